From an optimization exercise on the open Yosys and OpenROAD flow, aimed at small area, a short achievable clock period and few clock cycles; shortcuts taken in it are not production practice.
RTL that was checked went through simulation tests only; none was proved equivalent to the original.
The runs stand in the order in which they began. Some may have run side by side, so a run need not build on the results above it, and the first need not be the original design.
Some runs may be left out. An edit can pass the tests and still lose a function that they never use.
For runs 2 and 6 to 9, only the layout was checked, not whether the RTL still works.
Power is estimated from default activity; no workload was simulated.

**flow/design.v**
```verilog
module ascii_codec (
    input  wire        clk,
    input  wire        rst,
    input  wire        cmd_valid,
    output wire        cmd_ready,
    input  wire [1:0]  cmd_op,
    input  wire [15:0] cmd_len,
    input  wire        in_valid,
    output wire        in_ready,
    input  wire [7:0]  in_data,
    output wire        out_valid,
    input  wire        out_ready,
    output wire [7:0]  out_data,
    output wire        done,
    output wire [7:0]  err_code
);
    localparam OP_AHXD = 2'd0;
    localparam OP_AHXE = 2'd1;
    localparam OP_A85D = 2'd2;
    localparam OP_A85E = 2'd3;
    localparam ERR_NONE        = 8'h00;
    localparam ERR_AHX_EOD     = 8'h01;
    localparam ERR_AHX_BADCHAR = 8'h02;
    localparam ERR_A85_BADCHAR = 8'h10;
    localparam ERR_A85_EOD     = 8'h11;
    localparam ERR_A85_OVERFLOW= 8'h12;
    localparam ERR_A85_ZINGRP  = 8'h13;
    localparam S_IDLE = 2'd0;
    localparam S_RUN  = 2'd1;
    localparam S_PAD  = 2'd2;    
    localparam S_DIV  = 2'd3;    
    reg [1:0]  state;
    reg [1:0]  op;
    reg [15:0] remaining;        
    reg        stopped;          
    reg [7:0]  err_r;
    reg        done_r;
    reg [47:0] obuf;
    reg [3:0]  ocount;
    reg        hi_valid;
    reg [3:0]  hi_nib;
    reg        tilde;            
    reg [2:0]  gcnt;             
    reg [2:0]  pad_n;            
    reg [32:0] acc;              
    reg        enc_last;         
    reg [2:0]  div_i;            
    reg [6:0]  dig0, dig1, dig2, dig3;         
    assign cmd_ready = (state == S_IDLE);
    assign in_ready  = (state == S_RUN) && (remaining != 16'd0) && (ocount == 4'd0);
    assign out_valid = (ocount != 4'd0);
    assign out_data  = obuf[7:0];
    assign done      = done_r;
    assign err_code  = err_r;
    wire in_fire  = in_valid && in_ready;
    wire out_fire = out_valid && out_ready;
    wire [7:0] c = in_data;
    wire is_ws = (c == 8'h09) || (c == 8'h0A) || (c == 8'h0C) || (c == 8'h0D) || (c == 8'h20);
    reg       is_hex;
    reg [3:0] hex_val;
    always @(*) begin
        is_hex  = 1'b1;
        hex_val = 4'd0;
        if (c >= 8'h30 && c <= 8'h39)      hex_val = c[3:0];
        else if (c >= 8'h41 && c <= 8'h46) hex_val = c[3:0] + 4'd9;
        else if (c >= 8'h61 && c <= 8'h66) hex_val = c[3:0] + 4'd9;
        else                               is_hex  = 1'b0;
    end
    wire       is_a85_digit = (c >= 8'h21) && (c <= 8'h75);
    wire [6:0] a85_val      = c[6:0] - 7'd33;
    wire [3:0] enc_hi = c[7:4];
    wire [3:0] enc_lo = c[3:0];
    wire [7:0] enc_hi_ch = (enc_hi < 4'd10) ? (8'h30 + {4'd0, enc_hi}) : (8'h57 + {4'd0, enc_hi});
    wire [7:0] enc_lo_ch = (enc_lo < 4'd10) ? (8'h30 + {4'd0, enc_lo}) : (8'h57 + {4'd0, enc_lo});
    wire [6:0]  acc_digit = (state == S_PAD) ? 7'd84 : a85_val;
    wire [32:0] acc_next  = acc * 33'd85 + {26'd0, acc_digit};
    wire        acc_ovf   = acc_next[32];
    wire [31:0] div_q = acc[31:0] / 32'd85;
    wire [31:0] div_r = acc[31:0] % 32'd85;    
    wire [31:0] enc_word = {acc[23:0], c};
    wire [7:0] ch0_l = {1'b0, div_r[6:0]} + 8'd33;   
    wire [7:0] ch1_l = {1'b0, dig3} + 8'd33;         
    wire [7:0] ch2_l = {1'b0, dig2} + 8'd33;         
    wire [7:0] ch3_l = {1'b0, dig1} + 8'd33;         
    wire [7:0] ch4_l = {1'b0, dig0} + 8'd33;         
    always @(posedge clk) begin
        if (rst) begin
            state    <= S_IDLE;
            ocount   <= 4'd0;
            done_r   <= 1'b0;
            err_r    <= ERR_NONE;
            stopped  <= 1'b0;
        end else begin
            done_r <= 1'b0;
            if (out_fire) begin
                obuf[39:0] <= obuf[47:8];
                ocount <= ocount - 4'd1;
            end
            case (state)
            S_IDLE: begin
                if (cmd_valid) begin
                    state     <= S_RUN;
                    op        <= cmd_op;
                    remaining <= cmd_len;
                    stopped   <= 1'b0;
                    err_r     <= ERR_NONE;
                    hi_valid  <= 1'b0;
                    tilde     <= 1'b0;
                    gcnt      <= 3'd0;
                    acc       <= 33'd0;
                end
            end
            S_RUN: begin
                if (in_fire) begin
                    remaining <= remaining - 16'd1;
                    if (!stopped) begin
                        case (op)
                        OP_AHXD: begin
                            if (c == 8'h3E) begin
                                stopped <= 1'b1;
                                if (hi_valid) begin
                                    obuf[7:0] <= {hi_nib, 4'd0};
                                    ocount <= 4'd1;
                                end
                            end else if (is_ws) begin
                            end else if (is_hex) begin
                                if (hi_valid) begin
                                    obuf[7:0] <= {hi_nib, hex_val};
                                    ocount   <= 4'd1;
                                    hi_valid <= 1'b0;
                                end else begin
                                    hi_nib   <= hex_val;
                                    hi_valid <= 1'b1;
                                end
                            end else begin
                                stopped <= 1'b1;
                                err_r   <= ERR_AHX_BADCHAR;
                            end
                        end
                        OP_AHXE: begin
                            obuf[15:0] <= {enc_lo_ch, enc_hi_ch};
                            ocount <= 4'd2;
                        end
                        OP_A85D: begin
                            if (tilde) begin
                                if (is_ws) begin
                                end else if (c == 8'h3E) begin
                                    stopped <= 1'b1;
                                    if (gcnt != 3'd0) begin
                                        pad_n <= gcnt;
                                        state <= S_PAD;
                                    end
                                end else begin
                                    stopped <= 1'b1;
                                    err_r   <= ERR_A85_BADCHAR;
                                end
                            end else if (is_ws) begin
                            end else if (c == 8'h7E) begin
                                tilde <= 1'b1;
                            end else if (c == 8'h7A) begin
                                if (gcnt != 3'd0) begin
                                    stopped <= 1'b1;
                                    err_r   <= ERR_A85_ZINGRP;
                                end else begin
                                    obuf[31:0] <= 32'd0;
                                    ocount <= 4'd4;
                                end
                            end else if (is_a85_digit) begin
                                if (gcnt == 3'd4) begin
                                    if (acc_ovf) begin
                                        stopped <= 1'b1;
                                        err_r   <= ERR_A85_OVERFLOW;
                                    end else begin
                                        obuf[31:0] <= {acc_next[7:0], acc_next[15:8],
                                                       acc_next[23:16], acc_next[31:24]};
                                        ocount <= 4'd4;
                                    end
                                    gcnt <= 3'd0;
                                    acc  <= 33'd0;
                                end else begin
                                    gcnt <= gcnt + 3'd1;
                                    acc  <= acc_next;
                                end
                            end else begin
                                stopped <= 1'b1;
                                err_r   <= ERR_A85_BADCHAR;
                            end
                        end
                        OP_A85E: begin
                            acc[31:0] <= enc_word;
                            if (gcnt == 3'd3) begin
                                gcnt <= 3'd0;
                                if (enc_word == 32'd0) begin
                                    obuf[7:0] <= 8'h7A;
                                    ocount <= 4'd1;
                                end else begin
                                    enc_last <= 1'b0;
                                    div_i    <= 3'd0;
                                    state    <= S_DIV;
                                end
                            end else begin
                                gcnt <= gcnt + 3'd1;
                            end
                        end
                        endcase
                    end
                end else if (remaining == 16'd0 && ocount == 4'd0) begin
                    if (stopped) begin
                        state  <= S_IDLE;
                        done_r <= 1'b1;
                    end else begin
                        case (op)
                        OP_AHXD: begin
                            stopped <= 1'b1;
                            err_r   <= ERR_AHX_EOD;
                        end
                        OP_AHXE: begin
                            stopped <= 1'b1;
                            obuf[7:0] <= 8'h3E;
                            ocount  <= 4'd1;
                        end
                        OP_A85D: begin
                            stopped <= 1'b1;
                            if (tilde) begin
                                err_r <= ERR_A85_EOD;
                            end else if (gcnt != 3'd0) begin
                                pad_n <= gcnt;
                                state <= S_PAD;
                            end
                        end
                        OP_A85E: begin
                            stopped <= 1'b1;
                            if (gcnt != 3'd0) begin
                                case (gcnt)
                                    3'd1:    acc[31:0] <= {acc[7:0], 24'd0};
                                    3'd2:    acc[31:0] <= {acc[15:0], 16'd0};
                                    default: acc[31:0] <= {acc[23:0], 8'd0};
                                endcase
                                enc_last <= 1'b1;
                                div_i    <= 3'd0;
                                state    <= S_DIV;
                            end else begin
                                obuf[15:0] <= {8'h3E, 8'h7E};
                                ocount <= 4'd2;
                            end
                        end
                        endcase
                    end
                end
            end
            S_PAD: begin
                if (gcnt == 3'd4) begin
                    if (acc_ovf) begin
                        err_r <= ERR_A85_OVERFLOW;
                    end else begin
                        obuf[31:0] <= {acc_next[7:0], acc_next[15:8],
                                       acc_next[23:16], acc_next[31:24]};
                        ocount <= {1'b0, pad_n} - 4'd1;
                    end
                    gcnt  <= 3'd0;
                    acc   <= 33'd0;
                    state <= S_RUN;
                end else begin
                    gcnt <= gcnt + 3'd1;
                    acc  <= acc_next;
                end
            end
            S_DIV: begin
                acc[31:0] <= div_q;
                div_i     <= div_i + 3'd1;
                dig0 <= dig1;
                dig1 <= dig2;
                dig2 <= dig3;
                dig3 <= div_r[6:0];
                if (div_i == 3'd4) begin
                    state <= S_RUN;
                    if (enc_last) begin
                        case (gcnt)
                            3'd1: begin
                                obuf[31:0] <= {8'h3E, 8'h7E, ch1_l, ch0_l};
                                ocount <= 4'd4;
                            end
                            3'd2: begin
                                obuf[39:0] <= {8'h3E, 8'h7E, ch2_l, ch1_l, ch0_l};
                                ocount <= 4'd5;
                            end
                            default: begin
                                obuf <= {8'h3E, 8'h7E, ch3_l, ch2_l, ch1_l, ch0_l};
                                ocount <= 4'd6;
                            end
                        endcase
                        gcnt <= 3'd0;
                    end else begin
                        obuf[39:0] <= {ch4_l, ch3_l, ch2_l, ch1_l, ch0_l};
                        ocount <= 4'd5;
                    end
                end
            end
            endcase
        end
    end
endmodule
```
**flow/run.sh**
```bash
#!/bin/bash
# synth_recipe.tcl (not shown) runs the flow's synth.tcl, then flattens the netlist and writes it again
# the make line also repeats each setting of config.mk as NAME=value (left out here)
make -C /OpenROAD-flow-scripts/flow DESIGN_CONFIG=/design/flow/config.mk WORK_HOME=/design/flow/orfs CLKGATE_MAP_FILE= SYNTH_SCRIPT=/design/flow/synth_recipe.tcl finish
```
**flow/config.mk**
```make
export PLATFORM = sky130hd
export DESIGN_NAME = ascii_codec
export DESIGN_NICKNAME = ascii_codec
export VERILOG_FILES = /design/flow/design.v
export SDC_FILE = /design/flow/constraint.sdc
export NUM_CORES = 4
export LEC_CHECK = 0
export CAP_MARGIN = 20
export CORE_MARGIN = 2
export CORE_UTILIZATION = 40
export SLEW_MARGIN = 20
```
**flow/constraint.sdc**
```tcl
create_clock -name core_clock -period 28.0 [get_ports {clk}]
set_input_delay 5.6000 -clock core_clock [delete_from_list [all_inputs] [get_ports {clk}]]
set_output_delay 5.6000 -clock core_clock [all_outputs]
set_load 0.01 [all_outputs]
```
==> implementation parameters, run 1 <==
Parameter                              Value

Outcome
  Run status    finished clean

Worst setup path
  Largest delay share family, worst path    compound AO/OA/AOI/OAI gates
  Worst Path Required    ~28 ns
  Crit-path max cell delay    between 0.7 and 0.8 ns
  Startpoint kind of the worst setup timing path    register
  Critical path buffer and inverter count    0
  Setup CP Type    reg -> reg
  Library cell contributing the largest single delay on the critical path    sky130_fd_sc_hd__o41ai_2
  R2R Path Start    acc[26]
  Depth of the worst register-to-register path    78
  Worst flop-to-flop path endpoint    obuf[1]
  Max FO, Critical Path    17
  Data arrival time of the worst path    25.63 ns
  Category of the worst setup path capture point    register
  Worst-case register-to-register setup slack    2.54 ns

Routing
  Iteration-0 DRC Markers    3099
  Average wire length per cell after detail routing    20.5 um
  Via Count    26375
  1st-pass router iterations    9
  Remaining antenna violation count after routing    0
  Post-detailed-routing wire length    85900 um
  Post-route DRC    0
  Routed via count divided by cell count    6.30

Synthesis
  Synthesized instance count    3407
  Post-synthesis async set-or-reset flop share    0%
  Portion of the post-synthesis area used by sequential elements    16.8%
  Mean cell area of the mapped netlist    7.62 um2
  Distinct cell type count after synthesis    140
  Total standard cell area after synthesis    0.0260 mm2
  Yosys warning count    1
  Synthesis-stage register bit count    151
  Most frequently used flop master after synthesis    sky130_fd_sc_hd__edfxtp_1
  Number of flops mapped to enable cells by yosys    135

Worst hold path
  Type of the worst min-delay path    reg -> reg
  Worst hold path depth    1
  Endpoint of the worst hold-timing path    err_r[3]
  Worst hold path startpoint    err_r[3]

Die
  Boundary pin count    51
  Die X-Extent    259 um
  Effective utilization at floorplan    between 40% and 50%
  Die Area    0.0670 mm2
  # rows    93
  Placeable core area    0.0643 mm2
  Die Y-Extent    between 200 and 300 um

Global routing
  Wire length of the first global-routing pass    roughly 140000 um
  Tot GR Track Use    about 25%
  Largest net degree at the start of global routing    between 70 and 80
  Met3 track utilization from global routing    3.68%
  Met2 usage in global routing    38.8%
  Met1 track demand over resource in global routing    ~36%
  Number of global-route vias before repair    24159
  Busiest grt layer    met2
  Total global routing overflow    0
  Antenna violations before repair    4

CTS
  CTS resizes    0
  Longest Clk Path Bufs    2
  CTS tree    built
  Hold Buf Count CTS    0
  Clock Root Buffer    sky130_fd_sc_hd__clkbuf_16
  Number of H-tree levels    4
  Post CTS Setup Buffer Count    0
  Clock latency on the worst-skew pair    0.46 ns
  Clock transition at the registers of the reported paths    roughly 0.070 ns
  Num CTS Buffers    17
  # clock sinks    151

STA
  Period utilisation layout    90.9%
  Achievable frequency    39.3 MHz
  Worst slew margin relative to its limit    between 20% and 30%
  Slew Limit Fails    0
  Max Clock Skew    0.0134 ns
  Final Hold Viols    0
  Unrepaired setup endpoints after global routing    no
  Clock period minus worst slack    25.46 ns
  Worst Max-Slew Pin Slew    approximately 1.1 ns
  Endpoints failing setup    0
  Total negative slack for setup checks    0 ns

Job
  Total of max-cap violations    0

Placement
  Routability congestion estimate    0.956
  Count of input and output buffers    50
  Placed wire-length estimate after detailed placement    63200 um

Layout
  Post-layout nets    3536
  Synth-to-Final Area Change    6.53%
  Share of layout cells above drive strength 1    7.57%
synth_stat cells (22+ instances only):
| library cell | n | area [um2] |
|---|---|---|
| sky130_fd_sc_hd__a211oi_1 | 43 | 323 |
| sky130_fd_sc_hd__a21o_1 | 36 | 270 |
| sky130_fd_sc_hd__a21oi_1 | 312 | 1560 |
| sky130_fd_sc_hd__a221oi_1 | 39 | 342 |
| sky130_fd_sc_hd__a222oi_1 | 22 | 220 |
| sky130_fd_sc_hd__a22oi_1 | 31 | 233 |
| sky130_fd_sc_hd__a31oi_1 | 46 | 288 |
| sky130_fd_sc_hd__and2_1 | 50 | 313 |
| sky130_fd_sc_hd__and3_1 | 28 | 175 |
| sky130_fd_sc_hd__buf_1 | 22 | 82.6 |
| sky130_fd_sc_hd__clkbuf_1 | 140 | 526 |
| sky130_fd_sc_hd__edfxtp_1 | 135 | 4050 |
| sky130_fd_sc_hd__fa_1 | 58 | 1160 |
| sky130_fd_sc_hd__ha_1 | 131 | 1640 |
| sky130_fd_sc_hd__inv_1 | 198 | 743 |
| sky130_fd_sc_hd__mux2i_1 | 74 | 741 |
| sky130_fd_sc_hd__nand2_1 | 317 | 1190 |
| sky130_fd_sc_hd__nand3_1 | 114 | 571 |
| sky130_fd_sc_hd__nand4_1 | 30 | 188 |
| sky130_fd_sc_hd__nor2_1 | 292 | 1100 |
| sky130_fd_sc_hd__nor2b_1 | 22 | 138 |
| sky130_fd_sc_hd__nor3_1 | 91 | 455 |
| sky130_fd_sc_hd__nor4_1 | 23 | 144 |
| sky130_fd_sc_hd__o211ai_1 | 41 | 308 |
| sky130_fd_sc_hd__o21a_1 | 32 | 240 |
| sky130_fd_sc_hd__o21ai_0 | 194 | 971 |
| sky130_fd_sc_hd__o21ai_1 | 42 | 210 |
| sky130_fd_sc_hd__o21bai_1 | 30 | 225 |
| sky130_fd_sc_hd__o22ai_1 | 54 | 338 |
| sky130_fd_sc_hd__or3_1 | 26 | 163 |
| sky130_fd_sc_hd__xnor2_1 | 130 | 1140 |
| sky130_fd_sc_hd__xor2_1 | 57 | 499 |
placed cells by master, fill, tap and decap left out, drive strengths merged, types with 36 or more instances in the layout:
cell type | Yosys | layout
a21oi | 324 | 324
nand2 | 319 | 319
nor2 | 297 | 297
o21ai | 242 | 242
inv | 204 | 212
xnor2 | 137 | 137
edfxtp | 135 | 135
ha | 131 | 131
nand3 | 117 | 117
nor3 | 96 | 96
mux2i | 79 | 79
fa | 58 | 58
xor2 | 58 | 58
o22ai | 55 | 55
and2 | 51 | 51
clkdlybuf4s50 | 0 | 50
buf | 69 | 50
a31oi | 49 | 49
a211oi | 47 | 47
o211ai | 42 | 42
a221oi | 42 | 42
a21o | 36 | 36
state kept, by name, summed over array words and instances (netlist names):
signal,count
obuf,40
acc,33
remaining,16
err_r,8
dig0,7
dig1,7
dig2,7
dig3,7
hi_nib,4
ocount,4
div_i,3
gcnt,3
pad_n,3
op,2
state,2
done_r,1
enc_last,1
hi_valid,1
stopped,1
tilde,1
kinds of logic after synthesis:
logic type / Yosys count / share of synthesized area, %
buf+inv: 426 / 6.76
simple gates: 1092 / 20.0
mux: 111 / 4.81
flops: 151 / 16.8
fa+ha+maj: 198 / 11.1
xor+xnor: 195 / 6.89
compound gates: 1234 / 33.6
per-stage QoR:
step	hold WS [ns]	utilization (%)	area (um2)	setup slack, ns	cells
4_1_cts	0.468	42.9	27600	1.76	4184
5_1_grt	0.495	43.0	27700	0.224	4186
3_5_place_dp	0.450	42.0	27000	1.90	4152
3_3_place_gp	0.446	42.0	27000	2.64	4152
6_report	0.463	43.0	27700	2.54	4186
2_1_floorplan	0.446	-	26000	7.86	3407
how the worst max path moves through the flow:
stage,from,end,slack [ns],cells past startpoint
after global routing,acc[29],obuf[1],0.22,78
after detailed placement,acc[29],obuf[1],1.90,75
after CTS,acc[26],obuf[1],1.76,74
final,acc[26],obuf[1],2.54,78
after floorplan,acc[25],obuf[1],7.86,86
after global placement,acc[29],obuf[1],2.64,73
worst reg2reg max path: cells and delay by family (launching register included):
kind / cells / cell delay (ns)
and+or+nand+nor: 19 / 4.81
AOI/OAI and AO/OA: 40 / 12.13
xor gates and xnor gates: 7 / 3.15
adders and majority gates: 4 / 1.29
DFF: 1 / 0.63
muxes: 8 / 3.17
cell type report:
| class | count | area, um2 |
|---|---|---|
| fillers | 6549 | 36700 |
| multi-input cells | 2830 | 19900 |
| well taps | 855 | 1070 |
| flip-flops and latches | 151 | 4370 |
| repair buffers | 100 | 876 |
| inverters | 216 | 811 |
| diodes | 2 | 5.00 |
| clock buffers | 17 | 425 |
| clock inverters | 15 | 183 |
routing by layer:
| layer | part of all wire (%) | routed length, um |
|---|---|---|
| met5 | 0.033 | 28 |
| met4 | 3.1 | 2690 |
| met3 | 7.1 | 6080 |
| met2 | 44 | 37900 |
| met1 | 46 | 39200 |
Testbench counts, summed over its fixed seeds: cycles 116,197.
Power of run 1 is not shown: default switching activity piles up to over one toggle a cycle in this logic, so the estimate is an artifact.
==> inputs of run 2 (changes only) <==
==> flow/design.v (replaced) <==
module ascii_codec (
    input  wire        clk,
    input  wire        rst,
    input  wire        cmd_valid,
    output wire        cmd_ready,
    input  wire [1:0]  cmd_op,
    input  wire [15:0] cmd_len,
    input  wire        in_valid,
    output wire        in_ready,
    input  wire [7:0]  in_data,
    output wire        out_valid,
    input  wire        out_ready,
    output wire [7:0]  out_data,
    output wire        done,
    output wire [7:0]  err_code
);
    localparam OP_AHXD = 2'd0;
    localparam OP_AHXE = 2'd1;
    localparam OP_A85D = 2'd2;
    localparam OP_A85E = 2'd3;
    reg        busy;             
    reg        cmd_rdy;          
    reg        in_rdy;
    reg        done_r;
    reg [1:0]  op;
    reg [15:0] rem;              
    reg [7:0]  f0, f1;           
    reg        f0v, f1v;
    reg        stopped;          
    reg        e0, e1, e4;       
    reg        hv;               
    reg [3:0]  hn;
    reg        tilde;            
    reg [2:0]  gcnt;             
    reg [25:0] acc;              
    reg        padding;          
    reg [2:0]  pad_n;            
    reg [34:0] dg;               
    reg        zf;               
    reg        mv;               
    reg        mvz;              
    reg [2:0]  mvk;              
    reg        tailp;            
    reg [7:0]  ob0, ob1, ob2, ob3, ob4, ob5;    
    reg [2:0]  occ;
    reg        ov;               
    assign cmd_ready = cmd_rdy;
    assign in_ready  = in_rdy;
    assign out_valid = ov;
    assign out_data  = ob0;
    assign done      = done_r;
    assign err_code  = {3'b000, e4, 2'b00, e1, e0};
    wire in_fire  = in_valid & in_rdy;
    wire fire     = ov & out_ready;
    wire can_push = (occ[2:1] == 2'b00);        
    wire [7:0] c = f0;
    wire is_ws = (c == 8'h09) || (c == 8'h0A) || (c == 8'h0C) || (c == 8'h0D) || (c == 8'h20);
    reg       is_hex;
    reg [3:0] hex_val;
    always @(*) begin
        is_hex  = 1'b1;
        hex_val = c[3:0];
        if (c >= 8'h30 && c <= 8'h39)      hex_val = c[3:0];
        else if (c >= 8'h41 && c <= 8'h46) hex_val = c[3:0] + 4'd9;
        else if (c >= 8'h61 && c <= 8'h66) hex_val = c[3:0] + 4'd9;
        else                               is_hex  = 1'b0;
    end
    wire       is_a85_digit = (c >= 8'h21) && (c <= 8'h75);
    function [7:0] hexch(input [3:0] v);
        hexch = (v < 4'd10) ? (8'h30 + {4'd0, v}) : (8'h57 + {4'd0, v});
    endfunction
    wire [6:0]  dd      = padding ? 7'd84 : (c[6:0] - 7'd33);
    wire [32:0] acc33   = {7'd0, acc};
    wire [32:0] acc_nx  = (acc33 << 6) + (acc33 << 4) + (acc33 << 2) + acc33 + {26'd0, dd};
    wire        acc_ovf = acc_nx[32];
    wire [7:0]  hb   = padding ? 8'd0 : c;
    wire [34:0] dsrc = (gcnt == 3'd0) ? 35'd0 : dg;
    function [1:0] q85(input [8:0] s);
        q85 = (s >= 9'd255) ? 2'd3 : (s >= 9'd170) ? 2'd2 : (s >= 9'd85) ? 2'd1 : 2'd0;
    endfunction
    function [6:0] r85(input [8:0] s, input [1:0] q);
        r85 = s[6:0] - ({5'd0, q} * 7'd85);
    endfunction
    wire [6:0] d0 = dsrc[6:0],   d1 = dsrc[13:7],  d2 = dsrc[20:14];
    wire [6:0] d3 = dsrc[27:21], d4 = dsrc[34:28];
    wire [8:0] s0 = {2'd0, d0} + {1'b0, hb};
    wire [1:0] k0 = q85(s0);
    wire [8:0] s1 = {2'd0, d1} + {1'b0, d0, 1'b0} + {2'd0, d0} + {7'd0, k0};
    wire [1:0] k1 = q85(s1);
    wire [8:0] s2 = {2'd0, d2} + {1'b0, d1, 1'b0} + {2'd0, d1} + {7'd0, k1};
    wire [1:0] k2 = q85(s2);
    wire [8:0] s3 = {2'd0, d3} + {1'b0, d2, 1'b0} + {2'd0, d2} + {7'd0, k2};
    wire [1:0] k3 = q85(s3);
    wire [8:0] s4 = {2'd0, d4} + {1'b0, d3, 1'b0} + {2'd0, d3} + {7'd0, k3};
    wire [1:0] k4 = q85(s4);
    wire [34:0] dg_nx = {r85(s4, k4), r85(s3, k3), r85(s2, k2), r85(s1, k1), r85(s0, k0)};
    reg        pcons;            
    reg        push;             
    reg [2:0]  pk;
    reg [7:0]  P0, P1, P2, P3, P4;
    reg        stopped_n, e0_n, e1_n, e4_n;
    reg        hv_n;  reg [3:0] hn_n;
    reg        tilde_n; reg [2:0] gcnt_n; reg [25:0] acc_n;
    reg        padding_n; reg [2:0] pad_n_n;
    reg [34:0] dg_n; reg zf_n, mv_n, mvz_n, tailp_n; reg [2:0] mvk_n;
    reg        dfree;
    reg        pend;             
    always @(*) begin
        pcons = 1'b0; push = 1'b0; pk = 3'd1;
        P0 = 8'd0; P1 = 8'd0; P2 = 8'd0; P3 = 8'd0; P4 = 8'd0;
        stopped_n = stopped; e0_n = e0; e1_n = e1; e4_n = e4;
        hv_n = hv; hn_n = hn;
        tilde_n = tilde; gcnt_n = gcnt; acc_n = acc;
        padding_n = padding; pad_n_n = pad_n;
        dg_n = dg; zf_n = zf; mv_n = mv; mvz_n = mvz; tailp_n = tailp; mvk_n = mvk;
        dfree = 1'b0;
        pend  = 1'b0;
        if (busy) begin
            if (stopped) pcons = f0v;
            case (op)
            OP_AHXD: begin
                if (!stopped) begin
                    if (f0v) begin
                        if (c == 8'h3E) begin
                            if (!hv || can_push) begin
                                pcons = 1'b1;
                                stopped_n = 1'b1;
                                push = hv;
                                P0 = {hn, 4'd0};
                            end
                        end else if (is_ws) begin
                            pcons = 1'b1;
                        end else if (is_hex) begin
                            if (hv) begin
                                if (can_push) begin
                                    pcons = 1'b1;
                                    push = 1'b1;
                                    P0 = {hn, hex_val};
                                    hv_n = 1'b0;
                                end
                            end else begin
                                pcons = 1'b1;
                                hn_n = hex_val;
                                hv_n = 1'b1;
                            end
                        end else begin
                            pcons = 1'b1;
                            stopped_n = 1'b1;
                            e1_n = 1'b1;                     
                        end
                    end else if (rem == 16'd0) begin
                        stopped_n = 1'b1;
                        e0_n = 1'b1;                         
                    end
                end
            end
            OP_AHXE: begin
                P0 = hexch(c[7:4]);
                P1 = hexch(c[3:0]);
                pk = 3'd2;
                if (!stopped) begin
                    if (f0v) begin
                        if (can_push) begin
                            pcons = 1'b1;
                            push = 1'b1;
                        end
                    end else if (rem == 16'd0) begin
                        if (can_push) begin
                            push = 1'b1;
                            pk = 3'd1;
                            P0 = 8'h3E;
                            stopped_n = 1'b1;
                        end
                    end
                end
            end
            OP_A85D: begin
                P0 = acc_nx[31:24];
                P1 = acc_nx[23:16];
                P2 = acc_nx[15:8];
                P3 = acc_nx[7:0];
                pk = 3'd4;
                pend = padding;
                if (padding) begin
                    if (gcnt == 3'd4) begin
                        if (can_push) begin
                            if (acc_ovf) begin
                                e1_n = 1'b1; e4_n = 1'b1;    
                            end else begin
                                push = (pad_n != 3'd1);
                                pk = pad_n - 3'd1;
                            end
                            padding_n = 1'b0;
                            gcnt_n = 3'd0;
                        end
                    end else begin
                        acc_n  = acc_nx[25:0];
                        gcnt_n = gcnt + 3'd1;
                    end
                end else if (!stopped) begin
                    if (f0v) begin
                        if (tilde) begin
                            pcons = 1'b1;
                            if (is_ws) begin
                            end else if (c == 8'h3E) begin
                                stopped_n = 1'b1;
                                if (gcnt != 3'd0) begin
                                    padding_n = 1'b1;
                                    pad_n_n = gcnt;
                                end
                            end else begin
                                stopped_n = 1'b1;
                                e4_n = 1'b1;                 
                            end
                        end else if (is_ws) begin
                            pcons = 1'b1;
                        end else if (c == 8'h7E) begin
                            pcons = 1'b1;
                            tilde_n = 1'b1;
                        end else if (c == 8'h7A) begin
                            if (gcnt != 3'd0) begin
                                pcons = 1'b1;
                                stopped_n = 1'b1;
                                e0_n = 1'b1; e1_n = 1'b1; e4_n = 1'b1;   
                            end else if (can_push) begin
                                pcons = 1'b1;
                                push = 1'b1;
                                P0 = 8'd0; P1 = 8'd0; P2 = 8'd0; P3 = 8'd0;
                            end
                        end else if (is_a85_digit) begin
                            if (gcnt == 3'd4) begin
                                if (can_push) begin
                                    pcons = 1'b1;
                                    if (acc_ovf) begin
                                        stopped_n = 1'b1;
                                        e1_n = 1'b1; e4_n = 1'b1;    
                                    end else begin
                                        push = 1'b1;
                                    end
                                    gcnt_n = 3'd0;
                                    acc_n  = 26'd0;
                                end
                            end else begin
                                pcons = 1'b1;
                                acc_n  = acc_nx[25:0];
                                gcnt_n = gcnt + 3'd1;
                            end
                        end else begin
                            pcons = 1'b1;
                            stopped_n = 1'b1;
                            e4_n = 1'b1;                     
                        end
                    end else if (rem == 16'd0) begin
                        stopped_n = 1'b1;
                        if (tilde) begin
                            e0_n = 1'b1; e4_n = 1'b1;        
                        end else if (gcnt != 3'd0) begin
                            padding_n = 1'b1;
                            pad_n_n = gcnt;
                        end
                    end
                end
            end
            OP_A85E: begin
                pend = padding | mv | tailp;
                if (mv) begin
                    if (mvz && zf) begin
                        P0 = 8'h7A;
                        pk = 3'd1;
                    end else begin
                        P0 = {1'b0, dg[34:28]} + 8'd33;
                        P1 = {1'b0, dg[27:21]} + 8'd33;
                        P2 = {1'b0, dg[20:14]} + 8'd33;
                        P3 = {1'b0, dg[13:7]}  + 8'd33;
                        P4 = {1'b0, dg[6:0]}   + 8'd33;
                        pk = mvk;
                    end
                    if (can_push) begin
                        push = 1'b1;
                        mv_n = 1'b0;
                    end
                end else begin
                    P0 = 8'h7E;
                    P1 = 8'h3E;
                    pk = 3'd2;
                    if (tailp && can_push) begin
                        push = 1'b1;
                        tailp_n = 1'b0;
                    end
                end
                dfree = !mv || can_push;
                if (padding) begin
                    if (dfree) begin
                        dg_n = dg_nx;
                        if (gcnt == 3'd3) begin
                            gcnt_n = 3'd0;
                            padding_n = 1'b0;
                            mv_n = 1'b1;
                            mvz_n = 1'b0;
                            mvk_n = pad_n;
                            tailp_n = 1'b1;
                        end else begin
                            gcnt_n = gcnt + 3'd1;
                        end
                    end
                end else if (!stopped) begin
                    if (f0v) begin
                        if (dfree) begin
                            pcons = 1'b1;
                            dg_n = dg_nx;
                            zf_n = ((gcnt == 3'd0) || zf) && (c == 8'd0);
                            if (gcnt == 3'd3) begin
                                gcnt_n = 3'd0;
                                mv_n = 1'b1;
                                mvz_n = 1'b1;
                                mvk_n = 3'd5;
                            end else begin
                                gcnt_n = gcnt + 3'd1;
                            end
                        end
                    end else if (rem == 16'd0) begin
                        stopped_n = 1'b1;
                        if (gcnt != 3'd0) begin
                            padding_n = 1'b1;
                            pad_n_n = gcnt + 3'd1;
                        end else begin
                            tailp_n = 1'b1;
                        end
                    end
                end
            end
            endcase
        end
    end
    wire [2:0] base  = occ - {2'd0, fire};      
    wire       base0 = (base == 3'd0);
    function [7:0] slot(input keep, input [7:0] cur, input [7:0] nxt,
                        input [7:0] pj, input [7:0] pjm1);
        slot = keep ? (fire ? nxt : cur) : (base0 ? pj : pjm1);
    endfunction
    wire [2:0] occ_nx = base + (push ? pk : 3'd0);
    wire [1:0] fin_cnt = {1'b0, f0v} + {1'b0, f1v} + {1'b0, in_fire} - {1'b0, pcons & f0v};
    wire [15:0] rem_nx = rem - {15'd0, in_fire};
    wire finish = busy && !done_r && stopped_n && !pend && !padding_n && !mv_n && !tailp_n
                  && (rem == 16'd0) && !f1v && (!f0v || pcons) && (occ_nx == 3'd0);
    always @(posedge clk) begin
        if (rst) begin
            busy    <= 1'b0;
            cmd_rdy <= 1'b1;
            in_rdy  <= 1'b0;
            done_r  <= 1'b0;
            f0v     <= 1'b0;
            f1v     <= 1'b0;
            occ     <= 3'd0;
            ov      <= 1'b0;
            e0      <= 1'b0;
            e1      <= 1'b0;
            e4      <= 1'b0;
        end else begin
            done_r <= 1'b0;
            ob0 <= slot(1'b0 < base, ob0, ob1, P0, P0);
            ob1 <= slot(3'd1 < base, ob1, ob2, P1, P0);
            ob2 <= slot(3'd2 < base, ob2, ob3, P2, P1);
            ob3 <= slot(3'd3 < base, ob3, ob4, P3, P2);
            ob4 <= slot(3'd4 < base, ob4, ob5, P4, P3);
            ob5 <= slot(3'd5 < base, ob5, ob5, P4, P4);
            occ <= occ_nx;
            ov  <= (occ_nx != 3'd0);
            if (pcons) begin
                f0  <= f1v ? f1 : in_data;
                f0v <= f1v | in_fire;
                f1  <= in_data;
                f1v <= f1v & in_fire;
            end else begin
                if (!f0v) f0 <= in_data;
                if (!f1v) f1 <= in_data;
                f0v <= f0v | in_fire;
                f1v <= f1v | (f0v & in_fire);
            end
            rem <= rem_nx;
            stopped <= stopped_n;
            e0 <= e0_n; e1 <= e1_n; e4 <= e4_n;
            hv <= hv_n; hn <= hn_n;
            tilde <= tilde_n; gcnt <= gcnt_n; acc <= acc_n;
            padding <= padding_n; pad_n <= pad_n_n;
            dg <= dg_n; zf <= zf_n; mv <= mv_n; mvz <= mvz_n; mvk <= mvk_n; tailp <= tailp_n;
            if (!busy) begin
                in_rdy <= 1'b0;
                if (cmd_valid) begin
                    busy    <= 1'b1;
                    cmd_rdy <= 1'b0;
                    op      <= cmd_op;
                    rem     <= cmd_len;
                    in_rdy  <= (cmd_len != 16'd0);
                    stopped <= 1'b0;
                    e0 <= 1'b0; e1 <= 1'b0; e4 <= 1'b0;
                    hv      <= 1'b0;
                    tilde   <= 1'b0;
                    gcnt    <= 3'd0;
                    acc     <= 26'd0;
                    padding <= 1'b0;
                    mv      <= 1'b0;
                    tailp   <= 1'b0;
                end
            end else begin
                in_rdy <= (rem_nx != 16'd0) && !fin_cnt[1];
                if (finish) begin
                    busy    <= 1'b0;
                    cmd_rdy <= 1'b1;
                    in_rdy  <= 1'b0;
                    done_r  <= 1'b1;
                end
            end
        end
    end
endmodule
==> implementation parameters, run 2 <==
Parameter                              Value

Global routing
  Tot GR Track Use    23.1%
  Number of global-route vias before repair    15681
  Antenna violations before repair    0
  Total global routing overflow    0
  Wire length of the first global-routing pass    87900 um
  Largest net degree at the start of global routing    47

Die
  # rows    around 80
  Die Y-Extent    220 um
  Boundary pin count    51
  Die X-Extent    220 um
  Placeable core area    0.0464 mm2
  Effective utilization at floorplan    about two fifths
  Die Area    just under 0.05 mm2

STA
  Max Clock Skew    0.0157 ns
  Slew Limit Fails    0
  Period utilisation layout    about 62%
  Unrepaired setup endpoints after global routing    no
  Achievable frequency    about 58 MHz
  Worst Max-Slew Pin Slew    1.10 ns
  Final Hold Viols    0
  Endpoints failing setup    0
  Clock period minus worst slack    around 17 ns
  Worst slew margin relative to its limit    approximately a quarter
  Final worst-path setup slack    10.76 ns
  Total negative slack for setup checks    0 ns

Layout
  Max reg flops    35
  Final antenna diode count    0
  Commonest non-fill, non-tap cell in the layout    sky130_fd_sc_hd__nand2_1
  Post-layout nets    2414
  Share of layout cells above drive strength 1    5.95%
  Highest-count cells in the layout ignoring fill and taps    sky130_fd_sc_hd__nand2_1, sky130_fd_sc_hd__nor2_1, sky130_fd_sc_hd__ha_1
  Final core occ    43.9%
  Synth-to-Final Area Change    8.55%
  Finished Cell Area    ~0.02 mm2
  Register containing the most flip-flops in the final layout    dg
  Largest registers    dg x35, acc x26, rem x16

Synthesis
  Synth area leader    sky130_fd_sc_hd__edfxtp_1
  Post-synthesis async set-or-reset flop share    0%
  Yosys warning count    1
  Synthesized instance count    2127
  Most area-consuming cells after synthesis    sky130_fd_sc_hd__edfxtp_1, sky130_fd_sc_hd__ha_1, sky130_fd_sc_hd__fa_1
  Portion of the post-synthesis area used by sequential elements    27.7%
  Leading post-synthesis cells by instance count    sky130_fd_sc_hd__nand2_1, sky130_fd_sc_hd__nor2_1, sky130_fd_sc_hd__ha_1, sky130_fd_sc_hd__edfxtp_1
  Total standard cell area after synthesis    0.0187 mm2
  Most frequently used cell type in the post-synthesis netlist    sky130_fd_sc_hd__nand2_1
  Number of flops mapped to enable cells by yosys    roughly 160
  Share of Yosys cell area claimed by the top area cell type    26.3%
  Mean cell area of the mapped netlist    8.81 um2
  Distinct cell type count after synthesis    102
  Most frequently used flop master after synthesis    sky130_fd_sc_hd__edfxtp_1
  Synthesis-stage register bit count    between 150 and 200

Routing
  Via Count    roughly 16000
  Routed via count divided by cell count    5.83
  Post-route DRC    0
  Detailed route wirelength on metal3    a little over 3000 um
  Wire length on met1    24200 um
  Remaining antenna violation count after routing    0
  Post-detailed-routing wire length    approximately 55000 um
  Detail Route met2 WL    25800 um
  Highest routed metal layer    met4
  1st-pass router iterations    5
  Iteration-0 DRC Markers    between 1500 and 2000
  Average wire length per cell after detail routing    20.0 um

Worst setup path
  Category of the worst setup path capture point    register
  Max FO, Critical Path    19
  Worst Path Required    28.21 ns
  Data arrival time of the worst path    17.45 ns
  Crit-path max cell delay    0.79 ns
  Library cell contributing the largest single delay on the critical path    sky130_fd_sc_hd__nor2b_2
  Startpoint kind of the worst setup timing path    register
  Most common cell on crit path    sky130_fd_sc_hd__a21o_1
  Setup CP Type    reg -> reg

Placement
  Placed wire-length estimate after detailed placement    43100 um
  Count of input and output buffers    45
  Setup slack at placement    10.83 ns
  Post-placement cell area    0.0197 mm2
  Routability congestion estimate    ~0.95

CTS
  Clock latency on the worst-skew pair    0.47 ns
  CTS tree    built
  Clock Root Buffer    sky130_fd_sc_hd__clkbuf_16
  # clock sinks    approximately 180
  Clock transition at the registers of the reported paths    0.08 ns
  Hold Buf Count CTS    0
  Number of H-tree levels    4
  Longest Clk Path Bufs    2
  Num CTS Buffers    17
  CTS resizes    0
  Post CTS Setup Buffer Count    0

Worst hold path
  Type of the worst min-delay path    reg -> reg

Job
  Total of max-cap violations    0

Outcome
  Run status    finished clean
==> run 2: cell types whose count changed after synthesis, moves of 33 or more <==
| cell | delta |
|---|---|
| sky130_fd_sc_hd__mux2i_1 | -69 |
| sky130_fd_sc_hd__nor2_1 | -106 |
| sky130_fd_sc_hd__ha_1 | +51 |
| sky130_fd_sc_hd__a21oi_1 | -157 |
| sky130_fd_sc_hd__o21ai_0 | -39 |
| sky130_fd_sc_hd__o22ai_1 | -47 |
| sky130_fd_sc_hd__xnor2_1 | -39 |
| sky130_fd_sc_hd__o21ai_1 | -36 |
| sky130_fd_sc_hd__nand2_1 | -124 |
| sky130_fd_sc_hd__inv_1 | -43 |
| sky130_fd_sc_hd__nand3_1 | -66 |
| sky130_fd_sc_hd__nor3_1 | -33 |
| sky130_fd_sc_hd__clkbuf_1 | -68 |
==> run 2: worst max-delay path, delay by kind of cell (launching register included) <==
family | cells | cell delay [ns]
buffers and inverters | 6 | 0.72
and+or+nand+nor | 15 | 3.26
xor gates and xnor gates | 4 | 0.73
adders and majority gates | 12 | 4.21
AOI/OAI and AO/OA | 40 | 7.57
DFF | 1 | 0.49
==> run 2: path summary, 6_finish.rpt <==
path | from | endpoint | slack (ns) | cells past startpoint
hold reg to reg | cmd_rdy | cmd_rdy | 0.50 | 2
setup reg to reg | gcnt[0] | dg[34] | 10.76 | 77
hold / removal | cmd_rdy | cmd_rdy | 0.50 | 2
setup / recovery | gcnt[0] | dg[34] | 10.76 | 77
==> run 2: through the flow <==
stage | std cells | hold slack (ns)
after floorplan | 2131 | 0.449
after global placement | 2709 | 0.479
after detailed placement | 2709 | 0.481
after CTS | 2741 | 0.499
after global routing | 2741 | 0.521
final | 2741 | 0.500
==> run 2: layer usage <==
layer,vias to the layer above,GRT usage [%]
met5,-,0
met4,0,7.70
met3,107,2.96
met2,560,38.7
met1,7674,30.8
li1,7640,-
==> run 2: cell type report <==
cell class | count | area (um2)
inverter | 158 | 593
fill | 4480 | 26000
multi-input combinational | 1701 | 12600
sequential | 177 | 5180
clock buffer | 17 | 425
tap | 607 | 759
clock inverter | 15 | 181
timing repair buffer | 66 | 608
==> run 2: cells by family (layout without fill, tap and decap cells) <==
group / count (synthesis) / count (layout) / share of synthesized area (%)
flip-flops: 177 / 177 / 27.7
adder cells (fa/ha/maj): 263 / 263 / 20.8
XOR/XNOR: 136 / 136 / 6.47
AND/OR/NAND/NOR: 679 / 679 / 17.4
AO/OA/AOI/OAI: 590 / 590 / 20.6
other: 1 / 5 / 0.0200
multiplexers: 28 / 28 / 1.70
buffers and inverters: 253 / 256 / 5.35
Power of run 2 is not shown: the default activity estimate is doubtful for this run.
==> inputs of run 3 (changes only) <==
--- a/flow/design.v
+++ b/flow/design.v
@@ -35,6 +35,7 @@
     reg [25:0] acc;              
     reg        padding;          
     reg [2:0]  pad_n;            
+    reg        gstart;           
     reg [34:0] dg;               
     reg        zf;               
     reg        mv;               
@@ -52,6 +53,11 @@
     assign err_code  = {3'b000, e4, 2'b00, e1, e0};
     wire in_fire  = in_valid & in_rdy;
     wire fire     = ov & out_ready;
+    wire [15:0] rem_dec = rem - 16'd1;
+    wire        rem_z   = (rem == 16'd0);
+    wire        rem_1   = (rem == 16'd1);
+    wire [15:0] rem_nx  = in_fire ? rem_dec : rem;
+    wire        rem_nz_nx = in_fire ? !rem_1 : !rem_z;
     wire can_push = (occ[2:1] == 2'b00);        
     wire [7:0] c = f0;
     wire is_ws = (c == 8'h09) || (c == 8'h0A) || (c == 8'h0C) || (c == 8'h0D) || (c == 8'h20);
@@ -74,26 +80,60 @@
     wire [32:0] acc_nx  = (acc33 << 6) + (acc33 << 4) + (acc33 << 2) + acc33 + {26'd0, dd};
     wire        acc_ovf = acc_nx[32];
     wire [7:0]  hb   = padding ? 8'd0 : c;
-    wire [34:0] dsrc = (gcnt == 3'd0) ? 35'd0 : dg;
-    function [1:0] q85(input [8:0] s);
-        q85 = (s >= 9'd255) ? 2'd3 : (s >= 9'd170) ? 2'd2 : (s >= 9'd85) ? 2'd1 : 2'd0;
+    wire [34:0] dsrc = gstart ? 35'd0 : dg;
+    function [6:0] mod85(input [8:0] t, input [1:0] q);
+        mod85 = t[6:0] + ((q == 2'd0) ? 7'd0 : (q == 2'd1) ? 7'd43 : (q == 2'd2) ? 7'd86 : 7'd1);
     endfunction
-    function [6:0] r85(input [8:0] s, input [1:0] q);
-        r85 = s[6:0] - ({5'd0, q} * 7'd85);
+    function [1:0] div85(input [8:0] t);
+        div85 = (t >= 9'd255) ? 2'd3 : (t >= 9'd170) ? 2'd2 : (t >= 9'd85) ? 2'd1 : 2'd0;
+    endfunction
+    function [8:0] tsum(input [6:0] w, input [6:0] u);
+        reg [7:0] x, y, z, s, cy;
+        begin
+            x = {1'b0, w}; y = {u, 1'b0}; z = {1'b0, u};
+            s  = x ^ y ^ z;
+            cy = (x & y) | (x & z) | (y & z);
+            tsum = {1'b0, s} + {cy, 1'b0};
+        end
+    endfunction
+    function [6:0] addk(input [6:0] m, input [1:0] k, input o);
+        reg [6:0] mk;
+        begin
+            mk = (k == 2'd0) ? m : (k == 2'd1) ? m + 7'd1 : (k == 2'd2) ? m + 7'd2 : m + 7'd3;
+            addk = o ? {5'd0, mk[1:0] - 2'd1} : mk;
+        end
+    endfunction
+    function wrap(input [8:0] t, input [1:0] k);
+        reg [6:0] m;
+        begin
+            m = t[6:0];
+            case (k)
+                2'd0: wrap = 1'b0;
+                2'd1: wrap = (t == 9'd84) || (t == 9'd169) || (t == 9'd254);
+                2'd2: wrap = (t == 9'd83) || (t == 9'd84) || (t == 9'd168) || (t == 9'd169)
+                          || (t == 9'd253) || (t == 9'd254);
+                default: wrap = (t == 9'd82) || (t == 9'd83) || (t == 9'd84) || (t == 9'd167)
+                          || (t == 9'd168) || (t == 9'd169) || (t == 9'd252) || (t == 9'd253)
+                          || (t == 9'd254);
+            endcase
+        end
     endfunction
     wire [6:0] d0 = dsrc[6:0],   d1 = dsrc[13:7],  d2 = dsrc[20:14];
     wire [6:0] d3 = dsrc[27:21], d4 = dsrc[34:28];
-    wire [8:0] s0 = {2'd0, d0} + {1'b0, hb};
-    wire [1:0] k0 = q85(s0);
-    wire [8:0] s1 = {2'd0, d1} + {1'b0, d0, 1'b0} + {2'd0, d0} + {7'd0, k0};
-    wire [1:0] k1 = q85(s1);
-    wire [8:0] s2 = {2'd0, d2} + {1'b0, d1, 1'b0} + {2'd0, d1} + {7'd0, k1};
-    wire [1:0] k2 = q85(s2);
-    wire [8:0] s3 = {2'd0, d3} + {1'b0, d2, 1'b0} + {2'd0, d2} + {7'd0, k2};
-    wire [1:0] k3 = q85(s3);
-    wire [8:0] s4 = {2'd0, d4} + {1'b0, d3, 1'b0} + {2'd0, d3} + {7'd0, k3};
-    wire [1:0] k4 = q85(s4);
-    wire [34:0] dg_nx = {r85(s4, k4), r85(s3, k3), r85(s2, k2), r85(s1, k1), r85(s0, k0)};
+    wire [8:0] t0 = {2'd0, d0} + {1'b0, hb};
+    wire [8:0] t1 = tsum(d1, d0), t2 = tsum(d2, d1), t3 = tsum(d3, d2), t4 = tsum(d4, d3);
+    wire [1:0] q0 = div85(t0), q1 = div85(t1), q2 = div85(t2), q3 = div85(t3), q4 = div85(t4);
+    wire [6:0] m0 = mod85(t0, q0), m1 = mod85(t1, q1), m2 = mod85(t2, q2);
+    wire [6:0] m3 = mod85(t3, q3), m4 = mod85(t4, q4);
+    wire [1:0] k0 = q0;
+    wire       o1 = wrap(t1, k0);
+    wire [1:0] k1 = o1 ? q1 + 2'd1 : q1;
+    wire       o2 = wrap(t2, k1);
+    wire [1:0] k2 = o2 ? q2 + 2'd1 : q2;
+    wire       o3 = wrap(t3, k2);
+    wire [1:0] k3 = o3 ? q3 + 2'd1 : q3;
+    wire       o4 = wrap(t4, k3);
+    wire [34:0] dg_nx = {addk(m4, k3, o4), addk(m3, k2, o3), addk(m2, k1, o2), addk(m1, k0, o1), m0};
     reg        pcons;            
     reg        push;             
     reg [2:0]  pk;
@@ -148,7 +188,7 @@
                             stopped_n = 1'b1;
                             e1_n = 1'b1;                     
                         end
-                    end else if (rem == 16'd0) begin
+                    end else if (rem_z) begin
                         stopped_n = 1'b1;
                         e0_n = 1'b1;                         
                     end
@@ -164,7 +204,7 @@
                             pcons = 1'b1;
                             push = 1'b1;
                         end
-                    end else if (rem == 16'd0) begin
+                    end else if (rem_z) begin
                         if (can_push) begin
                             push = 1'b1;
                             pk = 3'd1;
@@ -250,7 +290,7 @@
                             stopped_n = 1'b1;
                             e4_n = 1'b1;                     
                         end
-                    end else if (rem == 16'd0) begin
+                    end else if (rem_z) begin
                         stopped_n = 1'b1;
                         if (tilde) begin
                             e0_n = 1'b1; e4_n = 1'b1;        
@@ -308,7 +348,7 @@
                         if (dfree) begin
                             pcons = 1'b1;
                             dg_n = dg_nx;
-                            zf_n = ((gcnt == 3'd0) || zf) && (c == 8'd0);
+                            zf_n = (gstart || zf) && (c == 8'd0);
                             if (gcnt == 3'd3) begin
                                 gcnt_n = 3'd0;
                                 mv_n = 1'b1;
@@ -318,7 +358,7 @@
                                 gcnt_n = gcnt + 3'd1;
                             end
                         end
-                    end else if (rem == 16'd0) begin
+                    end else if (rem_z) begin
                         stopped_n = 1'b1;
                         if (gcnt != 3'd0) begin
                             padding_n = 1'b1;
@@ -338,11 +378,13 @@
                         input [7:0] pj, input [7:0] pjm1);
         slot = keep ? (fire ? nxt : cur) : (base0 ? pj : pjm1);
     endfunction
-    wire [2:0] occ_nx = base + (push ? pk : 3'd0);
-    wire [1:0] fin_cnt = {1'b0, f0v} + {1'b0, f1v} + {1'b0, in_fire} - {1'b0, pcons & f0v};
-    wire [15:0] rem_nx = rem - {15'd0, in_fire};
-    wire finish = busy && !done_r && stopped_n && !pend && !padding_n && !mv_n && !tailp_n
-                  && (rem == 16'd0) && !f1v && (!f0v || pcons) && (occ_nx == 3'd0);
+    wire [2:0] pkk    = push ? pk : 3'd0;
+    wire [2:0] occ_p  = occ + pkk;
+    wire [2:0] occ_m  = occ + pkk - 3'd1;
+    wire [2:0] occ_nx = fire ? occ_m : occ_p;
+    wire [1:0] fin_cnt = {pcons ? (f1v & in_fire) : (f1v | (f0v & in_fire)), 1'b0};
+    wire finish = busy && stopped && !pend && rem_z && !f1v
+                  && ((occ == 3'd0) || ((occ == 3'd1) && out_ready));
     always @(posedge clk) begin
         if (rst) begin
             busy    <= 1'b0;
@@ -353,64 +395,61 @@
             f1v     <= 1'b0;
             occ     <= 3'd0;
             ov      <= 1'b0;
-            e0      <= 1'b0;
-            e1      <= 1'b0;
-            e4      <= 1'b0;
         end else begin
-            done_r <= 1'b0;
-            ob0 <= slot(1'b0 < base, ob0, ob1, P0, P0);
-            ob1 <= slot(3'd1 < base, ob1, ob2, P1, P0);
-            ob2 <= slot(3'd2 < base, ob2, ob3, P2, P1);
-            ob3 <= slot(3'd3 < base, ob3, ob4, P3, P2);
-            ob4 <= slot(3'd4 < base, ob4, ob5, P4, P3);
-            ob5 <= slot(3'd5 < base, ob5, ob5, P4, P4);
             occ <= occ_nx;
             ov  <= (occ_nx != 3'd0);
             if (pcons) begin
-                f0  <= f1v ? f1 : in_data;
                 f0v <= f1v | in_fire;
-                f1  <= in_data;
                 f1v <= f1v & in_fire;
             end else begin
-                if (!f0v) f0 <= in_data;
-                if (!f1v) f1 <= in_data;
                 f0v <= f0v | in_fire;
                 f1v <= f1v | (f0v & in_fire);
             end
-            rem <= rem_nx;
-            stopped <= stopped_n;
-            e0 <= e0_n; e1 <= e1_n; e4 <= e4_n;
-            hv <= hv_n; hn <= hn_n;
-            tilde <= tilde_n; gcnt <= gcnt_n; acc <= acc_n;
-            padding <= padding_n; pad_n <= pad_n_n;
-            dg <= dg_n; zf <= zf_n; mv <= mv_n; mvz <= mvz_n; mvk <= mvk_n; tailp <= tailp_n;
+            done_r <= finish;
             if (!busy) begin
-                in_rdy <= 1'b0;
                 if (cmd_valid) begin
                     busy    <= 1'b1;
                     cmd_rdy <= 1'b0;
-                    op      <= cmd_op;
-                    rem     <= cmd_len;
                     in_rdy  <= (cmd_len != 16'd0);
-                    stopped <= 1'b0;
-                    e0 <= 1'b0; e1 <= 1'b0; e4 <= 1'b0;
-                    hv      <= 1'b0;
-                    tilde   <= 1'b0;
-                    gcnt    <= 3'd0;
-                    acc     <= 26'd0;
-                    padding <= 1'b0;
-                    mv      <= 1'b0;
-                    tailp   <= 1'b0;
                 end
             end else begin
-                in_rdy <= (rem_nx != 16'd0) && !fin_cnt[1];
+                in_rdy <= rem_nz_nx && !fin_cnt[1];
                 if (finish) begin
                     busy    <= 1'b0;
                     cmd_rdy <= 1'b1;
-                    in_rdy  <= 1'b0;
-                    done_r  <= 1'b1;
                 end
             end
         end
     end
+    always @(posedge clk) begin
+        ob0 <= slot(1'b0 < base, ob0, ob1, P0, P0);
+        ob1 <= slot(3'd1 < base, ob1, ob2, P1, P0);
+        ob2 <= slot(3'd2 < base, ob2, ob3, P2, P1);
+        ob3 <= slot(3'd3 < base, ob3, ob4, P3, P2);
+        ob4 <= slot(3'd4 < base, ob4, ob5, P4, P3);
+        ob5 <= slot(3'd5 < base, ob5, ob5, P4, P4);
+        f0 <= (pcons ? !f1v : !f0v) ? in_data : (pcons ? f1 : f0);
+        f1 <= (pcons || !f1v) ? in_data : f1;
+        rem <= rem_nx;
+        stopped <= stopped_n;
+        e0 <= e0_n; e1 <= e1_n; e4 <= e4_n;
+        hv <= hv_n; hn <= hn_n;
+        tilde <= tilde_n; gcnt <= gcnt_n; acc <= acc_n;
+        padding <= padding_n; pad_n <= pad_n_n;
+        dg <= dg_n; gstart <= (gcnt_n == 3'd0); zf <= zf_n; mv <= mv_n; mvz <= mvz_n; mvk <= mvk_n; tailp <= tailp_n;
+        if (!busy) begin
+            op      <= cmd_op;
+            rem     <= cmd_len;
+            stopped <= 1'b0;
+            e0 <= 1'b0; e1 <= 1'b0; e4 <= 1'b0;
+            hv      <= 1'b0;
+            tilde   <= 1'b0;
+            gcnt    <= 3'd0;
+            gstart  <= 1'b1;
+            acc     <= 26'd0;
+            padding <= 1'b0;
+            mv      <= 1'b0;
+            tailp   <= 1'b0;
+        end
+    end
 endmodule
==> implementation parameters, run 3 <==
Parameter                              Value

CTS
  Post CTS Setup Buffer Count    0
  Clock transition at the registers of the reported paths    0.07 ns
  CTS tree    built
  Longest Clk Path Bufs    2
  Clock latency on the worst-skew pair    about 0.46 ns
  # clock sinks    178
  Hold Buf Count CTS    0
  Number of H-tree levels    4
  CTS resizes    0
  Clock Root Buffer    sky130_fd_sc_hd__clkbuf_16
  Num CTS Buffers    17

Global routing
  Met3 track utilization from global routing    2.56%
  Tot GR Track Use    about 22%
  Met2 usage in global routing    a little over a third
  Antenna violations before repair    0
  Wire length of the first global-routing pass    86700 um
  Total global routing overflow    0
  Largest net degree at the start of global routing    53
  Number of global-route vias before repair    approximately 16000
  Busiest grt layer    met2
  Met1 track demand over resource in global routing    29.8%

Worst setup path
  Category of the worst setup path capture point    register
  Max FO, Critical Path    33
  Data arrival time of the worst path    8.90 ns
  Crit-path max cell delay    0.72 ns
  Worst flop-to-flop path endpoint    ov
  Worst-case register-to-register setup slack    approximately 20 ns
  Worst path cell trace    clkdlybuf4s50_1 -> nand2_1 -> inv_1 -> ha_1 -> ha_1 -> nand2_1 -> nor2_1 -> mux2_2
  Startpoint kind of the worst setup timing path    input pin
  Depth of the worst register-to-register path    30
  Library cell contributing the largest single delay on the critical path    sky130_fd_sc_hd__nand2_1
  R2R Path Start    f0[1]
  Worst Path Required    28.21 ns
  Setup CP Type    in -> reg

Synthesis
  Post-synthesis async set-or-reset flop share    0%
  Most area-consuming cells after synthesis    sky130_fd_sc_hd__edfxtp_1, sky130_fd_sc_hd__ha_1, sky130_fd_sc_hd__fa_1
  Leading post-synthesis cells by instance count    sky130_fd_sc_hd__nor2_1, sky130_fd_sc_hd__ha_1, sky130_fd_sc_hd__nand2_1, sky130_fd_sc_hd__a21oi_1, sky130_fd_sc_hd__xnor2_1
  Synth area leader    sky130_fd_sc_hd__edfxtp_1
  Total standard cell area after synthesis    around 0.019 mm2
  Most frequently used cell type in the post-synthesis netlist    sky130_fd_sc_hd__nor2_1
  Number of flops mapped to enable cells by yosys    ~130
  Portion of the post-synthesis area used by sequential elements    between 20% and 30%
  Share of Yosys cell area claimed by the top area cell type    around a fifth
  Synthesis-stage register bit count    178
  Distinct cell type count after synthesis    96
  Yosys warning count    1
  Synthesized instance count    2211
  Most frequently used flop master after synthesis    sky130_fd_sc_hd__edfxtp_1
  Mean cell area of the mapped netlist    8.58 um2

Routing
  1st-pass router iterations    17
  Remaining antenna violation count after routing    0
  Iteration-0 DRC Markers    1521
  Post-detailed-routing wire length    around 54000 um
  Via Count    16407
  Routed via count divided by cell count    5.85
  Average wire length per cell after detail routing    ~19 um
  Post-route DRC    0

Layout
  Highest-count cells in the layout ignoring fill and taps    sky130_fd_sc_hd__nor2_1, sky130_fd_sc_hd__ha_1, sky130_fd_sc_hd__nand2_1
  Largest registers    dg x35, acc x26, rem x16
  Final antenna diode count    0
  Register containing the most flip-flops in the final layout    dg
  Final core occ    about 44%
  Share of layout cells above drive strength 1    4.59%
  Synth-to-Final Area Change    7.81%
  Max reg flops    35
  Commonest non-fill, non-tap cell in the layout    sky130_fd_sc_hd__nor2_1
  Count of placed standard cells in the final layout, fillers left out    2807
  Post-layout nets    2482
  Filler cells    4645

Die
  Die Area    0.0492 mm2
  Placeable core area    0.0467 mm2
  Effective utilization at floorplan    between 40% and 50%
  Boundary pin count    51
  # rows    79
  Die X-Extent    roughly 220 um
  Die Y-Extent    222 um

Power and ir drop
  Worst VDD drop    between 0.00004 and 0.00005 V
  Cell area power density    50.3 mW/mm2
  Lkg Pwr    8.50 nW

Job
  Total of max-cap violations    0

Placement
  Placed wire-length estimate after detailed placement    roughly 42000 um
  Routability congestion estimate    about 0.95
  Count of input and output buffers    45
  Placed Cells    2775

Worst hold path
  Endpoint of the worst hold-timing path    cmd_rdy
  Worst hold path startpoint    cmd_rdy
  Worst hold path depth    2
  Type of the worst min-delay path    reg -> reg

STA
  Max Clock Skew    between 0.015 and 0.02 ns
  Endpoints failing setup    0
  Achievable frequency    115 MHz
  Period utilisation layout    31.0%
  Final Hold Viols    0
  Total negative slack for setup checks    0 ns
  Slew Limit Fails    0
  Unrepaired setup endpoints after global routing    no
  Worst slew margin relative to its limit    32.7%
  Clock period minus worst slack    8.69 ns
  Worst Max-Slew Pin Slew    1.01 ns

Outcome
  Run status    finished clean
[run 3: cell types whose count changed after synthesis, sizes merged, moves of 22 or more]
cell,delta
o21ai,-41
edfxtp,-35
dfxtp,+36
xnor2,+45
nor2b,+23
inv,-22
nor2,+39
[run 3: worst max-delay path by stage]
stage,start,to,cells after the start
CTS,out_ready,ob0[6],7
detailed placement,out_ready,ob0[6],7
finish,out_ready,ob0[0],8
global placement,out_ready,ob0[0],7
floorplan,out_ready,ob4[0],9
global route,gstart,dg[32],32
[run 3: report_power, final]
part | internal, W | switching (W) | total, W
Combinational | 0.000153 | 0.000267 | 0.000421
Clock | 0.000122 | 0.000113 | 0.000235
Sequential | 0.000349 | 0.0000227 | 0.000372
[run 3: area by class of cell]
cell class	count	area, um2	area share, %
repair buffers	57	561	2.74
clock inverters	13	113	0.551
inverters	133	499	2.44
flip-flops and latches	178	4860	23.8
clock buffers	19	433	2.12
multi-input cells	1800	13200	64.7
well taps	607	759	3.72
[run 3: critical path: cells and delay by family]
family | cells | cell delay [ns]
simple gates | 3 | 1.56
fa+ha+maj | 2 | 0.82
buf+inv | 2 | 0.54
mux | 1 | 0.38
[run 3: logic make-up after synthesis]
| family | share of synthesized area, % |
|---|---|
| buffers and inverters | 4.90 |
| AOI/OAI and AO/OA | 20.7 |
| other | 0.0198 |
| xor gates and xnor gates | 8.45 |
| adders and majority gates | 20.3 |
| DFF | 25.6 |
| muxes | 1.95 |
| and+or+nand+nor | 18.1 |
[run 3: layer usage]
| layer | share of wire [%] | vias to the layer above |
|---|---|---|
| met5 | 0 | - |
| met4 | 2.9 | 0 |
| met3 | 4.7 | 80 |
| met2 | 47 | 492 |
| met1 | 46 | 7893 |
| li1 | - | 7942 |
[run 3: per-stage QoR]
step	area (um2)	setup slack [ns]	hold WS, ns	power [W]
final	20400	19.31	0.477	0.00103
after CTS	20400	19.38	0.481	0.00103
after floorplan	19000	20.25	0.421	0.000677
after detailed placement	19900	18.90	0.470	0.000793
after global placement	19900	18.97	0.455	0.000785
after global routing	20400	18.89	0.515	0.00109
Testbench counts for the RTL of run 3, summed over its fixed seeds: cycles 65,816.
==> inputs of run 4 (changes only) <==
--- a/flow/design.v
+++ b/flow/design.v
@@ -32,7 +32,6 @@
     reg [3:0]  hn;
     reg        tilde;            
     reg [2:0]  gcnt;             
-    reg [25:0] acc;              
     reg        padding;          
     reg [2:0]  pad_n;            
     reg        gstart;           
@@ -75,6 +74,7 @@
     function [7:0] hexch(input [3:0] v);
         hexch = (v < 4'd10) ? (8'h30 + {4'd0, v}) : (8'h57 + {4'd0, v});
     endfunction
+    wire [25:0] acc     = dg[25:0];
     wire [6:0]  dd      = padding ? 7'd84 : (c[6:0] - 7'd33);
     wire [32:0] acc33   = {7'd0, acc};
     wire [32:0] acc_nx  = (acc33 << 6) + (acc33 << 4) + (acc33 << 2) + acc33 + {26'd0, dd};
@@ -140,7 +140,7 @@
     reg [7:0]  P0, P1, P2, P3, P4;
     reg        stopped_n, e0_n, e1_n, e4_n;
     reg        hv_n;  reg [3:0] hn_n;
-    reg        tilde_n; reg [2:0] gcnt_n; reg [25:0] acc_n;
+    reg        tilde_n; reg [2:0] gcnt_n;
     reg        padding_n; reg [2:0] pad_n_n;
     reg [34:0] dg_n; reg zf_n, mv_n, mvz_n, tailp_n; reg [2:0] mvk_n;
     reg        dfree;
@@ -150,7 +150,7 @@
         P0 = 8'd0; P1 = 8'd0; P2 = 8'd0; P3 = 8'd0; P4 = 8'd0;
         stopped_n = stopped; e0_n = e0; e1_n = e1; e4_n = e4;
         hv_n = hv; hn_n = hn;
-        tilde_n = tilde; gcnt_n = gcnt; acc_n = acc;
+        tilde_n = tilde; gcnt_n = gcnt;
         padding_n = padding; pad_n_n = pad_n;
         dg_n = dg; zf_n = zf; mv_n = mv; mvz_n = mvz; tailp_n = tailp; mvk_n = mvk;
         dfree = 1'b0;
@@ -234,7 +234,7 @@
                             gcnt_n = 3'd0;
                         end
                     end else begin
-                        acc_n  = acc_nx[25:0];
+                        dg_n = {9'd0, acc_nx[25:0]};
                         gcnt_n = gcnt + 3'd1;
                     end
                 end else if (!stopped) begin
@@ -278,11 +278,11 @@
                                         push = 1'b1;
                                     end
                                     gcnt_n = 3'd0;
-                                    acc_n  = 26'd0;
+                                    dg_n = 35'd0;
                                 end
                             end else begin
                                 pcons = 1'b1;
-                                acc_n  = acc_nx[25:0];
+                                dg_n = {9'd0, acc_nx[25:0]};
                                 gcnt_n = gcnt + 3'd1;
                             end
                         end else begin
@@ -372,8 +372,10 @@
             endcase
         end
     end
-    wire [2:0] base  = occ - {2'd0, fire};      
-    wire       base0 = (base == 3'd0);
+    wire       base0 = fire ? (occ == 3'd1) : (occ == 3'd0);
+    wire [6:0] occ_gt;                           
+    assign occ_gt = {1'b0, occ == 3'd6, occ >= 3'd5, occ >= 3'd4, occ >= 3'd3, occ >= 3'd2, occ >= 3'd1};
+    wire [5:0] keep  = fire ? occ_gt[6:1] : occ_gt[5:0];
     function [7:0] slot(input keep, input [7:0] cur, input [7:0] nxt,
                         input [7:0] pj, input [7:0] pjm1);
         slot = keep ? (fire ? nxt : cur) : (base0 ? pj : pjm1);
@@ -422,19 +424,19 @@
         end
     end
     always @(posedge clk) begin
-        ob0 <= slot(1'b0 < base, ob0, ob1, P0, P0);
-        ob1 <= slot(3'd1 < base, ob1, ob2, P1, P0);
-        ob2 <= slot(3'd2 < base, ob2, ob3, P2, P1);
-        ob3 <= slot(3'd3 < base, ob3, ob4, P3, P2);
-        ob4 <= slot(3'd4 < base, ob4, ob5, P4, P3);
-        ob5 <= slot(3'd5 < base, ob5, ob5, P4, P4);
+        ob0 <= slot(keep[0], ob0, ob1, P0, P0);
+        ob1 <= slot(keep[1], ob1, ob2, P1, P0);
+        ob2 <= slot(keep[2], ob2, ob3, P2, P1);
+        ob3 <= slot(keep[3], ob3, ob4, P3, P2);
+        ob4 <= slot(keep[4], ob4, ob5, P4, P3);
+        ob5 <= slot(keep[5], ob5, ob5, P4, P4);
         f0 <= (pcons ? !f1v : !f0v) ? in_data : (pcons ? f1 : f0);
         f1 <= (pcons || !f1v) ? in_data : f1;
         rem <= rem_nx;
         stopped <= stopped_n;
         e0 <= e0_n; e1 <= e1_n; e4 <= e4_n;
         hv <= hv_n; hn <= hn_n;
-        tilde <= tilde_n; gcnt <= gcnt_n; acc <= acc_n;
+        tilde <= tilde_n; gcnt <= gcnt_n;
         padding <= padding_n; pad_n <= pad_n_n;
         dg <= dg_n; gstart <= (gcnt_n == 3'd0); zf <= zf_n; mv <= mv_n; mvz <= mvz_n; mvk <= mvk_n; tailp <= tailp_n;
         if (!busy) begin
@@ -446,7 +448,7 @@
             tilde   <= 1'b0;
             gcnt    <= 3'd0;
             gstart  <= 1'b1;
-            acc     <= 26'd0;
+            dg      <= 35'd0;
             padding <= 1'b0;
             mv      <= 1'b0;
             tailp   <= 1'b0;
==> implementation parameters, run 4 <==
Parameter                              Value

Outcome
  Run status    finished clean

Routing
  1st-pass router iterations    5
  Post-route DRC    0
  Post-detailed-routing wire length    54200 um
  Iteration-0 DRC Markers    1367
  Routed via count divided by cell count    5.89
  Via Count    16838
  Remaining antenna violation count after routing    0
  Average wire length per cell after detail routing    18.9 um

Worst setup path
  Library cell contributing the largest single delay on the critical path    sky130_fd_sc_hd__a31oi_2
  Startpoint kind of the worst setup timing path    register
  Category of the worst setup path capture point    register
  Crit-path max cell delay    0.80 ns
  Worst Path Required    28.32 ns
  Setup CP Type    reg -> reg
  Max FO, Critical Path    34
  Data arrival time of the worst path    8.36 ns

STA
  Final Hold Viols    0
  Period utilisation layout    28.7%
  Endpoints failing setup    0
  Final worst-path setup slack    19.96 ns
  Slew Limit Fails    0
  Total negative slack for setup checks    0 ns
  Worst hold slack    0.470 ns
  Achievable frequency    124 MHz
  Max Clock Skew    0.0203 ns
  Worst Max-Slew Pin Slew    1.08 ns
  Clock period minus worst slack    8.04 ns
  Worst slew margin relative to its limit    27.7%
  Unrepaired setup endpoints after global routing    no

Synthesis
  Yosys warning count    1
  Most frequently used flop master after synthesis    sky130_fd_sc_hd__edfxtp_1
  Synthesis-stage register bit count    152
  Share of Yosys cell area claimed by the top area cell type    between 10% and 20%
  Share of synthesized area spent on multiplexers    2.30%
  Total standard cell area after synthesis    0.0187 mm2
  Synthesized instance count    2272
  Fraction of the mapped netlist area in adder cells    20.5%
  Mean cell area of the mapped netlist    8.23 um2
  Dominant combinational cell family by area after synthesis    compound AO/OA/AOI/OAI gates
  Synth area leader    sky130_fd_sc_hd__edfxtp_1
  Portion of the post-synthesis area used by sequential elements    21.3%
  Post-synthesis simple-gate area fraction    just under 20%
  Most frequently used cell type in the post-synthesis netlist    sky130_fd_sc_hd__nor2_1
  Number of flops mapped to enable cells by yosys    94
  Post-synthesis async set-or-reset flop share    0%
  Post-synthesis share of cell area spent on xor and xnor gates    approximately 8.4%
  Distinct cell type count after synthesis    112
  Fraction of the mapped netlist area in compound gates    between 20% and 30%
  Most area-consuming cells after synthesis    sky130_fd_sc_hd__edfxtp_1, sky130_fd_sc_hd__ha_1, sky130_fd_sc_hd__fa_1
  Leading post-synthesis cells by instance count    sky130_fd_sc_hd__nor2_1, sky130_fd_sc_hd__a21oi_1, sky130_fd_sc_hd__ha_1, sky130_fd_sc_hd__nand2_1, sky130_fd_sc_hd__o21ai_0

Die
  Die Y-Extent    220 um
  Effective utilization at floorplan    approximately 40%
  Die X-Extent    220 um
  Die Area    0.0485 mm2
  Boundary pin count    between 50 and 60
  # rows    79
  Placeable core area    roughly 0.046 mm2

CTS
  Clock transition at the registers of the reported paths    0.07 ns
  Num CTS Buffers    17
  Clock Root Buffer    sky130_fd_sc_hd__clkbuf_16
  Number of H-tree levels    4
  Post CTS Setup Buffer Count    0
  CTS tree    built
  CTS resizes    0
  Longest Clk Path Bufs    2
  Clock latency on the worst-skew pair    0.45 ns
  # clock sinks    152
  Hold Buf Count CTS    0

Placement
  Routability congestion estimate    between 0.9 and 1
  Count of input and output buffers    between 40 and 50
  Placed wire-length estimate after detailed placement    41700 um
  Setup slack at placement    between 15 and 20 ns

Layout
  Register cell area after layout    about 0.0040 mm2
  Final antenna diode count    0
  Commonest non-fill, non-tap cell in the layout    sky130_fd_sc_hd__nor2_1
  Multi-input logic area    0.0137 mm2
  Largest registers    dg x35, rem x16
  Highest-count cells in the layout ignoring fill and taps    sky130_fd_sc_hd__nor2_1, sky130_fd_sc_hd__a21oi_1, sky130_fd_sc_hd__ha_1
  Share of layout cells above drive strength 1    under 10%
  Filler cells    4576
  Max reg flops    35
  Register containing the most flip-flops in the final layout    dg
  Synth-to-Final Area Change    7.39%
  Post-layout nets    2534

Power and ir drop
  Power Internal    0.000504 W
  Lkg Pwr    8.51 nW
  Switching pwr    0.000323 W
  Cell area power density    41.2 mW/mm2
  Share of power burned in combinational logic    around a third
  Part of the power in registers    a little under two fifths
  Clock Power Share    approximately 28%
  Worst VDD drop    around 0.00011 V
  Switching power as a share of total power    39.1%

Global routing
  Number of global-route vias before repair    16018
  Antenna violations before repair    0
  Total global routing overflow    0
  Wire length of the first global-routing pass    86500 um
  Tot GR Track Use    22.4%
  Largest net degree at the start of global routing    between 60 and 70

Job
  Total of max-cap violations    0

Worst hold path
  Type of the worst min-delay path    reg -> reg
==> run 4: worst paths after layout <==
path,cells after the start,slack (ns),startpoint,end
hold reg to reg,2,0.47,e1,e1
setup reg to reg,29,19.96,padding,dg[32]
setup / recovery,29,19.96,padding,dg[32]
hold / removal,2,0.47,e1,e1
==> run 4: cells by family after synthesis <==
logic type,count (synthesis)
AO/OA/AOI/OAI,649
buffers and inverters,246
flip-flops,152
other,1
multiplexers,37
AND/OR/NAND/NOR,747
XOR/XNOR,177
adder cells (fa/ha/maj),263
==> run 4: final cells by class <==
cell class	count	area share, %
flip-flops and latches	152	19.9
multi-input cells	1878	68.2
well taps	607	3.78
clock inverters	14	0.698
inverters	129	2.44
clock buffers	18	2.14
repair buffers	62	2.88
==> run 4: through the flow <==
stage,cell area (um2),total power (W),cells,utilization [%]
final,20100,0.000828,2860,43.3
after global routing,20100,0.000871,2860,43.3
after global placement,19500,0.000591,2828,42.1
after CTS,20100,0.000826,2860,43.3
after floorplan,18700,0.000507,2276,-
after detailed placement,19500,0.000596,2828,42.1
==> run 4: layer usage <==
metal	GRT usage (%)	vias up	routed length, um
li1	-	8141	-
met1	31.4	8090	25300
met2	36.4	535	24700
met3	2.58	72	3060
met4	6.00	0	1110
met5	0	-	0
==> run 4: critical path, delay by kind of cell, from the launching register on <==
kind	cells	cell delay, ns
xor+xnor	3	0.66
fa+ha+maj	2	0.58
buf+inv	2	0.74
mux	3	0.85
simple gates	7	1.46
flops	1	0.30
compound gates	12	3.30
==> run 4: power groups by stage <==
stage               combinational, W  clock (W)  sequential [W]
floorplan                   0.000205          0        0.000302
global placement            0.000279          0        0.000312
detailed placement          0.000284          0        0.000312
CTS                         0.000285   0.000234        0.000308
global route                0.000318   0.000242        0.000312
finish                      0.000288   0.000232        0.000308
Testbench counts for the RTL of run 4, summed over its fixed seeds: cycles 65,816.
==> inputs of run 5 (changes only) <==
==> flow/flow/run.sh (new file) <==
#!/bin/bash
# The standard layout, with the repair steps aiming for extra setup slack
# (the SDC and the clock period are the design's, unchanged).
set -euo pipefail
bash standard.sh SETUP_SLACK_MARGIN=21 finish > standard_flow.log 2>&1
==> flow/standard.sh (new file) <==
#!/bin/bash
# synth_recipe.tcl (not shown) runs the flow's synth.tcl, then flattens the netlist and writes it again
# the make line also repeats each setting of config.mk as NAME=value (left out here)
make -C /OpenROAD-flow-scripts/flow DESIGN_CONFIG=/design/flow/config.mk WORK_HOME=/design/flow/orfs CLKGATE_MAP_FILE= SYNTH_SCRIPT=/design/flow/synth_recipe.tcl "${@:-finish}"
removed: flow/run.sh
==> implementation parameters, run 5 <==
Parameter                              Value

Worst setup path
  Depth of the worst register-to-register path    33
  Category of the worst setup path capture point    output port
  Worst-case register-to-register setup slack    21.34 ns
  Largest delay share family, worst path    buffers and inverters
  Library cell contributing the largest single delay on the critical path    sky130_fd_sc_hd__clkdlybuf4s50_1
  Critical path buffer and inverter count    1
  Setup CP Type    reg -> out
  Data arrival time of the worst path    1.39 ns
  Worst path cell trace    clkdlybuf4s50_1
  Worst flop-to-flop path endpoint    dg[32]
  Max FO, Critical Path    5
  R2R Path Start    f0[0]
  Crit-path max cell delay    0.55 ns
  Worst Path Required    22.40 ns
  Startpoint kind of the worst setup timing path    register

Die
  Effective utilization at floorplan    40.3%
  Die Y-Extent    220 um
  # rows    79
  Die X-Extent    220 um
  Placeable core area    roughly 0.046 mm2
  Boundary pin count    51
  Die Area    0.0485 mm2

STA
  Worst slew margin relative to its limit    a little under a third
  Endpoints failing setup    0
  Clock period minus worst slack    roughly 7.0 ns
  Max Clock Skew    0.0207 ns
  Unrepaired setup endpoints after global routing    yes
  Slew Limit Fails    0
  Achievable frequency    143 MHz
  Total negative slack for setup checks    0 ns
  Final Hold Viols    0
  Worst Max-Slew Pin Slew    about 1.0 ns
  Period utilisation layout    25.0%

Power and ir drop
  Worst VDD drop    0.0000965 V
  Total power of the final layout    0.000844 W
  Share of power burned in combinational logic    36.0%
  Switching power as a share of total power    just under 40%
  Lkg Pwr    8.66 nW
  Part of the power in registers    36.4%
  Cell area power density    between 40 and 50 mW/mm2
  Clock Power Share    27.6%
  Switching pwr    around 0.00033 W
  Power Internal    a little over 0.0005 W

Synthesis
  Total standard cell area after synthesis    0.0187 mm2
  Most frequently used cell type in the post-synthesis netlist    sky130_fd_sc_hd__nor2_1
  Dominant combinational cell family by area after synthesis    compound AO/OA/AOI/OAI gates
  Number of flops mapped to enable cells by yosys    94
  Fraction of the mapped netlist area in adder cells    20.5%
  Portion of the post-synthesis area used by sequential elements    21.3%
  Synthesis-stage register bit count    152
  Synthesized instance count    ~2300
  Distinct cell type count after synthesis    112
  Synth area leader    sky130_fd_sc_hd__edfxtp_1
  Yosys warning count    1
  Post-synthesis simple-gate area fraction    19.4%
  Post-synthesis async set-or-reset flop share    0%
  Leading post-synthesis cells by instance count    sky130_fd_sc_hd__nor2_1, sky130_fd_sc_hd__a21oi_1, sky130_fd_sc_hd__ha_1, sky130_fd_sc_hd__nand2_1, sky130_fd_sc_hd__o21ai_0
  Post-synthesis share of cell area spent on xor and xnor gates    8.37%
  Most frequently used flop master after synthesis    sky130_fd_sc_hd__edfxtp_1
  Mean cell area of the mapped netlist    8.23 um2
  Share of Yosys cell area claimed by the top area cell type    15.1%
  Fraction of the mapped netlist area in compound gates    22.6%
  Most area-consuming cells after synthesis    sky130_fd_sc_hd__edfxtp_1, sky130_fd_sc_hd__ha_1, sky130_fd_sc_hd__fa_1
  Share of synthesized area spent on multiplexers    2.30%

Routing
  1st-pass router iterations    6
  Iteration-0 DRC Markers    1613
  Via Count    16954
  Post-detailed-routing wire length    55400 um
  Post-route DRC    0
  Average wire length per cell after detail routing    19.3 um
  Remaining antenna violation count after routing    0
  Routed via count divided by cell count    5.89

Global routing
  Met1 track demand over resource in global routing    31.8%
  Met2 usage in global routing    between 30% and 40%
  Largest net degree at the start of global routing    65
  Antenna violations before repair    0
  Busiest grt layer    met2
  Tot GR Track Use    roughly 23%
  Met3 track utilization from global routing    2.47%
  Number of global-route vias before repair    16072
  Wire length of the first global-routing pass    87300 um
  Total global routing overflow    0

CTS
  Clock transition at the registers of the reported paths    0.08 ns
  Num CTS Buffers    17
  Longest Clk Path Bufs    2
  Hold Buf Count CTS    0
  # clock sinks    152
  CTS tree    built
  Number of H-tree levels    4
  Clock latency on the worst-skew pair    ~0.45 ns
  Clock Root Buffer    sky130_fd_sc_hd__clkbuf_16

Worst hold path
  Worst hold path startpoint    e1
  Endpoint of the worst hold-timing path    e1
  Type of the worst min-delay path    reg -> reg
  Worst hold path depth    2

Layout
  Register cell area after layout    0.00400 mm2
  Finished Cell Area    0.0204 mm2
  Synth-to-Final Area Change    9.33%
  Filler cells    approximately 4500
  Highest-count cells in the layout ignoring fill and taps    sky130_fd_sc_hd__nor2_1, sky130_fd_sc_hd__a21oi_1, sky130_fd_sc_hd__ha_1
  Multi-input logic area    between 0.01 and 0.015 mm2
  Post-layout nets    ~2600
  Final core occ    44.1%
  Register containing the most flip-flops in the final layout    dg
  Final antenna diode count    0
  Commonest non-fill, non-tap cell in the layout    sky130_fd_sc_hd__nor2_1
  Count of placed standard cells in the final layout, fillers left out    2878
  Largest registers    dg x35, rem x16
  Max reg flops    35
  Share of layout cells above drive strength 1    7.97%

Job
  Total of max-cap violations    0

Placement
  Count of input and output buffers    45
  Routability congestion estimate    roughly 0.9
  Placed wire-length estimate after detailed placement    41700 um
  Post-placement cell area    0.0195 mm2
  Placed Cells    2828

Outcome
  Run status    finished clean
[run 5: cell counts after synthesis]
Identical to the previous run, type by type.
[run 5: through the flow]
stage / setup WS (ns) / hold slack, ns
after floorplan: 21.06 / 0.426
after CTS: 20.93 / 0.472
after detailed placement: 19.81 / 0.456
after global routing: 20.97 / 0.499
after global placement: 19.92 / 0.443
final: 21.01 / 0.467
[run 5: how the worst max path moves through the flow]
| stage | start | end | depth (start not counted) |
|---|---|---|---|
| 2_1_floorplan | out_ready | ob2[1] | 5 |
| 3_3_place_gp | out_ready | ob4[0] | 7 |
| 3_5_place_dp | out_ready | ob4[0] | 7 |
| 4_1_cts | out_ready | ob1[1] | 7 |
| 5_1_grt | ov | out_valid | 1 |
| 6_report | ov | out_valid | 1 |
[run 5: layout make-up]
type	instances	share of cell area (%)
tap	607	3.72
timing repair buffer	79	3.78
clock buffer	18	2.10
sequential	152	19.6
clock inverter	14	0.686
inverter	129	2.42
multi-input combinational	1879	67.7
[run 5: per-layer routing]
| metal | vias to the layer above | routed length, um |
|---|---|---|
| met5 | - | 0 |
| met4 | 0 | 1330 |
| met3 | 104 | 3010 |
| met2 | 554 | 25400 |
| met1 | 8119 | 25700 |
| li1 | 8177 | - |
[run 5: repair_timing]
item	in CTS	in global routing
pin swaps	1	4
cloned	0	2
setup buffers	10	6
resized for setup	18	37
endpoints found under the setup margin	60	54
[run 5: cells by family (layout without fill, tap and decap cells)]
family | count (synthesis) | in the layout
adder cells (fa/ha/maj) | 263 | 263
AO/OA/AOI/OAI | 649 | 649
AND/OR/NAND/NOR | 747 | 748
multiplexers | 37 | 37
buffers and inverters | 246 | 240
flip-flops | 152 | 152
XOR/XNOR | 177 | 177
other | 1 | 5
[run 5: power groups by stage]
stage	clock network (W)	logic (W)	registers, W
final	0.000233	0.000303	0.000307
after global routing	0.000242	0.000334	0.000311
after CTS	0.000234	0.000290	0.000307
after detailed placement	0	0.000284	0.000312
after global placement	0	0.000279	0.000312
after floorplan	0	0.000205	0.000302
==> inputs of run 6 (changes only) <==
--- a/flow/design.v
+++ b/flow/design.v
@@ -33,6 +33,7 @@
     reg        tilde;            
     reg [2:0]  gcnt;             
     reg        padding;          
+    reg        dpad, epad;       
     reg [2:0]  pad_n;            
     reg        gstart;           
     reg [34:0] dg;               
@@ -75,11 +76,11 @@
         hexch = (v < 4'd10) ? (8'h30 + {4'd0, v}) : (8'h57 + {4'd0, v});
     endfunction
     wire [25:0] acc     = dg[25:0];
-    wire [6:0]  dd      = padding ? 7'd84 : (c[6:0] - 7'd33);
+    wire [6:0]  dd      = dpad ? 7'd84 : (c[6:0] - 7'd33);
     wire [32:0] acc33   = {7'd0, acc};
     wire [32:0] acc_nx  = (acc33 << 6) + (acc33 << 4) + (acc33 << 2) + acc33 + {26'd0, dd};
     wire        acc_ovf = acc_nx[32];
-    wire [7:0]  hb   = padding ? 8'd0 : c;
+    wire [7:0]  hb   = epad ? 8'd0 : c;
     wire [34:0] dsrc = gstart ? 35'd0 : dg;
     function [6:0] mod85(input [8:0] t, input [1:0] q);
         mod85 = t[6:0] + ((q == 2'd0) ? 7'd0 : (q == 2'd1) ? 7'd43 : (q == 2'd2) ? 7'd86 : 7'd1);
@@ -88,13 +89,7 @@
         div85 = (t >= 9'd255) ? 2'd3 : (t >= 9'd170) ? 2'd2 : (t >= 9'd85) ? 2'd1 : 2'd0;
     endfunction
     function [8:0] tsum(input [6:0] w, input [6:0] u);
-        reg [7:0] x, y, z, s, cy;
-        begin
-            x = {1'b0, w}; y = {u, 1'b0}; z = {1'b0, u};
-            s  = x ^ y ^ z;
-            cy = (x & y) | (x & z) | (y & z);
-            tsum = {1'b0, s} + {cy, 1'b0};
-        end
+        tsum = {2'd0, w} + {1'b0, u, 1'b0} + {2'd0, u};
     endfunction
     function [6:0] addk(input [6:0] m, input [1:0] k, input o);
         reg [6:0] mk;
@@ -372,18 +367,24 @@
             endcase
         end
     end
-    wire       base0 = fire ? (occ == 3'd1) : (occ == 3'd0);
     wire [6:0] occ_gt;                           
     assign occ_gt = {1'b0, occ == 3'd6, occ >= 3'd5, occ >= 3'd4, occ >= 3'd3, occ >= 3'd2, occ >= 3'd1};
-    wire [5:0] keep  = fire ? occ_gt[6:1] : occ_gt[5:0];
-    function [7:0] slot(input keep, input [7:0] cur, input [7:0] nxt,
+    wire       b0_f = (occ[2:1] == 2'b00);       
+    wire       b0_n = (occ == 3'd0);
+    function [7:0] slot(input j_gt, input j1_gt, input [7:0] cur, input [7:0] nxt,
                         input [7:0] pj, input [7:0] pjm1);
-        slot = keep ? (fire ? nxt : cur) : (base0 ? pj : pjm1);
+        reg [7:0] vf, vn;
+        begin
+            vf = j1_gt ? nxt : (b0_f ? pj : pjm1);
+            vn = j_gt  ? cur : (b0_n ? pj : pjm1);
+            slot = out_ready ? vf : vn;
+        end
     endfunction
     wire [2:0] pkk    = push ? pk : 3'd0;
     wire [2:0] occ_p  = occ + pkk;
-    wire [2:0] occ_m  = occ + pkk - 3'd1;
-    wire [2:0] occ_nx = fire ? occ_m : occ_p;
+    wire [2:0] occ_m  = b0_n ? pkk : occ + pkk - 3'd1;
+    wire [2:0] occ_nx = out_ready ? occ_m : occ_p;
+    wire       ov_nx  = out_ready ? (occ_m != 3'd0) : (occ_p != 3'd0);
     wire [1:0] fin_cnt = {pcons ? (f1v & in_fire) : (f1v | (f0v & in_fire)), 1'b0};
     wire finish = busy && stopped && !pend && rem_z && !f1v
                   && ((occ == 3'd0) || ((occ == 3'd1) && out_ready));
@@ -399,7 +400,7 @@
             ov      <= 1'b0;
         end else begin
             occ <= occ_nx;
-            ov  <= (occ_nx != 3'd0);
+            ov  <= ov_nx;
             if (pcons) begin
                 f0v <= f1v | in_fire;
                 f1v <= f1v & in_fire;
@@ -424,12 +425,12 @@
         end
     end
     always @(posedge clk) begin
-        ob0 <= slot(keep[0], ob0, ob1, P0, P0);
-        ob1 <= slot(keep[1], ob1, ob2, P1, P0);
-        ob2 <= slot(keep[2], ob2, ob3, P2, P1);
-        ob3 <= slot(keep[3], ob3, ob4, P3, P2);
-        ob4 <= slot(keep[4], ob4, ob5, P4, P3);
-        ob5 <= slot(keep[5], ob5, ob5, P4, P4);
+        ob0 <= slot(occ_gt[0], occ_gt[1], ob0, ob1, P0, P0);
+        ob1 <= slot(occ_gt[1], occ_gt[2], ob1, ob2, P1, P0);
+        ob2 <= slot(occ_gt[2], occ_gt[3], ob2, ob3, P2, P1);
+        ob3 <= slot(occ_gt[3], occ_gt[4], ob3, ob4, P3, P2);
+        ob4 <= slot(occ_gt[4], occ_gt[5], ob4, ob5, P4, P3);
+        ob5 <= slot(occ_gt[5], occ_gt[6], ob5, ob5, P4, P4);
         f0 <= (pcons ? !f1v : !f0v) ? in_data : (pcons ? f1 : f0);
         f1 <= (pcons || !f1v) ? in_data : f1;
         rem <= rem_nx;
@@ -438,6 +439,8 @@
         hv <= hv_n; hn <= hn_n;
         tilde <= tilde_n; gcnt <= gcnt_n;
         padding <= padding_n; pad_n <= pad_n_n;
+        dpad <= padding_n && (op == OP_A85D);
+        epad <= padding_n && (op == OP_A85E);
         dg <= dg_n; gstart <= (gcnt_n == 3'd0); zf <= zf_n; mv <= mv_n; mvz <= mvz_n; mvk <= mvk_n; tailp <= tailp_n;
         if (!busy) begin
             op      <= cmd_op;
@@ -450,6 +453,8 @@
             gstart  <= 1'b1;
             dg      <= 35'd0;
             padding <= 1'b0;
+            dpad    <= 1'b0;
+            epad    <= 1'b0;
             mv      <= 1'b0;
             tailp   <= 1'b0;
         end
==> implementation parameters, run 6 <==
Parameter                              Value

Job
  Total of max-cap violations    0

Layout
  Commonest non-fill, non-tap cell in the layout    sky130_fd_sc_hd__nor2_1
  Final antenna diode count    0
  Share of layout cells above drive strength 1    7.71%
  Largest registers    dg x35, rem x16
  Max reg flops    35
  Filler cells    4660
  Register containing the most flip-flops in the final layout    dg
  Highest-count cells in the layout ignoring fill and taps    sky130_fd_sc_hd__nor2_1, sky130_fd_sc_hd__ha_1, sky130_fd_sc_hd__a21oi_1
  Post-layout nets    around 2600
  Count of placed standard cells in the final layout, fillers left out    2949
  Synth-to-Final Area Change    9.47%

Power and ir drop
  Worst VDD drop    0.0000400 V
  Cell area power density    34.8 mW/mm2
  Clock Power Share    33.5%
  Switching pwr    0.000263 W
  Lkg Pwr    8.86 nW
  Power Internal    0.000474 W
  Switching power as a share of total power    a little over a third
  Part of the power in registers    37.7%
  Share of power burned in combinational logic    between 20% and 30%

Synthesis
  Fraction of the mapped netlist area in compound gates    25.4%
  Synth area leader    sky130_fd_sc_hd__edfxtp_1
  Post-synthesis async set-or-reset flop share    0%
  Synthesized instance count    approximately 2300
  Share of Yosys cell area claimed by the top area cell type    14.6%
  Share of synthesized area spent on multiplexers    1.54%
  Fraction of the mapped netlist area in adder cells    20.5%
  Yosys warning count    1
  Portion of the post-synthesis area used by sequential elements    20.8%
  Most frequently used flop master after synthesis    sky130_fd_sc_hd__edfxtp_1
  Leading post-synthesis cells by instance count    sky130_fd_sc_hd__nor2_1, sky130_fd_sc_hd__ha_1, sky130_fd_sc_hd__a21oi_1, sky130_fd_sc_hd__nand2_1, sky130_fd_sc_hd__o21ai_0
  Most frequently used cell type in the post-synthesis netlist    sky130_fd_sc_hd__nor2_1
  Synthesis-stage register bit count    154
  Dominant combinational cell family by area after synthesis    compound AO/OA/AOI/OAI gates
  Distinct cell type count after synthesis    112
  Post-synthesis simple-gate area fraction    roughly a fifth
  Mean cell area of the mapped netlist    slightly above 8 um2
  Number of flops mapped to enable cells by yosys    94
  Most area-consuming cells after synthesis    sky130_fd_sc_hd__edfxtp_1, sky130_fd_sc_hd__ha_1, sky130_fd_sc_hd__fa_1
  Post-synthesis share of cell area spent on xor and xnor gates    roughly 7.3%
  Total standard cell area after synthesis    0.0194 mm2

Global routing
  Largest net degree at the start of global routing    55
  Wire length of the first global-routing pass    about 97000 um
  Total global routing overflow    0
  Number of global-route vias before repair    17273
  Tot GR Track Use    24.4%
  Antenna violations before repair    0

Worst setup path
  Startpoint kind of the worst setup timing path    register
  Category of the worst setup path capture point    output port
  Worst Path Required    roughly 22 ns
  Levels on crit path    1
  Depth of the worst register-to-register path    28
  Max FO, Critical Path    1
  Setup CP Type    reg -> out
  Worst path cell trace    clkdlybuf4s50_1
  Data arrival time of the worst path    between 1 and 1.5 ns
  Critical path buffer and inverter count    1
  Crit-path max cell delay    roughly 0.54 ns
  Library cell contributing the largest single delay on the critical path    sky130_fd_sc_hd__clkdlybuf4s50_1
  Largest delay share family, worst path    buffers and inverters

Routing
  Via Count    between 15000 and 20000
  Post-route DRC    0
  1st-pass router iterations    6
  Post-detailed-routing wire length    62700 um
  Average wire length per cell after detail routing    about 21 um
  Remaining antenna violation count after routing    0
  Iteration-0 DRC Markers    between 1500 and 2000
  Routed via count divided by cell count    6.18

Placement
  Placed wire-length estimate after detailed placement    48100 um
  Setup slack at placement    20.03 ns
  Placed Cells    2905
  Routability congestion estimate    just over 0.9
  Count of input and output buffers    45

Die
  Die Area    0.0502 mm2
  Boundary pin count    51
  Placeable core area    0.0477 mm2
  Effective utilization at floorplan    40.6%
  Die X-Extent    between 200 and 250 um
  # rows    80
  Die Y-Extent    224 um

STA
  Period utilisation layout    24.8%
  Clock period minus worst slack    ~6.9 ns
  Worst Max-Slew Pin Slew    1.10 ns
  Final Hold Viols    0
  Total negative slack for setup checks    0 ns
  Final worst-path setup slack    21.05 ns
  Unrepaired setup endpoints after global routing    no
  Worst slew margin relative to its limit    25.9%
  Endpoints failing setup    0
  Max Clock Skew    between 0.01 and 0.015 ns
  Slew Limit Fails    0
  Achievable frequency    between 100 and 150 MHz

CTS
  Clock latency on the worst-skew pair    around 0.46 ns
  Hold Buf Count CTS    0
  CTS tree    built
  Clock transition at the registers of the reported paths    0.07 ns
  Longest Clk Path Bufs    2
  Num CTS Buffers    17
  Number of H-tree levels    4
  # clock sinks    154
  Clock Root Buffer    sky130_fd_sc_hd__clkbuf_16

Worst hold path
  Worst hold path depth    1
  Type of the worst min-delay path    reg -> reg

Outcome
  Run status    finished clean
-- run 6: cell types whose count changed in the layout (fill, tap and decap cells not counted), moves of 9 or more --
| cell | previous run | this run |
|---|---|---|
| sky130_fd_sc_hd__nor2b_1 | 34 | 45 |
| sky130_fd_sc_hd__nand2_1 | 180 | 162 |
| sky130_fd_sc_hd__nand2b_1 | 41 | 32 |
| sky130_fd_sc_hd__inv_1 | 123 | 114 |
| sky130_fd_sc_hd__xor2_1 | 60 | 40 |
| sky130_fd_sc_hd__a211oi_1 | 16 | 32 |
| sky130_fd_sc_hd__nand3_1 | 68 | 58 |
| sky130_fd_sc_hd__a21o_1 | 37 | 50 |
| sky130_fd_sc_hd__nor2_1 | 226 | 246 |
| sky130_fd_sc_hd__a31oi_1 | 38 | 22 |
-- run 6: area by class of cell --
cell class / count / area, um2 / area share, %
multi-input combinational: 1950 / 14600 / 68.6
clock inverter: 15 / 181 / 0.856
inverter: 122 / 462 / 2.18
timing repair buffer: 76 / 769 / 3.63
sequential: 154 / 4040 / 19.1
tap: 615 / 769 / 3.63
clock buffer: 17 / 425 / 2.01
-- run 6: repair_timing --
item	CTS	global route
gates cloned	1	2
setup buffers	6	3
endpoints found under the hold margin	0	0
resized for setup	16	39
setup endpoints to repair	72	23
pin swaps	1	3
-- run 6: kinds of logic after synthesis --
logic type	Yosys count
buf+inv	236
xor+xnor	159
compound gates	727
fa+ha+maj	271
other cells	1
simple gates	762
flops	154
mux	26
-- run 6: per-layer routing --
layer,track usage (%),share of wire [%],vias up,routed length [um]
met5,0,0,-,0
met4,7.91,2.9,0,1800
met3,2.82,6.8,114,4260
met2,39.0,45,706,28300
met1,34.2,45,8833,28400
li1,-,-,8571,-
-- run 6: power groups by stage --
stage               clock network [W]  logic (W)  registers, W
global route                 0.000257   0.000231      0.000280
finish                       0.000247   0.000212      0.000278
global placement                    0   0.000196      0.000283
floorplan                           0   0.000141      0.000273
CTS                          0.000248   0.000203      0.000277
detailed placement                  0   0.000198      0.000283
-- run 6: final timing paths --
check	startpoint	end	slack, ns
max	ob0[5]	out_data[5]	21.05
min	e4	e4	0.49
max reg2reg	gstart	dg[29]	21.38
min reg2reg	e4	e4	0.49
-- run 6: worst reg2reg max path: cells and delay by family (launching register included) --
family,cells,cell delay [ns]
xor+xnor,1,0.12
fa+ha+maj,1,0.26
compound gates,16,3.38
mux,3,1.08
buf+inv,1,0.20
simple gates,6,1.04
flops,1,0.45
-- run 6: through the flow --
stage | cell area (um2) | hold WS, ns | total power [W] | utilization, %
floorplan | 19400 | 0.438 | 0.000415 | -
global placement | 20300 | 0.456 | 0.000479 | 42.4
detailed placement | 20300 | 0.468 | 0.000481 | 42.4
CTS | 21000 | 0.489 | 0.000729 | 44.0
global route | 21200 | 0.500 | 0.000768 | 44.4
finish | 21200 | 0.486 | 0.000737 | 44.4
==> inputs of run 7 (changes only) <==
--- a/flow/design.v
+++ b/flow/design.v
@@ -89,12 +89,18 @@
         div85 = (t >= 9'd255) ? 2'd3 : (t >= 9'd170) ? 2'd2 : (t >= 9'd85) ? 2'd1 : 2'd0;
     endfunction
     function [8:0] tsum(input [6:0] w, input [6:0] u);
-        tsum = {2'd0, w} + {1'b0, u, 1'b0} + {2'd0, u};
+        reg [7:0] x, y, z, s, cy;
+        begin
+            x = {1'b0, w}; y = {u, 1'b0}; z = {1'b0, u};
+            s  = x ^ y ^ z;
+            cy = (x & y) | (x & z) | (y & z);
+            tsum = {1'b0, s} + {cy, 1'b0};
+        end
     endfunction
     function [6:0] addk(input [6:0] m, input [1:0] k, input o);
         reg [6:0] mk;
         begin
-            mk = (k == 2'd0) ? m : (k == 2'd1) ? m + 7'd1 : (k == 2'd2) ? m + 7'd2 : m + 7'd3;
+            mk = m + {5'd0, k};
             addk = o ? {5'd0, mk[1:0] - 2'd1} : mk;
         end
     endfunction
==> flow/flow/run.sh (replaced) <==
#!/bin/bash
# The standard layout, with two changes to how it is made (the SDC, clock
# period and every other setting are the design's):
#  - every port still gets a buffer, but a plain buf_2 rather than the slow
#    delay buffer buffer_ports picks by default;
#  - the repair steps aim for extra setup slack.
set -euo pipefail
bash standard.sh "BUFFER_PORTS_ARGS=-buffer_cell sky130_fd_sc_hd__buf_2" SETUP_SLACK_MARGIN=21 finish > standard_flow.log 2>&1
==> implementation parameters, run 7 <==
Parameter                              Value

Placement
  Post-placement cell area    0.0192 mm2
  Count of input and output buffers    45
  Placed Cells    2752
  Routability congestion estimate    0.922
  Placed wire-length estimate after detailed placement    45000 um

Worst setup path
  Crit-path max cell delay    around 0.76 ns
  Startpoint kind of the worst setup timing path    register
  Max FO, Critical Path    13
  Largest delay share family, worst path    compound AO/OA/AOI/OAI gates
  Most common cell on crit path    sky130_fd_sc_hd__xnor2_1
  Setup CP Type    reg -> reg
  Data arrival time of the worst path    about 7.6 ns
  Depth of the worst register-to-register path    27
  Critical path buffer and inverter count    2
  Levels on crit path    27
  Worst Path Required    28.33 ns
  Category of the worst setup path capture point    register
  Library cell contributing the largest single delay on the critical path    sky130_fd_sc_hd__dfxtp_1

Layout
  Register cell area after layout    slightly above 0.004 mm2
  Filler cells    around 4500
  Largest registers    dg x35, rem x16
  Post-layout nets    2507
  Count of placed standard cells in the final layout, fillers left out    2822
  Commonest non-fill, non-tap cell in the layout    sky130_fd_sc_hd__nor2_1
  Final antenna diode count    0
  Multi-input logic area    between 0.01 and 0.015 mm2
  Register containing the most flip-flops in the final layout    dg
  Highest-count cells in the layout ignoring fill and taps    sky130_fd_sc_hd__nor2_1, sky130_fd_sc_hd__ha_1, sky130_fd_sc_hd__nand2_1
  Max reg flops    35
  Synth-to-Final Area Change    11.0%
  Finished Cell Area    0.0204 mm2
  Share of layout cells above drive strength 1    12.7%

Synthesis
  Portion of the post-synthesis area used by sequential elements    21.9%
  Leading post-synthesis cells by instance count    sky130_fd_sc_hd__nor2_1, sky130_fd_sc_hd__ha_1, sky130_fd_sc_hd__nand2_1, sky130_fd_sc_hd__a21oi_1, sky130_fd_sc_hd__o21ai_0
  Most frequently used flop master after synthesis    sky130_fd_sc_hd__edfxtp_1
  Yosys warning count    1
  Most frequently used cell type in the post-synthesis netlist    sky130_fd_sc_hd__nor2_1
  Share of Yosys cell area claimed by the top area cell type    about 15%
  Synth area leader    sky130_fd_sc_hd__edfxtp_1
  Synthesis-stage register bit count    roughly 150
  Post-synthesis async set-or-reset flop share    0%
  Mean cell area of the mapped netlist    between 8 and 9 um2
  Distinct cell type count after synthesis    103
  Number of flops mapped to enable cells by yosys    94
  Synthesized instance count    2199
  Most area-consuming cells after synthesis    sky130_fd_sc_hd__edfxtp_1, sky130_fd_sc_hd__ha_1, sky130_fd_sc_hd__fa_1
  Total standard cell area after synthesis    ~0.018 mm2

STA
  Period utilisation layout    25.8%
  Final Hold Viols    0
  Endpoints failing setup    0
  Worst Max-Slew Pin Slew    1.11 ns
  Unrepaired setup endpoints after global routing    yes
  Max Clock Skew    about 0.013 ns
  Total negative slack for setup checks    0 ns
  Clock period minus worst slack    7.22 ns
  Slew Limit Fails    0
  Achievable frequency    138 MHz
  Worst slew margin relative to its limit    25.1%

CTS
  Clock transition at the registers of the reported paths    0.07 ns
  Number of H-tree levels    4
  Num CTS Buffers    17
  Longest Clk Path Bufs    2
  Clock Root Buffer    sky130_fd_sc_hd__clkbuf_16
  Hold Buf Count CTS    0
  Clock latency on the worst-skew pair    0.45 ns
  CTS tree    built
  # clock sinks    154

Routing
  Via Count    17219
  Iteration-0 DRC Markers    between 1500 and 2000
  Average wire length per cell after detail routing    21.0 um
  Post-detailed-routing wire length    59100 um
  1st-pass router iterations    5
  Routed via count divided by cell count    6.10
  Post-route DRC    0
  Remaining antenna violation count after routing    0

Global routing
  Tot GR Track Use    24.6%
  Wire length of the first global-routing pass    91900 um
  Number of global-route vias before repair    16142
  Antenna violations before repair    0
  Largest net degree at the start of global routing    59
  Total global routing overflow    0

Power and ir drop
  Share of power burned in combinational logic    30.7%
  Worst VDD drop    a little over 0.00003 V
  Power Internal    0.000485 W
  Part of the power in registers    37.0%
  Clock Power Share    ~32%
  Switching pwr    0.000270 W
  Switching power as a share of total power    35.8%
  Lkg Pwr    8.94 nW
  Total power of the final layout    0.000755 W
  Cell area power density    between 30 and 40 mW/mm2

Die
  Boundary pin count    slightly above 50
  Placeable core area    0.0454 mm2
  # rows    between 70 and 80
  Effective utilization at floorplan    40.6%
  Die X-Extent    around 220 um
  Die Area    0.0477 mm2
  Die Y-Extent    218 um

Worst hold path
  Type of the worst min-delay path    reg -> reg
  Worst hold path depth    2

Outcome
  Run status    finished clean

Job
  Total of max-cap violations    0
==> run 7: kinds of logic (layout without fill, tap and decap cells) <==
| logic type | after synthesis | in the layout | share of synthesized area (%) |
|---|---|---|---|
| DFF | 154 | 154 | 21.9 |
| muxes | 19 | 19 | 1.18 |
| xor gates and xnor gates | 155 | 155 | 7.38 |
| other | 1 | 5 | 0.0204 |
| buffers and inverters | 229 | 248 | 5.12 |
| AOI/OAI and AO/OA | 667 | 667 | 24.4 |
| adders and majority gates | 267 | 267 | 21.4 |
| and+or+nand+nor | 707 | 707 | 18.6 |
==> run 7: routing by layer <==
layer	global-route usage (%)	up-vias	wire length [um]
li1	-	8086	-
met1	34.6	8411	26800
met2	38.7	646	26900
met3	4.31	76	4220
met4	6.26	0	1240
met5	0	-	0
==> run 7: area by class of cell <==
type | instances | share of cell area [%]
tap | 600 | 3.68
clock inverter | 10 | 0.564
timing repair buffer | 101 | 3.36
sequential | 154 | 19.9
multi-input combinational | 1820 | 68.0
inverter | 115 | 2.14
clock buffer | 22 | 2.37
==> run 7: path summary, 6_finish.rpt <==
path	end	slack, ns	startpoint
hold reg to reg	e4	0.47	e4
setup reg to reg	dg[34]	20.78	dg[8]
hold / removal	e4	0.47	e4
setup / recovery	dg[34]	20.78	dg[8]
==> run 7: repair_timing <==
action	CTS	global route
endpoints found under the setup margin	34	39
gates resized for setup	37	54
pin swaps	18	25
endpoints found under the hold margin	0	0
setup buffers	22	16
==> run 7: power groups by stage <==
stage / Combinational [W] / Sequential [W] / Clock, W
detailed placement: 0.000210 / 0.000288 / 0
global placement: 0.000207 / 0.000287 / 0
finish: 0.000232 / 0.000279 / 0.000244
global route: 0.000252 / 0.000282 / 0.000253
floorplan: 0.000154 / 0.000276 / 0
CTS: 0.000223 / 0.000279 / 0.000246
==> run 7: metrics by stage <==
stage | setup WS [ns] | hold slack [ns] | util [%]
6_report | 20.78 | 0.471 | 45.0
3_5_place_dp | 20.20 | 0.460 | 42.2
3_3_place_gp | 20.41 | 0.449 | 42.2
2_1_floorplan | 20.89 | 0.438 | -
4_1_cts | 20.86 | 0.476 | 44.3
5_1_grt | 20.48 | 0.501 | 45.0
==> run 7: worst min-delay path, cell delays in order (launching register included) <==
cell and delay, ns:
sky130_fd_sc_hd__dfxtp_1 0.32, sky130_fd_sc_hd__nor2_1 0.05, sky130_fd_sc_hd__nor2_1 0.07
==> inputs of run 8 (changes only) <==
--- a/flow/design.v
+++ b/flow/design.v
@@ -373,24 +373,18 @@
             endcase
         end
     end
+    wire       base0 = fire ? (occ == 3'd1) : (occ == 3'd0);
     wire [6:0] occ_gt;                           
     assign occ_gt = {1'b0, occ == 3'd6, occ >= 3'd5, occ >= 3'd4, occ >= 3'd3, occ >= 3'd2, occ >= 3'd1};
-    wire       b0_f = (occ[2:1] == 2'b00);       
-    wire       b0_n = (occ == 3'd0);
-    function [7:0] slot(input j_gt, input j1_gt, input [7:0] cur, input [7:0] nxt,
+    wire [5:0] keep  = fire ? occ_gt[6:1] : occ_gt[5:0];
+    function [7:0] slot(input keep, input [7:0] cur, input [7:0] nxt,
                         input [7:0] pj, input [7:0] pjm1);
-        reg [7:0] vf, vn;
-        begin
-            vf = j1_gt ? nxt : (b0_f ? pj : pjm1);
-            vn = j_gt  ? cur : (b0_n ? pj : pjm1);
-            slot = out_ready ? vf : vn;
-        end
+        slot = keep ? (fire ? nxt : cur) : (base0 ? pj : pjm1);
     endfunction
     wire [2:0] pkk    = push ? pk : 3'd0;
     wire [2:0] occ_p  = occ + pkk;
-    wire [2:0] occ_m  = b0_n ? pkk : occ + pkk - 3'd1;
-    wire [2:0] occ_nx = out_ready ? occ_m : occ_p;
-    wire       ov_nx  = out_ready ? (occ_m != 3'd0) : (occ_p != 3'd0);
+    wire [2:0] occ_m  = occ + pkk - 3'd1;
+    wire [2:0] occ_nx = fire ? occ_m : occ_p;
     wire [1:0] fin_cnt = {pcons ? (f1v & in_fire) : (f1v | (f0v & in_fire)), 1'b0};
     wire finish = busy && stopped && !pend && rem_z && !f1v
                   && ((occ == 3'd0) || ((occ == 3'd1) && out_ready));
@@ -406,7 +400,7 @@
             ov      <= 1'b0;
         end else begin
             occ <= occ_nx;
-            ov  <= ov_nx;
+            ov  <= (occ_nx != 3'd0);
             if (pcons) begin
                 f0v <= f1v | in_fire;
                 f1v <= f1v & in_fire;
@@ -431,12 +425,12 @@
         end
     end
     always @(posedge clk) begin
-        ob0 <= slot(occ_gt[0], occ_gt[1], ob0, ob1, P0, P0);
-        ob1 <= slot(occ_gt[1], occ_gt[2], ob1, ob2, P1, P0);
-        ob2 <= slot(occ_gt[2], occ_gt[3], ob2, ob3, P2, P1);
-        ob3 <= slot(occ_gt[3], occ_gt[4], ob3, ob4, P3, P2);
-        ob4 <= slot(occ_gt[4], occ_gt[5], ob4, ob5, P4, P3);
-        ob5 <= slot(occ_gt[5], occ_gt[6], ob5, ob5, P4, P4);
+        ob0 <= slot(keep[0], ob0, ob1, P0, P0);
+        ob1 <= slot(keep[1], ob1, ob2, P1, P0);
+        ob2 <= slot(keep[2], ob2, ob3, P2, P1);
+        ob3 <= slot(keep[3], ob3, ob4, P3, P2);
+        ob4 <= slot(keep[4], ob4, ob5, P4, P3);
+        ob5 <= slot(keep[5], ob5, ob5, P4, P4);
         f0 <= (pcons ? !f1v : !f0v) ? in_data : (pcons ? f1 : f0);
         f1 <= (pcons || !f1v) ? in_data : f1;
         rem <= rem_nx;
==> implementation parameters, run 8 <==
Parameter                              Value

CTS
  Num CTS Buffers    17
  Clock Root Buffer    sky130_fd_sc_hd__clkbuf_16
  Hold Buf Count CTS    0
  Longest Clk Path Bufs    2
  Number of H-tree levels    4
  CTS tree    built
  Clock latency on the worst-skew pair    0.45 ns
  Clock transition at the registers of the reported paths    0.08 ns
  # clock sinks    154

Global routing
  Tot GR Track Use    between 20% and 30%
  Largest net degree at the start of global routing    62
  Total global routing overflow    0
  Wire length of the first global-routing pass    86700 um
  Antenna violations before repair    0
  Number of global-route vias before repair    15655

STA
  Endpoints failing setup    0
  Total negative slack for setup checks    0 ns
  Worst slew margin relative to its limit    around a quarter
  Period utilisation layout    27.3%
  Worst Max-Slew Pin Slew    1.11 ns
  Clock period minus worst slack    7.63 ns
  Slew Limit Fails    0
  Max Clock Skew    0.0139 ns
  Final worst-path setup slack    approximately 20 ns
  Unrepaired setup endpoints after global routing    yes
  Final Hold Viols    0
  Achievable frequency    131 MHz

Power and ir drop
  Share of power burned in combinational logic    30.1%
  Clock Power Share    a little under a third
  Switching power as a share of total power    36.8%
  Cell area power density    approximately 39 mW/mm2
  Lkg Pwr    8.60 nW
  Part of the power in registers    38.4%
  Worst VDD drop    around 0.000066 V
  Switching pwr    0.000286 W
  Power Internal    0.000492 W

Die
  Effective utilization at floorplan    40.3%
  Die Y-Extent    215 um
  # rows    77
  Die Area    0.0461 mm2
  Placeable core area    between 0.04 and 0.05 mm2
  Boundary pin count    51
  Die X-Extent    215 um

Worst setup path
  Worst Path Required    between 20 and 30 ns
  Depth of the worst register-to-register path    37
  Crit-path max cell delay    about 0.54 ns
  Max FO, Critical Path    5
  Worst flop-to-flop path endpoint    dg[34]
  Largest delay share family, worst path    compound AO/OA/AOI/OAI gates
  Library cell contributing the largest single delay on the critical path    sky130_fd_sc_hd__or4b_4
  R2R Path Start    f0[0]
  Category of the worst setup path capture point    register
  Data arrival time of the worst path    about 8.0 ns
  Setup CP Type    reg -> reg
  Startpoint kind of the worst setup timing path    register
  Critical path buffer and inverter count    2
  Worst-case register-to-register setup slack    20.37 ns
  Most common cell on crit path    sky130_fd_sc_hd__a21oi_2

Worst hold path
  Endpoint of the worst hold-timing path    e4
  Type of the worst min-delay path    reg -> reg
  Worst hold path depth    1
  Worst hold path startpoint    e4

Synthesis
  Synthesis-stage register bit count    154
  Post-synthesis async set-or-reset flop share    0%
  Share of Yosys cell area claimed by the top area cell type    15.9%
  Yosys warning count    1
  Synthesized instance count    roughly 2100
  Most area-consuming cells after synthesis    sky130_fd_sc_hd__edfxtp_1, sky130_fd_sc_hd__ha_1, sky130_fd_sc_hd__fa_1
  Number of flops mapped to enable cells by yosys    94
  Distinct cell type count after synthesis    90
  Leading post-synthesis cells by instance count    sky130_fd_sc_hd__nor2_1, sky130_fd_sc_hd__a21oi_1, sky130_fd_sc_hd__ha_1, sky130_fd_sc_hd__nand2_1, sky130_fd_sc_hd__o21ai_0
  Synth area leader    sky130_fd_sc_hd__edfxtp_1
  Portion of the post-synthesis area used by sequential elements    a little under a quarter
  Mean cell area of the mapped netlist    8.29 um2
  Most frequently used cell type in the post-synthesis netlist    sky130_fd_sc_hd__nor2_1
  Most frequently used flop master after synthesis    sky130_fd_sc_hd__edfxtp_1
  Total standard cell area after synthesis    0.0178 mm2

Layout
  Synth-to-Final Area Change    11.3%
  Final core occ    ~45%
  Register containing the most flip-flops in the final layout    dg
  Max reg flops    35
  Filler cells    4309
  Post-layout nets    2460
  Highest-count cells in the layout ignoring fill and taps    sky130_fd_sc_hd__nor2_1, sky130_fd_sc_hd__ha_1, sky130_fd_sc_hd__nand2_1
  Finished Cell Area    0.0198 mm2
  Largest registers    dg x35, rem x16
  Share of layout cells above drive strength 1    roughly an eighth
  Commonest non-fill, non-tap cell in the layout    sky130_fd_sc_hd__nor2_1
  Count of placed standard cells in the final layout, fillers left out    2768
  Final antenna diode count    0

Routing
  Remaining antenna violation count after routing    0
  Via Count    16220
  Post-detailed-routing wire length    ~54000 um
  Post-route DRC    0
  Average wire length per cell after detail routing    19.7 um
  Routed via count divided by cell count    5.86
  Iteration-0 DRC Markers    ~1600
  1st-pass router iterations    6

Placement
  Post-placement cell area    0.0186 mm2
  Setup slack at placement    roughly 20 ns
  Routability congestion estimate    0.968
  Count of input and output buffers    between 40 and 50
  Placed wire-length estimate after detailed placement    41400 um
  Placed Cells    2693

Job
  Total of max-cap violations    0

Outcome
  Run status    finished clean
run 8: layout make-up:
cell class	count	area, um2	area share (%)
Clock buffer	19	454	2.30
Clock inverter	13	149	0.753
Inverter	106	400	2.03
Multi-Input combinational cell	1780	13300	67.2
Sequential cell	154	4040	20.5
Tap cell	592	741	3.75
Timing Repair Buffer	104	704	3.56
run 8: repair_timing:
action / in CTS / in global routing
pin swaps: 27 / 35
endpoints found under the setup margin: 19 / 23
gates resized for setup: 30 / 34
gates cloned: 0 / 0
setup buffers: 27 / 16
run 8: metal layers:
layer / vias to the layer above / part of all wire, % / global-route usage [%] / wire length, um
met4: 0 / 2.5 / 7.06 / 1370
li1: 7773 / - / - / -
met2: 599 / 46 / 38.0 / 25100
met3: 87 / 6.3 / 3.24 / 3450
met1: 7761 / 45 / 32.1 / 24500
met5: - / 0 / 0 / 0
run 8: stage by stage:
stage               hold WS (ns)  total power [W]
floorplan                  0.438         0.000460
global placement           0.445         0.000522
detailed placement         0.453         0.000524
CTS                        0.472         0.000775
global route               0.506         0.000813
finish                     0.467         0.000777
run 8: logic make-up (layout without fill, tap and decap cells):
kind of cell	count (synthesis)	in the layout	synth area share (%)
AO/OA/AOI/OAI	611	611	22.3
other	1	5	0.0211
multiplexers	17	17	1.06
flip-flops	154	154	22.7
AND/OR/NAND/NOR	723	723	19.3
buffers and inverters	212	242	4.68
adder cells (fa/ha/maj)	266	266	22.1
XOR/XNOR	158	158	7.79
run 8: worst max-delay path by stage:
stage | end | depth (start not counted) | slack, ns | from
floorplan | dg[34] | 37 | 20.70 | gstart
global placement | dg[34] | 33 | 20.07 | gstart
detailed placement | dg[34] | 33 | 19.89 | gstart
CTS | dg[34] | 36 | 20.41 | f0[0]
global route | dg[34] | 37 | 20.04 | f0[0]
finish | dg[34] | 37 | 20.37 | f0[0]
run 8: power groups by stage:
| stage | Clock (W) | Sequential (W) | Combinational [W] |
|---|---|---|---|
| after floorplan | 0 | 0.000297 | 0.000163 |
| after global placement | 0 | 0.000305 | 0.000216 |
| after detailed placement | 0 | 0.000306 | 0.000218 |
| after CTS | 0.000249 | 0.000298 | 0.000228 |
| after global routing | 0.000256 | 0.000302 | 0.000256 |
| final | 0.000245 | 0.000298 | 0.000234 |
==> inputs of run 9 (changes only) <==
--- a/flow/design.v
+++ b/flow/design.v
@@ -122,10 +122,10 @@
     wire [6:0] d0 = dsrc[6:0],   d1 = dsrc[13:7],  d2 = dsrc[20:14];
     wire [6:0] d3 = dsrc[27:21], d4 = dsrc[34:28];
     wire [8:0] t0 = {2'd0, d0} + {1'b0, hb};
-    wire [8:0] t1 = tsum(d1, d0), t2 = tsum(d2, d1), t3 = tsum(d3, d2), t4 = tsum(d4, d3);
-    wire [1:0] q0 = div85(t0), q1 = div85(t1), q2 = div85(t2), q3 = div85(t3), q4 = div85(t4);
+    wire [8:0] t1 = tsum(d1, d0), t2 = tsum(d2, d1), t3 = tsum({2'd0, d3[4:0]}, d2);    
+    wire [1:0] q0 = div85(t0), q1 = div85(t1), q2 = div85(t2), q3 = div85(t3);
     wire [6:0] m0 = mod85(t0, q0), m1 = mod85(t1, q1), m2 = mod85(t2, q2);
-    wire [6:0] m3 = mod85(t3, q3), m4 = mod85(t4, q4);
+    wire [6:0] m3 = mod85(t3, q3);
     wire [1:0] k0 = q0;
     wire       o1 = wrap(t1, k0);
     wire [1:0] k1 = o1 ? q1 + 2'd1 : q1;
@@ -133,8 +133,8 @@
     wire [1:0] k2 = o2 ? q2 + 2'd1 : q2;
     wire       o3 = wrap(t3, k2);
     wire [1:0] k3 = o3 ? q3 + 2'd1 : q3;
-    wire       o4 = wrap(t4, k3);
-    wire [34:0] dg_nx = {addk(m4, k3, o4), addk(m3, k2, o3), addk(m2, k1, o2), addk(m1, k0, o1), m0};
+    wire [6:0] n4 = {d3[4:0], 1'b0} + {2'd0, d3[4:0]} + {5'd0, k3};
+    wire [34:0] dg_nx = {n4, addk(m3, k2, o3), addk(m2, k1, o2), addk(m1, k0, o1), m0};
     reg        pcons;            
     reg        push;             
     reg [2:0]  pk;
==> flow/flow/run.sh (replaced) <==
#!/bin/bash
# The standard layout, with these changes to how it is made (the SDC, clock
# period and every other setting are the design's):
#  - every port still gets a buffer, but a plain buf_2 rather than the slow
#    delay buffer buffer_ports picks by default;
#  - the repair steps aim for extra setup slack, and may resize a cell to
#    any drive strength (not only ones with the same footprint).
set -euo pipefail
bash standard.sh "BUFFER_PORTS_ARGS=-buffer_cell sky130_fd_sc_hd__buf_2" \
    SETUP_SLACK_MARGIN=21 MATCH_CELL_FOOTPRINT=0 finish > standard_flow.log 2>&1
==> implementation parameters, run 9 <==
Parameter                              Value

Power and ir drop
  Cell area power density    approximately 44 mW/mm2
  Worst VDD drop    about 0.000038 V
  Lkg Pwr    8.31 nW

Outcome
  Run status    finished clean

Worst setup path
  Startpoint kind of the worst setup timing path    register
  Library cell contributing the largest single delay on the critical path    sky130_fd_sc_hd__or4b_4
  Worst Path Required    28.37 ns
  Data arrival time of the worst path    7.81 ns
  Setup CP Type    reg -> reg
  Max FO, Critical Path    3
  R2R Path Start    f0[0]
  Crit-path max cell delay    ~0.5 ns
  Depth of the worst register-to-register path    35
  Most common cell on crit path    sky130_fd_sc_hd__a21oi_2
  Worst-case register-to-register setup slack    20.56 ns
  Worst flop-to-flop path endpoint    dg[33]
  Category of the worst setup path capture point    register

STA
  Period utilisation layout    about a quarter
  Final Hold Viols    0
  Achievable frequency    134 MHz
  Final worst-path setup slack    20.56 ns
  Clock period minus worst slack    7.44 ns
  Slew Limit Fails    0
  Max Clock Skew    around 0.012 ns
  Worst hold slack    0.453 ns
  Endpoints failing setup    0
  Unrepaired setup endpoints after global routing    yes
  Worst Max-Slew Pin Slew    0.999 ns
  Total negative slack for setup checks    0 ns
  Worst slew margin relative to its limit    33.4%

Routing
  Routed via count divided by cell count    approximately 6.0
  Via Count    15659
  Remaining antenna violation count after routing    0
  Average wire length per cell after detail routing    20.9 um
  Iteration-0 DRC Markers    1513
  Post-detailed-routing wire length    54500 um
  Post-route DRC    0
  1st-pass router iterations    6

Synthesis
  Distinct cell type count after synthesis    90
  Portion of the post-synthesis area used by sequential elements    23.5%
  Total standard cell area after synthesis    0.0171 mm2
  Post-synthesis async set-or-reset flop share    0%
  Leading post-synthesis cells by instance count    sky130_fd_sc_hd__nand2_1, sky130_fd_sc_hd__nor2_1, sky130_fd_sc_hd__ha_1, sky130_fd_sc_hd__a21oi_1, sky130_fd_sc_hd__o21ai_0
  Most frequently used flop master after synthesis    sky130_fd_sc_hd__edfxtp_1
  Synthesized instance count    2050
  Mean cell area of the mapped netlist    between 8 and 9 um2
  Synthesis-stage register bit count    154
  Synth area leader    sky130_fd_sc_hd__edfxtp_1
  Most area-consuming cells after synthesis    sky130_fd_sc_hd__edfxtp_1, sky130_fd_sc_hd__ha_1, sky130_fd_sc_hd__fa_1
  Yosys warning count    1
  Number of flops mapped to enable cells by yosys    94
  Share of Yosys cell area claimed by the top area cell type    ~16%

Placement
  Setup slack at placement    20.02 ns
  Placed wire-length estimate after detailed placement    40900 um
  Count of input and output buffers    45
  Placed Cells    2544
  Routability congestion estimate    0.936

CTS
  Clock latency on the worst-skew pair    0.45 ns
  Number of H-tree levels    4
  Longest Clk Path Bufs    2
  Clock Root Buffer    sky130_fd_sc_hd__clkbuf_16
  Num CTS Buffers    17
  # clock sinks    154
  CTS tree    built
  Clock transition at the registers of the reported paths    0.07 ns

Global routing
  Largest net degree at the start of global routing    65
  Number of global-route vias before repair    14849
  Total global routing overflow    0
  Tot GR Track Use    24.3%
  Wire length of the first global-routing pass    84500 um
  Antenna violations before repair    1

Die
  # rows    75
  Boundary pin count    51
  Die X-Extent    211 um
  Die Area    0.0445 mm2
  Effective utilization at floorplan    40.6%
  Die Y-Extent    between 200 and 250 um
  Placeable core area    0.0421 mm2

Layout
  Register containing the most flip-flops in the final layout    dg
  Highest-count cells in the layout ignoring fill and taps    sky130_fd_sc_hd__nand2_1, sky130_fd_sc_hd__nor2_1, sky130_fd_sc_hd__ha_1
  Max reg flops    35
  Synth-to-Final Area Change    10.0%
  Largest registers    dg x35, rem x16
  Commonest non-fill, non-tap cell in the layout    sky130_fd_sc_hd__nand2_1
  Count of placed standard cells in the final layout, fillers left out    2609
  Share of layout cells above drive strength 1    11.3%
  Post-layout nets    2337

Worst hold path
  Worst hold path depth    2
  Type of the worst min-delay path    reg -> reg
  Endpoint of the worst hold-timing path    e4
  Worst hold path startpoint    e4

Job
  Total of max-cap violations    0
## run 9: report_power, final
group	internal, W	switching (W)
combinational	0.000102	0.000193
sequential	0.000279	0.0000272
clock	0.000118	0.000114
total	0.000499	0.000334
## run 9: cell families after synthesis
logic type,after synthesis,synth area share [%]
multiplexers,22,1.48
buffers and inverters,204,4.79
adder cells (fa/ha/maj),250,21.3
XOR/XNOR,142,7.26
AO/OA/AOI/OAI,580,21.9
flip-flops,154,23.5
other,1,0.0219
AND/OR/NAND/NOR,697,19.7
## run 9: routing by layer
metal  wire length (um)  up-vias  GRT usage, %
met4               1250        0          6.78
met1              25200     7596          34.5
met2              24700      553          38.6
li1                   -     7438             -
met5                  0        -             0
met3               3340       72          3.55
## run 9: metrics by stage
step                utilization [%]  total power, W  instance area, um2
floorplan                         -        0.000500               17300
global placement               42.2        0.000588               17800
detailed placement             42.3        0.000591               17800
CTS                            44.4        0.000828               18700
global route                   44.7        0.000874               18800
finish                         44.7        0.000833               18800
## run 9: how the worst max path moves through the flow
stage	slack, ns	from	to	cells past startpoint
after CTS	20.61	f0[0]	dg[27]	36
after global placement	20.15	out_ready	ob4[6]	7
after global routing	20.18	f0[0]	dg[33]	35
after floorplan	20.85	gstart	dg[33]	34
final	20.56	f0[0]	dg[33]	35
after detailed placement	20.02	f0[1]	dg[33]	32
## run 9: worst max-delay path: cells and delay by family, from the launching register on
family | cells | cell delay (ns)
AO/OA/AOI/OAI | 15 | 2.56
XOR/XNOR | 3 | 0.44
adder cells (fa/ha/maj) | 5 | 1.45
buffers and inverters | 3 | 0.41
flip-flops | 1 | 0.41
multiplexers | 2 | 0.59
AND/OR/NAND/NOR | 7 | 1.49
## run 9: cell type report
cell class	instances	area (um2)
Antenna cell	1	2.50
Fill cell	4104	23300
Tap cell	539	674
Inverter	93	352
Clock buffer	18	429
Sequential cell	154	4040
Clock inverter	14	134
Multi-Input combinational cell	1696	12600
Timing Repair Buffer	94	609
## run 9: what timing repair did
action | CTS | global route
pin swaps | 18 | 22
setup buffers | 25 | 7
setup endpoints to repair | 38 | 20
endpoints found under the hold margin | 0 | 0
hold buffers | 0 | 0
resized for setup | 29 | 22
==> inputs of run 10 (changes only) <==
==> flow/design.v: back to that of run 4 <==
==> implementation parameters, run 10 <==
Parameter                              Value

Layout
  Commonest non-fill, non-tap cell in the layout    sky130_fd_sc_hd__nor2_1
  Post-layout nets    2551
  Register containing the most flip-flops in the final layout    dg
  Final antenna diode count    0
  Finished Cell Area    0.0201 mm2
  Largest registers    dg x35, rem x16
  Max reg flops    35
  Highest-count cells in the layout ignoring fill and taps    sky130_fd_sc_hd__nor2_1, sky130_fd_sc_hd__a21oi_1, sky130_fd_sc_hd__ha_1
  Share of layout cells above drive strength 1    roughly a tenth
  Synth-to-Final Area Change    7.71%

Global routing
  Tot GR Track Use    22.8%
  Number of global-route vias before repair    around 16000
  Wire length of the first global-routing pass    88400 um
  Largest net degree at the start of global routing    67
  Total global routing overflow    0
  Antenna violations before repair    0

Worst setup path
  Worst flop-to-flop path endpoint    dg[32]
  Setup CP Type    in -> reg
  Max FO, Critical Path    34
  Worst Path Required    around 28 ns
  Worst setup path endpoint    ob4[1]
  Data arrival time of the worst path    7.01 ns
  R2R Path Start    gstart
  Timing startpoint of the critical path    out_ready
  Startpoint kind of the worst setup timing path    input pin
  Worst-case register-to-register setup slack    21.36 ns
  Depth of the worst register-to-register path    30
  Category of the worst setup path capture point    register

Placement
  Placed wire-length estimate after detailed placement    approximately 42000 um
  Setup slack at placement    20.32 ns
  Post-placement cell area    0.0193 mm2
  Routability congestion estimate    between 0.9 and 1
  Count of input and output buffers    45

Routing
  Post-route DRC    0
  Via Count    17042
  Post-detailed-routing wire length    approximately 55000 um
  Remaining antenna violation count after routing    0
  Routed via count divided by cell count    ~6
  Iteration-0 DRC Markers    around 1400
  1st-pass router iterations    5
  Average wire length per cell after detail routing    19.2 um

STA
  Final worst-path setup slack    21.20 ns
  Endpoints failing setup    0
  Period utilisation layout    24.3%
  Slew Limit Fails    0
  Unrepaired setup endpoints after global routing    no
  Worst slew margin relative to its limit    between 20% and 30%
  Total negative slack for setup checks    0 ns
  Max Clock Skew    around 0.012 ns
  Final Hold Viols    0
  Achievable frequency    between 100 and 150 MHz
  Clock period minus worst slack    6.80 ns
  Worst Max-Slew Pin Slew    around 1.1 ns

Synthesis
  Synthesis-stage register bit count    152
  Total standard cell area after synthesis    around 0.019 mm2
  Yosys warning count    1
  Mean cell area of the mapped netlist    a little over 8 um2
  Most frequently used cell type in the post-synthesis netlist    sky130_fd_sc_hd__nor2_1
  Portion of the post-synthesis area used by sequential elements    between 20% and 30%
  Most frequently used flop master after synthesis    sky130_fd_sc_hd__edfxtp_1
  Distinct cell type count after synthesis    112
  Leading post-synthesis cells by instance count    sky130_fd_sc_hd__nor2_1, sky130_fd_sc_hd__a21oi_1, sky130_fd_sc_hd__ha_1, sky130_fd_sc_hd__nand2_1, sky130_fd_sc_hd__o21ai_0
  Number of flops mapped to enable cells by yosys    94
  Most area-consuming cells after synthesis    sky130_fd_sc_hd__edfxtp_1, sky130_fd_sc_hd__ha_1, sky130_fd_sc_hd__fa_1
  Synthesized instance count    2272
  Share of Yosys cell area claimed by the top area cell type    15.1%
  Synth area leader    sky130_fd_sc_hd__edfxtp_1
  Post-synthesis async set-or-reset flop share    0%

Power and ir drop
  Lkg Pwr    8.65 nW
  Worst VDD drop    roughly 0.000070 V
  Cell area power density    40.9 mW/mm2
  Total power of the final layout    0.000823 W

Die
  Die Area    around 0.048 mm2
  Die Y-Extent    between 200 and 250 um
  Effective utilization at floorplan    40.3%
  Placeable core area    approximately 0.046 mm2
  Die X-Extent    220 um
  Boundary pin count    a little over 50
  # rows    79

CTS
  Clock Root Buffer    sky130_fd_sc_hd__clkbuf_16
  Hold Buf Count CTS    0
  CTS tree    built
  # clock sinks    between 150 and 200
  Num CTS Buffers    17
  Number of H-tree levels    4
  Clock transition at the registers of the reported paths    0.08 ns
  Longest Clk Path Bufs    2
  Clock latency on the worst-skew pair    around 0.45 ns

Worst hold path
  Type of the worst min-delay path    reg -> reg

Job
  Total of max-cap violations    0

Outcome
  Run status    finished clean
## run 10: repair_timing
| item | 4_1_cts | 5_1_grt |
|---|---|---|
| gates cloned | 0 | 1 |
| endpoints found under the hold margin | 0 | 0 |
| setup buffers | 5 | 5 |
| pin swaps | 1 | 1 |
| endpoints found under the setup margin | 33 | 25 |
| resized for setup | 15 | 28 |
## run 10: power breakdown
group / internal (W) / switching [W] / leakage, nW
Sequential: 0.000282 / 0.0000248 / 1.48
Combinational: 0.000102 / 0.000185 / 6.90
Clock: 0.000120 / 0.000109 / 0.280
## run 10: layout make-up
class	instances	area, um2
well taps	607	759
fillers	4544	26200
flip-flops and latches	152	4000
inverters	129	493
multi-input cells	1878	13800
repair buffers	79	527
clock buffers	18	439
clock inverters	14	135
## run 10: logic make-up after synthesis
group	Yosys count	synth area share, %
flops	152	21.3
mux	37	2.30
compound gates	649	22.6
other cells	1	0.0201
xor+xnor	177	8.37
fa+ha+maj	263	20.5
buf+inv	246	5.52
simple gates	747	19.4
## run 10: per-layer routing
| metal | share of wire, % | global-route usage, % |
|---|---|---|
| met4 | 2.6 | 7.20 |
| met2 | 47 | 37.8 |
| met1 | 45 | 30.9 |
| met3 | 5.3 | 2.65 |
| met5 | 0 | 0 |
## run 10: worst min path at each step
stage / endpoint / depth (start not counted) / startpoint / slack (ns)
2_1_floorplan: e1 / 2 / e1 / 0.43
3_3_place_gp: cmd_rdy / 2 / cmd_rdy / 0.45
3_5_place_dp: e1 / 2 / e1 / 0.46
4_1_cts: tailp / 2 / tailp / 0.47
5_1_grt: cmd_rdy / 2 / cmd_rdy / 0.49
6_report: cmd_rdy / 2 / cmd_rdy / 0.47
## run 10: metrics by stage
stage / utilization (%) / hold WS, ns / cells
after detailed placement: 41.7 / 0.456 / 2833
final: 43.4 / 0.470 / 2877
after CTS: 43.1 / 0.472 / 2870
after global routing: 43.4 / 0.492 / 2877
after floorplan: - / 0.426 / 2276
after global placement: 41.7 / 0.447 / 2833
## run 10: worst max-delay path, stage by stage
cell	delay, ns
sky130_fd_sc_hd__buf_2	0.13
sky130_fd_sc_hd__nand2_1	0.28
sky130_fd_sc_hd__nand2_1	0.16
sky130_fd_sc_hd__nand3_1	0.11
sky130_fd_sc_hd__buf_4	0.33
sky130_fd_sc_hd__a21oi_1	0.11
sky130_fd_sc_hd__mux2_2	0.27
Testbench counts for the RTL of run 10, summed over its fixed seeds: cycles 65,816.
==> inputs of run 11 (changes only) <==
--- a/flow/design.v
+++ b/flow/design.v
@@ -33,6 +33,7 @@
     reg        tilde;            
     reg [2:0]  gcnt;             
     reg        padding;          
+    reg        dpad, epad;       
     reg [2:0]  pad_n;            
     reg        gstart;           
     reg [34:0] dg;               
@@ -75,12 +76,12 @@
         hexch = (v < 4'd10) ? (8'h30 + {4'd0, v}) : (8'h57 + {4'd0, v});
     endfunction
     wire [25:0] acc     = dg[25:0];
-    wire [6:0]  dd      = padding ? 7'd84 : (c[6:0] - 7'd33);
+    wire [6:0]  dd      = dpad ? 7'd84 : (c[6:0] - 7'd33);
     wire [32:0] acc33   = {7'd0, acc};
     wire [32:0] acc_nx  = (acc33 << 6) + (acc33 << 4) + (acc33 << 2) + acc33 + {26'd0, dd};
     wire        acc_ovf = acc_nx[32];
-    wire [7:0]  hb   = padding ? 8'd0 : c;
-    wire [34:0] dsrc = gstart ? 35'd0 : dg;
+    wire [7:0]  hb   = epad ? 8'd0 : c;
+    wire [34:0] dsrc = dg;
     function [6:0] mod85(input [8:0] t, input [1:0] q);
         mod85 = t[6:0] + ((q == 2'd0) ? 7'd0 : (q == 2'd1) ? 7'd43 : (q == 2'd2) ? 7'd86 : 7'd1);
     endfunction
@@ -99,7 +100,7 @@
     function [6:0] addk(input [6:0] m, input [1:0] k, input o);
         reg [6:0] mk;
         begin
-            mk = (k == 2'd0) ? m : (k == 2'd1) ? m + 7'd1 : (k == 2'd2) ? m + 7'd2 : m + 7'd3;
+            mk = m + {5'd0, k};
             addk = o ? {5'd0, mk[1:0] - 2'd1} : mk;
         end
     endfunction
@@ -121,19 +122,35 @@
     wire [6:0] d0 = dsrc[6:0],   d1 = dsrc[13:7],  d2 = dsrc[20:14];
     wire [6:0] d3 = dsrc[27:21], d4 = dsrc[34:28];
     wire [8:0] t0 = {2'd0, d0} + {1'b0, hb};
-    wire [8:0] t1 = tsum(d1, d0), t2 = tsum(d2, d1), t3 = tsum(d3, d2), t4 = tsum(d4, d3);
-    wire [1:0] q0 = div85(t0), q1 = div85(t1), q2 = div85(t2), q3 = div85(t3), q4 = div85(t4);
+    wire [8:0] t1 = tsum(d1, d0), t2 = tsum(d2, d1), t3 = tsum({2'd0, d3[4:0]}, d2);    
+    wire [1:0] q0 = div85(t0), q1 = div85(t1), q2 = div85(t2), q3 = div85(t3);
     wire [6:0] m0 = mod85(t0, q0), m1 = mod85(t1, q1), m2 = mod85(t2, q2);
-    wire [6:0] m3 = mod85(t3, q3), m4 = mod85(t4, q4);
+    wire [6:0] m3 = mod85(t3, q3);
+    function [6:0] pick(input [6:0] mq, input [6:0] mq1, input oin, input o);
+        reg [6:0] mk;
+        begin
+            mk = oin ? mq1 : mq;
+            pick = o ? {5'd0, mk[1:0] - 2'd1} : mk;
+        end
+    endfunction
     wire [1:0] k0 = q0;
     wire       o1 = wrap(t1, k0);
+    wire [6:0] n1 = addk(m1, k0, o1);
     wire [1:0] k1 = o1 ? q1 + 2'd1 : q1;
     wire       o2 = wrap(t2, k1);
+    wire [6:0] m2q = m2 + {5'd0, q1}, m2q1 = m2 + {5'd0, q1} + 7'd1;
+    wire [6:0] n2 = pick(m2q, m2q1, o1, o2);
     wire [1:0] k2 = o2 ? q2 + 2'd1 : q2;
     wire       o3 = wrap(t3, k2);
+    wire [6:0] m3q = m3 + {5'd0, q2}, m3q1 = m3 + {5'd0, q2} + 7'd1;
+    wire [6:0] n3 = pick(m3q, m3q1, o2, o3);
     wire [1:0] k3 = o3 ? q3 + 2'd1 : q3;
-    wire       o4 = wrap(t4, k3);
-    wire [34:0] dg_nx = {addk(m4, k3, o4), addk(m3, k2, o3), addk(m2, k1, o2), addk(m1, k0, o1), m0};
+    wire [6:0] p4q  = {d3[4:0], 1'b0} + {2'd0, d3[4:0]} + {5'd0, q3};
+    wire [6:0] p4q1 = p4q + 7'd1;
+    wire [6:0] n4 = o3 ? p4q1 : p4q;
+    wire [34:0] dg_nx = {n4, n3, n2, n1, m0};
+    wire [1:0]  qs = div85({1'b0, c});
+    wire [34:0] dg_st = {21'd0, 5'd0, qs, mod85({1'b0, c}, qs)};
     reg        pcons;            
     reg        push;             
     reg [2:0]  pk;
@@ -347,7 +364,7 @@
                     if (f0v) begin
                         if (dfree) begin
                             pcons = 1'b1;
-                            dg_n = dg_nx;
+                            dg_n = gstart ? dg_st : dg_nx;
                             zf_n = (gstart || zf) && (c == 8'd0);
                             if (gcnt == 3'd3) begin
                                 gcnt_n = 3'd0;
@@ -438,6 +455,8 @@
         hv <= hv_n; hn <= hn_n;
         tilde <= tilde_n; gcnt <= gcnt_n;
         padding <= padding_n; pad_n <= pad_n_n;
+        dpad <= padding_n && (op == OP_A85D);
+        epad <= padding_n && (op == OP_A85E);
         dg <= dg_n; gstart <= (gcnt_n == 3'd0); zf <= zf_n; mv <= mv_n; mvz <= mvz_n; mvk <= mvk_n; tailp <= tailp_n;
         if (!busy) begin
             op      <= cmd_op;
@@ -450,6 +469,8 @@
             gstart  <= 1'b1;
             dg      <= 35'd0;
             padding <= 1'b0;
+            dpad    <= 1'b0;
+            epad    <= 1'b0;
             mv      <= 1'b0;
             tailp   <= 1'b0;
         end
==> implementation parameters, run 11 <==
Parameter                              Value

Worst setup path
  Worst-case register-to-register setup slack    21.28 ns
  Depth of the worst register-to-register path    27
  Worst flop-to-flop path endpoint    ov
  Startpoint kind of the worst setup timing path    input pin
  R2R Path Start    f0[3]
  Max FO, Critical Path    29
  Worst Path Required    28.18 ns
  Setup CP Type    in -> reg
  Timing startpoint of the critical path    out_ready
  Data arrival time of the worst path    7.00 ns
  Category of the worst setup path capture point    register

Routing
  Remaining antenna violation count after routing    0
  Post-detailed-routing wire length    51400 um
  Post-route DRC    0
  Average wire length per cell after detail routing    19.4 um
  Routed via count divided by cell count    about 5.8
  Iteration-0 DRC Markers    between 1000 and 1500
  1st-pass router iterations    5
  Via Count    15359

Synthesis
  Synthesis-stage register bit count    about 150
  Most area-consuming cells after synthesis    sky130_fd_sc_hd__edfxtp_1, sky130_fd_sc_hd__ha_1, sky130_fd_sc_hd__fa_1
  Distinct cell type count after synthesis    87
  Yosys warning count    1
  Leading post-synthesis cells by instance count    sky130_fd_sc_hd__nor2_1, sky130_fd_sc_hd__ha_1, sky130_fd_sc_hd__nand2_1, sky130_fd_sc_hd__a21oi_1, sky130_fd_sc_hd__o21ai_0
  Total standard cell area after synthesis    0.0173 mm2
  Most frequently used flop master after synthesis    sky130_fd_sc_hd__edfxtp_1
  Portion of the post-synthesis area used by sequential elements    roughly a quarter
  Mean cell area of the mapped netlist    8.46 um2
  Number of flops mapped to enable cells by yosys    94
  Share of Yosys cell area claimed by the top area cell type    16.3%
  Synthesized instance count    2045
  Most frequently used cell type in the post-synthesis netlist    sky130_fd_sc_hd__nor2_1
  Post-synthesis async set-or-reset flop share    0%
  Synth area leader    sky130_fd_sc_hd__edfxtp_1

Placement
  Routability congestion estimate    between 0.9 and 1
  Setup slack at placement    20.24 ns
  Placed wire-length estimate after detailed placement    around 40000 um
  Count of input and output buffers    45

Die
  Die X-Extent    212 um
  Placeable core area    0.0429 mm2
  Effective utilization at floorplan    40.3%
  # rows    76
  Boundary pin count    51
  Die Y-Extent    212 um
  Die Area    0.0449 mm2

Global routing
  Antenna violations before repair    1
  Largest net degree at the start of global routing    between 60 and 70
  Wire length of the first global-routing pass    81800 um
  Number of global-route vias before repair    ~15000
  Total global routing overflow    0
  Tot GR Track Use    roughly 23%

STA
  Worst hold slack    between 0.4 and 0.5 ns
  Unrepaired setup endpoints after global routing    yes
  Clock period minus worst slack    roughly 6.8 ns
  Max Clock Skew    between 0.015 and 0.02 ns
  Period utilisation layout    24.3%
  Slew Limit Fails    0
  Worst slew margin relative to its limit    32.0%
  Final Hold Viols    0
  Achievable frequency    roughly 150 MHz
  Total negative slack for setup checks    0 ns
  Worst Max-Slew Pin Slew    about 1.0 ns
  Endpoints failing setup    0
  Final worst-path setup slack    21.19 ns

Worst hold path
  Worst hold path depth    2
  Worst hold path startpoint    cmd_rdy
  Type of the worst min-delay path    reg -> reg
  Endpoint of the worst hold-timing path    cmd_rdy

Layout
  Share of layout cells above drive strength 1    7.81%
  Largest registers    dg x35, rem x16
  Post-layout nets    ~2400
  Max reg flops    35
  Commonest non-fill, non-tap cell in the layout    sky130_fd_sc_hd__nor2_1
  Register containing the most flip-flops in the final layout    dg
  Synth-to-Final Area Change    8.25%
  Filler cells    approximately 4200
  Highest-count cells in the layout ignoring fill and taps    sky130_fd_sc_hd__nor2_1, sky130_fd_sc_hd__ha_1, sky130_fd_sc_hd__nand2_1

CTS
  CTS tree    built
  Num CTS Buffers    17
  Clock latency on the worst-skew pair    roughly 0.45 ns
  Longest Clk Path Bufs    2
  Hold Buf Count CTS    0
  Clock transition at the registers of the reported paths    ~0.070 ns
  # clock sinks    154
  Clock Root Buffer    sky130_fd_sc_hd__clkbuf_16
  Number of H-tree levels    4

Power and ir drop
  Total power of the final layout    approximately 0.001 W
  Cell area power density    52.5 mW/mm2
  Worst VDD drop    about 0.000049 V
  Lkg Pwr    8.32 nW

Outcome
  Run status    finished clean

Job
  Total of max-cap violations    0
[run 11: power by group]
group / switching (W) / internal [W]
Combinational: 0.000271 / 0.000160
Clock: 0.000105 / 0.000125
Sequential: 0.0000323 / 0.000289
[run 11: logic make-up (layout without fill, tap and decap cells)]
group	Yosys count	count (layout)	share of synthesized area [%]
compound gates	599	599	22.4
mux	19	19	1.27
other cells	1	6	0.0217
buf+inv	210	223	4.80
xor+xnor	148	148	7.49
flops	154	154	23.3
simple gates	640	640	17.3
fa+ha+maj	274	274	23.4
[run 11: through the flow]
step | area, um2 | util [%] | cells
floorplan | 17300 | - | 2049
global placement | 18000 | 42.1 | 2606
detailed placement | 18000 | 42.1 | 2606
CTS | 18600 | 43.4 | 2640
global route | 18700 | 43.7 | 2647
finish | 18700 | 43.7 | 2648
[run 11: cell type report]
| class | instances | area (um2) | area share, % |
|---|---|---|---|
| Tap cell | 585 | 732 | 3.91 |
| Timing Repair Buffer | 72 | 428 | 2.29 |
| Clock buffer | 21 | 483 | 2.58 |
| Multi-Input combinational cell | 1685 | 12500 | 66.8 |
| Antenna cell | 1 | 2.50 | 0.0134 |
| Inverter | 119 | 447 | 2.39 |
| Clock inverter | 11 | 83.8 | 0.448 |
| Sequential cell | 154 | 4050 | 21.6 |
[run 11: what timing repair did]
item / 4_1_cts / 5_1_grt
setup buffers: 2 / 7
setup endpoints to repair: 22 / 26
resized for setup: 1 / 21
[run 11: worst max path at each step]
| stage | end | slack [ns] |
|---|---|---|
| after global placement | ob3[4] | 20.22 |
| after global routing | ov | 20.87 |
| after detailed placement | ob3[4] | 20.24 |
| final | ob1[4] | 21.19 |
| after CTS | ov | 21.01 |
| after floorplan | ob2[2] | 21.08 |
[run 11: routing by layer]
layer	track usage (%)	routed length, um
met4	6.14	1070
met2	37.2	23500
met5	0	0
met1	33.2	24100
met3	2.34	2770
[run 11: critical path, cell delays in order]
cell,delay (ns)
sky130_fd_sc_hd__buf_2,0.16
sky130_fd_sc_hd__nand2_2,0.18
sky130_fd_sc_hd__nand2_1,0.17
sky130_fd_sc_hd__nand3_1,0.09
sky130_fd_sc_hd__buf_4,0.24
sky130_fd_sc_hd__nand2_1,0.16
sky130_fd_sc_hd__a21oi_1,0.06
sky130_fd_sc_hd__a221o_1,0.33
Testbench counts for the RTL of run 11, summed over its fixed seeds: cycles 65,816.
==> inputs of run 12 (changes only) <==
--- a/flow/flow/run.sh
+++ b/flow/flow/run.sh
@@ -7,4 +7,4 @@
 #    any drive strength (not only ones with the same footprint).
 set -euo pipefail
 bash standard.sh "BUFFER_PORTS_ARGS=-buffer_cell sky130_fd_sc_hd__buf_2" \
-    SETUP_SLACK_MARGIN=21 MATCH_CELL_FOOTPRINT=0 finish > standard_flow.log 2>&1
+    SETUP_SLACK_MARGIN=22.5 MATCH_CELL_FOOTPRINT=0 finish > standard_flow.log 2>&1
==> implementation parameters, run 12 <==
Parameter                              Value

Placement
  Placed wire-length estimate after detailed placement    around 40000 um
  Count of input and output buffers    45
  Routability congestion estimate    0.917

CTS
  Clock transition at the registers of the reported paths    0.07 ns
  Longest Clk Path Bufs    2
  CTS tree    built
  Clock latency on the worst-skew pair    between 0.4 and 0.5 ns
  Clock Root Buffer    sky130_fd_sc_hd__clkbuf_16
  Hold Buf Count CTS    0
  Num CTS Buffers    17
  Number of H-tree levels    4
  # clock sinks    154

Layout
  Largest registers    dg x35, rem x16
  Commonest non-fill, non-tap cell in the layout    sky130_fd_sc_hd__ha_1
  Post-layout nets    2496
  Filler cells    a little under 4000
  Max reg flops    35
  Register containing the most flip-flops in the final layout    dg
  Final antenna diode count    0
  Share of layout cells above drive strength 1    26.3%
  Highest-count cells in the layout ignoring fill and taps    sky130_fd_sc_hd__ha_1, sky130_fd_sc_hd__nor2_1, sky130_fd_sc_hd__nand2_1
  Synth-to-Final Area Change    28.8%

Synthesis
  Synth area leader    sky130_fd_sc_hd__edfxtp_1
  Most frequently used cell type in the post-synthesis netlist    sky130_fd_sc_hd__nor2_1
  Most area-consuming cells after synthesis    sky130_fd_sc_hd__edfxtp_1, sky130_fd_sc_hd__ha_1, sky130_fd_sc_hd__fa_1
  Distinct cell type count after synthesis    slightly below 90
  Mean cell area of the mapped netlist    8.46 um2
  Post-synthesis async set-or-reset flop share    0%
  Total standard cell area after synthesis    0.0173 mm2
  Share of Yosys cell area claimed by the top area cell type    approximately 16%
  Number of flops mapped to enable cells by yosys    94
  Most frequently used flop master after synthesis    sky130_fd_sc_hd__edfxtp_1
  Synthesis-stage register bit count    154
  Portion of the post-synthesis area used by sequential elements    23.3%
  Synthesized instance count    2045
  Leading post-synthesis cells by instance count    sky130_fd_sc_hd__nor2_1, sky130_fd_sc_hd__ha_1, sky130_fd_sc_hd__nand2_1, sky130_fd_sc_hd__a21oi_1, sky130_fd_sc_hd__o21ai_0
  Yosys warning count    1

Power and ir drop
  Part of the power in registers    26.9%
  Power Internal    between 0.0006 and 0.0007 W
  Switching pwr    0.000509 W
  Share of power burned in combinational logic    a little over half
  Clock Power Share    20.5%
  Lkg Pwr    about 9.7 nW
  Switching power as a share of total power    between 40 and 50%
  Cell area power density    54.1 mW/mm2
  Worst VDD drop    0.0000496 V

Die
  Boundary pin count    51
  Die Area    0.0449 mm2
  Effective utilization at floorplan    about two fifths
  Die X-Extent    212 um
  # rows    76
  Die Y-Extent    between 200 and 250 um
  Placeable core area    0.0429 mm2

Global routing
  Tot GR Track Use    25.2%
  Wire length of the first global-routing pass    88900 um
  Antenna violations before repair    0
  Total global routing overflow    0
  Largest net degree at the start of global routing    56
  Number of global-route vias before repair    15779

Worst hold path
  Worst hold path startpoint    e1
  Endpoint of the worst hold-timing path    e1
  Type of the worst min-delay path    reg -> reg
  Worst hold path depth    1

Worst setup path
  Worst flop-to-flop path endpoint    ov
  Depth of the worst register-to-register path    23
  Critical path buffer and inverter count    1
  Library cell contributing the largest single delay on the critical path    sky130_fd_sc_hd__edfxtp_1
  Worst Path Required    22.40 ns
  Worst path cell trace    buf_2
  Largest delay share family, worst path    flip-flops
  Worst-case register-to-register setup slack    roughly 22 ns
  Category of the worst setup path capture point    output port
  Startpoint kind of the worst setup timing path    register
  Data arrival time of the worst path    approximately 1.0 ns
  Crit-path max cell delay    ~0.4 ns
  Setup CP Type    reg -> out
  Max FO, Critical Path    1
  R2R Path Start    dg[13]

Routing
  Post-route DRC    0
  Routed via count divided by cell count    5.95
  1st-pass router iterations    6
  Post-detailed-routing wire length    57400 um
  Iteration-0 DRC Markers    between 1000 and 1500
  Average wire length per cell after detail routing    20.6 um
  Remaining antenna violation count after routing    0
  Via Count    16605

STA
  Endpoints failing setup    0
  Period utilisation layout    23.6%
  Total negative slack for setup checks    0 ns
  Clock period minus worst slack    approximately 6.6 ns
  Worst slew margin relative to its limit    23.7%
  Unrepaired setup endpoints after global routing    yes
  Achievable frequency    151 MHz
  Worst Max-Slew Pin Slew    1.14 ns
  Slew Limit Fails    0
  Max Clock Skew    0.0129 ns
  Worst hold slack    0.473 ns
  Final Hold Viols    0

Outcome
  Run status    finished clean

Job
  Total of max-cap violations    0
==> run 12: metrics by stage <==
stage                     std cells  worst slack [ns]  total power, W  util [%]  area, um2
after floorplan                2049             21.37        0.000657         -      17700
after global placement         2599             20.54        0.000751      42.7      18300
after detailed placement       2600             20.50        0.000760      42.7      18300
after CTS                      2741             21.35         0.00113      49.4      21200
after global routing           2789             21.35         0.00127      51.9      22300
final                          2789             21.38         0.00120      51.9      22300
==> run 12: area by class of cell <==
type	instances	area [um2]	share of cell area (%)
multi-input combinational	1689	14300	64.0
sequential	154	4120	18.5
timing repair buffer	210	2110	9.47
tap	585	732	3.29
inverter	119	453	2.03
clock buffer	18	429	1.93
clock inverter	14	161	0.725
==> run 12: routing by layer <==
| layer | track usage [%] | up-vias | routed length [um] |
|---|---|---|---|
| met3 | 3.50 | 126 | 3980 |
| met1 | 34.3 | 8089 | 24700 |
| met2 | 40.8 | 691 | 27000 |
| met4 | 8.81 | 0 | 1760 |
| met5 | 0 | - | 0 |
| li1 | - | 7699 | - |
==> run 12: worst max-delay path by stage <==
| stage | startpoint | to | slack [ns] | cells after the start |
|---|---|---|---|---|
| final | ob0[7] | out_data[7] | 21.38 | 1 |
| after global routing | ob0[7] | out_data[7] | 21.35 | 1 |
| after CTS | ob0[7] | out_data[7] | 21.35 | 1 |
| after detailed placement | out_ready | ob1[4] | 20.50 | 7 |
| after global placement | out_ready | ob3[1] | 20.54 | 6 |
| after floorplan | out_ready | ob1[0] | 21.37 | 7 |
==> run 12: cell families after synthesis <==
logic type / count (synthesis) / share of synthesized area (%)
AND/OR/NAND/NOR: 640 / 17.3
AO/OA/AOI/OAI: 599 / 22.4
adder cells (fa/ha/maj): 274 / 23.4
buffers and inverters: 210 / 4.80
flip-flops: 154 / 23.3
XOR/XNOR: 148 / 7.49
multiplexers: 19 / 1.27
other: 1 / 0.0217
==> run 12: what timing repair did <==
action | 4_1_cts | 5_1_grt
setup buffers | 104 | 47
endpoints found under the setup margin | 182 | 180
gates cloned | 5 | 1
gates resized for setup | 333 | 172
pin swaps | 140 | 140
==> run 12: power groups by stage <==
stage               clock network, W  registers, W  logic (W)
floorplan                          0      0.000315   0.000342
global placement                   0      0.000332   0.000419
detailed placement                 0      0.000332   0.000428
CTS                         0.000246      0.000322   0.000558
global route                0.000256      0.000328   0.000683
finish                      0.000247      0.000324   0.000633
==> inputs of run 13 (changes only) <==
--- a/flow/flow/run.sh
+++ b/flow/flow/run.sh
@@ -7,4 +7,4 @@
 #    any drive strength (not only ones with the same footprint).
 set -euo pipefail
 bash standard.sh "BUFFER_PORTS_ARGS=-buffer_cell sky130_fd_sc_hd__buf_2" \
-    SETUP_SLACK_MARGIN=22.5 MATCH_CELL_FOOTPRINT=0 finish > standard_flow.log 2>&1
+    SETUP_SLACK_MARGIN=21 MATCH_CELL_FOOTPRINT=0 finish > standard_flow.log 2>&1
--- a/flow/config.mk
+++ b/flow/config.mk
@@ -7,5 +7,6 @@
 export LEC_CHECK = 0
 export CAP_MARGIN = 20
 export CORE_MARGIN = 2
-export CORE_UTILIZATION = 40
+export CORE_UTILIZATION = 70
+export PLACE_DENSITY = 0.8
 export SLEW_MARGIN = 20
==> implementation parameters, run 13 <==
Parameter                              Value

Layout
  Largest registers    dg x35, rem x16
  Synth-to-Final Area Change    6.58%
  Highest-count cells in the layout ignoring fill and taps    sky130_fd_sc_hd__nor2_1, sky130_fd_sc_hd__ha_1, sky130_fd_sc_hd__nand2_1
  Register containing the most flip-flops in the final layout    dg
  Final antenna diode count    0
  Max reg flops    35
  Share of layout cells above drive strength 1    7.62%
  Filler cells    1844
  Post-layout nets    between 2000 and 2500
  Commonest non-fill, non-tap cell in the layout    sky130_fd_sc_hd__nor2_1
  Finished Cell Area    0.0184 mm2

CTS
  Clock Root Buffer    sky130_fd_sc_hd__clkbuf_16
  Clock transition at the registers of the reported paths    0.07 ns
  Longest Clk Path Bufs    2
  Clock latency on the worst-skew pair    0.46 ns
  # clock sinks    154
  Num CTS Buffers    17
  Number of H-tree levels    4
  CTS tree    built

Synthesis
  Mean cell area of the mapped netlist    8.46 um2
  Yosys warning count    1
  Number of flops mapped to enable cells by yosys    94
  Post-synthesis simple-gate area fraction    17.3%
  Synth area leader    sky130_fd_sc_hd__edfxtp_1
  Dominant combinational cell family by area after synthesis    adder cells
  Fraction of the mapped netlist area in adder cells    a little under a quarter
  Post-synthesis async set-or-reset flop share    0%
  Share of synthesized area spent on multiplexers    1.27%
  Total standard cell area after synthesis    0.0173 mm2
  Distinct cell type count after synthesis    87
  Share of Yosys cell area claimed by the top area cell type    between 15 and 20%
  Most frequently used cell type in the post-synthesis netlist    sky130_fd_sc_hd__nor2_1
  Portion of the post-synthesis area used by sequential elements    a little under a quarter
  Fraction of the mapped netlist area in compound gates    22.4%
  Synthesized instance count    2045
  Most area-consuming cells after synthesis    sky130_fd_sc_hd__edfxtp_1, sky130_fd_sc_hd__ha_1, sky130_fd_sc_hd__fa_1
  Post-synthesis share of cell area spent on xor and xnor gates    7.49%
  Leading post-synthesis cells by instance count    sky130_fd_sc_hd__nor2_1, sky130_fd_sc_hd__ha_1, sky130_fd_sc_hd__nand2_1, sky130_fd_sc_hd__a21oi_1, sky130_fd_sc_hd__o21ai_0
  Most frequently used flop master after synthesis    sky130_fd_sc_hd__edfxtp_1
  Synthesis-stage register bit count    154

Placement
  Routability congestion estimate    0.959
  Setup slack at placement    19.96 ns
  Post-placement cell area    0.0177 mm2
  Count of input and output buffers    45
  Placed wire-length estimate after detailed placement    37900 um

Routing
  Iteration-0 DRC Markers    2132
  Post-detailed-routing wire length    50500 um
  Routed via count divided by cell count    6.78
  1st-pass router iterations    9
  Via Count    roughly 16000
  Average wire length per cell after detail routing    approximately 21 um
  Post-route DRC    0
  Remaining antenna violation count after routing    0

STA
  Worst slew margin relative to its limit    26.4%
  Period utilisation layout    between 20% and 30%
  Achievable frequency    about 150 MHz
  Clock period minus worst slack    6.88 ns
  Worst Max-Slew Pin Slew    1.09 ns
  Max Clock Skew    0.0181 ns
  Slew Limit Fails    0
  Final Hold Viols    0
  Total negative slack for setup checks    0 ns
  Unrepaired setup endpoints after global routing    yes
  Final worst-path setup slack    21.12 ns
  Endpoints failing setup    0

Die
  # rows    57
  Die Area    around 0.026 mm2
  Die Y-Extent    161 um
  Placeable core area    about 0.024 mm2
  Boundary pin count    51
  Effective utilization at floorplan    71.1%
  Die X-Extent    about 160 um

Power and ir drop
  Switching pwr    approximately 0.00043 W
  Lkg Pwr    8.34 nW
  Power Internal    between 0.0005 and 0.0006 W
  Switching power as a share of total power    between 40% and 50%
  Cell area power density    about 54 mW/mm2
  Part of the power in registers    32.1%
  Worst VDD drop    about 0.000054 V
  Total power of the final layout    0.00100 W
  Clock Power Share    23.9%
  Share of power burned in combinational logic    44.0%

Worst setup path
  Critical path buffer and inverter count    1
  R2R Path Start    f0[0]
  Max FO, Critical Path    15
  Data arrival time of the worst path    7.07 ns
  Startpoint kind of the worst setup timing path    input pin
  Depth of the worst register-to-register path    29
  Largest delay share family, worst path    simple AND/OR/NAND/NOR gates
  Crit-path max cell delay    0.35 ns
  Worst-case register-to-register setup slack    21.17 ns
  Worst Path Required    ~28 ns
  Worst path cell trace    buf_2 -> nand2_2 -> nand2_2 -> nand3_4 -> nand2_1 -> a21oi_1 -> a221o_1
  Worst flop-to-flop path endpoint    ov
  Library cell contributing the largest single delay on the critical path    sky130_fd_sc_hd__a221o_1
  Most common cell on crit path    sky130_fd_sc_hd__nand2_2
  Setup CP Type    in -> reg
  Category of the worst setup path capture point    register

Job
  Total of max-cap violations    0

Worst hold path
  Endpoint of the worst hold-timing path    e0
  Worst hold path depth    1
  Type of the worst min-delay path    reg -> reg
  Worst hold path startpoint    e0

Global routing
  Busiest grt layer    met2
  Tot GR Track Use    38.8%
  Met1 track demand over resource in global routing    53.3%
  Total global routing overflow    0
  Largest net degree at the start of global routing    62
  Met3 track utilization from global routing    7.14%
  Met2 usage in global routing    61.4%
  Wire length of the first global-routing pass    80000 um
  Number of global-route vias before repair    15360
  Antenna violations before repair    0

Outcome
  Run status    finished clean
==> run 13: changes by cell type in the layout (fill, tap and decap cells not counted), moves of 22 or more <==
cell	change
sky130_fd_sc_hd__dfxtp_4	-23
sky130_fd_sc_hd__nor2_1	+35
sky130_fd_sc_hd__nand2_2	-23
sky130_fd_sc_hd__buf_6	-67
sky130_fd_sc_hd__buf_2	+34
sky130_fd_sc_hd__a21oi_1	+43
sky130_fd_sc_hd__buf_4	-79
sky130_fd_sc_hd__a21oi_2	-40
sky130_fd_sc_hd__nor2_4	-22
sky130_fd_sc_hd__nand2_1	+38
sky130_fd_sc_hd__dfxtp_1	+27
sky130_fd_sc_hd__o21ai_0	+34
==> run 13: routing by layer <==
metal,share of wire [%],up-vias
li1,-,7410
met1,41,7616
met2,45,960
met3,11,167
met4,3.5,0
met5,0,-
==> run 13: what timing repair did <==
item	4_1_cts	5_1_grt
setup endpoints to repair	32	29
cloned	0	2
setup buffers	0	6
resized for setup	5	11
hold buffers	0	0
endpoints found under the hold margin	0	0
pin swaps	0	2
==> run 13: how the worst max path moves through the flow <==
stage                    from     end  slack, ns  depth (start not counted)
finish              out_ready  ob1[4]      21.12                          7
global route            f0[0]      ov      20.91                         29
CTS                 out_ready  ob1[4]      21.00                          7
detailed placement  out_ready  ob1[4]      19.96                          7
global placement    out_ready  ob1[4]      20.07                          7
floorplan           out_ready  ob2[2]      21.08                          5
==> run 13: cell families (layout without fill, tap and decap cells) <==
group / after synthesis / count (layout)
xor gates and xnor gates: 148 / 148
adders and majority gates: 274 / 274
and+or+nand+nor: 640 / 642
buffers and inverters: 210 / 219
other: 1 / 5
DFF: 154 / 154
AOI/OAI and AO/OA: 599 / 599
muxes: 19 / 19
==> run 13: worst register-to-register path, delay by kind of cell (launching register included) <==
kind	cells	cell delay [ns]
adders and majority gates	7	2.19
DFF	1	0.57
xor gates and xnor gates	2	0.34
AOI/OAI and AO/OA	10	2.26
buffers and inverters	4	0.45
and+or+nand+nor	6	0.95
==> run 13: final cells by class <==
type	count	area, um2	area share, %
Sequential cell	154	4030	21.9
Tap cell	324	405	2.20
Clock inverter	15	168	0.910
Clock buffer	17	425	2.31
Inverter	119	447	2.42
Timing Repair Buffer	68	402	2.18
Multi-Input combinational cell	1687	12600	68.1
==> run 13: power by group through the flow <==
stage               Combinational, W  Sequential [W]  Clock (W)
floorplan                   0.000313        0.000313          0
global placement            0.000399        0.000324          0
detailed placement          0.000414        0.000325          0
CTS                         0.000421        0.000320   0.000236
global route                0.000482        0.000325   0.000245
finish                      0.000441        0.000322   0.000239
==> run 13: through the flow <==
| stage | cells | utilization, % | hold WS (ns) |
|---|---|---|---|
| 2_1_floorplan | 2049 | - | 0.442 |
| 3_5_place_dp | 2344 | 72.8 | 0.448 |
| 6_report | 2384 | 75.8 | 0.461 |
| 4_1_cts | 2376 | 75.3 | 0.465 |
| 5_1_grt | 2384 | 75.8 | 0.487 |
| 3_3_place_gp | 2344 | 72.8 | 0.441 |
==> inputs of run 14 (changes only) <==
--- a/flow/flow/run.sh
+++ b/flow/flow/run.sh
@@ -7,4 +7,4 @@
 #    any drive strength (not only ones with the same footprint).
 set -euo pipefail
 bash standard.sh "BUFFER_PORTS_ARGS=-buffer_cell sky130_fd_sc_hd__buf_2" \
-    SETUP_SLACK_MARGIN=21 MATCH_CELL_FOOTPRINT=0 finish > standard_flow.log 2>&1
+    SETUP_SLACK_MARGIN=21.35 MATCH_CELL_FOOTPRINT=0 finish > standard_flow.log 2>&1
--- a/flow/config.mk
+++ b/flow/config.mk
@@ -7,6 +7,5 @@
 export LEC_CHECK = 0
 export CAP_MARGIN = 20
 export CORE_MARGIN = 2
-export CORE_UTILIZATION = 70
-export PLACE_DENSITY = 0.8
+export CORE_UTILIZATION = 40
 export SLEW_MARGIN = 20
==> implementation parameters, run 14 <==
Parameter                              Value

Routing
  1st-pass router iterations    5
  Post-route DRC    0
  Via Count    15373
  Post-detailed-routing wire length    51300 um
  Average wire length per cell after detail routing    19.3 um
  Routed via count divided by cell count    5.80
  Iteration-0 DRC Markers    1493
  Remaining antenna violation count after routing    0

Placement
  Routability congestion estimate    0.961
  Placed Cells    roughly 2600
  Count of input and output buffers    45
  Setup slack at placement    just over 20 ns
  Placed wire-length estimate after detailed placement    about 40000 um

Synthesis
  Portion of the post-synthesis area used by sequential elements    23.3%
  Number of flops mapped to enable cells by yosys    94
  Most area-consuming cells after synthesis    sky130_fd_sc_hd__edfxtp_1, sky130_fd_sc_hd__ha_1, sky130_fd_sc_hd__fa_1
  Most frequently used flop master after synthesis    sky130_fd_sc_hd__edfxtp_1
  Mean cell area of the mapped netlist    8.46 um2
  Yosys warning count    1
  Synthesized instance count    2045
  Synthesis-stage register bit count    154
  Post-synthesis async set-or-reset flop share    0%
  Distinct cell type count after synthesis    87
  Synth area leader    sky130_fd_sc_hd__edfxtp_1
  Leading post-synthesis cells by instance count    sky130_fd_sc_hd__nor2_1, sky130_fd_sc_hd__ha_1, sky130_fd_sc_hd__nand2_1, sky130_fd_sc_hd__a21oi_1, sky130_fd_sc_hd__o21ai_0
  Share of Yosys cell area claimed by the top area cell type    about 16%
  Most frequently used cell type in the post-synthesis netlist    sky130_fd_sc_hd__nor2_1
  Total standard cell area after synthesis    0.0173 mm2

Layout
  Highest-count cells in the layout ignoring fill and taps    sky130_fd_sc_hd__nor2_1, sky130_fd_sc_hd__ha_1, sky130_fd_sc_hd__nand2_1
  Register containing the most flip-flops in the final layout    dg
  Synth-to-Final Area Change    9.27%
  Count of placed standard cells in the final layout, fillers left out    2651
  Share of layout cells above drive strength 1    9.00%
  Final antenna diode count    0
  Commonest non-fill, non-tap cell in the layout    sky130_fd_sc_hd__nor2_1
  Post-layout nets    2358
  Largest registers    dg x35, rem x16
  Max reg flops    35
  Filler cells    4242

Worst setup path
  Critical path buffer and inverter count    1
  Startpoint kind of the worst setup timing path    input pin
  Data arrival time of the worst path    6.94 ns
  Levels on crit path    6
  Setup CP Type    in -> reg
  Max FO, Critical Path    15
  Library cell contributing the largest single delay on the critical path    sky130_fd_sc_hd__or3_1
  Worst setup path endpoint    ob1[5]
  Largest delay share family, worst path    simple AND/OR/NAND/NOR gates
  R2R Path Start    dg[13]
  Worst-case register-to-register setup slack    21.70 ns
  Worst path cell trace    buf_2 -> nand2_8 -> nand2_4 -> and3_2 -> or3_1 -> a21oi_1
  Worst Path Required    approximately 28 ns
  Category of the worst setup path capture point    register
  Worst flop-to-flop path endpoint    ov
  Depth of the worst register-to-register path    23
  Crit-path max cell delay    0.41 ns
  Timing startpoint of the critical path    out_ready

CTS
  Longest Clk Path Bufs    2
  Clock Root Buffer    sky130_fd_sc_hd__clkbuf_16
  Num CTS Buffers    17
  CTS tree    built
  # clock sinks    154
  Clock latency on the worst-skew pair    ~0.45 ns
  Clock transition at the registers of the reported paths    approximately 0.070 ns
  Number of H-tree levels    4

Global routing
  Met3 track utilization from global routing    2.91%
  Met1 track demand over resource in global routing    32.0%
  Met2 usage in global routing    37.1%
  Antenna violations before repair    0
  Largest net degree at the start of global routing    63
  Wire length of the first global-routing pass    80700 um
  Total global routing overflow    0
  Number of global-route vias before repair    14593
  Busiest grt layer    met2
  Tot GR Track Use    a little under a quarter

Die
  Effective utilization at floorplan    between 40 and 50%
  Boundary pin count    51
  Die X-Extent    212 um
  Die Area    0.0449 mm2
  # rows    76
  Placeable core area    0.0429 mm2
  Die Y-Extent    212 um

STA
  Unrepaired setup endpoints after global routing    yes
  Clock period minus worst slack    6.64 ns
  Endpoints failing setup    0
  Worst slew margin relative to its limit    26.8%
  Achievable frequency    151 MHz
  Total negative slack for setup checks    0 ns
  Final Hold Viols    0
  Final worst-path setup slack    21.36 ns
  Slew Limit Fails    0
  Worst Max-Slew Pin Slew    1.09 ns
  Period utilisation layout    23.7%
  Max Clock Skew    0.0153 ns

Power and ir drop
  Lkg Pwr    8.37 nW
  Worst VDD drop    0.0000412 V
  Cell area power density    52.8 mW/mm2

Worst hold path
  Worst hold path startpoint    e4
  Type of the worst min-delay path    reg -> reg

Job
  Total of max-cap violations    0

Outcome
  Run status    finished clean
## run 14: cell counts after synthesis
Identical to the previous run, type by type.
## run 14: cells by family after synthesis
family	share of synthesized area (%)
flip-flops	23.3
multiplexers	1.27
other	0.0217
adder cells (fa/ha/maj)	23.4
AO/OA/AOI/OAI	22.4
AND/OR/NAND/NOR	17.3
buffers and inverters	4.80
XOR/XNOR	7.49
## run 14: how the worst min path moves through the flow
stage,slack [ns],cells after the start,end
after floorplan,0.44,1,e1
after global placement,0.44,1,e4
after detailed placement,0.45,1,e4
after CTS,0.48,1,e4
after global routing,0.49,1,e0
final,0.47,1,e4
## run 14: repair_timing
| item | CTS | global route |
|---|---|---|
| setup endpoints to repair | 26 | 23 |
| setup buffers | 8 | 7 |
| gates resized for setup | 17 | 24 |
| hold buffers | 0 | 0 |
| pin swaps | 1 | 1 |
| gates cloned | 1 | 1 |
## run 14: per-stage QoR
stage | total power [W] | cell area [um2] | hold slack, ns | utilization, %
global placement | 0.000740 | 18100 | 0.444 | 42.1
detailed placement | 0.000747 | 18100 | 0.452 | 42.2
CTS | 0.000988 | 18800 | 0.477 | 43.8
finish | 0.000998 | 18900 | 0.469 | 44.1
global route | 0.00106 | 18900 | 0.491 | 44.1
floorplan | 0.000641 | 17400 | 0.442 | -
## run 14: layout make-up
class	instances	area [um2]	area share [%]
flip-flops and latches	154	4070	21.5
inverters	119	447	2.36
clock inverters	15	140	0.742
multi-input cells	1687	12600	66.8
well taps	585	732	3.87
clock buffers	17	425	2.25
repair buffers	74	463	2.45
## run 14: report_power, final
group	switching, W	internal [W]	leakage, nW
clock network	0.000108	0.000124	0.268
logic	0.000277	0.000167	6.60
registers	0.0000328	0.000289	1.50
## run 14: per-layer routing
layer  vias to the layer above  share of wire (%)
li1                       7432                  -
met5                         -                  0
met3                        71                6.4
met2                       497                 46
met1                      7373                 46
met4                         0                2.4
==> inputs of run 15 (changes only) <==
--- a/flow/design.v
+++ b/flow/design.v
@@ -45,6 +45,7 @@
     reg [7:0]  ob0, ob1, ob2, ob3, ob4, ob5;    
     reg [2:0]  occ;
     reg        ov;               
+    reg        sh;               
     assign cmd_ready = cmd_rdy;
     assign in_ready  = in_rdy;
     assign out_valid = ov;
@@ -389,14 +390,16 @@
             endcase
         end
     end
-    wire       base0 = fire ? (occ == 3'd1) : (occ == 3'd0);
     wire [6:0] occ_gt;                           
     assign occ_gt = {1'b0, occ == 3'd6, occ >= 3'd5, occ >= 3'd4, occ >= 3'd3, occ >= 3'd2, occ >= 3'd1};
-    wire [5:0] keep  = fire ? occ_gt[6:1] : occ_gt[5:0];
+    wire       occ0 = (occ == 3'd0);
+    wire       occ1 = (occ == 3'd1);
     function [7:0] slot(input keep, input [7:0] cur, input [7:0] nxt,
                         input [7:0] pj, input [7:0] pjm1);
-        slot = keep ? (fire ? nxt : cur) : (base0 ? pj : pjm1);
+        slot = keep ? (sh ? nxt : cur) : (occ0 ? pj : pjm1);
     endfunction
+    wire [7:0] ob0_f = occ1 ? P0 : (sh ? ob2 : ob1);    
+    wire [7:0] ob0_n = occ0 ? P0 : ob0;                 
     wire [2:0] pkk    = push ? pk : 3'd0;
     wire [2:0] occ_p  = occ + pkk;
     wire [2:0] occ_m  = occ + pkk - 3'd1;
@@ -414,7 +417,9 @@
             f1v     <= 1'b0;
             occ     <= 3'd0;
             ov      <= 1'b0;
+            sh      <= 1'b0;
         end else begin
+            sh  <= fire;
             occ <= occ_nx;
             ov  <= (occ_nx != 3'd0);
             if (pcons) begin
@@ -441,12 +446,12 @@
         end
     end
     always @(posedge clk) begin
-        ob0 <= slot(keep[0], ob0, ob1, P0, P0);
-        ob1 <= slot(keep[1], ob1, ob2, P1, P0);
-        ob2 <= slot(keep[2], ob2, ob3, P2, P1);
-        ob3 <= slot(keep[3], ob3, ob4, P3, P2);
-        ob4 <= slot(keep[4], ob4, ob5, P4, P3);
-        ob5 <= slot(keep[5], ob5, ob5, P4, P4);
+        ob0 <= fire ? ob0_f : ob0_n;
+        ob1 <= slot(occ_gt[1], ob1, ob2, P1, P0);
+        ob2 <= slot(occ_gt[2], ob2, ob3, P2, P1);
+        ob3 <= slot(occ_gt[3], ob3, ob4, P3, P2);
+        ob4 <= slot(occ_gt[4], ob4, ob5, P4, P3);
+        ob5 <= slot(occ_gt[5], ob5, ob5, P4, P4);
         f0 <= (pcons ? !f1v : !f0v) ? in_data : (pcons ? f1 : f0);
         f1 <= (pcons || !f1v) ? in_data : f1;
         rem <= rem_nx;
--- a/flow/flow/run.sh
+++ b/flow/flow/run.sh
@@ -7,4 +7,4 @@
 #    any drive strength (not only ones with the same footprint).
 set -euo pipefail
 bash standard.sh "BUFFER_PORTS_ARGS=-buffer_cell sky130_fd_sc_hd__buf_2" \
-    SETUP_SLACK_MARGIN=21.35 MATCH_CELL_FOOTPRINT=0 finish > standard_flow.log 2>&1
+    SETUP_SLACK_MARGIN=21 MATCH_CELL_FOOTPRINT=0 finish > standard_flow.log 2>&1
==> implementation parameters, run 15 <==
Parameter                              Value

Worst setup path
  Library cell contributing the largest single delay on the critical path    sky130_fd_sc_hd__dfxtp_1
  Setup CP Type    reg -> out
  Worst flop-to-flop path endpoint    ov
  Crit-path max cell delay    0.44 ns
  Data arrival time of the worst path    1.06 ns
  Max FO, Critical Path    5
  Worst path cell trace    buf_2
  Depth of the worst register-to-register path    26
  R2R Path Start    dg[1]
  Category of the worst setup path capture point    output port
  Critical path buffer and inverter count    1
  Startpoint kind of the worst setup timing path    register
  Worst-case register-to-register setup slack    between 20 and 25 ns
  Largest delay share family, worst path    flip-flops
  Worst Path Required    22.40 ns

CTS
  # clock sinks    155
  CTS tree    built
  Clock transition at the registers of the reported paths    0.06 ns
  Number of H-tree levels    4
  Num CTS Buffers    17
  Hold Buf Count CTS    0
  Clock latency on the worst-skew pair    0.45 ns
  Clock Root Buffer    sky130_fd_sc_hd__clkbuf_16
  Longest Clk Path Bufs    2

Synthesis
  Number of flops mapped to enable cells by yosys    86
  Most frequently used flop master after synthesis    sky130_fd_sc_hd__edfxtp_1
  Post-synthesis share of cell area spent on xor and xnor gates    6.65%
  Total standard cell area after synthesis    0.0178 mm2
  Yosys warning count    1
  Mean cell area of the mapped netlist    8.50 um2
  Share of synthesized area spent on multiplexers    1.81%
  Post-synthesis simple-gate area fraction    18.0%
  Fraction of the mapped netlist area in compound gates    between 20% and 30%
  Most area-consuming cells after synthesis    sky130_fd_sc_hd__edfxtp_1, sky130_fd_sc_hd__ha_1, sky130_fd_sc_hd__fa_1
  Portion of the post-synthesis area used by sequential elements    22.3%
  Synth area leader    sky130_fd_sc_hd__edfxtp_1
  Share of Yosys cell area claimed by the top area cell type    14.5%
  Fraction of the mapped netlist area in adder cells    between 20% and 30%
  Leading post-synthesis cells by instance count    sky130_fd_sc_hd__ha_1, sky130_fd_sc_hd__nor2_1, sky130_fd_sc_hd__a21oi_1, sky130_fd_sc_hd__nand2_1, sky130_fd_sc_hd__o21ai_0
  Synthesized instance count    ~2100
  Distinct cell type count after synthesis    94
  Post-synthesis async set-or-reset flop share    0%
  Dominant combinational cell family by area after synthesis    compound AO/OA/AOI/OAI gates
  Synthesis-stage register bit count    ~160
  Most frequently used cell type in the post-synthesis netlist    sky130_fd_sc_hd__ha_1

Global routing
  Wire length of the first global-routing pass    87000 um
  Tot GR Track Use    23.6%
  Total global routing overflow    0
  Antenna violations before repair    0
  Number of global-route vias before repair    15332
  Largest net degree at the start of global routing    47

Die
  Die X-Extent    between 200 and 250 um
  Effective utilization at floorplan    between 40% and 50%
  Placeable core area    0.0440 mm2
  # rows    77
  Die Area    0.0461 mm2
  Boundary pin count    51
  Die Y-Extent    approximately 210 um

STA
  Endpoints failing setup    0
  Worst Max-Slew Pin Slew    0.981 ns
  Unrepaired setup endpoints after global routing    no
  Total negative slack for setup checks    0 ns
  Max Clock Skew    0.0169 ns
  Period utilisation layout    between 20% and 30%
  Worst slew margin relative to its limit    about a third
  Achievable frequency    about 150 MHz
  Slew Limit Fails    0
  Final Hold Viols    0
  Clock period minus worst slack    ~6.7 ns

Layout
  Highest-count cells in the layout ignoring fill and taps    sky130_fd_sc_hd__ha_1, sky130_fd_sc_hd__nor2_1, sky130_fd_sc_hd__a21oi_1
  Final antenna diode count    0
  Post-layout nets    2398
  Max reg flops    35
  Share of layout cells above drive strength 1    under 10%
  Largest registers    dg x35, rem x16
  Final core occ    43.5%
  Register containing the most flip-flops in the final layout    dg
  Commonest non-fill, non-tap cell in the layout    sky130_fd_sc_hd__ha_1
  Synth-to-Final Area Change    7.81%

Routing
  Iteration-0 DRC Markers    1575
  Routed via count divided by cell count    5.99
  Via Count    between 15000 and 20000
  Post-route DRC    0
  Average wire length per cell after detail routing    20.3 um
  1st-pass router iterations    8
  Post-detailed-routing wire length    54900 um
  Remaining antenna violation count after routing    0

Worst hold path
  Worst hold path startpoint    e4
  Endpoint of the worst hold-timing path    e4
  Type of the worst min-delay path    reg -> reg
  Worst hold path depth    2

Placement
  Routability congestion estimate    a little under 1
  Placed wire-length estimate after detailed placement    around 43000 um
  Count of input and output buffers    45

Job
  Total of max-cap violations    0

Power and ir drop
  Worst VDD drop    0.0000422 V
  Cell area power density    44.6 mW/mm2
  Lkg Pwr    ~8.3 nW

Outcome
  Run status    finished clean
run 15: layout make-up:
| type | count | area, um2 |
|---|---|---|
| clock buffers | 20 | 447 |
| clock inverters | 12 | 124 |
| fillers | 4356 | 24900 |
| inverters | 118 | 443 |
| multi-input cells | 1724 | 12900 |
| flip-flops and latches | 155 | 3970 |
| well taps | 592 | 741 |
| repair buffers | 77 | 465 |
run 15: worst max path at each step:
stage / start / endpoint / slack, ns / depth (start not counted)
4_1_cts: f0[0] / ov / 21.06 / 29
2_1_floorplan: rst / ov / 21.50 / 4
6_report: ov / out_valid / 21.34 / 1
5_1_grt: dg[3] / ov / 21.03 / 26
3_3_place_gp: f0[1] / ov / 21.16 / 29
3_5_place_dp: f0[1] / ov / 21.04 / 29
run 15: per-stage QoR:
| step | instance area (um2) | cells | power (W) | worst slack [ns] | hold slack (ns) |
|---|---|---|---|---|---|
| 2_1_floorplan | 17800 | 2093 | 0.000522 | 21.50 | 0.426 |
| 3_3_place_gp | 18500 | 2655 | 0.000610 | 21.16 | 0.433 |
| 3_5_place_dp | 18500 | 2655 | 0.000614 | 21.04 | 0.441 |
| 4_1_cts | 19000 | 2688 | 0.000849 | 21.06 | 0.457 |
| 5_1_grt | 19100 | 2698 | 0.000900 | 21.03 | 0.472 |
| 6_report | 19100 | 2698 | 0.000854 | 21.34 | 0.446 |
run 15: logic make-up after synthesis:
group,Yosys count
compound gates,634
xor+xnor,133
fa+ha+maj,274
buf+inv,214
flops,155
mux,30
other cells,1
simple gates,648
run 15: worst min-delay path: stages (launching register included):
cell	delay [ns]
sky130_fd_sc_hd__dfxtp_1	0.31
sky130_fd_sc_hd__inv_1	0.04
sky130_fd_sc_hd__a21oi_1	0.05
run 15: where the power goes:
part           switching, W  internal (W)  total [W]
Combinational      0.000196      0.000114   0.000309
Sequential        0.0000275      0.000282   0.000310
Clock              0.000102      0.000133   0.000235
run 15: metal layers:
layer	GRT usage, %	vias up	routed length, um
met1	33.0	7739	24900
met3	2.85	69	3570
met4	6.13	0	1320
met2	38.4	636	25100
li1	-	7718	-
met5	0	-	0
run 15: what timing repair did:
action,CTS,global route
pin swaps,0,1
setup endpoints to repair,1,4
setup buffers,1,9
endpoints found under the hold margin,0,0
resized for setup,0,9
Testbench counts for the RTL of run 15, summed over its fixed seeds: cycles 65,816.
==> inputs of run 16 (changes only) <==
--- a/flow/flow/run.sh
+++ b/flow/flow/run.sh
@@ -7,4 +7,4 @@
 #    any drive strength (not only ones with the same footprint).
 set -euo pipefail
 bash standard.sh "BUFFER_PORTS_ARGS=-buffer_cell sky130_fd_sc_hd__buf_2" \
-    SETUP_SLACK_MARGIN=21 MATCH_CELL_FOOTPRINT=0 finish > standard_flow.log 2>&1
+    SETUP_SLACK_MARGIN=21.35 MATCH_CELL_FOOTPRINT=0 finish > standard_flow.log 2>&1
==> implementation parameters, run 16 <==
Parameter                              Value

Layout
  Register containing the most flip-flops in the final layout    dg
  Count of placed standard cells in the final layout, fillers left out    2698
  Final antenna diode count    0
  Finished Cell Area    0.0192 mm2
  Max reg flops    35
  Filler cells    4345
  Share of layout cells above drive strength 1    roughly 8.8%
  Synth-to-Final Area Change    8.10%
  Post-layout nets    approximately 2400
  Register cell area after layout    0.00399 mm2
  Commonest non-fill, non-tap cell in the layout    sky130_fd_sc_hd__ha_1
  Largest registers    dg x35, rem x16
  Multi-input logic area    approximately 0.013 mm2
  Highest-count cells in the layout ignoring fill and taps    sky130_fd_sc_hd__ha_1, sky130_fd_sc_hd__nor2_1, sky130_fd_sc_hd__a21oi_1

Worst setup path
  Worst path cell trace    buf_2
  Worst flop-to-flop path endpoint    ov
  Startpoint kind of the worst setup timing path    register
  Worst setup path endpoint    out_valid
  Data arrival time of the worst path    0.98 ns
  R2R Path Start    f0[1]
  Largest delay share family, worst path    flip-flops
  Max FO, Critical Path    5
  Library cell contributing the largest single delay on the critical path    sky130_fd_sc_hd__dfxtp_2
  Category of the worst setup path capture point    output port
  Depth of the worst register-to-register path    29
  Critical path buffer and inverter count    1
  Timing startpoint of the critical path    ov
  Worst-case register-to-register setup slack    21.62 ns
  Levels on crit path    1
  Worst Path Required    22.40 ns
  Crit-path max cell delay    0.39 ns
  Setup CP Type    reg -> out

STA
  Worst slew margin relative to its limit    a little over a third
  Final Hold Viols    0
  Slew Limit Fails    0
  Period utilisation layout    23.5%
  Achievable frequency    ~150 MHz
  Max Clock Skew    0.0137 ns
  Worst Max-Slew Pin Slew    0.970 ns
  Clock period minus worst slack    ~6.6 ns
  Worst hold slack    0.446 ns
  Total negative slack for setup checks    0 ns
  Endpoints failing setup    0
  Unrepaired setup endpoints after global routing    yes

Die
  Effective utilization at floorplan    40.3%
  Die Y-Extent    215 um
  Die Area    0.0461 mm2
  Boundary pin count    51
  # rows    77
  Placeable core area    0.0440 mm2
  Die X-Extent    215 um

Global routing
  Wire length of the first global-routing pass    87200 um
  Total global routing overflow    0
  Antenna violations before repair    0
  Tot GR Track Use    23.6%
  Largest net degree at the start of global routing    47
  Number of global-route vias before repair    15370

Synthesis
  Most area-consuming cells after synthesis    sky130_fd_sc_hd__edfxtp_1, sky130_fd_sc_hd__ha_1, sky130_fd_sc_hd__fa_1
  Portion of the post-synthesis area used by sequential elements    between 20% and 30%
  Synthesis-stage register bit count    roughly 160
  Most frequently used cell type in the post-synthesis netlist    sky130_fd_sc_hd__ha_1
  Distinct cell type count after synthesis    94
  Number of flops mapped to enable cells by yosys    86
  Yosys warning count    1
  Most frequently used flop master after synthesis    sky130_fd_sc_hd__edfxtp_1
  Post-synthesis async set-or-reset flop share    0%
  Leading post-synthesis cells by instance count    sky130_fd_sc_hd__ha_1, sky130_fd_sc_hd__nor2_1, sky130_fd_sc_hd__a21oi_1, sky130_fd_sc_hd__nand2_1, sky130_fd_sc_hd__o21ai_0
  Synth area leader    sky130_fd_sc_hd__edfxtp_1
  Synthesized instance count    ~2100
  Share of Yosys cell area claimed by the top area cell type    14.5%
  Mean cell area of the mapped netlist    about 8.5 um2
  Total standard cell area after synthesis    0.0178 mm2

Worst hold path
  Type of the worst min-delay path    reg -> reg

CTS
  Hold Buf Count CTS    0
  Longest Clk Path Bufs    2
  Clock Root Buffer    sky130_fd_sc_hd__clkbuf_16
  Clock latency on the worst-skew pair    0.44 ns
  Number of H-tree levels    4
  Num CTS Buffers    17
  # clock sinks    155
  Clock transition at the registers of the reported paths    roughly 0.06 ns
  CTS tree    built

Power and ir drop
  Lkg Pwr    8.36 nW
  Worst VDD drop    0.0000421 V
  Share of power burned in combinational logic    between 30% and 40%
  Power Internal    0.000530 W
  Cell area power density    44.7 mW/mm2
  Switching pwr    roughly 0.00033 W
  Part of the power in registers    36.2%
  Switching power as a share of total power    38.2%
  Clock Power Share    27.5%

Routing
  Post-detailed-routing wire length    about 55000 um
  Average wire length per cell after detail routing    just over 20 um
  Iteration-0 DRC Markers    1629
  Remaining antenna violation count after routing    0
  Routed via count divided by cell count    between 6 and 7
  Post-route DRC    0
  1st-pass router iterations    6
  Via Count    16279

Job
  Total of max-cap violations    0

Placement
  Post-placement cell area    0.0185 mm2
  Count of input and output buffers    45
  Routability congestion estimate    0.966
  Placed Cells    approximately 2700
  Placed wire-length estimate after detailed placement    around 43000 um

Outcome
  Run status    finished clean
## run 16: logic make-up after synthesis
logic type,Yosys count,synth area share [%]
xor+xnor,133,6.65
other cells,1,0.0211
fa+ha+maj,274,22.8
simple gates,648,18.0
compound gates,634,23.5
buf+inv,214,4.93
flops,155,22.3
mux,30,1.81
## run 16: power by group through the flow
stage / Clock [W] / Sequential [W] / Combinational (W)
after floorplan: 0 / 0.000304 / 0.000219
after global placement: 0 / 0.000314 / 0.000296
after detailed placement: 0 / 0.000315 / 0.000299
after CTS: 0.000237 / 0.000310 / 0.000304
after global routing: 0.000246 / 0.000314 / 0.000342
final: 0.000235 / 0.000310 / 0.000312
## run 16: area by class of cell
cell class	instances	area share, %
flip-flops and latches	155	20.8
clock inverters	12	0.646
clock buffers	20	2.33
multi-input cells	1724	67.7
inverters	118	2.32
well taps	592	3.86
repair buffers	77	2.43
## run 16: how the worst min path moves through the flow
stage / startpoint / endpoint / cells past startpoint
after floorplan: e4 / e4 / 2
after global placement: e4 / e4 / 2
after detailed placement: e4 / e4 / 2
after CTS: e4 / e4 / 2
after global routing: e4 / e4 / 2
final: e4 / e4 / 2
## run 16: repair_timing
| action | in CTS | in global routing |
|---|---|---|
| setup buffers | 4 | 6 |
| setup endpoints to repair | 4 | 11 |
| gates resized for setup | 3 | 27 |
| hold endpoints to repair | 0 | 0 |
| pin swaps | 1 | 3 |
## run 16: per-layer routing
layer	share of wire (%)	GRT usage, %
met5	0	0
met3	6.4	2.84
met2	46	38.5
met1	45	33.0
met4	2.7	6.13
## run 16: through the flow
stage          setup WS, ns  power (W)  util [%]
6_report              21.42   0.000857      43.6
5_1_grt               21.30   0.000902      43.6
4_1_cts               21.34   0.000850      43.3
3_5_place_dp          21.04   0.000614      41.9
3_3_place_gp          21.16   0.000610      41.9
2_1_floorplan         21.50   0.000522         -
==> inputs of run 17 (changes only) <==
--- a/flow/design.v
+++ b/flow/design.v
@@ -53,7 +53,7 @@
     assign done      = done_r;
     assign err_code  = {3'b000, e4, 2'b00, e1, e0};
     wire in_fire  = in_valid & in_rdy;
-    wire fire     = ov & out_ready;
+    wire fire     = (occ != 3'd0) & out_ready;    
     wire [15:0] rem_dec = rem - 16'd1;
     wire        rem_z   = (rem == 16'd0);
     wire        rem_1   = (rem == 16'd1);
==> implementation parameters, run 17 <==
Parameter                              Value

Outcome
  Run status    finished clean

Worst setup path
  Crit-path max cell delay    0.43 ns
  Setup CP Type    reg -> out
  Largest delay share family, worst path    flip-flops
  Critical path buffer and inverter count    1
  Category of the worst setup path capture point    output port
  Startpoint kind of the worst setup timing path    register
  Data arrival time of the worst path    1.04 ns
  Worst Path Required    22.40 ns
  Max FO, Critical Path    1
  Worst path cell trace    buf_2
  Library cell contributing the largest single delay on the critical path    sky130_fd_sc_hd__edfxtp_1

Layout
  Highest-count cells in the layout ignoring fill and taps    sky130_fd_sc_hd__nor2_1, sky130_fd_sc_hd__ha_1, sky130_fd_sc_hd__nand2_1
  Share of layout cells above drive strength 1    8.85%
  Register containing the most flip-flops in the final layout    dg
  Finished Cell Area    approximately 0.019 mm2
  Post-layout nets    2348
  Max reg flops    35
  Synth-to-Final Area Change    9.42%
  Largest registers    dg x35, rem x16
  Commonest non-fill, non-tap cell in the layout    sky130_fd_sc_hd__nor2_1

Synthesis
  Most area-consuming cells after synthesis    sky130_fd_sc_hd__edfxtp_1, sky130_fd_sc_hd__ha_1, sky130_fd_sc_hd__fa_1
  Synthesis-stage register bit count    155
  Total standard cell area after synthesis    0.0173 mm2
  Leading post-synthesis cells by instance count    sky130_fd_sc_hd__nor2_1, sky130_fd_sc_hd__ha_1, sky130_fd_sc_hd__nand2_1, sky130_fd_sc_hd__a21oi_1, sky130_fd_sc_hd__o21ai_0
  Synthesized instance count    2019
  Most frequently used cell type in the post-synthesis netlist    sky130_fd_sc_hd__nor2_1
  Number of flops mapped to enable cells by yosys    between 80 and 90
  Synth area leader    sky130_fd_sc_hd__edfxtp_1
  Distinct cell type count after synthesis    between 90 and 100
  Yosys warning count    1
  Most frequently used flop master after synthesis    sky130_fd_sc_hd__edfxtp_1
  Mean cell area of the mapped netlist    8.57 um2
  Post-synthesis async set-or-reset flop share    0%
  Portion of the post-synthesis area used by sequential elements    22.9%
  Share of Yosys cell area claimed by the top area cell type    14.9%

Die
  # rows    76
  Die Y-Extent    212 um
  Die X-Extent    roughly 210 um
  Effective utilization at floorplan    40.3%
  Boundary pin count    51
  Die Area    0.0449 mm2
  Placeable core area    0.0429 mm2

STA
  Max Clock Skew    between 0.01 and 0.015 ns
  Endpoints failing setup    0
  Achievable frequency    around 150 MHz
  Total negative slack for setup checks    0 ns
  Final worst-path setup slack    21.36 ns
  Period utilisation layout    approximately a quarter
  Worst slew margin relative to its limit    between 20 and 30%
  Slew Limit Fails    0
  Final Hold Viols    0
  Unrepaired setup endpoints after global routing    yes
  Worst Max-Slew Pin Slew    1.08 ns
  Clock period minus worst slack    6.64 ns

Global routing
  Met1 track demand over resource in global routing    between 30% and 40%
  Largest net degree at the start of global routing    59
  Antenna violations before repair    0
  Tot GR Track Use    23.9%
  Met2 usage in global routing    37.8%
  Total global routing overflow    0
  Met3 track utilization from global routing    under 10%
  Wire length of the first global-routing pass    around 84000 um
  Number of global-route vias before repair    between 10000 and 15000
  Busiest grt layer    met2

Power and ir drop
  Lkg Pwr    8.37 nW
  Power Internal    between 0.0006 and 0.0007 W
  Worst VDD drop    0.0000411 V
  Switching pwr    0.000556 W
  Switching power as a share of total power    44.5%
  Total power of the final layout    about 0.0012 W
  Part of the power in registers    26.0%
  Cell area power density    66.0 mW/mm2
  Share of power burned in combinational logic    53.9%
  Clock Power Share    between 20% and 30%

Job
  Total of max-cap violations    0

Worst hold path
  Type of the worst min-delay path    reg -> reg

Placement
  Placed wire-length estimate after detailed placement    40800 um
  Count of input and output buffers    45
  Setup slack at placement    20.95 ns
  Routability congestion estimate    0.966
  Post-placement cell area    0.0181 mm2

CTS
  # clock sinks    ~160
  Number of H-tree levels    4
  Clock transition at the registers of the reported paths    ~0.07 ns
  Num CTS Buffers    17
  CTS tree    built
  Longest Clk Path Bufs    2
  Clock Root Buffer    sky130_fd_sc_hd__clkbuf_16
  Clock latency on the worst-skew pair    between 0.4 and 0.5 ns
  Hold Buf Count CTS    0

Routing
  Routed via count divided by cell count    5.88
  Average wire length per cell after detail routing    20.2 um
  Post-route DRC    0
  1st-pass router iterations    5
  Via Count    15541
  Post-detailed-routing wire length    53500 um
  Iteration-0 DRC Markers    1546
  Remaining antenna violation count after routing    0
-- run 17: cell types whose count changed in the layout (fill, tap and decap cells not counted), sizes merged, moves of 9 or more --
cell	delta
nor2	+13
nor3	-11
nand3	-27
a31oi	-14
o21ai	-9
a22oi	+9
xor2	+12
nand2	+26
nor4	-11
-- run 17: cell families after synthesis --
group	after synthesis	share of synthesized area (%)
adders and majority gates	274	23.4
buffers and inverters	197	4.46
DFF	155	22.9
muxes	36	2.24
other	1	0.0217
xor gates and xnor gates	147	7.44
AOI/OAI and AO/OA	590	22.6
and+or+nand+nor	619	17.0
-- run 17: through the flow --
stage	instances	utilization, %	hold WS (ns)
after floorplan	2023	-	0.438
after global placement	2592	42.2	0.452
after detailed placement	2592	42.2	0.455
after CTS	2629	43.8	0.466
after global routing	2641	44.1	0.488
final	2642	44.1	0.464
-- run 17: path summary, 6_finish.rpt --
kind	endpoint	slack, ns	depth (start not counted)	from
worst min-delay path	cmd_rdy	0.46	2	cmd_rdy
worst min register to register	cmd_rdy	0.46	2	cmd_rdy
worst max-delay path	out_data[0]	21.36	1	ob0[0]
worst max register to register	dg[22]	21.67	26	f0[1]
-- run 17: layout make-up --
type / instances / area [um2]
clock buffers: 21 / 483
clock inverters: 11 / 131
diodes: 1 / 2.50
multi-input cells: 1671 / 12600
repair buffers: 83 / 523
fillers: 4163 / 24000
inverters: 115 / 434
flip-flops and latches: 155 / 3990
well taps: 585 / 732
-- run 17: power by group through the flow --
stage	clock [W]	combinational, W	sequential [W]
after global placement	0	0.000648	0.000329
final	0.000252	0.000673	0.000325
after global routing	0.000261	0.000751	0.000329
after detailed placement	0	0.000659	0.000330
after floorplan	0	0.000493	0.000315
after CTS	0.000253	0.000664	0.000325
-- run 17: repair_timing --
action | in CTS | in global routing
resized for setup | 5 | 29
pin swaps | 2 | 3
setup buffers | 5 | 12
setup endpoints to repair | 17 | 25
-- run 17: metal layers --
layer	up-vias	routed length, um
li1	7382	-
met1	7547	25100
met2	524	24200
met3	88	2910
met4	0	1290
met5	-	0
Testbench counts for the RTL of run 17, summed over its fixed seeds: cycles 65,816.
==> inputs of run 18 (changes only) <==
--- a/flow/flow/run.sh
+++ b/flow/flow/run.sh
@@ -7,4 +7,4 @@
 #    any drive strength (not only ones with the same footprint).
 set -euo pipefail
 bash standard.sh "BUFFER_PORTS_ARGS=-buffer_cell sky130_fd_sc_hd__buf_2" \
-    SETUP_SLACK_MARGIN=21.35 MATCH_CELL_FOOTPRINT=0 finish > standard_flow.log 2>&1
+    SETUP_SLACK_MARGIN=21.55 MATCH_CELL_FOOTPRINT=0 finish > standard_flow.log 2>&1
==> implementation parameters, run 18 <==
Parameter                              Value

CTS
  Number of H-tree levels    4
  Longest Clk Path Bufs    2
  Clock Root Buffer    sky130_fd_sc_hd__clkbuf_16
  # clock sinks    155
  Num CTS Buffers    17
  Clock transition at the registers of the reported paths    0.07 ns
  Clock latency on the worst-skew pair    between 0.4 and 0.5 ns
  CTS tree    built

Global routing
  Largest net degree at the start of global routing    59
  Antenna violations before repair    0
  Wire length of the first global-routing pass    around 84000 um
  Tot GR Track Use    23.7%
  Number of global-route vias before repair    between 10000 and 15000
  Total global routing overflow    0

Worst setup path
  Depth of the worst register-to-register path    23
  Worst Path Required    roughly 22 ns
  Worst path cell trace    buf_2
  Max FO, Critical Path    1
  Worst flop-to-flop path endpoint    ov
  Levels on crit path    1
  Library cell contributing the largest single delay on the critical path    sky130_fd_sc_hd__edfxtp_1
  Data arrival time of the worst path    around 1 ns
  Setup CP Type    reg -> out
  Startpoint kind of the worst setup timing path    register
  Crit-path max cell delay    0.42 ns
  Largest delay share family, worst path    flip-flops
  Critical path buffer and inverter count    1
  Category of the worst setup path capture point    output port
  R2R Path Start    dg[9]
  Worst-case register-to-register setup slack    21.73 ns

Synthesis
  Distinct cell type count after synthesis    94
  Synthesis-stage register bit count    155
  Number of flops mapped to enable cells by yosys    86
  Total standard cell area after synthesis    0.0173 mm2
  Fraction of the mapped netlist area in compound gates    22.6%
  Share of Yosys cell area claimed by the top area cell type    14.9%
  Share of synthesized area spent on multiplexers    2.24%
  Dominant combinational cell family by area after synthesis    adder cells
  Synthesized instance count    a little over 2000
  Most frequently used flop master after synthesis    sky130_fd_sc_hd__edfxtp_1
  Leading post-synthesis cells by instance count    sky130_fd_sc_hd__nor2_1, sky130_fd_sc_hd__ha_1, sky130_fd_sc_hd__nand2_1, sky130_fd_sc_hd__a21oi_1, sky130_fd_sc_hd__o21ai_0
  Mean cell area of the mapped netlist    8.57 um2
  Most area-consuming cells after synthesis    sky130_fd_sc_hd__edfxtp_1, sky130_fd_sc_hd__ha_1, sky130_fd_sc_hd__fa_1
  Portion of the post-synthesis area used by sequential elements    22.9%
  Post-synthesis share of cell area spent on xor and xnor gates    7.44%
  Post-synthesis async set-or-reset flop share    0%
  Synth area leader    sky130_fd_sc_hd__edfxtp_1
  Most frequently used cell type in the post-synthesis netlist    sky130_fd_sc_hd__nor2_1
  Yosys warning count    1
  Fraction of the mapped netlist area in adder cells    23.4%
  Post-synthesis simple-gate area fraction    17.0%

Power and ir drop
  Worst VDD drop    around 0.000037 V
  Lkg Pwr    ~8.4 nW
  Cell area power density    65.4 mW/mm2
  Total power of the final layout    roughly 0.0012 W

STA
  Worst Max-Slew Pin Slew    around 1.2 ns
  Worst slew margin relative to its limit    ~22%
  Unrepaired setup endpoints after global routing    yes
  Achievable frequency    between 150 and 200 MHz
  Total negative slack for setup checks    0 ns
  Period utilisation layout    23.6%
  Slew Limit Fails    0
  Endpoints failing setup    0
  Final Hold Viols    0
  Max Clock Skew    between 0.01 and 0.015 ns
  Clock period minus worst slack    between 6 and 7 ns

Layout
  Final antenna diode count    0
  Commonest non-fill, non-tap cell in the layout    sky130_fd_sc_hd__nor2_1
  Multi-input logic area    0.0127 mm2
  Highest-count cells in the layout ignoring fill and taps    sky130_fd_sc_hd__nor2_1, sky130_fd_sc_hd__ha_1, sky130_fd_sc_hd__nand2_1
  Synth-to-Final Area Change    10.3%
  Share of layout cells above drive strength 1    10.3%
  Post-layout nets    about 2400
  Filler cells    4141
  Max reg flops    35
  Largest registers    dg x35, rem x16
  Register containing the most flip-flops in the final layout    dg
  Register cell area after layout    0.00400 mm2

Outcome
  Run status    finished clean

Die
  Die X-Extent    212 um
  Placeable core area    0.0429 mm2
  Die Y-Extent    around 210 um
  Die Area    0.0449 mm2
  # rows    76
  Boundary pin count    slightly above 50
  Effective utilization at floorplan    40.3%

Placement
  Count of input and output buffers    45
  Placed wire-length estimate after detailed placement    a little over 40000 um
  Routability congestion estimate    0.974

Routing
  Post-route DRC    0
  Iteration-0 DRC Markers    1427
  Remaining antenna violation count after routing    0
  Routed via count divided by cell count    5.87
  Via Count    15516
  Average wire length per cell after detail routing    20.1 um
  1st-pass router iterations    8
  Post-detailed-routing wire length    53200 um

Job
  Total of max-cap violations    0

Worst hold path
  Endpoint of the worst hold-timing path    e0
  Worst hold path startpoint    e0
  Type of the worst min-delay path    reg -> reg
  Worst hold path depth    2
==> run 18: worst max-delay path by stage <==
stage,startpoint,to,slack [ns]
2_1_floorplan,out_ready,busy,21.57
3_3_place_gp,f0[2],ov,21.20
3_5_place_dp,f0[2],ov,20.97
4_1_cts,ob0[5],out_data[5],21.37
5_1_grt,ob0[0],out_data[0],21.35
6_report,ob0[0],out_data[0],21.38
==> run 18: worst reg2reg max path: stages, from the launching register on <==
cell and delay (ns):
sky130_fd_sc_hd__dfxtp_2 0.61, sky130_fd_sc_hd__fa_1 0.51, sky130_fd_sc_hd__fa_1 0.48, sky130_fd_sc_hd__ha_1 0.30
sky130_fd_sc_hd__ha_1 0.36, sky130_fd_sc_hd__a21o_1 0.21, sky130_fd_sc_hd__a21o_1 0.17, sky130_fd_sc_hd__a21oi_1 0.22
sky130_fd_sc_hd__a2bb2oi_1 0.32, sky130_fd_sc_hd__o221ai_1 0.20, sky130_fd_sc_hd__a31oi_1 0.29, sky130_fd_sc_hd__a21oi_2 0.12
sky130_fd_sc_hd__xor2_2 0.29, sky130_fd_sc_hd__nand2b_1 0.22, sky130_fd_sc_hd__nor3_2 0.06, sky130_fd_sc_hd__o311a_1 0.30
sky130_fd_sc_hd__ha_1 0.18, sky130_fd_sc_hd__inv_1 0.07, sky130_fd_sc_hd__fa_1 0.45, sky130_fd_sc_hd__ha_1 0.30
sky130_fd_sc_hd__and3_1 0.16, sky130_fd_sc_hd__a211oi_2 0.24, sky130_fd_sc_hd__nor2_1 0.07, sky130_fd_sc_hd__o21ai_0 0.07
==> run 18: kinds of logic (layout without fill, tap and decap cells) <==
family                   count (synthesis)  in the layout
flip-flops                             155            155
adder cells (fa/ha/maj)                274            274
other                                    1              5
AO/OA/AOI/OAI                          590            590
XOR/XNOR                               147            147
buffers and inverters                  197            233
AND/OR/NAND/NOR                        619            619
multiplexers                            36             36
==> run 18: routing by layer <==
layer	wire (um)	GRT usage (%)	part of all wire [%]
met5	0	0	0
met2	24200	38.1	46
met4	1250	6.36	2.4
met1	24500	33.8	46
met3	3190	2.35	6.0
==> run 18: per-stage QoR <==
step / area [um2] / hold WS (ns) / setup WS (ns) / std cells / util [%]
4_1_cts: 18800 / 0.473 / 21.37 / 2627 / 43.8
2_1_floorplan: 17300 / 0.438 / 21.57 / 2023 / -
6_report: 19100 / 0.474 / 21.38 / 2644 / 44.5
3_3_place_gp: 18100 / 0.452 / 21.20 / 2587 / 42.1
3_5_place_dp: 18100 / 0.456 / 20.97 / 2587 / 42.1
5_1_grt: 19100 / 0.490 / 21.35 / 2644 / 44.5
==> run 18: cell type report <==
cell class                 instances  area share [%]
clock buffer                      18            2.25
sequential                       155            21.0
tap                              585            3.84
clock inverter                    14           0.813
multi-input combinational       1671            66.7
inverter                         115            2.28
timing repair buffer              86            3.12
==> run 18: where the power goes <==
part | internal (W) | switching [W]
Combinational | 0.000270 | 0.000413
Sequential | 0.000286 | 0.0000394
Clock | 0.000126 | 0.000113
Total | 0.000682 | 0.000565
==> run 18: timing repair <==
item	in CTS	in global routing
pin swaps	2	5
endpoints found under the hold margin	0	0
endpoints found under the setup margin	34	40
resized for setup	21	49
hold buffers	0	0
setup buffers	8	17
==> inputs of run 19 (changes only) <==
--- a/flow/flow/run.sh
+++ b/flow/flow/run.sh
@@ -7,4 +7,4 @@
 #    any drive strength (not only ones with the same footprint).
 set -euo pipefail
 bash standard.sh "BUFFER_PORTS_ARGS=-buffer_cell sky130_fd_sc_hd__buf_2" \
-    SETUP_SLACK_MARGIN=21.55 MATCH_CELL_FOOTPRINT=0 finish > standard_flow.log 2>&1
+    SETUP_SLACK_MARGIN=21.35 MATCH_CELL_FOOTPRINT=0 finish > standard_flow.log 2>&1
--- a/flow/config.mk
+++ b/flow/config.mk
@@ -8,4 +8,6 @@
 export CAP_MARGIN = 20
 export CORE_MARGIN = 2
 export CORE_UTILIZATION = 40
+export CTS_CLUSTER_DIAMETER = 150
+export CTS_CLUSTER_SIZE = 60
 export SLEW_MARGIN = 20
==> implementation parameters, run 19 <==
Parameter                              Value

Layout
  Post-layout nets    2348
  Highest-count cells in the layout ignoring fill and taps    sky130_fd_sc_hd__nor2_1, sky130_fd_sc_hd__ha_1, sky130_fd_sc_hd__nand2_1
  Synth-to-Final Area Change    9.42%
  Count of placed standard cells in the final layout, fillers left out    2642
  Register containing the most flip-flops in the final layout    dg
  Commonest non-fill, non-tap cell in the layout    sky130_fd_sc_hd__nor2_1
  Largest registers    dg x35, rem x16
  Max reg flops    35
  Share of layout cells above drive strength 1    8.85%

Routing
  Routed via count divided by cell count    approximately 5.9
  Post-route DRC    0
  Remaining antenna violation count after routing    0
  Average wire length per cell after detail routing    just over 20 um
  Post-detailed-routing wire length    53500 um
  Iteration-0 DRC Markers    1546
  Via Count    15541
  1st-pass router iterations    5

CTS
  # clock sinks    ~160
  Number of H-tree levels    4
  Clock transition at the registers of the reported paths    ~0.070 ns
  Clock latency on the worst-skew pair    0.45 ns
  Clock Root Buffer    sky130_fd_sc_hd__clkbuf_16
  Longest Clk Path Bufs    2
  CTS tree    built
  Num CTS Buffers    17

Worst setup path
  Library cell contributing the largest single delay on the critical path    sky130_fd_sc_hd__edfxtp_1
  Max FO, Critical Path    1
  Category of the worst setup path capture point    output port
  Setup CP Type    reg -> out
  Data arrival time of the worst path    between 1 and 1.5 ns
  Critical path buffer and inverter count    1
  Worst path cell trace    buf_2
  Worst Path Required    22.40 ns
  Worst-case register-to-register setup slack    21.67 ns
  Crit-path max cell delay    0.43 ns
  Largest delay share family, worst path    flip-flops
  Startpoint kind of the worst setup timing path    register

Synthesis
  Mean cell area of the mapped netlist    ~8.6 um2
  Most frequently used flop master after synthesis    sky130_fd_sc_hd__edfxtp_1
  Number of flops mapped to enable cells by yosys    86
  Total standard cell area after synthesis    0.0173 mm2
  Yosys warning count    1
  Synthesized instance count    2019
  Leading post-synthesis cells by instance count    sky130_fd_sc_hd__nor2_1, sky130_fd_sc_hd__ha_1, sky130_fd_sc_hd__nand2_1, sky130_fd_sc_hd__a21oi_1, sky130_fd_sc_hd__o21ai_0
  Synth area leader    sky130_fd_sc_hd__edfxtp_1
  Portion of the post-synthesis area used by sequential elements    a little under a quarter
  Post-synthesis async set-or-reset flop share    0%
  Most frequently used cell type in the post-synthesis netlist    sky130_fd_sc_hd__nor2_1
  Synthesis-stage register bit count    155
  Distinct cell type count after synthesis    94
  Share of Yosys cell area claimed by the top area cell type    14.9%
  Most area-consuming cells after synthesis    sky130_fd_sc_hd__edfxtp_1, sky130_fd_sc_hd__ha_1, sky130_fd_sc_hd__fa_1

Die
  Placeable core area    0.0429 mm2
  Die X-Extent    212 um
  Die Area    about 0.045 mm2
  Die Y-Extent    212 um
  Effective utilization at floorplan    40.3%
  # rows    76
  Boundary pin count    51

Global routing
  Largest net degree at the start of global routing    59
  Total global routing overflow    0
  Wire length of the first global-routing pass    83900 um
  Tot GR Track Use    23.9%
  Antenna violations before repair    0
  Number of global-route vias before repair    14780

STA
  Max Clock Skew    0.0145 ns
  Total negative slack for setup checks    0 ns
  Clock period minus worst slack    6.64 ns
  Achievable frequency    between 150 and 200 MHz
  Final Hold Viols    0
  Worst Max-Slew Pin Slew    1.08 ns
  Slew Limit Fails    0
  Endpoints failing setup    0
  Unrepaired setup endpoints after global routing    yes
  Period utilisation layout    23.7%
  Worst slew margin relative to its limit    roughly 28%

Placement
  Placed wire-length estimate after detailed placement    around 41000 um
  Routability congestion estimate    between 0.9 and 1
  Count of input and output buffers    45
  Placed Cells    2592

Power and ir drop
  Worst VDD drop    0.0000411 V
  Cell area power density    66.0 mW/mm2
  Lkg Pwr    ~8.4 nW

Job
  Total of max-cap violations    0

Outcome
  Run status    finished clean

Worst hold path
  Type of the worst min-delay path    reg -> reg
==> run 19: changes by cell type in the layout (fill, tap and decap cells not counted), sizes merged <==
| cell | change |
|---|---|
| buf | -3 |
| bufinv | +1 |
| clkbuf | +3 |
| clkinv | +1 |
| clkinvlp | -1 |
| diode | +1 |
| inv | -4 |
==> run 19: final timing paths <==
kind         cells past startpoint  startpoint     endpoint
max                              1      ob0[0]  out_data[0]
min                              2     cmd_rdy      cmd_rdy
max reg2reg                     26       f0[1]       dg[22]
min reg2reg                      2     cmd_rdy      cmd_rdy
==> run 19: final cells by class <==
class / count / area [um2]
sequential: 155 / 3990
antenna: 1 / 2.50
clock inverter: 11 / 131
inverter: 115 / 434
fill: 4163 / 24000
clock buffer: 21 / 483
timing repair buffer: 83 / 523
tap: 585 / 732
multi-input combinational: 1671 / 12600
==> run 19: cells by family after synthesis <==
kind of cell | synth area share, %
AOI/OAI and AO/OA | 22.6
xor gates and xnor gates | 7.44
adders and majority gates | 23.4
buffers and inverters | 4.46
DFF | 22.9
muxes | 2.24
other | 0.0217
and+or+nand+nor | 17.0
==> run 19: stage by stage <==
stage | util, % | setup slack (ns) | instance area (um2) | total power [W] | hold WS [ns]
finish | 44.1 | 21.36 | 18900 | 0.00125 | 0.464
detailed placement | 42.2 | 20.95 | 18100 | 0.000989 | 0.455
floorplan | - | 21.46 | 17300 | 0.000809 | 0.438
CTS | 43.8 | 21.36 | 18800 | 0.00124 | 0.466
global route | 44.1 | 21.34 | 18900 | 0.00134 | 0.488
global placement | 42.2 | 21.11 | 18100 | 0.000978 | 0.452
==> run 19: worst min-delay path: cells and delay by family (launching register included) <==
family | cells | cell delay, ns
simple gates | 1 | 0.05
compound gates | 1 | 0.06
flops | 1 | 0.31
==> run 19: what timing repair did <==
| action | 4_1_cts | 5_1_grt |
|---|---|---|
| setup buffers | 5 | 12 |
| gates resized for setup | 5 | 29 |
| hold buffers | 0 | 0 |
| setup endpoints to repair | 17 | 25 |
| pin swaps | 2 | 3 |
==> run 19: routing by layer <==
| layer | global-route usage [%] | vias up | share of wire (%) |
|---|---|---|---|
| met5 | 0 | - | 0 |
| met4 | 6.90 | 0 | 2.4 |
| met3 | 2.92 | 88 | 5.4 |
| met2 | 37.8 | 524 | 45 |
| met1 | 34.2 | 7547 | 47 |
| li1 | - | 7382 | - |
==> run 19: report_power, final <==
group	internal, W	total (W)	switching, W
clock network	0.000143	0.000252	0.000108
logic	0.000264	0.000673	0.000409
registers	0.000286	0.000325	0.0000383
total	0.000693	0.00125	0.000556

[what the ideal ports hide]
The flow's constraints put no driver on any port. The routed layouts listed below were extracted and timed again, unchanged, in two steps. Step 1 sets driving cells, clkbuf_16 on the clock port and buf_2 on the other inputs (assumed; they add their load-dependent delay and slew). Step 2 adds t to the input delays and takes it off the output delays; t is the mean of the earliest and latest rising clock arrival at the registers after step 1. Input paths then give back, and output paths get back, about the clock's delay inside the block. Slacks: ideal ports / drivers / drivers and shift; pairs: ideal ports / drivers.
run	t, ns	setup WS [ns]	hold slack, ns	clock arrival spread, ns
run 1	0.510	2.545 / 2.545 / 2.545	0.463 / 0.463 / 0.463	0.014 / 0.014
run 2	0.522	10.761 / 10.761 / 10.761	0.500 / 0.500 / 0.500	0.015 / 0.016
run 3	0.506	19.308 / 19.322 / 18.816	0.477 / 0.477 / 0.477	0.016 / 0.017
run 4	0.490	19.960 / 19.960 / 19.759	0.470 / 0.470 / 0.470	0.021 / 0.021
run 5	0.489	21.010 / 20.959 / 20.787	0.467 / 0.467 / 0.467	0.022 / 0.021
run 6	0.514	21.052 / 20.996 / 20.640	0.486 / 0.486 / 0.486	0.011 / 0.011
run 7	0.489	20.779 / 20.779 / 20.608	0.471 / 0.471 / 0.471	0.012 / 0.013
run 8	0.497	20.365 / 20.365 / 20.365	0.467 / 0.467 / 0.467	0.014 / 0.013
run 9	0.490	20.564 / 20.564 / 20.564	0.453 / 0.453 / 0.453	0.013 / 0.012
run 10	0.496	21.204 / 21.226 / 20.730	0.470 / 0.470 / 0.470	0.013 / 0.012
run 11	0.491	21.186 / 21.215 / 20.724	0.467 / 0.467 / 0.467	0.017 / 0.017
run 12	0.512	21.384 / 21.331 / 21.106	0.473 / 0.473 / 0.473	0.013 / 0.013
run 13	0.499	21.124 / 21.140 / 20.641	0.461 / 0.461 / 0.461	0.018 / 0.018
run 14	0.492	21.360 / 21.322 / 20.896	0.469 / 0.469 / 0.469	0.016 / 0.015
run 15	0.488	21.343 / 21.292 / 21.159	0.446 / 0.446 / 0.446	0.017 / 0.017
run 16	0.484	21.420 / 21.370 / 21.154	0.446 / 0.446 / 0.446	0.013 / 0.013
run 17	0.494	21.355 / 21.305 / 21.110	0.464 / 0.464 / 0.464	0.015 / 0.014
run 18	0.492	21.383 / 21.333 / 21.237	0.474 / 0.474 / 0.474	0.015 / 0.015
run 19	0.494	21.355 / 21.305 / 21.110	0.464 / 0.464 / 0.464	0.015 / 0.014
After both steps setup and hold are still met in every run listed. The setup slack of run 3, which loses most, moves by +0.014 ns with the drivers and by -0.492 ns with both steps.
